Source: an optimization exercise on an open RTL-to-GDS flow (aim: small area and a short achievable clock period). Production flows keep margins and buffers that such runs may drop.
Where RTL was checked, it was by simulation tests only, not by an equivalence proof against the original.
Runs are listed by start time; runs that overlapped did not see each other's results, and the first one shown may already differ from the original design.
The series may have gaps, and a smaller design here may also do less where the tests do not look.
Only the layout flow was run in runs 3 to 6, 13 and 14; the RTL was not checked for function there.
In runs 12 to 22 the design's own scripts or RTL, not TritonCTS, make the clock network.
The clock input has no modelled driver; a real chip could not lean on it and would need a root buffer or a full tree.

[flow/run.sh]
#!/bin/bash
# synth_recipe.tcl (not shown) runs the flow's synth.tcl, then flattens the netlist and writes it again
# the make line also repeats each setting of config.mk as NAME=value (left out here)
make -C /OpenROAD-flow-scripts/flow DESIGN_CONFIG=/design/flow/config.mk WORK_HOME=/design/flow/orfs CLKGATE_MAP_FILE= SYNTH_SCRIPT=/design/flow/synth_recipe.tcl finish
[flow/design.v]
module k2mix_rxdec (
    input  wire        clk,
    input  wire        rst,         
    input  wire        in_valid,
    input  wire [7:0]  in_byte,
    input  wire        in_last,
    output wire        out_valid,
    output reg  [2:0]  out_st,
    output reg  [7:0]  out_cmd,
    output reg  [7:0]  out_plen,
    output reg  [2:0]  out_kind,
    output reg  [7:0]  out_node,
    output reg  [31:0] out_val
);
    localparam [7:0] START_BYTE            = 8'h02;
    localparam [7:0] STOP_BYTE             = 8'h03;
    localparam [7:0] CMD_GET_VALUES        = 8'h04;
    localparam [7:0] CMD_SET_DUTY          = 8'h05;
    localparam [7:0] CMD_SET_CURRENT       = 8'h06;
    localparam [7:0] CMD_SET_CURRENT_BRAKE = 8'h07;
    localparam [7:0] CMD_FORWARD           = 8'h22;
    localparam [2:0] ST_OK    = 3'd1;
    localparam [2:0] ST_SHORT = 3'd2;
    localparam [2:0] ST_START = 3'd3;
    localparam [2:0] ST_LEN   = 3'd4;
    localparam [2:0] ST_SIZE  = 3'd5;
    localparam [2:0] ST_STOP  = 3'd6;
    localparam [2:0] ST_CRC   = 3'd7;
    localparam [2:0] K_RAW = 3'd0, K_DUTY = 3'd1, K_CURRENT = 3'd2,
                     K_BRAKE = 3'd3, K_GETVALUES = 3'd4, K_ROUTED = 3'd5;
    function [15:0] crc_byte;
        input [15:0] c;
        input [7:0]  b;
        integer j;
        begin
            crc_byte = c ^ {b, 8'h00};
            for (j = 0; j < 8; j = j + 1)
                crc_byte = crc_byte[15] ? ((crc_byte << 1) ^ 16'h1021) : (crc_byte << 1);
        end
    endfunction
    reg [8:0]  idx;           
    reg [7:0]  b0;            
    reg [7:0]  len;           
    reg [15:0] crc;           
    reg [7:0]  rx_hi;         
    reg [7:0]  rx_lo;         
    reg [7:0]  lastb;         
    reg [7:0]  p [0:6];       
    reg [8:0]  n;             
    reg        fin;           
    integer i;
    always @(posedge clk) begin
        if (rst) begin
            idx <= 9'd0;
            fin <= 1'b0;
        end else begin
            fin <= in_valid & in_last;
            if (in_valid) begin
                if (idx == 9'd0) begin
                    b0  <= in_byte;
                    crc <= 16'h0000;
                end
                if (idx == 9'd1)
                    len <= in_byte;
                if (idx >= 9'd2 && idx <= {1'b0, len} + 9'd1)
                    crc <= crc_byte(crc, in_byte);
                if (idx == {1'b0, len} + 9'd2)
                    rx_hi <= in_byte;
                if (idx == {1'b0, len} + 9'd3)
                    rx_lo <= in_byte;
                for (i = 0; i < 7; i = i + 1)
                    if (idx == i + 2)
                        p[i] <= in_byte;
                if (in_last) begin
                    lastb <= in_byte;
                    n     <= (idx == 9'd511) ? 9'd511 : idx + 9'd1;
                    idx   <= 9'd0;
                end else if (idx != 9'd511) begin
                    idx <= idx + 9'd1;
                end
            end
        end
    end
    assign out_valid = fin;
    always @(*) begin
        out_cmd  = 8'd0;
        out_plen = 8'd0;
        out_kind = K_RAW;
        out_node = 8'd0;
        out_val  = 32'd0;
        if (n < 9'd6)
            out_st = ST_SHORT;
        else if (b0 != START_BYTE)
            out_st = ST_START;
        else if (len == 8'd0)
            out_st = ST_LEN;
        else if (n != {1'b0, len} + 9'd5)
            out_st = ST_SIZE;
        else if (lastb != STOP_BYTE)
            out_st = ST_STOP;
        else if (crc != {rx_hi, rx_lo})
            out_st = ST_CRC;
        else
            out_st = ST_OK;
        if (out_st == ST_OK) begin
            out_cmd  = p[0];
            out_plen = len;
            if (len == 8'd5 && p[0] == CMD_SET_DUTY) begin
                out_kind = K_DUTY;
                out_val  = {p[1], p[2], p[3], p[4]};
            end else if (len == 8'd5 && p[0] == CMD_SET_CURRENT) begin
                out_kind = K_CURRENT;
                out_val  = {p[1], p[2], p[3], p[4]};
            end else if (len == 8'd5 && p[0] == CMD_SET_CURRENT_BRAKE) begin
                out_kind = K_BRAKE;
                out_val  = {p[1], p[2], p[3], p[4]};
            end else if (len == 8'd1 && p[0] == CMD_GET_VALUES) begin
                out_kind = K_GETVALUES;
            end else if (len == 8'd7 && p[0] == CMD_FORWARD && p[2] == CMD_SET_DUTY) begin
                out_kind = K_ROUTED;
                out_node = p[1];
                out_val  = {p[3], p[4], p[5], p[6]};
            end
        end
    end
endmodule
[flow/config.mk]
export PLATFORM = sky130hd
export DESIGN_NAME = k2mix_rxdec
export DESIGN_NICKNAME = k2mix_rxdec
export VERILOG_FILES = /design/flow/design.v
export SDC_FILE = /design/flow/constraint.sdc
export NUM_CORES = 4
export LEC_CHECK = 0
export CAP_MARGIN = 20
export CORE_MARGIN = 2
export CORE_UTILIZATION = 40
export PLACE_DENSITY = 0.6
export SLEW_MARGIN = 20
[flow/constraint.sdc]
create_clock -name core_clock -period 10.0 [get_ports {clk}]
set_input_delay 2.0000 -clock core_clock [delete_from_list [all_inputs] [get_ports {clk}]]
set_output_delay 2.0000 -clock core_clock [all_outputs]
set_load 0.01 [all_outputs]
==> results of run 1 <==
==> layer usage <==
metal	part of all wire, %	vias to the layer above	global-route usage, %
li1	-	2395	-
met1	46	2523	26.9
met2	47	162	30.9
met3	5.4	15	4.07
met4	0.88	0	4.87
met5	0	-	0
==> synthesized netlist by cell type, drive strengths merged (2+ instances only) <==
master	n
nand3	21
xnor2	46
or4	5
inv	18
ha	20
and2	12
nor2	62
edfxtp	121
o31ai	2
nor3	51
or2	5
buf	23
nor3b	4
nand2	44
dfxtp	10
nand4	8
and3	11
a21oi	20
nor4	12
a22oi	32
mux2i	3
o211ai	2
a211o	2
xor2	31
o21ai	13
nand3b	4
o21a	2
nor2b	6
a2111oi	2
clkbuf	15
a21o	2
==> worst max-delay path, cell delays in order, from the launching register on <==
cell             delay, ns
edfxtp_1              0.58
ha_1                  0.54
o21ai_0               0.18
xnor2_1               0.19
nor3_1                0.32
o2111ai_1             0.28
nand4bb_1             0.89
nor3_1                0.46
clkdlybuf4s50_1       0.59
==> final cells by class <==
| type | count | area share [%] |
|---|---|---|
| clock inverter | 13 | 1.58 |
| clock buffer | 18 | 5.02 |
| multi-input combinational | 437 | 35.2 |
| timing repair buffer | 80 | 9.33 |
| sequential | 131 | 44.8 |
| tap | 225 | 3.29 |
| inverter | 18 | 0.790 |
==> kinds of logic after synthesis <==
group                      after synthesis  share of synthesized area (%)
and+or+nand+nor                        250                           20.1
DFF                                    131                           54.2
AOI/OAI and AO/OA                       86                           8.35
xor gates and xnor gates                77                           9.53
buffers and inverters                   56                           3.77
adders and majority gates               20                           3.54
muxes                                    4                          0.584
==> per-stage QoR <==
| step | hold slack (ns) | area [um^2] | cells | setup slack, ns | util (%) |
|---|---|---|---|---|---|
| floorplan | 0.492 | 7080 | 624 | 5.42 | - |
| global placement | 0.537 | 7970 | 890 | 3.99 | 46.1 |
| detailed placement | 0.533 | 7970 | 890 | 4.01 | 46.1 |
| CTS | 0.552 | 8540 | 921 | 3.57 | 49.3 |
| global route | 0.595 | 8560 | 922 | 3.28 | 49.5 |
| finish | 0.563 | 8560 | 922 | 3.54 | 49.5 |
==> state kept, by name, summed over array words and instances, names as in the netlist <==
| signal | cells |
|---|---|
| rx_hi | 8 |
| lastb | 8 |
| n | 9 |
| rx_lo | 8 |
| fin | 1 |
| idx | 9 |
| len | 8 |
| b0 | 8 |
| crc | 16 |
| p | 56 |
==> path summary, 6_finish.rpt <==
check / start / end / slack (ns) / cells past startpoint
worst min-delay path: idx[0] / n[0] / 0.56 / 1
worst max-delay path: len[0] / out_kind[2] / 3.54 / 8
worst max register to register: len[2] / crc[15] / 5.83 / 11
worst min register to register: idx[0] / n[0] / 0.56 / 1
==> flow_metrics.env, run 1 <==
export IMPL_routabilityCongestion=0.909
export IMPL_route_final_wire_length_mm=18.0
export IMPL_grt_max_degree=43
export IMPL_rows=48
export IMPL_status="finished clean"
export IMPL_syn_area_um2=7080
export IMPL_hold_viol=0
export IMPL_design_die_area_um2=18800
export IMPL_cp_end_kind="output pin"
export IMPL_port_buffers=74
export IMPL_htreeDepth=4
export IMPL_dieHeight_um=137
export IMPL_grt_pass1_vias=4840
export IMPL_final_cell_mix="edfxtp_1, clkdlybuf4s50_1, nor2_1, xnor2_1, nand2_1"
export IMPL_initial_utilization_pct=40.9
export IMPL_antenna_found_initial=0
export IMPL_ioPinCount=75
export IMPL_antenna_cells=0
export IMPL_cp_arrival_ns=4.46
export IMPL_syn_area_per_cell_um2=11.3
export IMPL_synth_edf_count=121
export IMPL_clk_path_buf_depth=2
export IMPL_worstPathMaxFanout=22
export IMPL_final_nets=717
export IMPL_cts_sinks=131
export IMPL_cts_setup_buffers=0
export IMPL_core_um2=17300
export IMPL_num_vias=5095
export IMPL_cap_violations=0
export IMPL_relSlewSlack_pct=29.2
export IMPL_drv_slew=0
export IMPL_rsz0062_at_grt="no"
export IMPL_hold_path_class="reg2reg"
export IMPL_multi_input_area_um2=3010
export IMPL_async_reset_ff_share_pct=0
export IMPL_clock_latency_ns=0.41
export IMPL_finalCritPeriodShare_pct=64.6
export IMPL_fmax_mhz=155
export IMPL_synthTopCellsByArea="edfxtp_1, xnor2_1, nor3_2, xor2_1, ha_1"
export IMPL_yosysSeqAreaShare_pct=54.2
export IMPL_cts_hold_buf=0
export IMPL_worst_pin_slew_ns=1.06
export IMPL_die_x_um=137
export IMPL_synth_top_area_share_pct=51.4
export IMPL_grt_ovfl_total=0
export IMPL_period_minus_slack_ns=6.46
export IMPL_final_common_cell="edfxtp_1"
export IMPL_synth_area_leader_cell="edfxtp_1"
export IMPL_gr_usage_all_layers_pct=19.4
export IMPL_worstSetupPathType="reg2out"
export IMPL_setup_viol=0
export IMPL_synthesis_nets=656
export IMPL_syn_inst=624
export IMPL_ys_ff_latch=131
export IMPL_post_drt_wl_per_cell_um=19.5
export IMPL_area_delta_synth_final_pct=20.9
export IMPL_grt_pass1_wl_mm=27.2
export IMPL_finalSetupTns_ns=0
export IMPL_drtIter0Drc=401
export IMPL_drc=0
export IMPL_path_clk_slew_ns=0.06
export IMPL_cts_buffers_inserted=17
export IMPL_ff_latch_area_um2=3830
export IMPL_cts_root_buf="clkbuf_16"
export IMPL_skew_ns=0.00980
export IMPL_nFillCells=1556
export IMPL_post_cts_resized=0
export IMPL_startpoint_type="register"
export IMPL_layout_drive_gt1_share_pct=11.5
export IMPL_drt_vias_per_instance=5.53
export IMPL_synth_main_ff_cell="edfxtp_1"
export IMPL_drtAntennaViolNets=0
export IMPL_cp_required_ns=8.00
export IMPL_yosys_warnings=2
export IMPL_hpwl_mm=12.5
export IMPL_cts_tree="built"
export IMPL_synth_cell_types=58
export IMPL_drtPass1Iterations=5
Power of run 1 is not shown: the default activity estimate is doubtful for this run.
==> run 2: changes to the inputs <==
==> flow/design.v (replaced) <==
module k2mix_rxdec (
    input  wire        clk,
    input  wire        rst,         
    input  wire        in_valid,
    input  wire [7:0]  in_byte,
    input  wire        in_last,
    output reg         out_valid,
    output reg  [2:0]  out_st,
    output reg  [7:0]  out_cmd,
    output reg  [7:0]  out_plen,
    output reg  [2:0]  out_kind,
    output reg  [7:0]  out_node,
    output reg  [31:0] out_val
);
    localparam [7:0] START_BYTE            = 8'h02;
    localparam [7:0] STOP_BYTE             = 8'h03;
    localparam [7:0] CMD_GET_VALUES        = 8'h04;
    localparam [7:0] CMD_SET_DUTY          = 8'h05;
    localparam [7:0] CMD_SET_CURRENT       = 8'h06;
    localparam [7:0] CMD_SET_CURRENT_BRAKE = 8'h07;
    localparam [7:0] CMD_FORWARD           = 8'h22;
    localparam [2:0] ST_OK    = 3'd1;
    localparam [2:0] ST_SHORT = 3'd2;
    localparam [2:0] ST_START = 3'd3;
    localparam [2:0] ST_LEN   = 3'd4;
    localparam [2:0] ST_SIZE  = 3'd5;
    localparam [2:0] ST_STOP  = 3'd6;
    localparam [2:0] ST_CRC   = 3'd7;
    localparam [2:0] K_RAW = 3'd0, K_DUTY = 3'd1, K_CURRENT = 3'd2,
                     K_BRAKE = 3'd3, K_GETVALUES = 3'd4, K_ROUTED = 3'd5;
    localparam [8:0] POS0 = 9'd508;
    reg  [8:0]  pos;
    reg  [15:0] crc;
    reg         b0ok;       
    reg         p2is5;      
    wire [15:0] crc_nx;
    wire [7:0]  cx = crc[15:8] ^ in_byte;
    wire [7:0]  cy = cx ^ {4'd0, cx[7:4]};
    assign crc_nx = {crc[7:0], 8'd0} ^ {cy[3:0], 12'd0} ^ {3'd0, cy, 5'd0} ^ {8'd0, cy};
    wire at0 = (pos == POS0);
    wire at1 = (pos == POS0 + 9'd1);
    wire at2 = (pos == POS0 + 9'd2);
    wire at3 = (pos == POS0 + 9'd3);
    wire at4 = (pos == 9'd0);
    wire l5  = (out_plen == 8'd5);
    wire l7  = (out_plen == 8'd7);
    wire l1  = (out_plen == 8'd1);
    wire val_sh = (l5 & (at3 | (pos <= 9'd2))) | (l7 & (pos >= 9'd1) & (pos <= 9'd4));
    wire short_c = (pos[8] & pos[7]) | at4;
    wire size_ok = (pos == {1'b0, out_plen});
    reg  [2:0] st;
    always @(*) begin
        if (short_c)                st = ST_SHORT;
        else if (!b0ok)             st = ST_START;
        else if (out_plen == 8'd0)  st = ST_LEN;
        else if (!size_ok)          st = ST_SIZE;
        else if (in_byte != STOP_BYTE) st = ST_STOP;
        else if (crc != 16'd0)      st = ST_CRC;
        else                        st = ST_OK;
    end
    wire ok = (st == ST_OK);
    reg [2:0] kind;
    always @(*) begin
        if (l5 && out_cmd == CMD_SET_DUTY)                 kind = K_DUTY;
        else if (l5 && out_cmd == CMD_SET_CURRENT)         kind = K_CURRENT;
        else if (l5 && out_cmd == CMD_SET_CURRENT_BRAKE)   kind = K_BRAKE;
        else if (l1 && out_cmd == CMD_GET_VALUES)          kind = K_GETVALUES;
        else if (l7 && out_cmd == CMD_FORWARD && p2is5)    kind = K_ROUTED;
        else                                               kind = K_RAW;
    end
    wire has_val = (kind == K_DUTY) | (kind == K_CURRENT) | (kind == K_BRAKE) | (kind == K_ROUTED);
    wire last = in_valid & in_last;
    always @(posedge clk) begin
        if (rst) begin
            pos       <= POS0;
            out_valid <= 1'b0;
        end else begin
            out_valid <= last;
            if (in_valid) begin
                if (in_last)
                    pos <= POS0;
                else if (!(pos[8] & !pos[7]))
                    pos <= pos + 9'd1;
            end
        end
    end
    always @(posedge clk) begin
        if (in_valid) begin
            crc <= (at0 | at1) ? 16'd0 : crc_nx;
            if (at0) b0ok  <= (in_byte == START_BYTE);
            if (at4) p2is5 <= (in_byte == CMD_SET_DUTY);
        end
        if (last) begin
            out_st   <= st;
            out_kind <= ok ? kind : K_RAW;
            if (!ok) out_cmd  <= 8'd0;
            if (!ok) out_plen <= 8'd0;
            if (!(ok && kind == K_ROUTED)) out_node <= 8'd0;
            if (!(ok && has_val)) out_val <= 32'd0;
        end else if (in_valid) begin
            if (at1) out_plen <= in_byte;
            if (at2) out_cmd  <= in_byte;
            if (at3) out_node <= in_byte;
            if (val_sh) out_val <= {out_val[23:0], in_byte};
        end
    end
endmodule
==> flow_metrics.env, run 2 <==
export IMPL_reg2reg_depth=7
export IMPL_top_register="out_val"
export IMPL_die_x_um=105
export IMPL_synth_area_leader_cell="edfxtp_1"
export IMPL_syn_inst=313
export IMPL_setup_ws_ns=5.84
export IMPL_drt_vias_per_instance=4.95
export IMPL_ioPinCount=75
export IMPL_cts_buffers_inserted=9
export IMPL_drc=0
export IMPL_design_die_area_um2=10900
export IMPL_status="finished clean"
export IMPL_reg_top3="out_val x32, crc x16, pos x9"
export IMPL_route_final_wire_length_mm=8.54
export IMPL_clock_latency_ns=0.36
export IMPL_final_nets=407
export IMPL_synth_edf_count=80
export IMPL_yosysSeqAreaShare_pct=64.3
export IMPL_ys_ff_latch=90
export IMPL_async_reset_ff_share_pct=0
export IMPL_post_cts_resized=0
export IMPL_cts_root_buf="clkbuf_8"
export IMPL_drtAntennaViolNets=0
export IMPL_ff2ff_setup_slack_ns=7.08
export IMPL_final_common_cell="edfxtp_1"
export IMPL_yosysMostFrequentCell="edfxtp_1"
export IMPL_antenna_cells=0
export IMPL_relSlewSlack_pct=29.2
export IMPL_synthesis_nets=330
export IMPL_dieHeight_um=105
export IMPL_cp_endpoint="out_val[16]"
export IMPL_finalSetupTns_ns=0
export IMPL_routabilityCongestion=0.812
export IMPL_cts_setup_buffers=0
export IMPL_cap_violations=0
export IMPL_htreeDepth=3
export IMPL_r2r_end="out_val[16]"
export IMPL_synth_main_ff_cell="edfxtp_1"
export IMPL_yosys_warnings=1
export IMPL_rsz0062_at_grt="no"
export IMPL_synth_cell_types=43
export IMPL_period_minus_slack_ns=4.16
export IMPL_largest_reg_flops=32
export IMPL_cts_sinks=90
export IMPL_grt_pass1_vias=2516
export IMPL_path_clk_slew_ns=0.10
export IMPL_num_vias=2614
export IMPL_antenna_found_initial=0
export IMPL_initial_utilization_pct=41.2
export IMPL_cts_tree="built"
export IMPL_synth_top_area_share_pct=59.3
export IMPL_drtIter0Drc=144
export IMPL_hold_slack_ns=0.549
export IMPL_worst_pin_slew_ns=1.06
export IMPL_port_buffers=74
export IMPL_worstPathMaxFanout=32
export IMPL_cp_required_ns=9.98
export IMPL_final_cell_mix="edfxtp_1, clkdlybuf4s50_1, and2_1, nor2_1"
export IMPL_nFillCells=891
export IMPL_hold_viol=0
export IMPL_worstSetupPathType="in2reg"
export IMPL_finalCritPeriodShare_pct=41.6
export IMPL_grt_max_degree=43
export IMPL_setup_viol=0
export IMPL_hold_path_class="reg2reg"
export IMPL_synth_common_cells="edfxtp_1, and2_1, nor2_1"
export IMPL_post_drt_wl_per_cell_um=16.2
export IMPL_startpoint="in_byte[1]"
export IMPL_clk_path_buf_depth=2
export IMPL_pre_cts_ws_ns=5.17
export IMPL_r2r_start="pos[2]"
export IMPL_gr_usage_all_layers_pct=15.9
export IMPL_layout_drive_gt1_share_pct=6.84
export IMPL_core_um2=9820
export IMPL_drv_slew=0
export IMPL_syn_area_um2=4050
export IMPL_grt_ovfl_total=0
export IMPL_area_delta_synth_final_pct=26.4
export IMPL_rows=36
export IMPL_cp_end_kind="register"
export IMPL_hpwl_mm=6.10
export IMPL_stdcell_area_um2=5120
export IMPL_syn_area_per_cell_um2=12.9
export IMPL_fmax_mhz=240
export IMPL_cts_hold_buf=0
export IMPL_drtPass1Iterations=4
export IMPL_synthTopCellsByArea="edfxtp_1, and2_1, dfxtp_1, xnor2_1, xor2_1"
export IMPL_cp_arrival_ns=4.14
export IMPL_skew_ns=0.0110
export IMPL_startpoint_type="input port"
export IMPL_grt_pass1_wl_mm=13.5
export IMPL_placed_cell_area_um2=4930
==> run 2: cell types whose count changed in the layout (fill, tap and decap cells not counted), moves of 25 or more <==
cell	delta
and2_1	+32
nor3_2	-29
edfxtp_1	-41
nor2_1	-36
xnor2_1	-27
a22oi_1	-31
nand2_1	-25
==> run 2: kinds of logic after synthesis <==
kind of cell,Yosys count,share of synthesized area (%)
compound gates,21,3.68
xor+xnor,36,7.97
fa+ha+maj,5,1.55
buf+inv,16,1.85
flops,90,64.3
mux,2,0.494
simple gates,143,20.2
==> run 2: area by class of cell <==
| type | count | area, um^2 | area share, % |
|---|---|---|---|
| inverters | 7 | 26.3 | 0.513 |
| multi-input cells | 207 | 1390 | 27.1 |
| well taps | 133 | 166 | 3.25 |
| clock inverters | 7 | 61.3 | 1.20 |
| repair buffers | 75 | 748 | 14.6 |
| clock buffers | 9 | 124 | 2.42 |
| flip-flops and latches | 90 | 2600 | 50.9 |
==> run 2: how the worst min path moves through the flow <==
stage	depth (start not counted)	end	startpoint
after global placement	1	out_val[22]	out_val[14]
after global routing	1	out_val[24]	out_val[16]
after detailed placement	1	out_val[17]	out_val[9]
after CTS	1	out_val[24]	out_val[16]
after floorplan	2	pos[5]	pos[5]
final	1	out_val[24]	out_val[16]
==> run 2: per-layer routing <==
| metal | GRT usage [%] | vias up | part of all wire (%) | wire length [um] |
|---|---|---|---|---|
| li1 | - | 1285 | - | - |
| met1 | 21.6 | 1247 | 46 | 3930 |
| met4 | 6.00 | 0 | 1.5 | 127 |
| met5 | 0 | - | 0 | 0 |
| met2 | 25.4 | 71 | 47 | 3990 |
| met3 | 3.18 | 11 | 5.7 | 486 |
==> run 2: stage by stage <==
step,std cells,utilization (%)
after global routing,528,52.1
after global placement,512,50.2
after detailed placement,512,50.2
after CTS,528,52.1
after floorplan,313,-
final,528,52.1
==> run 2: worst max-delay path, stage by stage <==
cell and delay (ns):
clkdlybuf4s50_1 0.55, and3b_1 0.25, and3_1 0.20, nand2_1 0.16
nor3_2 0.11, a31oi_4 0.85
Power of run 2 is not shown: the default activity estimate is doubtful for this run.
==> run 3: changes to the inputs <==
--- a/flow/design.v
+++ b/flow/design.v
@@ -50,12 +50,15 @@
     wire size_ok = (pos == {1'b0, out_plen});
-    reg  [2:0] st;
+    reg  [2:0] st_pre;      
     always @(*) begin
-        if (short_c)                st = ST_SHORT;
-        else if (!b0ok)             st = ST_START;
-        else if (out_plen == 8'd0)  st = ST_LEN;
-        else if (!size_ok)          st = ST_SIZE;
-        else if (in_byte != STOP_BYTE) st = ST_STOP;
-        else if (crc != 16'd0)      st = ST_CRC;
-        else                        st = ST_OK;
+        if (short_c)                st_pre = ST_SHORT;
+        else if (!b0ok)             st_pre = ST_START;
+        else if (out_plen == 8'd0)  st_pre = ST_LEN;
+        else if (!size_ok)          st_pre = ST_SIZE;
+        else if (crc != 16'd0)      st_pre = ST_CRC;
+        else                        st_pre = ST_OK;
     end
+    reg  [2:0] st_r;
+    reg        stop_ok;
+    reg        fin;         
+    wire [2:0] st = ((st_r == ST_OK || st_r == ST_CRC) && !stop_ok) ? ST_STOP : st_r;
     wire ok = (st == ST_OK);
@@ -75,5 +78,7 @@
             pos       <= POS0;
+            fin       <= 1'b0;
             out_valid <= 1'b0;
         end else begin
-            out_valid <= last;
+            fin       <= last;
+            out_valid <= fin;
             if (in_valid) begin
@@ -87,3 +92,7 @@
     always @(posedge clk) begin
-        if (in_valid) begin
+        if (last) begin
+            st_r    <= st_pre;
+            stop_ok <= (in_byte == STOP_BYTE);
+        end
+        if (in_valid && !in_last) begin
             crc <= (at0 | at1) ? 16'd0 : crc_nx;
@@ -92,3 +101,3 @@
         end
-        if (last) begin
+        if (fin) begin
             out_st   <= st;
@@ -99,3 +108,4 @@
             if (!(ok && has_val)) out_val <= 32'd0;
-        end else if (in_valid) begin
+        end
+        if (in_valid) begin
             if (at1) out_plen <= in_byte;
==> flow/flow/run.sh (new file) <==
#!/bin/bash
# The standard layout, with the port buffers made of the smallest
# buffer (buf_1) instead of the one buffer_ports picks by default.
set -euo pipefail
bash standard.sh 'BUFFER_PORTS_ARGS=-buffer_cell sky130_fd_sc_hd__buf_1' finish > standard_flow.log 2>&1
==> flow/standard.sh (new file) <==
#!/bin/bash
# synth_recipe.tcl (not shown) runs the flow's synth.tcl, then flattens the netlist and writes it again
# the make line also repeats each setting of config.mk as NAME=value (left out here)
make -C /OpenROAD-flow-scripts/flow DESIGN_CONFIG=/design/flow/config.mk WORK_HOME=/design/flow/orfs CLKGATE_MAP_FILE= SYNTH_SCRIPT=/design/flow/synth_recipe.tcl "${@:-finish}"
removed: flow/run.sh
==> flow_metrics.env, run 3 <==
export IMPL_cp_arrival_ns=3.36
export IMPL_initial_utilization_pct=41.5
export IMPL_synth_common_cells="dfxtp_1, nand2_1, a22o_1"
export IMPL_design_die_area_um2=11000
export IMPL_rows=36
export IMPL_synth_area_leader_cell="dfxtp_1"
export IMPL_r2r_start="pos[2]"
export IMPL_cp_required_ns=10.08
export IMPL_yosysMostFrequentCell="dfxtp_1"
export IMPL_area_delta_synth_final_pct=13.1
export IMPL_synth_top_area_share_pct=32.9
export IMPL_reg2reg_depth=7
export IMPL_startpoint_type="input port"
export IMPL_setup_viol=0
export IMPL_layout_drive_gt1_share_pct=6.48
export IMPL_worstPathMaxFanout=19
export IMPL_ioPinCount=75
export IMPL_final_cell_mix="buf_1, dfxtp_1, nand2_1, a22o_1, xnor2_1"
export IMPL_synthTopCellsByArea="dfxtp_1, edfxtp_1, a22o_1, xnor2_1, nand2_1"
export IMPL_synth_main_ff_cell="dfxtp_1"
export IMPL_hold_slack_ns=0.464
export IMPL_syn_area_um2=4080
export IMPL_cts_setup_buffers=0
export IMPL_cp_end_kind="register"
export IMPL_core_um2=9820
export IMPL_largest_reg_flops=32
export IMPL_holdPathStages=2
export IMPL_synth_edf_count=28
export IMPL_antenna_found_initial=0
export IMPL_status="finished clean"
export IMPL_port_buffers=74
export IMPL_async_reset_ff_share_pct=0
export IMPL_syn_inst=395
export IMPL_drv_slew=0
export IMPL_grt_pass1_vias=2857
export IMPL_final_common_cell="buf_1"
export IMPL_finalSetupTns_ns=0
export IMPL_route_final_wire_length_mm=9.41
export IMPL_post_cts_resized=0
export IMPL_final_nets=475
export IMPL_path_clk_slew_ns=0.10
export IMPL_cts_sinks=95
export IMPL_clock_latency_ns=0.37
export IMPL_drt_vias_per_instance=5.17
export IMPL_worst_pin_slew_ns=0.935
export IMPL_synth_cell_types=52
export IMPL_grt_ovfl_total=0
export IMPL_grt_pass1_wl_mm=15.0
export IMPL_worstSetupPathType="in2reg"
export IMPL_synthesis_nets=412
export IMPL_period_minus_slack_ns=3.28
export IMPL_htreeDepth=3
export IMPL_cts_hold_buf=0
export IMPL_ff2ff_setup_slack_ns=7.27
export IMPL_drtAntennaViolNets=0
export IMPL_drc=0
export IMPL_dieHeight_um=105
export IMPL_holdPathEnd="out_node[0]"
export IMPL_gr_usage_all_layers_pct=17.3
export IMPL_cap_violations=0
export IMPL_fmax_mhz=305
export IMPL_hold_viol=0
export IMPL_grt_max_degree=33
export IMPL_reg_top3="out_val x32, crc x16, pos x9"
export IMPL_drtIter0Drc=155
export IMPL_cts_root_buf="clkbuf_8"
export IMPL_hold_path_startpoint="out_node[0]"
export IMPL_top_register="out_val"
export IMPL_num_vias=3080
export IMPL_die_x_um=105
export IMPL_r2r_end="out_val[31]"
export IMPL_post_drt_wl_per_cell_um=15.8
export IMPL_cts_buffers_inserted=9
export IMPL_finalCritPeriodShare_pct=32.8
export IMPL_hpwl_mm=6.63
export IMPL_hold_path_class="reg2reg"
export IMPL_yosys_warnings=1
export IMPL_antenna_cells=0
export IMPL_drtPass1Iterations=5
export IMPL_ys_ff_latch=95
export IMPL_relSlewSlack_pct=37.4
export IMPL_skew_ns=0.0138
export IMPL_rsz0062_at_grt="no"
export IMPL_yosysSeqAreaShare_pct=53.5
export IMPL_clk_path_buf_depth=2
export IMPL_routabilityCongestion=0.806
export IMPL_cts_tree="built"
export IMPL_syn_area_per_cell_um2=10.3
## run 3: cell count changes after synthesis, sizes merged, moves of 11 or more
| cell | delta |
|---|---|
| dfxtp | +57 |
| edfxtp | -52 |
| nand2 | +35 |
| clkbuf | +11 |
| a22o | +32 |
| nand3 | +16 |
| and2 | -42 |
| o21ai | +16 |
## run 3: worst max-delay path by stage
stage | end | startpoint | slack [ns] | cells after the start
5_1_grt | p2is5 | in_valid | 6.60 | 4
3_5_place_dp | out_val[31] | in_valid | 6.07 | 6
4_1_cts | out_val[31] | in_valid | 6.45 | 6
6_report | p2is5 | in_valid | 6.72 | 4
3_3_place_gp | out_val[27] | in_valid | 6.13 | 6
2_1_floorplan | b0ok | in_valid | 6.34 | 3
## run 3: area by class of cell
type / count / area (um^2)
Clock inverter: 6 / 56.3
Inverter: 7 / 26.3
Clock buffer: 10 / 149
Timing Repair Buffer: 76 / 293
Tap cell: 133 / 166
Sequential cell: 95 / 2180
Fill cell: 1018 / 5210
Multi-Input combinational cell: 269 / 1740
## run 3: worst max-delay path: stages
cell	delay (ns)
buf_1	0.06
buf_4	0.22
nor2b_2	0.80
and3_1	0.27
## run 3: cells by family (layout without fill, tap and decap cells)
| kind of cell | after synthesis | after routing | synth area share, % |
|---|---|---|---|
| flops | 95 | 95 | 53.5 |
| fa+ha+maj | 5 | 5 | 1.53 |
| simple gates | 150 | 150 | 19.1 |
| xor+xnor | 37 | 37 | 7.95 |
| buf+inv | 31 | 99 | 3.87 |
| compound gates | 77 | 77 | 14.1 |
## run 3: per-stage QoR
stage	setup WS, ns	util [%]	area, um^2	instances
2_1_floorplan	6.34	-	4080	395
3_3_place_gp	6.13	44.9	4410	580
3_5_place_dp	6.07	44.9	4410	580
4_1_cts	6.45	47.0	4610	596
5_1_grt	6.60	47.0	4610	596
6_report	6.72	47.0	4610	596
## run 3: per-layer routing
layer / wire [um] / GRT usage [%]
met5: 0 / 0
met4: 90 / 5.43
met3: 486 / 3.99
met2: 4350 / 26.6
met1: 4480 / 24.0
Power of run 3 is not shown: the default activity estimate is doubtful for this run.
==> run 4: changes to the inputs <==
==> flow/run.sh (new file) <==
#!/bin/bash
# synth_recipe.tcl (not shown) runs the flow's synth.tcl, then flattens the netlist and writes it again
# the make line also repeats each setting of config.mk as NAME=value (left out here)
make -C /OpenROAD-flow-scripts/flow DESIGN_CONFIG=/design/flow/config.mk WORK_HOME=/design/flow/orfs CLKGATE_MAP_FILE= SYNTH_SCRIPT=/design/flow/synth_recipe.tcl finish
removed: flow/flow/run.sh
removed: flow/standard.sh
==> flow_metrics.env, run 4 <==
export IMPL_ys_ff_latch=95
export IMPL_worstPathMaxFanout=32
export IMPL_yosysMostFrequentCell="dfxtp_1"
export IMPL_final_nets=475
export IMPL_synth_area_leader_cell="dfxtp_1"
export IMPL_finalSetupTns_ns=0
export IMPL_clk_path_buf_depth=2
export IMPL_cp_arrival_ns=4.24
export IMPL_fmax_mhz=254
export IMPL_cts_setup_buffers=0
export IMPL_cts_buffers_inserted=9
export IMPL_grt_max_degree=33
export IMPL_cap_violations=0
export IMPL_rsz0062_at_grt="no"
export IMPL_synthTopCellsByArea="dfxtp_1, edfxtp_1, a22o_1, xnor2_1, nand2_1"
export IMPL_rows=36
export IMPL_htreeDepth=3
export IMPL_period_minus_slack_ns=3.94
export IMPL_grt_pass1_wl_mm=15.3
export IMPL_dieHeight_um=105
export IMPL_yosysSeqAreaShare_pct=53.5
export IMPL_layout_drive_gt1_share_pct=6.26
export IMPL_synth_top_area_share_pct=32.9
export IMPL_num_vias=3052
export IMPL_area_delta_synth_final_pct=24.7
export IMPL_gr_usage_all_layers_pct=17.6
export IMPL_reg_top3="out_val x32, crc x16, pos x9"
export IMPL_port_buffers=74
export IMPL_drt_vias_per_instance=5.12
export IMPL_cts_sinks=95
export IMPL_syn_area_um2=4080
export IMPL_relSlewSlack_pct=55.9
export IMPL_drtPass1Iterations=5
export IMPL_fin_util_pct=51.8
export IMPL_drtAntennaViolNets=0
export IMPL_synth_main_ff_cell="dfxtp_1"
export IMPL_synth_cell_types=52
export IMPL_worst_pin_slew_ns=0.660
export IMPL_path_clk_slew_ns=0.09
export IMPL_grt_pass1_vias=2824
export IMPL_largest_reg_flops=32
export IMPL_drv_slew=0
export IMPL_hold_path_class="reg2reg"
export IMPL_async_reset_ff_share_pct=0
export IMPL_synth_common_cells="dfxtp_1, nand2_1, a22o_1"
export IMPL_yosys_warnings=1
export IMPL_antenna_cells=0
export IMPL_skew_ns=0.00953
export IMPL_route_final_wire_length_mm=9.63
export IMPL_final_common_cell="clkdlybuf4s50_1"
export IMPL_core_um2=9820
export IMPL_finalCritPeriodShare_pct=39.4
export IMPL_hold_viol=0
export IMPL_synthesis_nets=412
export IMPL_startpoint_type="input port"
export IMPL_initial_utilization_pct=41.5
export IMPL_final_cell_mix="clkdlybuf4s50_1, dfxtp_1, nand2_1, a22o_1, xnor2_1"
export IMPL_ioPinCount=75
export IMPL_syn_area_per_cell_um2=10.3
export IMPL_die_x_um=105
export IMPL_drc=0
export IMPL_drtIter0Drc=157
export IMPL_synth_edf_count=28
export IMPL_clock_latency_ns=0.36
export IMPL_setup_viol=0
export IMPL_cts_hold_buf=0
export IMPL_top_register="out_val"
export IMPL_worstSetupPathType="in2reg"
export IMPL_cts_tree="built"
export IMPL_design_die_area_um2=11000
export IMPL_cp_end_kind="register"
export IMPL_syn_inst=395
export IMPL_antenna_found_initial=0
export IMPL_cts_root_buf="clkbuf_8"
export IMPL_cp_required_ns=10.30
export IMPL_status="finished clean"
export IMPL_grt_ovfl_total=0
export IMPL_hpwl_mm=6.90
export IMPL_post_drt_wl_per_cell_um=16.2
export IMPL_routabilityCongestion=0.797
export IMPL_post_cts_resized=0
## run 4: cell count changes in the layout (fill, tap and decap cells not counted)
cell / delta
clkdlybuf4s50_1: +74
bufinv_16: +1
clkinv_4: +1
clkinv_2: +2
inv_8: -2
inv_6: -1
clkinvlp_4: -1
nor2b_1: +1
buf_1: -74
nor2b_2: -1
## run 4: layout make-up
cell class	instances	area [um^2]
clock buffers	10	149
clock inverters	6	66.3
fillers	932	4740
inverters	7	26.3
multi-input cells	269	1740
flip-flops and latches	95	2180
well taps	133	166
repair buffers	76	756
## run 4: routing by layer
| layer | global-route usage, % | part of all wire (%) | routed length [um] | vias to the layer above |
|---|---|---|---|---|
| met5 | 0 | 0 | 0 | - |
| met4 | 5.52 | 0.98 | 94 | 0 |
| met3 | 3.74 | 5.5 | 533 | 9 |
| met2 | 27.7 | 46 | 4390 | 83 |
| met1 | 24.2 | 48 | 4610 | 1441 |
| li1 | - | - | - | 1519 |
## run 4: logic make-up (layout without fill, tap and decap cells)
| logic type | Yosys count | after routing | share of synthesized area [%] |
|---|---|---|---|
| flops | 95 | 95 | 53.5 |
| xor+xnor | 37 | 37 | 7.95 |
| simple gates | 150 | 150 | 19.1 |
| fa+ha+maj | 5 | 5 | 1.53 |
| buf+inv | 31 | 99 | 3.87 |
| compound gates | 77 | 77 | 14.1 |
## run 4: worst max-delay path, stage by stage
cell,delay (ns)
clkdlybuf4s50_1,0.89
nand3_1,0.26
nor3_2,0.28
or2_2,0.57
a22o_2,0.23
## run 4: final timing paths
kind | from | endpoint | slack (ns) | cells after the start
worst max register to register | pos[2] | out_val[31] | 7.30 | 7
worst max-delay path | in_valid | out_val[31] | 6.06 | 5
worst min register to register | out_node[4] | out_node[4] | 0.46 | 2
worst min-delay path | out_node[4] | out_node[4] | 0.46 | 2
## run 4: stage by stage
stage | setup WS [ns] | std cells | hold slack, ns | area (um^2)
after floorplan | 6.34 | 395 | 0.481 | 4080
after global placement | 5.48 | 580 | 0.445 | 4870
after detailed placement | 5.35 | 580 | 0.448 | 4870
after CTS | 5.73 | 596 | 0.463 | 5080
after global routing | 5.95 | 596 | 0.484 | 5080
final | 6.06 | 596 | 0.463 | 5080
Power of run 4 is not shown: the default activity estimate is doubtful for this run.
==> run 5: changes to the inputs <==
--- a/flow/design.v
+++ b/flow/design.v
@@ -92,7 +92,9 @@
     always @(posedge clk) begin
-        if (last) begin
-            st_r    <= st_pre;
-            stop_ok <= (in_byte == STOP_BYTE);
-        end
-        if (in_valid && !in_last) begin
+        st_r     <= st_pre;
+        stop_ok  <= (in_byte == STOP_BYTE);
+        out_st   <= st;
+        out_kind <= ok ? kind : K_RAW;
+    end
+    always @(posedge clk) begin
+        if (in_valid) begin
             crc <= (at0 | at1) ? 16'd0 : crc_nx;
@@ -102,4 +104,2 @@
         if (fin) begin
-            out_st   <= st;
-            out_kind <= ok ? kind : K_RAW;
             if (!ok) out_cmd  <= 8'd0;
==> flow/flow/run.sh (new file) <==
#!/bin/bash
set -euo pipefail
bash standard.sh 'BUFFER_PORTS_ARGS=-buffer_cell sky130_fd_sc_hd__buf_1' SETUP_SLACK_MARGIN=7.2 finish > standard_flow.log 2>&1
==> flow/standard.sh (new file) <==
#!/bin/bash
# synth_recipe.tcl (not shown) runs the flow's synth.tcl, then flattens the netlist and writes it again
# the make line also repeats each setting of config.mk as NAME=value (left out here)
make -C /OpenROAD-flow-scripts/flow DESIGN_CONFIG=/design/flow/config.mk WORK_HOME=/design/flow/orfs CLKGATE_MAP_FILE= SYNTH_SCRIPT=/design/flow/synth_recipe.tcl "${@:-finish}"
removed: flow/run.sh
==> flow_metrics.env, run 5 <==
export IMPL_synth_common_cells="dfxtp_1, nand2_1, a22o_1"
export IMPL_finalSetupTns_ns=0
export IMPL_area_delta_synth_final_pct=51.9
export IMPL_cp_arrival_ns=3.41
export IMPL_cp_common_cell="buf_12"
export IMPL_layout_drive_gt1_share_pct=48.0
export IMPL_worst_pin_slew_ns=0.604
export IMPL_multi_input_area_um2=1940
export IMPL_fmax_mhz=319
export IMPL_routabilityCongestion=0.877
export IMPL_htreeDepth=3
export IMPL_ys_ff_latch=95
export IMPL_cap_violations=0
export IMPL_hold_path_class="reg2reg"
export IMPL_drtIter0Drc=141
export IMPL_hold_viol=0
export IMPL_finalCritPeriodShare_pct=31.4
export IMPL_design_die_area_um2=10700
export IMPL_hold_path_startpoint="b0ok"
export IMPL_ff2ff_setup_slack_ns=7.17
export IMPL_path_clk_slew_ns=0.10
export IMPL_core_um2=9680
export IMPL_grt_max_degree=33
export IMPL_post_drt_wl_per_cell_um=17.1
export IMPL_syn_area_per_cell_um2=9.91
export IMPL_dieHeight_um=103
export IMPL_cts_hold_buf=0
export IMPL_antenna_cells=0
export IMPL_synth_main_ff_cell="dfxtp_1"
export IMPL_port_buffers=74
export IMPL_setup_viol=0
export IMPL_holdPathEnd="st_r[0]"
export IMPL_drtAntennaViolNets=0
export IMPL_initial_utilization_pct=40.7
export IMPL_crit_family="simple AND/OR/NAND/NOR gates"
export IMPL_cp_required_ns=10.27
export IMPL_synthTopCellsByArea="dfxtp_1, edfxtp_1, a22o_1, nand2_1, xnor2_1"
export IMPL_grt_pass1_vias=3288
export IMPL_syn_area_um2=3940
export IMPL_period_minus_slack_ns=3.14
export IMPL_ff_latch_area_um2=2160
export IMPL_die_x_um=103
export IMPL_synth_cell_types=48
export IMPL_rows=36
export IMPL_antenna_found_initial=0
export IMPL_clk_path_buf_depth=2
export IMPL_drt_vias_per_instance=5.22
export IMPL_ioPinCount=75
export IMPL_status="finished clean"
export IMPL_cts_buffers_inserted=9
export IMPL_final_cell_mix="buf_4, buf_6, nand2_1, dfxtp_2, a22o_1"
export IMPL_r2r_start="out_plen[5]"
export IMPL_num_vias=3510
export IMPL_reg_top3="out_val x32, crc x16, pos x9"
export IMPL_gr_usage_all_layers_pct=21.9
export IMPL_startpoint_type="input port"
export IMPL_synthesis_nets=415
export IMPL_critical_path_buf_inv_count=4
export IMPL_cp_slowest_cell="or4_4"
export IMPL_grt_ovfl_total=0
export IMPL_cts_tree="built"
export IMPL_worstPathMaxFanout=8
export IMPL_crit_chain="buf_8 > buf_12 > nand3_2 > or4_4 > nor2_4 > a311oi_4 > buf_12 > buf_12 > a22o_2"
export IMPL_drv_slew=0
export IMPL_final_common_cell="buf_4"
export IMPL_drc=0
export IMPL_drtPass1Iterations=4
export IMPL_cpPeakStageDelay_ns=0.43
export IMPL_final_nets=552
export IMPL_yosysMostFrequentCell="dfxtp_1"
export IMPL_synth_area_leader_cell="dfxtp_1"
export IMPL_route_final_wire_length_mm=11.5
export IMPL_skew_ns=0.0154
export IMPL_cp_end_kind="register"
export IMPL_yosysSeqAreaShare_pct=52.8
export IMPL_cts_sinks=95
export IMPL_synth_top_area_share_pct=39.1
export IMPL_hpwl_mm=6.67
export IMPL_clock_latency_ns=0.38
export IMPL_relSlewSlack_pct=59.6
export IMPL_largest_reg_flops=32
export IMPL_reg2reg_depth=8
export IMPL_nFillCells=746
export IMPL_rsz0062_at_grt="yes"
export IMPL_grt_pass1_wl_mm=17.6
export IMPL_worstSetupPathType="in2reg"
export IMPL_yosys_warnings=1
export IMPL_synth_edf_count=18
export IMPL_syn_inst=398
export IMPL_top_register="out_val"
export IMPL_holdPathStages=1
export IMPL_async_reset_ff_share_pct=0
export IMPL_cts_root_buf="clkbuf_8"
export IMPL_r2r_end="out_val[14]"
## run 5: cell types whose count changed after synthesis, sizes merged, moves of 4 or more
cell,change
nor3,-6
xor2,+7
dfxtp,+10
or4,+5
a21oi,+4
and3,-5
xnor2,-8
nor2,+5
edfxtp,-10
## run 5: final cells by class
class,count,share of cell area (%)
Clock inverter,7,1.40
Sequential cell,95,36.1
Inverter,10,0.627
Multi-Input combinational cell,271,32.4
Clock buffer,9,2.07
Timing Repair Buffer,148,24.6
Tap cell,133,2.78
## run 5: layer usage
metal / vias to the layer above / part of all wire [%] / global-route usage, %
met4: 0 / 1.4 / 7.39
li1: 1686 / - / -
met2: 109 / 50 / 37.2
met1: 1702 / 43 / 28.2
met3: 13 / 5.8 / 4.10
met5: - / 0 / 0
## run 5: cell families after synthesis
logic type      Yosys count  share of synthesized area [%]
fa+ha+maj                 5                           1.59
buf+inv                  32                           3.71
compound gates           75                           13.8
simple gates            155                           20.1
flops                    95                           52.8
xor+xnor                 36                           8.00
## run 5: what timing repair did
item                                    CTS  global route
pin swaps                                 8            13
setup buffers                            50            17
resized for setup                       214            19
endpoints found under the setup margin  140           119
hold endpoints to repair                  0             0
gates cloned                              3             1
## run 5: how the worst max path moves through the flow
stage                        start     endpoint  slack, ns  cells past startpoint
after CTS                 in_valid  out_val[29]       6.87                      9
after floorplan           in_valid   out_val[0]       6.68                      7
after detailed placement  in_valid  out_val[29]       6.02                      7
after global routing      in_valid  out_val[14]       6.85                      9
after global placement    in_valid  out_val[29]       6.06                      7
final                     in_valid  out_val[29]       6.86                      9
## run 5: stage by stage
| stage | utilization, % | hold slack (ns) | setup slack, ns | instances | instance area (um^2) |
|---|---|---|---|---|---|
| after global routing | 61.8 | 0.492 | 6.85 | 673 | 5990 |
| after CTS | 59.4 | 0.469 | 6.87 | 655 | 5750 |
| after floorplan | - | 0.433 | 6.68 | 398 | 4190 |
| final | 61.8 | 0.467 | 6.86 | 673 | 5990 |
| after detailed placement | 45.6 | 0.447 | 6.02 | 586 | 4420 |
| after global placement | 45.6 | 0.448 | 6.06 | 586 | 4420 |
Power of run 5 is not shown: the default activity estimate is doubtful for this run.
==> run 6: changes to the inputs <==
==> flow/flow/run.sh (replaced) <==
#!/bin/bash
# The standard layout, with the port buffers made of the smallest
# buffer (buf_1) instead of the one buffer_ports picks by default.
set -euo pipefail
bash standard.sh 'BUFFER_PORTS_ARGS=-buffer_cell sky130_fd_sc_hd__buf_1' finish > standard_flow.log 2>&1
==> flow_metrics.env, run 6 <==
export IMPL_setup_viol=0
export IMPL_hold_viol=0
export IMPL_cts_tree="built"
export IMPL_synth_adder_area_share_pct=1.59
export IMPL_skew_ns=0.0172
export IMPL_reg_top3="out_val x32, crc x16, pos x9"
export IMPL_cp_slowest_cell="or4_2"
export IMPL_startpoint_type="input port"
export IMPL_rsz0062_at_grt="no"
export IMPL_dieHeight_um=103
export IMPL_worstSetupPathType="in2reg"
export IMPL_grt_max_degree=36
export IMPL_post_cts_resized=0
export IMPL_syn_area_um2=3940
export IMPL_synth_cell_types=48
export IMPL_pre_cts_ws_ns=5.82
export IMPL_cts_sinks=95
export IMPL_hpwl_mm=6.37
export IMPL_worst_pin_slew_ns=1.00
export IMPL_grt_pass1_wl_mm=13.9
export IMPL_hold_path_class="reg2reg"
export IMPL_hold_slack_ns=0.463
export IMPL_grt_ovfl_total=0
export IMPL_area_delta_synth_final_pct=14.6
export IMPL_htreeDepth=3
export IMPL_synth_top_area_share_pct=39.1
export IMPL_yosysMostFrequentCell="dfxtp_1"
export IMPL_cts_buffers_inserted=9
export IMPL_drt_vias_per_instance=5.06
export IMPL_path_clk_slew_ns=0.10
export IMPL_finalSetupTns_ns=0
export IMPL_top_register="out_val"
export IMPL_initial_utilization_pct=40.7
export IMPL_final_common_cell="dfxtp_1"
export IMPL_drv_slew=0
export IMPL_port_buffers=74
export IMPL_syn_inst=398
export IMPL_finalCritPeriodShare_pct=37.8
export IMPL_gr_usage_all_layers_pct=17.3
export IMPL_cp_end_kind="register"
export IMPL_synthesis_nets=415
export IMPL_status="finished clean"
export IMPL_synth_simple_area_share_pct=20.1
export IMPL_cts_root_buf="clkbuf_8"
export IMPL_cp_required_ns=10.32
export IMPL_synth_edf_count=18
export IMPL_antenna_found_initial=0
export IMPL_drtPass1Iterations=5
export IMPL_cpPeakStageDelay_ns=0.55
export IMPL_final_nets=481
export IMPL_antenna_cells=0
export IMPL_async_reset_ff_share_pct=0
export IMPL_synth_xor_area_share_pct=8.00
export IMPL_final_cell_mix="dfxtp_1, buf_1, nand2_1, a22o_1, nor2_1"
export IMPL_cts_setup_buffers=0
export IMPL_synth_comb_area_leader="simple AND/OR/NAND/NOR gates"
export IMPL_core_um2=9680
export IMPL_layout_drive_gt1_share_pct=7.68
export IMPL_ys_ff_latch=95
export IMPL_drc=0
export IMPL_period_minus_slack_ns=3.78
export IMPL_synth_common_cells="dfxtp_1, nand2_1, a22o_1"
export IMPL_ioPinCount=75
export IMPL_drtAntennaViolNets=0
export IMPL_yosysSeqAreaShare_pct=52.8
export IMPL_synth_compound_area_share_pct=13.8
export IMPL_routabilityCongestion=0.879
export IMPL_rows=36
export IMPL_fmax_mhz=264
export IMPL_clk_path_buf_depth=2
export IMPL_synth_main_ff_cell="dfxtp_1"
export IMPL_yosys_warnings=1
export IMPL_clock_latency_ns=0.38
export IMPL_cp_arrival_ns=4.11
export IMPL_post_drt_wl_per_cell_um=14.8
export IMPL_grt_pass1_vias=2767
export IMPL_drtIter0Drc=164
export IMPL_num_vias=3049
export IMPL_relSlewSlack_pct=32.8
export IMPL_crit_chain="buf_1 > buf_4 > nand3_1 > or4_2 > nor2_1 > or2_2 > a22o_2"
export IMPL_largest_reg_flops=32
export IMPL_cts_hold_buf=0
export IMPL_route_final_wire_length_mm=8.90
export IMPL_design_die_area_um2=10700
export IMPL_synth_area_leader_cell="dfxtp_1"
export IMPL_synth_mux_area_share_pct=0
export IMPL_syn_area_per_cell_um2=9.91
export IMPL_worstPathMaxFanout=35
export IMPL_die_x_um=103
export IMPL_synthTopCellsByArea="dfxtp_1, edfxtp_1, a22o_1, nand2_1, xnor2_1"
export IMPL_cap_violations=0
export IMPL_setup_ws_ns=6.22
## run 6: cell counts after synthesis
No cell type changed its count.
## run 6: worst paths after layout
path,from,end,slack (ns),cells after the start
worst min register to register,st_r[0],out_st[0],0.46,1
worst max-delay path,in_valid,out_val[31],6.22,7
worst min-delay path,st_r[0],out_st[0],0.46,1
worst max register to register,out_plen[5],out_val[11],7.26,6
## run 6: final cells by class
| type | instances | area [um^2] |
|---|---|---|
| sequential | 95 | 2080 |
| multi-input combinational | 271 | 1710 |
| tap | 133 | 166 |
| inverter | 10 | 37.5 |
| clock buffer | 10 | 149 |
| clock inverter | 6 | 67.6 |
| timing repair buffer | 77 | 300 |
| fill | 975 | 5170 |
## run 6: kinds of logic after synthesis
| kind of cell | Yosys count |
|---|---|
| fa+ha+maj | 5 |
| buf+inv | 32 |
| flops | 95 |
| simple gates | 155 |
| compound gates | 75 |
| xor+xnor | 36 |
## run 6: worst max-delay path, delay by kind of cell
kind                   cells  cell delay, ns
AND/OR/NAND/NOR            4            1.44
AO/OA/AOI/OAI              1            0.23
buffers and inverters      2            0.42
## run 6: through the flow
step / util [%] / cell area (um^2) / std cells
global placement: 44.4 / 4300 / 586
CTS: 46.6 / 4520 / 602
global route: 46.6 / 4520 / 602
floorplan: - / 3940 / 398
detailed placement: 44.4 / 4300 / 586
finish: 46.6 / 4520 / 602
## run 6: metal layers
metal | vias to the layer above | track usage (%) | wire [um]
met4 | 0 | 8.20 | 211
met1 | 1428 | 23.4 | 4180
met5 | - | 0 | 0
li1 | 1539 | - | -
met3 | 17 | 4.10 | 385
met2 | 65 | 26.3 | 4130
Power of run 6 is not shown: the default activity estimate is doubtful for this run.
==> run 7: changes to the inputs <==
--- a/flow/design.v
+++ b/flow/design.v
@@ -31,2 +31,10 @@
     localparam [8:0] POS0 = 9'd508;
+    reg         v_r;        
+    reg         l_r;        
+    reg  [7:0]  b_r;
+    always @(posedge clk) begin
+        v_r <= in_valid & ~rst;
+        l_r <= in_last;
+        b_r <= in_byte;
+    end
     reg  [8:0]  pos;
@@ -36,3 +44,3 @@
     wire [15:0] crc_nx;
-    wire [7:0]  cx = crc[15:8] ^ in_byte;
+    wire [7:0]  cx = crc[15:8] ^ b_r;
     wire [7:0]  cy = cx ^ {4'd0, cx[7:4]};
@@ -50,15 +58,12 @@
     wire size_ok = (pos == {1'b0, out_plen});
-    reg  [2:0] st_pre;      
+    reg  [2:0] st;
     always @(*) begin
-        if (short_c)                st_pre = ST_SHORT;
-        else if (!b0ok)             st_pre = ST_START;
-        else if (out_plen == 8'd0)  st_pre = ST_LEN;
-        else if (!size_ok)          st_pre = ST_SIZE;
-        else if (crc != 16'd0)      st_pre = ST_CRC;
-        else                        st_pre = ST_OK;
+        if (short_c)                st = ST_SHORT;
+        else if (!b0ok)             st = ST_START;
+        else if (out_plen == 8'd0)  st = ST_LEN;
+        else if (!size_ok)          st = ST_SIZE;
+        else if (b_r != STOP_BYTE) st = ST_STOP;
+        else if (crc != 16'd0)      st = ST_CRC;
+        else                        st = ST_OK;
     end
-    reg  [2:0] st_r;
-    reg        stop_ok;
-    reg        fin;         
-    wire [2:0] st = ((st_r == ST_OK || st_r == ST_CRC) && !stop_ok) ? ST_STOP : st_r;
     wire ok = (st == ST_OK);
@@ -74,3 +79,3 @@
     wire has_val = (kind == K_DUTY) | (kind == K_CURRENT) | (kind == K_BRAKE) | (kind == K_ROUTED);
-    wire last = in_valid & in_last;
+    wire last = v_r & l_r;
     always @(posedge clk) begin
@@ -78,9 +83,7 @@
             pos       <= POS0;
-            fin       <= 1'b0;
             out_valid <= 1'b0;
         end else begin
-            fin       <= last;
-            out_valid <= fin;
-            if (in_valid) begin
-                if (in_last)
+            out_valid <= last;
+            if (v_r) begin
+                if (l_r)
                     pos <= POS0;
@@ -92,14 +95,10 @@
     always @(posedge clk) begin
-        st_r     <= st_pre;
-        stop_ok  <= (in_byte == STOP_BYTE);
+        if (v_r) begin
+            crc <= (at0 | at1) ? 16'd0 : crc_nx;
+            if (at0) b0ok  <= (b_r == START_BYTE);
+            if (at4) p2is5 <= (b_r == CMD_SET_DUTY);
+        end
         out_st   <= st;
         out_kind <= ok ? kind : K_RAW;
-    end
-    always @(posedge clk) begin
-        if (in_valid) begin
-            crc <= (at0 | at1) ? 16'd0 : crc_nx;
-            if (at0) b0ok  <= (in_byte == START_BYTE);
-            if (at4) p2is5 <= (in_byte == CMD_SET_DUTY);
-        end
-        if (fin) begin
+        if (last) begin
             if (!ok) out_cmd  <= 8'd0;
@@ -108,8 +107,7 @@
             if (!(ok && has_val)) out_val <= 32'd0;
-        end
-        if (in_valid) begin
-            if (at1) out_plen <= in_byte;
-            if (at2) out_cmd  <= in_byte;
-            if (at3) out_node <= in_byte;
-            if (val_sh) out_val <= {out_val[23:0], in_byte};
+        end else if (v_r) begin
+            if (at1) out_plen <= b_r;
+            if (at2) out_cmd  <= b_r;
+            if (at3) out_node <= b_r;
+            if (val_sh) out_val <= {out_val[23:0], b_r};
         end
--- a/flow/config.mk
+++ b/flow/config.mk
@@ -9,4 +9,4 @@
 export CORE_MARGIN = 2
-export CORE_UTILIZATION = 40
-export PLACE_DENSITY = 0.6
+export CORE_UTILIZATION = 70
+export PLACE_DENSITY = 0.8
 export SLEW_MARGIN = 20
==> flow_metrics.env, run 7 <==
export IMPL_route_final_wire_length_mm=8.56
export IMPL_synth_cell_types=46
export IMPL_syn_inst=323
export IMPL_design_die_area_um2=6610
export IMPL_cts_buffers_inserted=9
export IMPL_ys_ff_latch=100
export IMPL_layout_drive_gt1_share_pct=8.11
export IMPL_instances_no_fill=482
export IMPL_rows=28
export IMPL_cap_violations=0
export IMPL_final_cell_mix="edfxtp_1, buf_1, and2_1, dfxtp_1, nor2_1"
export IMPL_skew_ns=0.0152
export IMPL_initial_utilization_pct=71.4
export IMPL_setup_ws_ns=6.89
export IMPL_r2r_start="pos[8]"
export IMPL_num_vias=2864
export IMPL_clock_latency_ns=0.37
export IMPL_post_cts_resized=0
export IMPL_cts_hold_buf=0
export IMPL_cts_setup_buffers=0
export IMPL_cpPeakStageDelay_ns=0.55
export IMPL_status="finished clean"
export IMPL_setup_viol=0
export IMPL_critical_path_buf_inv_count=1
export IMPL_pre_cts_ws_ns=7.19
export IMPL_finalSetupTns_ns=0
export IMPL_relSlewSlack_pct=29.0
export IMPL_dieHeight_um=81.3
export IMPL_antenna_cells=0
export IMPL_yosysMostFrequentCell="edfxtp_1"
export IMPL_cts_root_buf="clkbuf_8"
export IMPL_crit_cells=1
export IMPL_drv_slew=0
export IMPL_port_buffers=74
export IMPL_hpwl_mm=6.11
export IMPL_rsz0062_at_grt="no"
export IMPL_synthesis_nets=340
export IMPL_startpoint_type="register"
export IMPL_crit_family="flip-flops"
export IMPL_worst_pin_slew_ns=1.06
export IMPL_cts_tree="built"
export IMPL_grt_ovfl_total=0
export IMPL_clk_path_buf_depth=2
export IMPL_cp_required_ns=8.00
export IMPL_drtIter0Drc=200
export IMPL_top_register="out_val"
export IMPL_largest_reg_flops=32
export IMPL_drtAntennaViolNets=0
export IMPL_die_x_um=81.3
export IMPL_reg2reg_depth=5
export IMPL_finalCritPeriodShare_pct=31.1
export IMPL_drtPass1Iterations=5
export IMPL_hold_slack_ns=0.515
export IMPL_syn_area_per_cell_um2=12.9
export IMPL_ff2ff_setup_slack_ns=7.30
export IMPL_syn_area_um2=4180
export IMPL_grt_max_degree=41
export IMPL_grt_pass1_wl_mm=12.5
export IMPL_routabilityCongestion=0.911
export IMPL_cp_end_kind="output pin"
export IMPL_async_reset_ff_share_pct=0
export IMPL_grt_pass1_vias=2639
export IMPL_synth_main_ff_cell="edfxtp_1"
export IMPL_period_minus_slack_ns=3.11
export IMPL_r2r_end="out_plen[6]"
export IMPL_htreeDepth=3
export IMPL_cts_sinks=100
export IMPL_yosys_warnings=1
export IMPL_hold_path_class="reg2reg"
export IMPL_synth_area_leader_cell="edfxtp_1"
export IMPL_nFillCells=362
export IMPL_worstSetupPathType="reg2out"
export IMPL_hold_viol=0
export IMPL_startpoint="out_plen[1]"
export IMPL_cp_endpoint="out_plen[1]"
export IMPL_yosysSeqAreaShare_pct=65.6
export IMPL_dp_cells=466
export IMPL_gr_usage_all_layers_pct=26.5
export IMPL_area_delta_synth_final_pct=13.4
export IMPL_ioPinCount=75
export IMPL_synth_top_area_share_pct=53.2
export IMPL_drc=0
export IMPL_worstPathMaxFanout=7
export IMPL_cp_slowest_cell="edfxtp_1"
export IMPL_synth_common_cells="edfxtp_1, and2_1, dfxtp_1"
export IMPL_fmax_mhz=322
export IMPL_antenna_found_initial=0
export IMPL_drt_vias_per_instance=5.94
export IMPL_final_nets=419
export IMPL_crit_chain="buf_1"
export IMPL_post_drt_wl_per_cell_um=17.7
export IMPL_hold_path_startpoint="b0ok"
export IMPL_synth_edf_count=74
export IMPL_cp_arrival_ns=1.11
export IMPL_core_um2=5850
export IMPL_reg_top3="out_val x32, crc x16, pos x9"
export IMPL_path_clk_slew_ns=0.11
export IMPL_synthTopCellsByArea="edfxtp_1, dfxtp_1, and2_1, xnor2_1, xor2_1"
run 7: cell count changes in the layout (fill, tap and decap cells not counted), sizes merged, moves of 4 or more:
cell	delta
a21oi	-4
a22o	-31
and2	+39
dfxtp	-51
edfxtp	+56
nand2	-39
nand3	-9
nor3	+10
o21ai	-11
or4	-4
run 7: how the worst min path moves through the flow:
stage	end	slack, ns	cells past startpoint
after floorplan	out_st[0]	0.42	1
after global placement	out_st[0]	0.47	1
after detailed placement	out_st[0]	0.46	1
after CTS	out_st[0]	0.48	1
after global routing	out_st[0]	0.52	1
final	out_st[0]	0.52	1
run 7: routing by layer:
metal	track usage (%)	share of wire, %
met5	0	0
met4	11.2	2.0
met3	7.78	7.9
met2	44.2	51
met1	32.1	39
run 7: layout make-up:
type | count | area, um^2 | share of cell area, %
Clock buffer | 9 | 124 | 2.61
Tap cell | 75 | 93.8 | 1.98
Sequential cell | 100 | 2740 | 57.9
Multi-Input combinational cell | 207 | 1380 | 29.1
Inverter | 8 | 30.0 | 0.633
Timing Repair Buffer | 76 | 293 | 6.18
Clock inverter | 7 | 75.1 | 1.58
run 7: cells by family (layout without fill, tap and decap cells):
family                     count (synthesis)  count (layout)  synth area share [%]
AOI/OAI and AO/OA                         28              28                  4.13
xor gates and xnor gates                  33              33                  6.91
adders and majority gates                  5               5                  1.50
buffers and inverters                     16             100                  1.56
DFF                                      100             100                  65.6
and+or+nand+nor                          141             141                  20.3
run 7: per-stage QoR:
stage / area [um^2] / util (%)
floorplan: 4180 / -
global placement: 4540 / 77.5
detailed placement: 4540 / 77.5
CTS: 4730 / 80.9
global route: 4740 / 81.0
finish: 4740 / 81.0
Power of run 7 is not shown: the default activity estimate is doubtful for this run.
==> run 8: changes to the inputs <==
==> flow/flow/run.sh (replaced) <==
#!/bin/bash
# The standard layout, with the port buffers made of the smallest
# buffer (buf_1) instead of the one buffer_ports picks by default.
set -euo pipefail
bash standard.sh 'BUFFER_PORTS_ARGS=-buffer_cell sky130_fd_sc_hd__buf_1' SETUP_SLACK_MARGIN=7.2 finish > standard_flow.log 2>&1
--- a/flow/config.mk
+++ b/flow/config.mk
@@ -9,4 +9,4 @@
 export CORE_MARGIN = 2
-export CORE_UTILIZATION = 70
-export PLACE_DENSITY = 0.8
+export CORE_UTILIZATION = 40
+export PLACE_DENSITY = 0.6
 export SLEW_MARGIN = 20
==> flow_metrics.env, run 8 <==
export IMPL_status="finished clean"
export IMPL_design_die_area_um2=11300
export IMPL_grt_pass1_vias=2552
export IMPL_synthesis_nets=340
export IMPL_final_common_cell="edfxtp_1"
export IMPL_hold_viol=0
export IMPL_drc=0
export IMPL_startpoint="out_plen[2]"
export IMPL_ys_ff_latch=100
export IMPL_synth_adder_area_share_pct=1.50
export IMPL_synth_compound_area_share_pct=4.13
export IMPL_cp_endpoint="out_plen[2]"
export IMPL_cts_tree="built"
export IMPL_synth_main_ff_cell="edfxtp_1"
export IMPL_antenna_cells=0
export IMPL_dieHeight_um=106
export IMPL_post_drt_wl_per_cell_um=15.7
export IMPL_synth_xor_area_share_pct=6.91
export IMPL_grt_max_degree=40
export IMPL_syn_area_per_cell_um2=12.9
export IMPL_cp_slowest_cell="edfxtp_1"
export IMPL_grt_ovfl_total=0
export IMPL_synthTopCellsByArea="edfxtp_1, dfxtp_1, and2_1, xnor2_1, xor2_1"
export IMPL_top_register="out_val"
export IMPL_cp_arrival_ns=0.97
export IMPL_async_reset_ff_share_pct=0
export IMPL_finalSetupTns_ns=0
export IMPL_cpPeakStageDelay_ns=0.45
export IMPL_crit_cells=1
export IMPL_hpwl_mm=6.06
export IMPL_crit_family="flip-flops"
export IMPL_gr_usage_all_layers_pct=15.8
export IMPL_syn_area_um2=4180
export IMPL_drv_slew=0
export IMPL_reg2reg_depth=7
export IMPL_die_x_um=106
export IMPL_cp_end_kind="output pin"
export IMPL_clk_path_buf_depth=2
export IMPL_drtIter0Drc=170
export IMPL_stdcell_area_um2=5050
export IMPL_syn_inst=323
export IMPL_yosysMostFrequentCell="edfxtp_1"
export IMPL_initial_utilization_pct=40.9
export IMPL_port_buffers=74
export IMPL_synth_simple_area_share_pct=20.3
export IMPL_cts_root_buf="clkbuf_8"
export IMPL_final_cell_mix="edfxtp_1, clkbuf_2, and2_1, dfxtp_1, buf_4"
export IMPL_largest_reg_flops=32
export IMPL_synth_top_area_share_pct=53.2
export IMPL_synth_area_leader_cell="edfxtp_1"
export IMPL_clock_latency_ns=0.38
export IMPL_cp_required_ns=8.00
export IMPL_skew_ns=0.0171
export IMPL_nFillCells=927
export IMPL_rsz0062_at_grt="yes"
export IMPL_cts_hold_buf=0
export IMPL_r2r_start="out_plen[1]"
export IMPL_htreeDepth=3
export IMPL_reg_top3="out_val x32, crc x16, pos x9"
export IMPL_period_minus_slack_ns=2.97
export IMPL_grt_pass1_wl_mm=13.3
export IMPL_setup_viol=0
export IMPL_relSlewSlack_pct=40.0
export IMPL_drtAntennaViolNets=0
export IMPL_layout_drive_gt1_share_pct=25.1
export IMPL_cts_buffers_inserted=9
export IMPL_ff2ff_setup_slack_ns=7.32
export IMPL_rows=37
export IMPL_path_clk_slew_ns=0.09
export IMPL_dp_cells=529
export IMPL_area_delta_synth_final_pct=20.8
export IMPL_synth_common_cells="edfxtp_1, and2_1, dfxtp_1"
export IMPL_r2r_end="out_val[0]"
export IMPL_critical_path_buf_inv_count=1
export IMPL_cts_sinks=100
export IMPL_worstSetupPathType="reg2out"
export IMPL_finalCritPeriodShare_pct=29.7
export IMPL_worst_pin_slew_ns=0.896
export IMPL_cap_violations=0
export IMPL_synth_mux_area_share_pct=0
export IMPL_synth_comb_area_leader="simple AND/OR/NAND/NOR gates"
export IMPL_yosysSeqAreaShare_pct=65.6
export IMPL_drt_vias_per_instance=4.81
export IMPL_crit_chain="clkbuf_2"
export IMPL_worstPathMaxFanout=2
export IMPL_antenna_found_initial=0
export IMPL_num_vias=2725
export IMPL_synth_edf_count=74
export IMPL_route_final_wire_length_mm=8.88
export IMPL_fmax_mhz=337
export IMPL_core_um2=10200
export IMPL_synth_cell_types=46
export IMPL_final_nets=442
export IMPL_ioPinCount=75
export IMPL_routabilityCongestion=0.781
export IMPL_startpoint_type="register"
export IMPL_drtPass1Iterations=4
export IMPL_placed_cell_area_um2=4630
export IMPL_instances_no_fill=566
export IMPL_yosys_warnings=1
export IMPL_hold_path_class="reg2reg"
[run 8: layout make-up]
cell class | count | area (um^2) | share of cell area [%]
clock buffers | 9 | 124 | 2.45
clock inverters | 7 | 41.3 | 0.818
inverters | 8 | 30.0 | 0.595
multi-input cells | 208 | 1410 | 27.9
flip-flops and latches | 100 | 2740 | 54.3
well taps | 136 | 170 | 3.37
repair buffers | 98 | 532 | 10.5
[run 8: layer usage]
metal  vias to the layer above  part of all wire, %  global-route usage, %
met5                         -                    0                      0
met4                         0                  1.5                   7.99
met3                        10                  3.7                   3.19
met2                        57                   50                   25.1
met1                      1305                   45                   20.5
li1                       1353                    -                      -
[run 8: stage by stage]
stage          utilization [%]  setup slack, ns  hold slack (ns)
2_1_floorplan                -             7.48            0.421
3_3_place_gp              45.3             7.23            0.480
3_5_place_dp              45.3             7.17            0.487
4_1_cts                   48.0             7.01            0.492
5_1_grt                   49.3             7.00            0.490
6_report                  49.3             7.03            0.482
[run 8: how the worst min path moves through the flow]
stage	cells after the start	end	slack (ns)	from
after floorplan	1	out_st[0]	0.42	b0ok
after global placement	1	out_st[0]	0.48	b0ok
after detailed placement	1	out_st[0]	0.49	b0ok
after CTS	1	out_st[0]	0.49	b0ok
after global routing	1	out_st[0]	0.49	b0ok
final	1	out_st[0]	0.48	b0ok
[run 8: kinds of logic after synthesis]
kind of cell             after synthesis
AND/OR/NAND/NOR                      141
buffers and inverters                 16
AO/OA/AOI/OAI                         28
XOR/XNOR                              33
adder cells (fa/ha/maj)                5
flip-flops                           100
[run 8: timing repair]
item,4_1_cts,5_1_grt
pin swaps,0,1
gates resized for setup,10,49
setup buffers,13,7
gates cloned,0,1
endpoints found under the setup margin,63,95
Power of run 8 is not shown: the default activity estimate is doubtful for this run.
==> run 9: changes to the inputs <==
==> flow/flow/run.sh (replaced) <==
#!/bin/bash
# The standard layout, with the port buffers made of the smallest
# buffer (buf_1) instead of the one buffer_ports picks by default.
set -euo pipefail
bash standard.sh 'BUFFER_PORTS_ARGS=-buffer_cell sky130_fd_sc_hd__buf_1' SETUP_SLACK_MARGIN=7.5 finish > standard_flow.log 2>&1
==> flow_metrics.env, run 9 <==
export IMPL_status="finished clean"
export IMPL_grt_max_degree=41
export IMPL_cts_root_buf="clkbuf_8"
export IMPL_synth_top_area_share_pct=53.2
export IMPL_hold_path_class="reg2reg"
export IMPL_cp_required_ns=8.00
export IMPL_async_reset_ff_share_pct=0
export IMPL_core_um2=10200
export IMPL_rsz0062_at_grt="yes"
export IMPL_period_minus_slack_ns=2.96
export IMPL_antenna_found_initial=0
export IMPL_num_vias=2739
export IMPL_rows=37
export IMPL_finalCritPeriodShare_pct=29.6
export IMPL_nFillCells=916
export IMPL_clk_path_buf_depth=2
export IMPL_stdcell_area_um2=5080
export IMPL_finalSetupTns_ns=0
export IMPL_worst_pin_slew_ns=0.660
export IMPL_worstSetupPathType="reg2out"
export IMPL_drtIter0Drc=165
export IMPL_cap_violations=0
export IMPL_layout_drive_gt1_share_pct=26.2
export IMPL_synth_edf_count=74
export IMPL_largest_reg_flops=32
export IMPL_setup_viol=0
export IMPL_grt_pass1_vias=2557
export IMPL_relSlewSlack_pct=55.6
export IMPL_crit_chain="buf_1"
export IMPL_routabilityCongestion=0.788
export IMPL_clock_latency_ns=0.36
export IMPL_final_common_cell="edfxtp_1"
export IMPL_antenna_cells=0
export IMPL_cts_tree="built"
export IMPL_drt_vias_per_instance=4.87
export IMPL_synthTopCellsByArea="edfxtp_1, dfxtp_1, and2_1, xnor2_1, xor2_1"
export IMPL_area_delta_synth_final_pct=21.6
export IMPL_top_register="out_val"
export IMPL_pre_cts_ws_ns=7.30
export IMPL_htreeDepth=3
export IMPL_crit_family="flip-flops"
export IMPL_yosysMostFrequentCell="edfxtp_1"
export IMPL_final_cell_mix="edfxtp_1, clkbuf_2, and2_1, dfxtp_1, nor2_1"
export IMPL_drtAntennaViolNets=0
export IMPL_cp_end_kind="output pin"
export IMPL_drtPass1Iterations=4
export IMPL_cp_arrival_ns=0.96
export IMPL_yosys_warnings=1
export IMPL_synth_cell_types=46
export IMPL_synth_common_cells="edfxtp_1, and2_1, dfxtp_1"
export IMPL_synth_main_ff_cell="edfxtp_1"
export IMPL_ioPinCount=75
export IMPL_ys_ff_latch=100
export IMPL_setup_ws_ns=7.04
export IMPL_dieHeight_um=106
export IMPL_fmax_mhz=338
export IMPL_syn_area_per_cell_um2=12.9
export IMPL_hold_slack_ns=0.477
export IMPL_cp_slowest_cell="edfxtp_1"
export IMPL_grt_ovfl_total=0
export IMPL_hold_viol=0
export IMPL_critical_path_buf_inv_count=1
export IMPL_route_final_wire_length_mm=8.57
export IMPL_worstPathMaxFanout=2
export IMPL_placed_cell_area_um2=4620
export IMPL_drc=0
export IMPL_port_buffers=74
export IMPL_path_clk_slew_ns=0.10
export IMPL_synth_area_leader_cell="edfxtp_1"
export IMPL_cpPeakStageDelay_ns=0.46
export IMPL_post_drt_wl_per_cell_um=15.2
export IMPL_syn_inst=323
export IMPL_cts_sinks=100
export IMPL_yosysSeqAreaShare_pct=65.6
export IMPL_final_nets=439
export IMPL_syn_area_um2=4180
export IMPL_reg_top3="out_val x32, crc x16, pos x9"
export IMPL_synthesis_nets=340
export IMPL_cts_buffers_inserted=9
export IMPL_hpwl_mm=5.95
export IMPL_grt_pass1_wl_mm=13.3
export IMPL_die_x_um=106
export IMPL_skew_ns=0.0125
export IMPL_design_die_area_um2=11300
export IMPL_drv_slew=0
export IMPL_startpoint_type="register"
export IMPL_initial_utilization_pct=40.9
export IMPL_gr_usage_all_layers_pct=15.5
## run 9: cell types whose count changed in the layout (fill, tap and decap cells not counted), sizes merged
cell | before | now
clkbuf | 53 | 51
o21ai | 10 | 9
## run 9: area by class of cell
class	count	area (um^2)	share of cell area (%)
inverter	8	30.0	0.591
sequential	100	2750	54.0
tap	136	170	3.35
timing repair buffer	96	531	10.4
multi-input combinational	207	1420	27.9
clock inverter	7	62.6	1.23
clock buffer	9	124	2.44
## run 9: path summary, 6_finish.rpt
| check | startpoint | to | slack (ns) | depth (start not counted) |
|---|---|---|---|---|
| max | out_plen[1] | out_plen[1] | 7.04 | 1 |
| min | b0ok | out_st[0] | 0.48 | 1 |
| max reg2reg | out_plen[2] | out_node[0] | 7.63 | 7 |
| min reg2reg | b0ok | out_st[0] | 0.48 | 1 |
## run 9: stage by stage
step / utilization [%] / std cells
after floorplan: - / 323
after detailed placement: 45.2 / 528
after CTS: 48.4 / 559
after global placement: 45.2 / 528
final: 49.7 / 563
after global routing: 49.7 / 563
## run 9: metal layers
layer  track usage, %  wire [um]  vias up
met3             3.13        328       14
li1                 -          -     1351
met2             23.6       4100       73
met4             6.30        149        0
met5                0          0        -
met1             21.9       3990     1301
## run 9: logic make-up after synthesis
family	count (synthesis)	synth area share [%]
AOI/OAI and AO/OA	28	4.13
xor gates and xnor gates	33	6.91
adders and majority gates	5	1.50
buffers and inverters	16	1.56
DFF	100	65.6
and+or+nand+nor	141	20.3
## run 9: repair_timing
action,in CTS,in global routing
resized for setup,15,50
endpoints found under the setup margin,111,103
hold buffers,0,0
endpoints found under the hold margin,0,0
setup buffers,15,4
cloned,0,0
Power of run 9 is not shown: the default activity estimate is doubtful for this run.
==> run 10: changes to the inputs <==
==> flow/flow/run.sh (replaced) <==
#!/bin/bash
# The standard layout, with the port buffers made of the smallest
# buffer (buf_1) instead of the one buffer_ports picks by default.
set -euo pipefail
bash standard.sh 'BUFFER_PORTS_ARGS=-buffer_cell sky130_fd_sc_hd__buf_1' finish > standard_flow.log 2>&1
==> flow_metrics.env, run 10 <==
export IMPL_routabilityCongestion=0.773
export IMPL_clock_latency_ns=0.36
export IMPL_hold_path_class="reg2reg"
export IMPL_largest_reg_flops=32
export IMPL_cp_slowest_cell="edfxtp_1"
export IMPL_cap_violations=0
export IMPL_antenna_found_initial=0
export IMPL_grt_max_degree=40
export IMPL_ioPinCount=75
export IMPL_hpwl_mm=6.13
export IMPL_route_final_wire_length_mm=8.21
export IMPL_drtPass1Iterations=4
export IMPL_worstSetupPathType="reg2out"
export IMPL_nFillCells=940
export IMPL_syn_area_per_cell_um2=12.9
export IMPL_drtAntennaViolNets=0
export IMPL_reg_top3="out_val x32, crc x16, pos x9"
export IMPL_synth_main_ff_cell="edfxtp_1"
export IMPL_num_vias=2623
export IMPL_drt_vias_per_instance=4.81
export IMPL_syn_inst=323
export IMPL_dp_cells=529
export IMPL_gr_usage_all_layers_pct=15.1
export IMPL_port_buffers=74
export IMPL_grt_pass1_wl_mm=12.7
export IMPL_clk_path_buf_depth=2
export IMPL_status="finished clean"
export IMPL_ys_ff_latch=100
export IMPL_hold_viol=0
export IMPL_die_x_um=106
export IMPL_synthesis_nets=340
export IMPL_antenna_cells=0
export IMPL_yosys_warnings=1
export IMPL_multi_input_area_um2=1380
export IMPL_reg2reg_depth=5
export IMPL_startpoint_type="register"
export IMPL_critical_path_buf_inv_count=1
export IMPL_dieHeight_um=106
export IMPL_crit_family="flip-flops"
export IMPL_holdPathStages=1
export IMPL_worst_pin_slew_ns=0.965
export IMPL_cts_setup_buffers=0
export IMPL_synthTopCellsByArea="edfxtp_1, dfxtp_1, and2_1, xnor2_1, xor2_1"
export IMPL_path_clk_slew_ns=0.09
export IMPL_final_nets=421
export IMPL_synth_common_cells="edfxtp_1, and2_1, dfxtp_1"
export IMPL_cp_arrival_ns=1.10
export IMPL_core_um2=10200
export IMPL_instances_no_fill=545
export IMPL_htreeDepth=3
export IMPL_crit_cells=1
export IMPL_worstPathMaxFanout=8
export IMPL_design_die_area_um2=11300
export IMPL_cp_end_kind="output pin"
export IMPL_relSlewSlack_pct=35.4
export IMPL_grt_ovfl_total=0
export IMPL_finalSetupTns_ns=0
export IMPL_final_cell_mix="edfxtp_1, buf_1, and2_1, dfxtp_1, nor2_1"
export IMPL_area_delta_synth_final_pct=15.4
export IMPL_synth_area_leader_cell="edfxtp_1"
export IMPL_hold_slack_ns=0.475
export IMPL_drv_slew=0
export IMPL_fmax_mhz=323
export IMPL_post_drt_wl_per_cell_um=15.1
export IMPL_skew_ns=0.0122
export IMPL_cpPeakStageDelay_ns=0.54
export IMPL_synth_top_area_share_pct=53.2
export IMPL_cts_sinks=100
export IMPL_cp_required_ns=8.00
export IMPL_cts_tree="built"
export IMPL_period_minus_slack_ns=3.10
export IMPL_placed_cell_area_um2=4630
export IMPL_finalCritPeriodShare_pct=31.0
export IMPL_cts_buffers_inserted=9
export IMPL_layout_drive_gt1_share_pct=7.58
export IMPL_crit_chain="buf_1"
export IMPL_grt_pass1_vias=2433
export IMPL_synth_cell_types=46
export IMPL_stdcell_area_um2=4820
export IMPL_yosysMostFrequentCell="edfxtp_1"
export IMPL_cts_hold_buf=0
export IMPL_cts_root_buf="clkbuf_8"
export IMPL_post_cts_resized=0
export IMPL_initial_utilization_pct=40.9
export IMPL_drc=0
export IMPL_top_register="out_val"
export IMPL_async_reset_ff_share_pct=0
export IMPL_synth_edf_count=74
export IMPL_ff_latch_area_um2=2740
export IMPL_rsz0062_at_grt="no"
export IMPL_syn_area_um2=4180
export IMPL_drtIter0Drc=194
export IMPL_yosysSeqAreaShare_pct=65.6
export IMPL_setup_viol=0
export IMPL_rows=37
run 10: cell counts after synthesis:
No cell type changed its count.
run 10: metal layers:
metal	track usage [%]	share of wire [%]
met5	0	0
met4	7.33	1.9
met3	2.64	4.3
met2	24.0	48
met1	20.0	46
run 10: final timing paths:
kind                       to   startpoint  slack (ns)
setup / recovery  out_plen[2]  out_plen[2]        6.90
hold / removal      out_st[0]         b0ok        0.47
setup reg to reg  out_val[26]       pos[8]        7.38
hold reg to reg     out_st[0]         b0ok        0.47
run 10: area by class of cell:
class,instances,area share [%]
Tap cell,136,3.53
Multi-Input combinational cell,207,28.7
Timing Repair Buffer,78,6.38
Clock inverter,7,1.35
Inverter,8,0.623
Clock buffer,9,2.57
Sequential cell,100,56.9
run 10: metrics by stage:
step                setup WS [ns]  util [%]
finish                       6.90      47.1
global route                 6.85      47.1
CTS                          6.90      47.1
detailed placement           7.19      45.3
global placement             7.22      45.3
floorplan                    6.92         -
run 10: cells by family (layout without fill, tap and decap cells):
kind of cell / after synthesis / in the layout / share of synthesized area (%)
AO/OA/AOI/OAI: 28 / 28 / 4.13
XOR/XNOR: 33 / 33 / 6.91
adder cells (fa/ha/maj): 5 / 5 / 1.50
buffers and inverters: 16 / 102 / 1.56
flip-flops: 100 / 100 / 65.6
AND/OR/NAND/NOR: 141 / 141 / 20.3
Power of run 10 is not shown: the default activity estimate is doubtful for this run.
==> run 11: changes to the inputs <==
--- a/flow/config.mk
+++ b/flow/config.mk
@@ -10,2 +10,4 @@
 export CORE_UTILIZATION = 40
+export CTS_CLUSTER_DIAMETER = 150
+export CTS_CLUSTER_SIZE = 50
 export PLACE_DENSITY = 0.6
==> flow_metrics.env, run 11 <==
export IMPL_grt_ovfl_total=0
export IMPL_synth_cell_types=46
export IMPL_antenna_cells=0
export IMPL_grtUsageMet1_pct=20.0
export IMPL_cts_sinks=100
export IMPL_yosys_warnings=1
export IMPL_clk_path_buf_depth=2
export IMPL_top_register="out_val"
export IMPL_cts_buffers_inserted=9
export IMPL_route_final_wire_length_mm=8.21
export IMPL_gr_usage_met3_pct=2.64
export IMPL_die_x_um=106
export IMPL_rows=37
export IMPL_port_buffers=74
export IMPL_largest_reg_flops=32
export IMPL_drt_vias_per_instance=4.81
export IMPL_placed_cell_area_um2=4630
export IMPL_cp_arrival_ns=1.10
export IMPL_stdcell_area_um2=4820
export IMPL_holdPathStages=1
export IMPL_holdPathEnd="out_st[0]"
export IMPL_setup_viol=0
export IMPL_worstSetupPathType="reg2out"
export IMPL_synth_main_ff_cell="edfxtp_1"
export IMPL_final_nets=421
export IMPL_initial_utilization_pct=40.9
export IMPL_cts_tree="built"
export IMPL_cpPeakStageDelay_ns=0.54
export IMPL_synthTopCellsByArea="edfxtp_1, dfxtp_1, and2_1, xnor2_1, xor2_1"
export IMPL_worst_pin_slew_ns=0.965
export IMPL_reg_top3="out_val x32, crc x16, pos x9"
export IMPL_synth_common_cells="edfxtp_1, and2_1, dfxtp_1"
export IMPL_drtPass1Iterations=4
export IMPL_finalCritPeriodShare_pct=31.0
export IMPL_synthesis_nets=340
export IMPL_cp_slowest_cell="edfxtp_1"
export IMPL_synth_top_area_share_pct=53.2
export IMPL_antenna_found_initial=0
export IMPL_final_cell_mix="edfxtp_1, buf_1, and2_1, dfxtp_1, nor2_1"
export IMPL_r2r_end="out_val[26]"
export IMPL_syn_inst=323
export IMPL_ioPinCount=75
export IMPL_rsz0062_at_grt="no"
export IMPL_drv_slew=0
export IMPL_grt_pass1_wl_mm=12.7
export IMPL_post_cts_resized=0
export IMPL_yosysMostFrequentCell="edfxtp_1"
export IMPL_skew_ns=0.0122
export IMPL_crit_family="flip-flops"
export IMPL_critical_path_buf_inv_count=1
export IMPL_hold_path_startpoint="b0ok"
export IMPL_worstPathMaxFanout=8
export IMPL_path_clk_slew_ns=0.09
export IMPL_synth_area_leader_cell="edfxtp_1"
export IMPL_drtAntennaViolNets=0
export IMPL_period_minus_slack_ns=3.10
export IMPL_core_um2=10200
export IMPL_finalSetupTns_ns=0
export IMPL_crit_chain="buf_1"
export IMPL_design_die_area_um2=11300
export IMPL_post_drt_wl_per_cell_um=15.1
export IMPL_yosysSeqAreaShare_pct=65.6
export IMPL_nFillCells=940
export IMPL_status="finished clean"
export IMPL_ff2ff_setup_slack_ns=7.38
export IMPL_layout_drive_gt1_share_pct=7.58
export IMPL_cts_root_buf="clkbuf_8"
export IMPL_num_vias=2623
export IMPL_cp_end_kind="output pin"
export IMPL_drc=0
export IMPL_startpoint_type="register"
export IMPL_grt_pass1_vias=2433
export IMPL_grt_max_degree=40
export IMPL_synth_edf_count=74
export IMPL_ys_ff_latch=100
export IMPL_clock_latency_ns=0.36
export IMPL_syn_area_um2=4180
export IMPL_busiest_layer="met2"
export IMPL_cap_violations=0
export IMPL_syn_area_per_cell_um2=12.9
export IMPL_relSlewSlack_pct=35.4
export IMPL_gr_usage_met2_pct=24.0
export IMPL_async_reset_ff_share_pct=0
export IMPL_gr_usage_all_layers_pct=15.1
export IMPL_drtIter0Drc=194
export IMPL_fmax_mhz=323
export IMPL_area_delta_synth_final_pct=15.4
export IMPL_cp_required_ns=8.00
export IMPL_cts_setup_buffers=0
export IMPL_routabilityCongestion=0.773
export IMPL_hold_viol=0
export IMPL_cts_hold_buf=0
export IMPL_hpwl_mm=6.13
export IMPL_dieHeight_um=106
export IMPL_hold_path_class="reg2reg"
export IMPL_htreeDepth=3
export IMPL_reg2reg_depth=5
export IMPL_r2r_start="pos[8]"
[run 11: cell counts after synthesis]
No cell type changed its count.
[run 11: cell type report]
cell class / count / area, um^2 / area share [%]
Clock buffer: 9 / 124 / 2.57
Clock inverter: 7 / 65.1 / 1.35
Inverter: 8 / 30.0 / 0.623
Multi-Input combinational cell: 207 / 1380 / 28.7
Sequential cell: 100 / 2740 / 56.9
Tap cell: 136 / 170 / 3.53
Timing Repair Buffer: 78 / 308 / 6.38
[run 11: cells by family after synthesis]
group / count (synthesis) / synth area share [%]
simple gates: 141 / 20.3
flops: 100 / 65.6
xor+xnor: 33 / 6.91
compound gates: 28 / 4.13
buf+inv: 16 / 1.56
fa+ha+maj: 5 / 1.50
[run 11: per-layer routing]
| layer | share of wire, % | vias up |
|---|---|---|
| met3 | 4.3 | 11 |
| met4 | 1.9 | 0 |
| met2 | 48 | 54 |
| li1 | - | 1318 |
| met1 | 46 | 1240 |
| met5 | 0 | - |
[run 11: how the worst max path moves through the flow]
stage | start | end | slack [ns] | cells after the start
after floorplan | pos[8] | out_val[0] | 6.92 | 5
after global placement | rst | pos[7] | 7.22 | 3
after detailed placement | rst | pos[5] | 7.19 | 3
after CTS | out_plen[1] | out_plen[1] | 6.90 | 1
after global routing | out_plen[2] | out_plen[2] | 6.85 | 1
final | out_plen[2] | out_plen[2] | 6.90 | 1
[run 11: metrics by stage]
step | hold WS, ns | util, % | setup WS [ns] | instances
after floorplan | 0.421 | - | 6.92 | 323
after global placement | 0.479 | 45.3 | 7.22 | 529
after detailed placement | 0.472 | 45.3 | 7.19 | 529
after CTS | 0.481 | 47.1 | 6.90 | 545
after global routing | 0.494 | 47.1 | 6.85 | 545
final | 0.475 | 47.1 | 6.90 | 545
Power of run 11 is not shown: the default activity estimate is doubtful for this run.
==> run 12: changes to the inputs <==
==> flow/flow/run.sh (replaced) <==
#!/bin/bash
# The standard layout, with two changes:
# - the port buffers are made of the smallest buffer (buf_1) instead of the
#   one buffer_ports picks by default;
# - the clock tree is one level of clock buffers (cts.tcl) instead of
#   ORFS's CTS step, for a shorter clock insertion delay.
set -euo pipefail
here=$(pwd)
ARGS=('BUFFER_PORTS_ARGS=-buffer_cell sky130_fd_sc_hd__buf_1')
bash standard.sh "${ARGS[@]}" place > flow_place.log 2>&1
RES=$(ls -d "$here"/orfs/results/*/k2mix_rxdec/base)
RES=$RES NBUF=${NBUF:-4} BUFCELL=${BUFCELL:-sky130_fd_sc_hd__clkbuf_16} \
  openroad -no_init -exit "$here/flow/cts.tcl" > flow_cts.log 2>&1
cp "$RES/4_1_cts.odb" "$RES/4_cts.odb"
cp "$RES/3_place.sdc" "$RES/4_cts.sdc"
bash standard.sh "${ARGS[@]}" finish > flow_finish.log 2>&1
==> flow/flow/cts.tcl (new file) <==
# A one-level clock tree: the clock port drives NBUF clock buffers, each
# placed at the centre of a group of nearby flip-flops (k-means on their
# placed positions) and driving that group's clock pins. Replaces ORFS's
# CTS step; reads 3_place.odb and writes 4_1_cts.odb.
set R $::env(RES)
set P $::env(FLOW_HOME)/platforms/sky130hd
set nbuf $::env(NBUF)
set bufcell $::env(BUFCELL)
read_db $R/3_place.odb
read_liberty $P/lib/sky130_fd_sc_hd__tt_025C_1v80.lib
read_sdc $R/3_place.sdc
source $P/setRC.tcl

set db [ord::get_db]
set block [ord::get_db_block]
set clknet [$block findNet clk]
set sinks {}
foreach it [$clknet getITerms] {
  lappend sinks $it
}
puts "clock sinks: [llength $sinks]"

# positions
set xs {}; set ys {}
foreach it $sinks {
  set b [[$it getInst] getBBox]
  lappend xs [expr {([$b xMin] + [$b xMax]) / 2.0}]
  lappend ys [expr {([$b yMin] + [$b yMax]) / 2.0}]
}
set n [llength $sinks]

# k-means, seeded with sinks spread along the sorted x+y order
set order [lsort -real -indices [lmap x $xs y $ys {expr {$x + $y}}]]
set cx {}; set cy {}
for {set k 0} {$k < $nbuf} {incr k} {
  set i [lindex $order [expr {int(($k + 0.5) * $n / $nbuf)}]]
  lappend cx [lindex $xs $i]; lappend cy [lindex $ys $i]
}
set cap [expr {int(ceil(double($n) / $nbuf)) + 2}]
for {set iter 0} {$iter < 50} {incr iter} {
  # balanced assignment: nearest centre with room, sinks in order of
  # their best distance
  set pairs {}
  for {set i 0} {$i < $n} {incr i} {
    for {set k 0} {$k < $nbuf} {incr k} {
      set d [expr {abs([lindex $xs $i] - [lindex $cx $k]) + abs([lindex $ys $i] - [lindex $cy $k])}]
      lappend pairs [list $d $i $k]
    }
  }
  set pairs [lsort -real -index 0 $pairs]
  set asg [lrepeat $n -1]
  set cnt [lrepeat $nbuf 0]
  foreach p $pairs {
    lassign $p d i k
    if {[lindex $asg $i] >= 0} continue
    if {[lindex $cnt $k] >= $cap} continue
    lset asg $i $k
    lset cnt $k [expr {[lindex $cnt $k] + 1}]
  }
  set sx [lrepeat $nbuf 0.0]; set sy [lrepeat $nbuf 0.0]
  for {set i 0} {$i < $n} {incr i} {
    set k [lindex $asg $i]
    lset sx $k [expr {[lindex $sx $k] + [lindex $xs $i]}]
    lset sy $k [expr {[lindex $sy $k] + [lindex $ys $i]}]
  }
  set moved 0
  for {set k 0} {$k < $nbuf} {incr k} {
    set c [lindex $cnt $k]
    if {$c == 0} continue
    set nx [expr {[lindex $sx $k] / $c}]; set ny [expr {[lindex $sy $k] / $c}]
    if {abs($nx - [lindex $cx $k]) > 1 || abs($ny - [lindex $cy $k]) > 1} { set moved 1 }
    lset cx $k $nx; lset cy $k $ny
  }
  if {!$moved} break
}
puts "groups: $cnt"

set master [$db findMaster $bufcell]
for {set k 0} {$k < $nbuf} {incr k} {
  set inst [odb::dbInst_create $block $master "clkbuf_cts_$k"]
  set net [odb::dbNet_create $block "clk_cts_$k"]
  $net setSigType CLOCK
  [$inst findITerm A] connect $clknet
  [$inst findITerm X] connect $net
  $inst setLocation [expr {int([lindex $cx $k])}] [expr {int([lindex $cy $k])}]
  $inst setPlacementStatus PLACED
  set nets($k) $net
}
for {set i 0} {$i < $n} {incr i} {
  set it [lindex $sinks $i]
  $it disconnect
  $it connect $nets([lindex $asg $i])
}

detailed_placement
check_placement -verbose
estimate_parasitics -placement
set_propagated_clock [all_clocks]
report_clock_skew
report_checks -path_delay max -group_path_count 3
report_checks -path_delay min -group_path_count 1
report_worst_slack -max
report_worst_slack -min
write_db $R/4_1_cts.odb
--- a/flow/config.mk
+++ b/flow/config.mk
@@ -10,4 +10,2 @@
 export CORE_UTILIZATION = 40
-export CTS_CLUSTER_DIAMETER = 150
-export CTS_CLUSTER_SIZE = 50
 export PLACE_DENSITY = 0.6
==> flow_metrics.env, run 12 <==
export IMPL_ff_latch_area_um2=2740
export IMPL_worstSetupPathType="reg2out"
export IMPL_worst_pin_slew_ns=0.956
export IMPL_cpPeakStageDelay_ns=0.55
export IMPL_drt_vias_per_instance=4.80
export IMPL_yosys_warnings=1
export IMPL_drtIter0Drc=158
export IMPL_finalSetupTns_ns=0
export IMPL_largest_reg_flops=32
export IMPL_dieHeight_um=106
export IMPL_port_buffers=74
export IMPL_synth_top_area_share_pct=53.2
export IMPL_synth_edf_count=74
export IMPL_period_minus_slack_ns=2.90
export IMPL_grt_pass1_vias=2371
export IMPL_grt_max_degree=40
export IMPL_layout_drive_gt1_share_pct=5.29
export IMPL_critical_path_buf_inv_count=1
export IMPL_area_delta_synth_final_pct=13.3
export IMPL_routabilityCongestion=0.773
export IMPL_synth_cell_types=46
export IMPL_antenna_cells=0
export IMPL_fin_util_pct=46.3
export IMPL_route_final_wire_length_mm=8.10
export IMPL_yosysMostFrequentCell="edfxtp_1"
export IMPL_post_drt_wl_per_cell_um=15.2
export IMPL_drtAntennaViolNets=0
export IMPL_drv_slew=0
export IMPL_rsz0062_at_grt="no"
export IMPL_ioPinCount=75
export IMPL_skew_ns=0.0130
export IMPL_clock_latency_ns=0.16
export IMPL_syn_area_um2=4180
export IMPL_finalCritPeriodShare_pct=29.0
export IMPL_syn_area_per_cell_um2=12.9
export IMPL_cp_required_ns=8.00
export IMPL_synth_common_cells="edfxtp_1, and2_1, dfxtp_1"
export IMPL_worstPathMaxFanout=8
export IMPL_relSlewSlack_pct=36.0
export IMPL_hold_path_class="reg2reg"
export IMPL_core_um2=10200
export IMPL_fmax_mhz=345
export IMPL_die_x_um=106
export IMPL_stdcell_area_um2=4730
export IMPL_design_die_area_um2=11300
export IMPL_drc=0
export IMPL_crit_family="flip-flops"
export IMPL_hold_slack_ns=0.479
export IMPL_hpwl_mm=6.13
export IMPL_reg_top3="out_val x32, crc x16, pos x9"
export IMPL_drtPass1Iterations=4
export IMPL_top_register="out_val"
export IMPL_cp_arrival_ns=0.90
export IMPL_crit_chain="buf_1"
export IMPL_synth_area_leader_cell="edfxtp_1"
export IMPL_final_nets=416
export IMPL_hold_viol=0
export IMPL_placed_cell_area_um2=4630
export IMPL_status="finished clean"
export IMPL_gr_usage_all_layers_pct=13.9
export IMPL_final_cell_mix="edfxtp_1, buf_1, and2_1, dfxtp_1, nor2_1"
export IMPL_syn_inst=323
export IMPL_yosysSeqAreaShare_pct=65.6
export IMPL_antenna_found_initial=0
export IMPL_grt_pass1_wl_mm=12.6
export IMPL_synthTopCellsByArea="edfxtp_1, dfxtp_1, and2_1, xnor2_1, xor2_1"
export IMPL_synth_main_ff_cell="edfxtp_1"
export IMPL_rows=37
export IMPL_initial_utilization_pct=40.9
export IMPL_grt_ovfl_total=0
export IMPL_ys_ff_latch=100
export IMPL_cp_end_kind="output pin"
export IMPL_startpoint_type="register"
export IMPL_cp_slowest_cell="edfxtp_1"
export IMPL_nFillCells=945
export IMPL_path_clk_slew_ns=0.09
export IMPL_synthesis_nets=340
export IMPL_cap_violations=0
export IMPL_num_vias=2559
export IMPL_async_reset_ff_share_pct=0
export IMPL_setup_viol=0
export IMPL_multi_input_area_um2=1380
run 12: cell types whose count changed in the layout (fill, tap and decap cells not counted):
cell | previous run | this run
clkinv_1 | 2 | 0
inv_6 | 2 | 0
bufinv_16 | 1 | 0
clkinv_2 | 1 | 0
clkbuf_8 | 9 | 0
clkinvlp_2 | 1 | 0
clkbuf_16 | 0 | 4
run 12: final cells by class:
class / instances / share of cell area [%]
Timing Repair Buffer: 78 / 6.50
Sequential cell: 100 / 57.9
Inverter: 8 / 0.634
Multi-Input combinational cell: 207 / 29.2
Buffer: 4 / 2.11
Tap cell: 136 / 3.59
run 12: layer usage:
layer / wire length, um / track usage (%)
met5: 0 / 0
met4: 81 / 1.22
met3: 318 / 0.981
met2: 3960 / 24.1
met1: 3740 / 20.1
run 12: final timing paths:
| kind | startpoint | to | cells after the start | slack, ns |
|---|---|---|---|---|
| max | out_plen[2] | out_plen[2] | 1 | 7.10 |
| min reg2reg | b0ok | out_st[0] | 1 | 0.48 |
| min | b0ok | out_st[0] | 1 | 0.48 |
| max reg2reg | pos[8] | out_val[26] | 5 | 7.41 |
run 12: cell families after synthesis:
| logic type | after synthesis | share of synthesized area [%] |
|---|---|---|
| xor gates and xnor gates | 33 | 6.91 |
| AOI/OAI and AO/OA | 28 | 4.13 |
| buffers and inverters | 16 | 1.56 |
| DFF | 100 | 65.6 |
| adders and majority gates | 5 | 1.50 |
| and+or+nand+nor | 141 | 20.3 |
run 12: stage by stage:
stage	setup WS (ns)	std cells
floorplan	6.92	323
global placement	7.22	529
detailed placement	7.19	529
global route	7.06	533
finish	7.10	533
Power of run 12 is not shown: the default activity estimate is doubtful for this run.
==> run 13: changes to the inputs <==
--- a/flow/design.v
+++ b/flow/design.v
@@ -80,35 +80,32 @@
     wire last = v_r & l_r;
+    wire take = v_r & ~l_r;             
+    wire pos_sat  = pos[8] & ~pos[7];
+    wire pos_set  = rst | last;
+    wire pos_inc  = ~rst & take & ~pos_sat;
+    wire pos_keep = ~pos_set & ~pos_inc;
+    wire [8:0] pos_p1 = pos + 9'd1;
     always @(posedge clk) begin
-        if (rst) begin
-            pos       <= POS0;
-            out_valid <= 1'b0;
-        end else begin
-            out_valid <= last;
-            if (v_r) begin
-                if (l_r)
-                    pos <= POS0;
-                else if (!(pos[8] & !pos[7]))
-                    pos <= pos + 9'd1;
-            end
-        end
+        pos       <= ({9{pos_set}} & POS0) | ({9{pos_inc}} & pos_p1) | ({9{pos_keep}} & pos);
+        out_valid <= ~rst & last;
     end
+    wire crc_ld   = v_r & ~(at0 | at1);
+    wire b0_ld    = v_r & at0;
+    wire p2_ld    = v_r & at4;
+    wire plen_ld  = take & at1;
+    wire cmd_ld   = take & at2;
+    wire node_ld  = take & at3;
+    wire val_ld   = take & val_sh;
+    wire res_keep = ~last | ok;                        
+    wire node_keep = ~last | (ok & (kind == K_ROUTED));
+    wire val_keep  = ~last | (ok & has_val);
     always @(posedge clk) begin
-        if (v_r) begin
-            crc <= (at0 | at1) ? 16'd0 : crc_nx;
-            if (at0) b0ok  <= (b_r == START_BYTE);
-            if (at4) p2is5 <= (b_r == CMD_SET_DUTY);
-        end
+        crc      <= ({16{crc_ld}} & crc_nx) | ({16{~v_r}} & crc);
+        b0ok     <= (b0_ld & (b_r == START_BYTE)) | (~b0_ld & b0ok);
+        p2is5    <= (p2_ld & (b_r == CMD_SET_DUTY)) | (~p2_ld & p2is5);
         out_st   <= st;
         out_kind <= ok ? kind : K_RAW;
-        if (last) begin
-            if (!ok) out_cmd  <= 8'd0;
-            if (!ok) out_plen <= 8'd0;
-            if (!(ok && kind == K_ROUTED)) out_node <= 8'd0;
-            if (!(ok && has_val)) out_val <= 32'd0;
-        end else if (v_r) begin
-            if (at1) out_plen <= b_r;
-            if (at2) out_cmd  <= b_r;
-            if (at3) out_node <= b_r;
-            if (val_sh) out_val <= {out_val[23:0], b_r};
-        end
+        out_plen <= ({8{plen_ld}} & b_r) | ({8{~plen_ld & res_keep}} & out_plen);
+        out_cmd  <= ({8{cmd_ld}} & b_r)  | ({8{~cmd_ld & res_keep}} & out_cmd);
+        out_node <= ({8{node_ld}} & b_r) | ({8{~node_ld & node_keep}} & out_node);
+        out_val  <= ({32{val_ld}} & {out_val[23:0], b_r}) | ({32{~val_ld & val_keep}} & out_val);
     end
==> flow_metrics.env, run 13 <==
export IMPL_status="finished clean"
export IMPL_cp_endpoint="pos[5]"
export IMPL_ff2ff_setup_slack_ns=7.55
export IMPL_synth_cell_types=42
export IMPL_grt_pass1_vias=2921
export IMPL_synthesis_nets=437
export IMPL_ioPinCount=75
export IMPL_hpwl_mm=6.83
export IMPL_final_cell_mix="dfxtp_1, buf_1, mux2i_1, a21oi_1, xnor2_1"
export IMPL_cp_required_ns=10.03
export IMPL_synth_simple_area_share_pct=14.0
export IMPL_worst_pin_slew_ns=0.849
export IMPL_yosysSeqAreaShare_pct=48.4
export IMPL_relSlewSlack_pct=43.2
export IMPL_clock_latency_ns=0.16
export IMPL_drv_slew=0
export IMPL_routabilityCongestion=0.862
export IMPL_finalCritPeriodShare_pct=31.4
export IMPL_hold_path_startpoint="crc[7]"
export IMPL_port_buffers=74
export IMPL_async_reset_ff_share_pct=0
export IMPL_startpoint="rst"
export IMPL_gr_usage_met3_pct=1.41
export IMPL_worstPathMaxFanout=6
export IMPL_ys_ff_latch=100
export IMPL_hold_path_class="reg2reg"
export IMPL_drtAntennaViolNets=0
export IMPL_synth_area_leader_cell="dfxtp_1"
export IMPL_layout_drive_gt1_share_pct=3.13
export IMPL_fmax_mhz=318
export IMPL_largest_reg_flops=32
export IMPL_area_delta_synth_final_pct=11.0
export IMPL_gr_usage_met2_pct=26.9
export IMPL_num_vias=3194
export IMPL_cap_violations=0
export IMPL_syn_area_per_cell_um2=9.95
export IMPL_initial_utilization_pct=40.9
export IMPL_drtIter0Drc=143
export IMPL_r2r_start="pos[3]"
export IMPL_setup_ws_ns=6.86
export IMPL_startpoint_type="input port"
export IMPL_pre_cts_ws_ns=6.70
export IMPL_placed_cell_area_um2=4540
export IMPL_synth_comb_area_leader="simple AND/OR/NAND/NOR gates"
export IMPL_r2r_end="out_cmd[4]"
export IMPL_antenna_cells=0
export IMPL_synth_main_ff_cell="dfxtp_1"
export IMPL_grtUsageMet1_pct=23.8
export IMPL_synth_common_cells="dfxtp_1, mux2i_1, a21oi_1"
export IMPL_yosysMostFrequentCell="dfxtp_1"
export IMPL_reg2reg_depth=5
export IMPL_dieHeight_um=106
export IMPL_worstSetupPathType="in2reg"
export IMPL_grt_pass1_wl_mm=15.3
export IMPL_drt_vias_per_instance=5.19
export IMPL_skew_ns=0.0158
export IMPL_drtPass1Iterations=4
export IMPL_design_die_area_um2=11300
export IMPL_stdcell_area_um2=4640
export IMPL_core_um2=10200
export IMPL_synth_xor_area_share_pct=7.75
export IMPL_synth_compound_area_share_pct=10.0
export IMPL_synth_adder_area_share_pct=1.50
export IMPL_grt_max_degree=41
export IMPL_synth_mux_area_share_pct=13.6
export IMPL_final_nets=498
export IMPL_yosys_warnings=1
export IMPL_path_clk_slew_ns=0.10
export IMPL_synth_edf_count=2
export IMPL_top_register="out_val"
export IMPL_gr_usage_all_layers_pct=16.3
export IMPL_cp_end_kind="register"
export IMPL_multi_input_area_um2=1970
export IMPL_cp_arrival_ns=3.18
export IMPL_post_drt_wl_per_cell_um=15.6
export IMPL_setup_viol=0
export IMPL_period_minus_slack_ns=3.14
export IMPL_synthTopCellsByArea="dfxtp_1, mux2i_1, xnor2_1, a21oi_1, o22ai_1"
export IMPL_nFillCells=1022
export IMPL_drc=0
export IMPL_die_x_um=106
export IMPL_rsz0062_at_grt="no"
export IMPL_route_final_wire_length_mm=9.59
export IMPL_hold_viol=0
export IMPL_final_common_cell="dfxtp_1"
export IMPL_syn_inst=420
export IMPL_syn_area_um2=4180
export IMPL_antenna_found_initial=0
export IMPL_grt_ovfl_total=0
export IMPL_reg_top3="out_val x32, crc x16, pos x9"
export IMPL_ff_latch_area_um2=2020
export IMPL_synth_top_area_share_pct=46.9
export IMPL_fin_util_pct=45.4
export IMPL_finalSetupTns_ns=0
export IMPL_rows=37
export IMPL_busiest_layer="met2"
## run 13: cell count changes after synthesis, sizes merged, moves of 5 or more
cell    previous run  this run
a21oi              9        42
and2              41         3
clkbuf             6        16
dfxtp             26        98
edfxtp            74         2
inv                8        22
mux2i              0        57
nand4              2         9
nor3              11         6
o21ai              9         4
o22ai              0        16
xnor2             21        27
## run 13: critical path, stage by stage
cell	delay, ns
buf_1	0.14
nor4_1	0.60
nand3_1	0.19
xor2_1	0.17
nand2_1	0.07
## run 13: area by class of cell
| cell class | count | area share [%] |
|---|---|---|
| flip-flops and latches | 100 | 43.6 |
| plain buffers | 4 | 2.16 |
| well taps | 136 | 3.67 |
| inverters | 22 | 1.78 |
| repair buffers | 77 | 6.47 |
| multi-input cells | 276 | 42.4 |
## run 13: worst min path at each step
stage                    to  cells past startpoint  slack, ns
floorplan           crc[14]                      2       0.46
global placement    crc[12]                      2       0.48
detailed placement  crc[15]                      2       0.49
global route         crc[4]                      2       0.52
finish               crc[7]                      2       0.51
## run 13: cell families after synthesis
logic type	Yosys count
simple gates	105
flops	100
compound gates	72
mux	57
buf+inv	44
xor+xnor	37
fa+ha+maj	5
## run 13: routing by layer
metal | wire length [um] | vias to the layer above
met1 | 4600 | 1529
met3 | 385 | 11
met4 | 146 | 0
li1 | - | 1589
met2 | 4460 | 65
met5 | 0 | -
## run 13: metrics by stage
| stage | std cells | hold WS, ns |
|---|---|---|
| floorplan | 420 | 0.464 |
| global placement | 611 | 0.482 |
| detailed placement | 611 | 0.494 |
| global route | 615 | 0.519 |
| finish | 615 | 0.506 |
Power of run 13 is not shown: the default activity estimate is doubtful for this run.
==> run 14: changes to the inputs <==
--- a/flow/design.v
+++ b/flow/design.v
@@ -86,4 +86,6 @@
     wire [8:0] pos_p1 = pos + 9'd1;
+    wire [8:0] pos_nx;
+    k2mix_sel2 #(9) u_pos (.a(pos_inc), .b(pos_keep), .x(pos_p1), .y(pos), .z(pos_nx));
     always @(posedge clk) begin
-        pos       <= ({9{pos_set}} & POS0) | ({9{pos_inc}} & pos_p1) | ({9{pos_keep}} & pos);
+        pos       <= pos_nx | ({9{pos_set}} & POS0);
         out_valid <= ~rst & last;
@@ -97,7 +99,16 @@
     wire val_ld   = take & val_sh;
-    wire res_keep = ~last | ok;                        
+    wire res_keep  = ~last | ok;                        
     wire node_keep = ~last | (ok & (kind == K_ROUTED));
     wire val_keep  = ~last | (ok & has_val);
+    wire [15:0] crc_d;
+    wire [7:0]  plen_d, cmd_d, node_d;
+    wire [31:0] val_d;
+    wire [1:0]  flag_d;
+    k2mix_sel2 #(16) u_crc  (.a(crc_ld),  .b(~v_r),                  .x(crc_nx),   .y(crc),      .z(crc_d));
+    k2mix_sel2 #(8)  u_plen (.a(plen_ld), .b(~plen_ld & res_keep),   .x(b_r),      .y(out_plen), .z(plen_d));
+    k2mix_sel2 #(8)  u_cmd  (.a(cmd_ld),  .b(~cmd_ld & res_keep),    .x(b_r),      .y(out_cmd),  .z(cmd_d));
+    k2mix_sel2 #(8)  u_node (.a(node_ld), .b(~node_ld & node_keep),  .x(b_r),      .y(out_node), .z(node_d));
+    k2mix_sel2 #(32) u_val  (.a(val_ld),  .b(~val_ld & val_keep),    .x({out_val[23:0], b_r}), .y(out_val), .z(val_d));
     always @(posedge clk) begin
-        crc      <= ({16{crc_ld}} & crc_nx) | ({16{~v_r}} & crc);
+        crc      <= crc_d;
         b0ok     <= (b0_ld & (b_r == START_BYTE)) | (~b0_ld & b0ok);
@@ -106,7 +117,16 @@
         out_kind <= ok ? kind : K_RAW;
-        out_plen <= ({8{plen_ld}} & b_r) | ({8{~plen_ld & res_keep}} & out_plen);
-        out_cmd  <= ({8{cmd_ld}} & b_r)  | ({8{~cmd_ld & res_keep}} & out_cmd);
-        out_node <= ({8{node_ld}} & b_r) | ({8{~node_ld & node_keep}} & out_node);
-        out_val  <= ({32{val_ld}} & {out_val[23:0], b_r}) | ({32{~val_ld & val_keep}} & out_val);
+        out_plen <= plen_d;
+        out_cmd  <= cmd_d;
+        out_node <= node_d;
+        out_val  <= val_d;
     end
 endmodule
+module k2mix_sel2 #(parameter W = 8) (
+    input  wire         a,
+    input  wire         b,
+    input  wire [W-1:0] x,
+    input  wire [W-1:0] y,
+    output wire [W-1:0] z
+);
+    assign z = ({W{a}} & x) | ({W{b}} & y);
+endmodule
--- a/flow/config.mk
+++ b/flow/config.mk
@@ -12 +12,3 @@
 export SLEW_MARGIN = 20
+export SYNTH_HIERARCHICAL = 1
+export SYNTH_MINIMUM_KEEP_SIZE = 0
==> flow_metrics.env, run 14 <==
export IMPL_synth_main_ff_cell="dfxtp_1"
export IMPL_syn_area_per_cell_um2=11.4
export IMPL_setup_viol=0
export IMPL_pre_cts_ws_ns=6.67
export IMPL_crit_chain="buf_1 > nor3_1 > a22o_1 > nand2b_1"
export IMPL_finalSetupTns_ns=0
export IMPL_dieHeight_um=104
export IMPL_synth_simple_area_share_pct=12.1
export IMPL_syn_inst=352
export IMPL_final_cell_mix="dfxtp_1, buf_1, a22o_1, xnor2_1, xor2_1"
export IMPL_period_minus_slack_ns=3.18
export IMPL_r2r_start="b_r[5]"
export IMPL_yosys_warnings=7
export IMPL_die_x_um=104
export IMPL_synth_compound_area_share_pct=21.6
export IMPL_worstPathMaxFanout=9
export IMPL_synth_top_area_share_pct=48.9
export IMPL_relSlewSlack_pct=30.3
export IMPL_synth_comb_area_leader="compound AO/OA/AOI/OAI gates"
export IMPL_cp_slowest_cell="nor3_1"
export IMPL_synth_area_leader_cell="dfxtp_1"
export IMPL_fmax_mhz=314
export IMPL_cap_violations=0
export IMPL_syn_area_um2=4010
export IMPL_rsz0062_at_grt="no"
export IMPL_yosysMostFrequentCell="dfxtp_1"
export IMPL_yosysSeqAreaShare_pct=50.4
export IMPL_reg_top3="out_val x32, crc x16, pos x9"
export IMPL_final_nets=429
export IMPL_crit_cells=4
export IMPL_route_final_wire_length_mm=9.06
export IMPL_synthTopCellsByArea="dfxtp_1, a22o_1, xnor2_1, buf_6, xor2_1"
export IMPL_holdPathStages=1
export IMPL_synth_mux_area_share_pct=0
export IMPL_rows=36
export IMPL_core_um2=9770
export IMPL_largest_reg_flops=32
export IMPL_drv_slew=0
export IMPL_grt_pass1_wl_mm=14.6
export IMPL_ys_ff_latch=100
export IMPL_drtPass1Iterations=4
export IMPL_ioPinCount=75
export IMPL_synth_edf_count=2
export IMPL_finalCritPeriodShare_pct=31.8
export IMPL_hpwl_mm=6.35
export IMPL_synth_adder_area_share_pct=1.56
export IMPL_grt_pass1_vias=2726
export IMPL_port_buffers=74
export IMPL_r2r_end="out_node[7]"
export IMPL_setup_ws_ns=6.82
export IMPL_antenna_found_initial=0
export IMPL_async_reset_ff_share_pct=0
export IMPL_cp_arrival_ns=3.28
export IMPL_final_common_cell="dfxtp_1"
export IMPL_antenna_cells=0
export IMPL_synth_cell_types=44
export IMPL_grt_max_degree=34
export IMPL_skew_ns=0.0194
export IMPL_layout_drive_gt1_share_pct=5.85
export IMPL_drtAntennaViolNets=0
export IMPL_routabilityCongestion=0.764
export IMPL_status="finished clean"
export IMPL_post_drt_wl_per_cell_um=16.7
export IMPL_clock_latency_ns=0.16
export IMPL_cp_end_kind="register"
export IMPL_hold_path_class="reg2reg"
export IMPL_worst_pin_slew_ns=1.04
export IMPL_drtIter0Drc=202
export IMPL_reg2reg_depth=6
export IMPL_synthesis_nets=369
export IMPL_gr_usage_all_layers_pct=15.8
export IMPL_area_delta_synth_final_pct=8.64
export IMPL_hold_viol=0
export IMPL_cpPeakStageDelay_ns=0.79
export IMPL_ff2ff_setup_slack_ns=7.14
export IMPL_top_register="out_val"
export IMPL_holdPathEnd="out_val[25]"
export IMPL_design_die_area_um2=10800
export IMPL_worstSetupPathType="in2reg"
export IMPL_synth_xor_area_share_pct=8.30
export IMPL_initial_utilization_pct=41.0
export IMPL_drt_vias_per_instance=5.34
export IMPL_hold_path_startpoint="out_val[25]"
export IMPL_synth_common_cells="dfxtp_1, a22o_1, xnor2_1"
export IMPL_num_vias=2899
export IMPL_crit_family="simple AND/OR/NAND/NOR gates"
export IMPL_path_clk_slew_ns=0.10
export IMPL_cp_required_ns=10.10
export IMPL_drc=0
export IMPL_grt_ovfl_total=0
export IMPL_startpoint_type="input port"
export IMPL_critical_path_buf_inv_count=1
## run 14: changes by cell type in the layout (fill, tap and decap cells not counted), sizes merged, moves of 5 or more
cell / previous run / this run
mux2i: 57 / 0
nand2b: 3 / 9
o22ai: 16 / 0
xor2: 10 / 16
nand4: 9 / 3
inv: 22 / 6
a22o: 0 / 81
nand2: 18 / 12
nor2: 24 / 12
a21oi: 42 / 4
xnor2: 27 / 22
## run 14: worst max path at each step
stage / start / endpoint / slack [ns]
after floorplan: rst / pos[7] / 7.38
after global placement: rst / pos[5] / 6.71
after detailed placement: rst / pos[4] / 6.67
after global routing: rst / pos[4] / 6.75
final: rst / pos[4] / 6.82
## run 14: cell type report
type / count / area (um^2)
timing repair buffer: 76 / 293
inverter: 6 / 22.5
fill: 959 / 5420
buffer: 4 / 100
multi-input combinational: 224 / 1750
sequential: 100 / 2020
tap: 133 / 166
## run 14: kinds of logic after synthesis
family | Yosys count
adders and majority gates | 5
and+or+nand+nor | 82
xor gates and xnor gates | 38
DFF | 100
AOI/OAI and AO/OA | 99
buffers and inverters | 28
## run 14: through the flow
stage / instance area [um^2] / utilization, % / hold slack (ns) / instances
floorplan: 4010 / - / 0.439 / 352
detailed placement: 4260 / 43.5 / 0.458 / 539
global route: 4360 / 44.6 / 0.495 / 543
finish: 4360 / 44.6 / 0.479 / 543
global placement: 4260 / 43.5 / 0.449 / 539
## run 14: metal layers
layer | vias up | GRT usage [%] | share of wire [%]
met5 | - | 0 | 0
met4 | 0 | 1.25 | 0.72
met3 | 5 | 1.57 | 4.0
met2 | 78 | 27.0 | 46
met1 | 1393 | 22.6 | 49
li1 | 1423 | - | -
Power of run 14 is not shown: the default activity estimate is doubtful for this run.
==> run 15: changes to the inputs <==
--- a/flow/design.v
+++ b/flow/design.v
@@ -34,3 +34,5 @@
     reg  [7:0]  b_r;
+    reg         rst_r;      
     always @(posedge clk) begin
+        rst_r <= rst;
         v_r <= in_valid & ~rst;
@@ -82,4 +84,4 @@
     wire pos_sat  = pos[8] & ~pos[7];
-    wire pos_set  = rst | last;
-    wire pos_inc  = ~rst & take & ~pos_sat;
+    wire pos_set  = rst_r | last;
+    wire pos_inc  = take & ~pos_sat;
     wire pos_keep = ~pos_set & ~pos_inc;
==> flow_metrics.env, run 15 <==
export IMPL_drt_vias_per_instance=5.26
export IMPL_finalCritPeriodShare_pct=29.2
export IMPL_fmax_mhz=342
export IMPL_num_vias=2885
export IMPL_cap_violations=0
export IMPL_post_drt_wl_per_cell_um=16.2
export IMPL_critical_path_buf_inv_count=0
export IMPL_core_um2=9730
export IMPL_worst_pin_slew_ns=0.789
export IMPL_cp_slowest_cell="a31oi_1"
export IMPL_synthTopCellsByArea="dfxtp_1, a22o_1, xnor2_1, buf_6, xor2_1"
export IMPL_drv_slew=0
export IMPL_area_delta_synth_final_pct=9.41
export IMPL_status="finished clean"
export IMPL_syn_area_um2=3980
export IMPL_cp_required_ns=10.11
export IMPL_top_register="out_val"
export IMPL_finalSetupTns_ns=0
export IMPL_period_minus_slack_ns=2.92
export IMPL_grt_pass1_wl_mm=14.2
export IMPL_antenna_found_initial=0
export IMPL_synth_main_ff_cell="dfxtp_1"
export IMPL_antenna_cells=0
export IMPL_cp_end_kind="register"
export IMPL_setup_viol=0
export IMPL_route_final_wire_length_mm=8.88
export IMPL_die_x_um=104
export IMPL_holdPathStages=1
export IMPL_ys_ff_latch=101
export IMPL_r2r_end="out_node[2]"
export IMPL_startpoint_type="register"
export IMPL_routabilityCongestion=0.846
export IMPL_drtAntennaViolNets=0
export IMPL_hpwl_mm=6.26
export IMPL_clock_latency_ns=0.17
export IMPL_synth_cell_types=40
export IMPL_final_cell_mix="dfxtp_1, buf_1, a22o_1, xnor2_1, nor2_1"
export IMPL_ioPinCount=75
export IMPL_rsz0062_at_grt="no"
export IMPL_yosysSeqAreaShare_pct=51.4
export IMPL_r2r_start="pos[6]"
export IMPL_design_die_area_um2=10800
export IMPL_layout_drive_gt1_share_pct=4.34
export IMPL_drtIter0Drc=154
export IMPL_drtPass1Iterations=4
export IMPL_path_clk_slew_ns=0.10
export IMPL_reg_top3="out_val x32, crc x16, pos x9"
export IMPL_syn_area_per_cell_um2=11.1
export IMPL_port_buffers=74
export IMPL_hold_viol=0
export IMPL_multi_input_area_um2=1720
export IMPL_startpoint="pos[6]"
export IMPL_synth_top_area_share_pct=49.8
export IMPL_synth_area_leader_cell="dfxtp_1"
export IMPL_reg2reg_depth=6
export IMPL_async_reset_ff_share_pct=0
export IMPL_hold_path_class="reg2reg"
export IMPL_cp_endpoint="out_node[2]"
export IMPL_ff2ff_setup_slack_ns=7.08
export IMPL_synth_common_cells="dfxtp_1, a22o_1, xnor2_1"
export IMPL_initial_utilization_pct=40.9
export IMPL_grt_max_degree=34
export IMPL_drc=0
export IMPL_largest_reg_flops=32
export IMPL_yosys_warnings=7
export IMPL_cp_arrival_ns=3.03
export IMPL_worstPathMaxFanout=8
export IMPL_synth_edf_count=2
export IMPL_relSlewSlack_pct=47.2
export IMPL_final_nets=434
export IMPL_dieHeight_um=104
export IMPL_synthesis_nets=374
export IMPL_ff_latch_area_um2=2040
export IMPL_gr_usage_all_layers_pct=15.5
export IMPL_syn_inst=357
export IMPL_worstSetupPathType="reg2reg"
export IMPL_rows=36
export IMPL_crit_chain="xor2_1 > nor4_1 > nand4b_1 > or4_1 > a31oi_1 > a22o_1"
export IMPL_grt_pass1_vias=2702
export IMPL_yosysMostFrequentCell="dfxtp_1"
export IMPL_crit_cells=6
export IMPL_crit_family="simple AND/OR/NAND/NOR gates"
export IMPL_skew_ns=0.0188
export IMPL_grt_ovfl_total=0
export IMPL_final_common_cell="dfxtp_1"
export IMPL_nFillCells=988
export IMPL_cpPeakStageDelay_ns=0.63
[run 15: worst min-delay path by stage]
stage	from	end	slack (ns)
detailed placement	out_val[24]	out_val[24]	0.45
finish	out_node[0]	out_node[0]	0.48
floorplan	register	out_st[0]	0.42
global route	out_val[26]	out_val[26]	0.49
global placement	out_val[28]	out_val[28]	0.45
[run 15: cell families (layout without fill, tap and decap cells)]
logic type      Yosys count  count (layout)  share of synthesized area (%)
flops                   101             101                           51.4
compound gates           97              97                           20.8
simple gates             88              88                           12.4
xor+xnor                 38              38                           8.37
buf+inv                  28              86                           5.51
fa+ha+maj                 5               5                           1.57
[run 15: final cells by class]
cell class / count / share of cell area (%)
plain buffers: 4 / 2.30
multi-input cells: 228 / 39.6
well taps: 133 / 3.83
inverters: 5 / 0.431
repair buffers: 77 / 6.90
flip-flops and latches: 101 / 46.9
[run 15: stage by stage]
stage / std cells / area, um^2 / setup WS, ns / hold slack [ns] / util (%)
3_3_place_gp: 543 / 4240 / 6.91 / 0.451 / 43.6
5_1_grt: 548 / 4350 / 6.91 / 0.491 / 44.7
3_5_place_dp: 543 / 4240 / 6.84 / 0.453 / 43.6
2_1_floorplan: 357 / 3980 / 7.32 / 0.421 / -
6_report: 548 / 4350 / 7.08 / 0.480 / 44.7
[run 15: per-layer routing]
metal	wire length, um	vias up	track usage, %
li1	-	1432	-
met1	4260	1359	22.9
met2	4020	85	25.0
met3	452	9	1.45
met4	139	0	2.32
met5	0	-	0
[run 15: worst register-to-register path, cell delays in order (launching register included)]
cell and delay (ns):
dfxtp_1 0.38, xor2_1 0.19, nor4_1 0.57, nand4b_1 0.28
or4_1 0.59, a31oi_1 0.63, a22o_1 0.24
Power of run 15 is not shown: the default activity estimate is doubtful for this run.
==> run 16: changes to the inputs <==
--- a/flow/flow/run.sh
+++ b/flow/flow/run.sh
@@ -5,3 +5,4 @@
 # - the clock tree is one level of clock buffers (cts.tcl) instead of
-#   ORFS's CTS step, for a shorter clock insertion delay.
+#   ORFS's CTS step, for a shorter clock insertion delay, followed by a
+#   timing repair (sizing, buffering) aimed at a 2.65 ns period.
 set -euo pipefail
@@ -11,3 +12,4 @@
 RES=$(ls -d "$here"/orfs/results/*/k2mix_rxdec/base)
-RES=$RES NBUF=${NBUF:-4} BUFCELL=${BUFCELL:-sky130_fd_sc_hd__clkbuf_16} \
+REPAIR_MARGIN=7.35 REPAIR_SEQ=sizeup,split,buffer \
+  RES=$RES NBUF=${NBUF:-4} BUFCELL=${BUFCELL:-sky130_fd_sc_hd__clkbuf_16} \
   openroad -no_init -exit "$here/flow/cts.tcl" > flow_cts.log 2>&1
--- a/flow/flow/cts.tcl
+++ b/flow/flow/cts.tcl
@@ -3,3 +3,4 @@
 # placed positions) and driving that group's clock pins. Replaces ORFS's
-# CTS step; reads 3_place.odb and writes 4_1_cts.odb.
+# CTS step; reads 3_place.odb and writes 4_1_cts.odb. With REPAIR_MARGIN set,
+# it then repairs setup timing with that margin (REPAIR_SEQ moves).
 set R $::env(RES)
@@ -98,2 +99,14 @@
 set_propagated_clock [all_clocks]
+report_design_area
+report_worst_slack -max
+# Timing repair aimed below the design's period (sizing, buffering and
+# load splitting only), when REPAIR_MARGIN is set.
+if {[info exists ::env(REPAIR_MARGIN)] && $::env(REPAIR_MARGIN) ne ""} {
+  repair_timing -setup -setup_margin $::env(REPAIR_MARGIN) -sequence $::env(REPAIR_SEQ) -verbose
+  detailed_placement
+  check_placement -verbose
+  estimate_parasitics -placement
+  report_design_area
+  report_worst_slack -max
+}
 report_clock_skew
==> flow_metrics.env, run 16 <==
export IMPL_status="finished clean"
export IMPL_drtIter0Drc=169
export IMPL_placed_cell_area_um2=4240
export IMPL_hpwl_mm=6.26
export IMPL_finalSetupTns_ns=0
export IMPL_path_clk_slew_ns=0.10
export IMPL_yosysMostFrequentCell="dfxtp_1"
export IMPL_drt_vias_per_instance=5.26
export IMPL_synth_simple_area_share_pct=12.4
export IMPL_die_x_um=104
export IMPL_syn_area_per_cell_um2=11.1
export IMPL_critical_path_buf_inv_count=1
export IMPL_port_buffers=74
export IMPL_dieHeight_um=104
export IMPL_synth_cell_types=40
export IMPL_cp_arrival_ns=0.70
export IMPL_worstPathMaxFanout=3
export IMPL_antenna_cells=0
export IMPL_synth_comb_area_leader="compound AO/OA/AOI/OAI gates"
export IMPL_synth_area_leader_cell="dfxtp_1"
export IMPL_relSlewSlack_pct=54.2
export IMPL_hold_path_class="reg2reg"
export IMPL_worstSetupPathType="reg2out"
export IMPL_routabilityCongestion=0.846
export IMPL_final_cell_mix="a22o_1, dfxtp_1, clkbuf_2, dfxtp_2, buf_1"
export IMPL_grt_pass1_wl_mm=15.3
export IMPL_setup_viol=0
export IMPL_stdcell_area_um2=4740
export IMPL_top_register="out_val"
export IMPL_grt_pass1_vias=2860
export IMPL_syn_inst=357
export IMPL_gr_usage_all_layers_pct=16.9
export IMPL_skew_ns=0.0248
export IMPL_synthesis_nets=374
export IMPL_yosysSeqAreaShare_pct=51.4
export IMPL_ys_ff_latch=101
export IMPL_final_nets=464
export IMPL_drtAntennaViolNets=0
export IMPL_synthTopCellsByArea="dfxtp_1, a22o_1, xnor2_1, buf_6, xor2_1"
export IMPL_ioPinCount=75
export IMPL_post_drt_wl_per_cell_um=16.8
export IMPL_grt_ovfl_total=0
export IMPL_cp_end_kind="output pin"
export IMPL_rows=36
export IMPL_cp_slowest_cell="dfxtp_1"
export IMPL_synth_top_area_share_pct=49.8
export IMPL_cap_violations=0
export IMPL_fmax_mhz=370
export IMPL_hold_viol=0
export IMPL_worst_pin_slew_ns=0.686
export IMPL_synth_xor_area_share_pct=8.37
export IMPL_clock_latency_ns=0.17
export IMPL_num_vias=3039
export IMPL_largest_reg_flops=32
export IMPL_yosys_warnings=7
export IMPL_rsz0062_at_grt="no"
export IMPL_design_die_area_um2=10800
export IMPL_crit_chain="clkbuf_2"
export IMPL_antenna_found_initial=0
export IMPL_area_delta_synth_final_pct=19.2
export IMPL_synth_mux_area_share_pct=0
export IMPL_async_reset_ff_share_pct=0
export IMPL_syn_area_um2=3980
export IMPL_synth_common_cells="dfxtp_1, a22o_1, xnor2_1"
export IMPL_finalCritPeriodShare_pct=27.0
export IMPL_synth_edf_count=2
export IMPL_layout_drive_gt1_share_pct=29.9
export IMPL_period_minus_slack_ns=2.70
export IMPL_cpPeakStageDelay_ns=0.38
export IMPL_final_common_cell="a22o_1"
export IMPL_synth_compound_area_share_pct=20.8
export IMPL_grt_max_degree=33
export IMPL_drc=0
export IMPL_crit_family="flip-flops"
export IMPL_cp_required_ns=8.00
export IMPL_route_final_wire_length_mm=9.73
export IMPL_drv_slew=0
export IMPL_initial_utilization_pct=40.9
export IMPL_synth_adder_area_share_pct=1.57
export IMPL_nFillCells=947
export IMPL_drtPass1Iterations=4
export IMPL_core_um2=9730
export IMPL_startpoint_type="register"
export IMPL_synth_main_ff_cell="dfxtp_1"
export IMPL_reg_top3="out_val x32, crc x16, pos x9"
run 16: final cells by class:
class | instances | area, um^2 | area share, %
flip-flops and latches | 101 | 2110 | 44.5
inverters | 5 | 18.8 | 0.396
repair buffers | 107 | 608 | 12.8
well taps | 133 | 166 | 3.51
multi-input cells | 228 | 1740 | 36.6
plain buffers | 4 | 100 | 2.11
run 16: kinds of logic (layout without fill, tap and decap cells):
kind of cell | count (synthesis) | in the layout
AO/OA/AOI/OAI | 97 | 97
XOR/XNOR | 38 | 38
adder cells (fa/ha/maj) | 5 | 5
buffers and inverters | 28 | 116
flip-flops | 101 | 101
AND/OR/NAND/NOR | 88 | 88
run 16: worst paths after layout:
path / from / endpoint / slack, ns / cells past startpoint
setup reg to reg: out_plen[3] / out_node[2] / 7.36 / 7
hold reg to reg: out_val[27] / out_val[27] / 0.48 / 1
hold / removal: out_val[27] / out_val[27] / 0.48 / 1
setup / recovery: out_val[4] / out_val[4] / 7.30 / 1
run 16: routing by layer:
| metal | vias to the layer above | global-route usage [%] | share of wire, % |
|---|---|---|---|
| li1 | 1492 | - | - |
| met1 | 1454 | 24.1 | 48 |
| met2 | 84 | 28.6 | 46 |
| met3 | 9 | 1.89 | 4.6 |
| met4 | 0 | 2.03 | 1.3 |
| met5 | - | 0 | 0 |
run 16: metrics by stage:
step	worst slack (ns)	hold slack, ns	instances	util (%)
5_1_grt	7.22	0.492	578	48.7
2_1_floorplan	7.32	0.421	357	-
3_5_place_dp	6.84	0.453	543	43.6
6_report	7.30	0.481	578	48.7
3_3_place_gp	6.91	0.451	543	43.6
Power of run 16 is not shown: the default activity estimate is doubtful for this run.
==> run 17: changes to the inputs <==
--- a/flow/design.v
+++ b/flow/design.v
@@ -86,8 +86,5 @@
     wire pos_inc  = take & ~pos_sat;
-    wire pos_keep = ~pos_set & ~pos_inc;
-    wire [8:0] pos_p1 = pos + 9'd1;
-    wire [8:0] pos_nx;
-    k2mix_sel2 #(9) u_pos (.a(pos_inc), .b(pos_keep), .x(pos_p1), .y(pos), .z(pos_nx));
+    wire [8:0] pos_nx = pos + {8'd0, pos_inc};
     always @(posedge clk) begin
-        pos       <= pos_nx | ({9{pos_set}} & POS0);
+        pos       <= pos_set ? POS0 : pos_nx;
         out_valid <= ~rst & last;
@@ -107,3 +104,3 @@
     wire [31:0] val_d;
-    wire [1:0]  flag_d;
+    wire        b0ok_d, p2is5_d;
     k2mix_sel2 #(16) u_crc  (.a(crc_ld),  .b(~v_r),                  .x(crc_nx),   .y(crc),      .z(crc_d));
@@ -112,2 +109,4 @@
     k2mix_sel2 #(8)  u_node (.a(node_ld), .b(~node_ld & node_keep),  .x(b_r),      .y(out_node), .z(node_d));
+    k2mix_sel2 #(1)  u_b0   (.a(b0_ld),   .b(~b0_ld),                .x(b_r == START_BYTE),   .y(b0ok),  .z(b0ok_d));
+    k2mix_sel2 #(1)  u_p2   (.a(p2_ld),   .b(~p2_ld),                .x(b_r == CMD_SET_DUTY), .y(p2is5), .z(p2is5_d));
     k2mix_sel2 #(32) u_val  (.a(val_ld),  .b(~val_ld & val_keep),    .x({out_val[23:0], b_r}), .y(out_val), .z(val_d));
@@ -115,4 +114,4 @@
         crc      <= crc_d;
-        b0ok     <= (b0_ld & (b_r == START_BYTE)) | (~b0_ld & b0ok);
-        p2is5    <= (p2_ld & (b_r == CMD_SET_DUTY)) | (~p2_ld & p2is5);
+        b0ok     <= b0ok_d;
+        p2is5    <= p2is5_d;
         out_st   <= st;
--- a/flow/flow/run.sh
+++ b/flow/flow/run.sh
@@ -6,3 +6,4 @@
 #   ORFS's CTS step, for a shorter clock insertion delay, followed by a
-#   timing repair (sizing, buffering) aimed at a 2.65 ns period.
+#   timing repair (sizing, buffering; port buffers kept) aimed at a
+#   2.75 ns period.
 set -euo pipefail
@@ -12,3 +13,3 @@
 RES=$(ls -d "$here"/orfs/results/*/k2mix_rxdec/base)
-REPAIR_MARGIN=7.35 REPAIR_SEQ=sizeup,split,buffer \
+KEEP_PORT_BUFS=1 REPAIR_MARGIN=7.25 REPAIR_SEQ=sizeup,split,buffer \
   RES=$RES NBUF=${NBUF:-4} BUFCELL=${BUFCELL:-sky130_fd_sc_hd__clkbuf_16} \
--- a/flow/flow/cts.tcl
+++ b/flow/flow/cts.tcl
@@ -4,3 +4,4 @@
 # CTS step; reads 3_place.odb and writes 4_1_cts.odb. With REPAIR_MARGIN set,
-# it then repairs setup timing with that margin (REPAIR_SEQ moves).
+# it then repairs setup timing with that margin (REPAIR_SEQ moves), leaving
+# the port buffers as they are when KEEP_PORT_BUFS is set.
 set R $::env(RES)
@@ -104,2 +105,9 @@
 if {[info exists ::env(REPAIR_MARGIN)] && $::env(REPAIR_MARGIN) ne ""} {
+  # the port buffers keep the smallest buffer
+  if {[info exists ::env(KEEP_PORT_BUFS)]} {
+    foreach inst [$block getInsts] {
+      set nm [$inst getName]
+      if {[regexp {^(input|output)[0-9]+$} $nm]} { set_dont_touch [get_cells $nm] }
+    }
+  }
   repair_timing -setup -setup_margin $::env(REPAIR_MARGIN) -sequence $::env(REPAIR_SEQ) -verbose
--- a/flow/config.mk
+++ b/flow/config.mk
@@ -9,4 +9,4 @@
 export CORE_MARGIN = 2
-export CORE_UTILIZATION = 40
-export PLACE_DENSITY = 0.6
+export CORE_UTILIZATION = 65
+export PLACE_DENSITY = 0.75
 export SLEW_MARGIN = 20
==> flow_metrics.env, run 17 <==
export IMPL_setup_viol=0
export IMPL_startpoint_type="register"
export IMPL_nFillCells=461
export IMPL_synthesis_nets=365
export IMPL_r2r_start="pos[2]"
export IMPL_startpoint="out_cmd[0]"
export IMPL_grt_max_degree=34
export IMPL_ys_ff_latch=101
export IMPL_yosysMostFrequentCell="dfxtp_1"
export IMPL_async_reset_ff_share_pct=0
export IMPL_rows=28
export IMPL_grt_ovfl_total=0
export IMPL_period_minus_slack_ns=2.78
export IMPL_worstPathMaxFanout=6
export IMPL_finalCritPeriodShare_pct=27.8
export IMPL_drt_vias_per_instance=5.90
export IMPL_critical_path_buf_inv_count=1
export IMPL_hold_viol=0
export IMPL_instances_no_fill=485
export IMPL_layout_drive_gt1_share_pct=7.56
export IMPL_hold_path_startpoint="out_val[27]"
export IMPL_core_um2=5890
export IMPL_skew_ns=0.0170
export IMPL_grt_pass1_wl_mm=12.4
export IMPL_syn_area_per_cell_um2=11.3
export IMPL_crit_chain="buf_1"
export IMPL_reg_top3="out_val x32, crc x16, pos x9"
export IMPL_largest_reg_flops=32
export IMPL_fmax_mhz=360
export IMPL_final_common_cell="dfxtp_1"
export IMPL_die_x_um=82.0
export IMPL_syn_area_um2=3960
export IMPL_route_final_wire_length_mm=8.10
export IMPL_drv_slew=0
export IMPL_cp_end_kind="output pin"
export IMPL_synth_area_leader_cell="dfxtp_1"
export IMPL_gr_usage_all_layers_pct=23.2
export IMPL_worstSetupPathType="reg2out"
export IMPL_initial_utilization_pct=67.2
export IMPL_crit_family="flip-flops"
export IMPL_synth_edf_count=0
export IMPL_cpPeakStageDelay_ns=0.44
export IMPL_post_drt_wl_per_cell_um=16.7
export IMPL_cp_required_ns=8.00
export IMPL_antenna_cells=0
export IMPL_port_buffers=74
export IMPL_clock_latency_ns=0.16
export IMPL_finalSetupTns_ns=0
export IMPL_hpwl_mm=5.65
export IMPL_relSlewSlack_pct=35.0
export IMPL_synth_top_area_share_pct=51.1
export IMPL_antenna_found_initial=0
export IMPL_yosysSeqAreaShare_pct=51.1
export IMPL_drtAntennaViolNets=0
export IMPL_top_register="out_val"
export IMPL_yosys_warnings=7
export IMPL_synthTopCellsByArea="dfxtp_1, a22o_1, xnor2_1, xor2_1, buf_6"
export IMPL_dp_cells=481
export IMPL_final_nets=426
export IMPL_hold_path_class="reg2reg"
export IMPL_grt_pass1_vias=2486
export IMPL_final_cell_mix="dfxtp_1, buf_1, a22o_1, xnor2_1, xor2_1"
export IMPL_cp_slowest_cell="dfxtp_1"
export IMPL_drtPass1Iterations=4
export IMPL_design_die_area_um2=6730
export IMPL_cp_arrival_ns=0.78
export IMPL_synth_cell_types=46
export IMPL_syn_inst=351
export IMPL_synth_common_cells="dfxtp_1, a22o_1, xnor2_1"
export IMPL_ioPinCount=75
export IMPL_drc=0
export IMPL_area_delta_synth_final_pct=7.15
export IMPL_cap_violations=0
export IMPL_routabilityCongestion=0.840
export IMPL_status="finished clean"
export IMPL_rsz0062_at_grt="no"
export IMPL_path_clk_slew_ns=0.10
export IMPL_num_vias=2860
export IMPL_worst_pin_slew_ns=0.968
export IMPL_drtIter0Drc=116
export IMPL_synth_main_ff_cell="dfxtp_1"
export IMPL_dieHeight_um=82.0
==> run 17: cell families after synthesis <==
group | count (synthesis) | synth area share, %
DFF | 101 | 51.1
AOI/OAI and AO/OA | 94 | 20.4
and+or+nand+nor | 86 | 12.8
xor gates and xnor gates | 38 | 8.41
buffers and inverters | 29 | 6.39
adders and majority gates | 2 | 0.632
muxes | 1 | 0.253
==> run 17: cell type report <==
class / count / area, um^2 / share of cell area [%]
flip-flops and latches: 101 / 2030 / 47.8
multi-input cells: 221 / 1690 / 39.9
repair buffers: 77 / 300 / 7.08
plain buffers: 4 / 100 / 2.36
well taps: 75 / 93.8 / 2.21
inverters: 7 / 26.3 / 0.620
==> run 17: routing by layer <==
layer	routed length (um)	vias to the layer above	global-route usage, %	part of all wire, %
met5	0	-	0	0
met4	88	0	3.17	1.1
met3	429	7	1.76	5.3
met2	3800	78	38.3	47
met1	3780	1364	34.2	47
li1	-	1411	-	-
==> run 17: final timing paths <==
kind | endpoint | slack (ns) | depth (start not counted)
min reg2reg | out_val[27] | 0.48 | 1
max | out_cmd[0] | 7.22 | 1
min | out_val[27] | 0.48 | 1
max reg2reg | out_val[31] | 7.27 | 9
==> run 17: stage by stage <==
stage	area [um^2]	hold slack, ns	setup WS [ns]	utilization [%]
after global routing	4240	0.511	7.12	72.0
after global placement	4130	0.450	7.31	70.2
final	4240	0.476	7.22	72.0
after detailed placement	4130	0.457	7.30	70.2
after floorplan	3960	0.440	7.55	-
Power of run 17 is not shown: the default activity estimate is doubtful for this run.
==> run 18: changes to the inputs <==
--- a/flow/flow/run.sh
+++ b/flow/flow/run.sh
@@ -6,4 +6,4 @@
 #   ORFS's CTS step, for a shorter clock insertion delay, followed by a
-#   timing repair (sizing, buffering; port buffers kept) aimed at a
-#   2.75 ns period.
+#   timing repair (gate sizing only; port buffers kept) aimed at a
+#   2.7 ns period.
 set -euo pipefail
@@ -13,3 +13,3 @@
 RES=$(ls -d "$here"/orfs/results/*/k2mix_rxdec/base)
-KEEP_PORT_BUFS=1 REPAIR_MARGIN=7.25 REPAIR_SEQ=sizeup,split,buffer \
+KEEP_PORT_BUFS=1 REPAIR_MARGIN=7.3 REPAIR_SEQ=sizeup \
   RES=$RES NBUF=${NBUF:-4} BUFCELL=${BUFCELL:-sky130_fd_sc_hd__clkbuf_16} \
==> flow_metrics.env, run 18 <==
export IMPL_syn_area_per_cell_um2=11.3
export IMPL_clock_latency_ns=0.16
export IMPL_port_buffers=74
export IMPL_route_final_wire_length_mm=8.11
export IMPL_reg2reg_depth=6
export IMPL_grt_ovfl_total=0
export IMPL_gr_usage_met2_pct=38.5
export IMPL_synthTopCellsByArea="dfxtp_1, a22o_1, xnor2_1, xor2_1, buf_6"
export IMPL_worstPathMaxFanout=9
export IMPL_dieHeight_um=82.0
export IMPL_reg_top3="out_val x32, crc x16, pos x9"
export IMPL_status="finished clean"
export IMPL_die_x_um=82.0
export IMPL_fmax_mhz=365
export IMPL_skew_ns=0.0159
export IMPL_r2r_start="v_r"
export IMPL_hold_path_class="reg2reg"
export IMPL_yosysMostFrequentCell="dfxtp_1"
export IMPL_ff2ff_setup_slack_ns=7.33
export IMPL_relSlewSlack_pct=34.3
export IMPL_rows=28
export IMPL_cp_slowest_cell="dfxtp_4"
export IMPL_path_clk_slew_ns=0.10
export IMPL_initial_utilization_pct=67.2
export IMPL_busiest_layer="met2"
export IMPL_cp_arrival_ns=0.74
export IMPL_design_die_area_um2=6730
export IMPL_rsz0062_at_grt="no"
export IMPL_final_nets=426
export IMPL_grt_pass1_vias=2473
export IMPL_drv_slew=0
export IMPL_layout_drive_gt1_share_pct=9.27
export IMPL_final_cell_mix="dfxtp_1, buf_1, a22o_1, xnor2_1, xor2_1"
export IMPL_cp_required_ns=8.00
export IMPL_r2r_end="out_plen[1]"
export IMPL_synth_common_cells="dfxtp_1, a22o_1, xnor2_1"
export IMPL_yosysSeqAreaShare_pct=51.1
export IMPL_async_reset_ff_share_pct=0
export IMPL_routabilityCongestion=0.840
export IMPL_post_drt_wl_per_cell_um=16.7
export IMPL_startpoint_type="register"
export IMPL_antenna_cells=0
export IMPL_holdPathEnd="out_val[29]"
export IMPL_ioPinCount=75
export IMPL_synth_edf_count=0
export IMPL_crit_family="flip-flops"
export IMPL_syn_inst=351
export IMPL_critical_path_buf_inv_count=1
export IMPL_synth_cell_types=46
export IMPL_num_vias=2899
export IMPL_synth_main_ff_cell="dfxtp_1"
export IMPL_cp_end_kind="output pin"
export IMPL_gr_usage_met3_pct=1.43
export IMPL_hold_path_startpoint="out_val[29]"
export IMPL_grt_pass1_wl_mm=12.4
export IMPL_synthesis_nets=365
export IMPL_final_common_cell="dfxtp_1"
export IMPL_hpwl_mm=5.65
export IMPL_finalSetupTns_ns=0
export IMPL_area_delta_synth_final_pct=7.81
export IMPL_gr_usage_all_layers_pct=23.4
export IMPL_setup_viol=0
export IMPL_drtIter0Drc=115
export IMPL_crit_chain="buf_1"
export IMPL_drt_vias_per_instance=5.98
export IMPL_top_register="out_val"
export IMPL_core_um2=5890
export IMPL_grtUsageMet1_pct=34.7
export IMPL_drc=0
export IMPL_holdPathStages=1
export IMPL_hold_viol=0
export IMPL_cap_violations=0
export IMPL_grt_max_degree=34
export IMPL_drtPass1Iterations=4
export IMPL_synth_top_area_share_pct=51.1
export IMPL_synth_area_leader_cell="dfxtp_1"
export IMPL_worst_pin_slew_ns=0.984
export IMPL_period_minus_slack_ns=2.74
export IMPL_worstSetupPathType="reg2out"
export IMPL_cpPeakStageDelay_ns=0.42
export IMPL_finalCritPeriodShare_pct=27.4
export IMPL_syn_area_um2=3960
export IMPL_drtAntennaViolNets=0
export IMPL_yosys_warnings=7
export IMPL_antenna_found_initial=0
export IMPL_largest_reg_flops=32
export IMPL_ys_ff_latch=101
run 18: cell counts after synthesis:
No cell type changed its count.
run 18: per-stage QoR:
| step | setup WS (ns) | utilization (%) | hold WS (ns) | std cells | area, um^2 |
|---|---|---|---|---|---|
| 3_3_place_gp | 7.31 | 70.2 | 0.450 | 481 | 4130 |
| 3_5_place_dp | 7.30 | 70.2 | 0.457 | 481 | 4130 |
| 6_report | 7.26 | 72.5 | 0.475 | 485 | 4270 |
| 2_1_floorplan | 7.55 | - | 0.440 | 351 | 3960 |
| 5_1_grt | 7.18 | 72.5 | 0.511 | 485 | 4270 |
run 18: worst max path at each step:
stage	from	to	slack, ns	depth (start not counted)
global placement	pos[2]	out_val[31]	7.31	9
finish	out_plen[1]	out_plen[1]	7.26	1
detailed placement	pos[2]	out_val[31]	7.30	9
global route	v_r	out_plen[1]	7.18	6
floorplan	out_plen[1]	out_plen[1]	7.55	0
run 18: cell type report:
class | count | area [um^2]
flip-flops and latches | 101 | 2050
multi-input cells | 221 | 1690
fillers | 460 | 1620
repair buffers | 77 | 300
plain buffers | 4 | 100
well taps | 75 | 93.8
inverters | 7 | 26.3
run 18: logic make-up (layout without fill, tap and decap cells):
| family | Yosys count | in the layout | share of synthesized area, % |
|---|---|---|---|
| mux | 1 | 1 | 0.253 |
| flops | 101 | 101 | 51.1 |
| compound gates | 94 | 94 | 20.4 |
| xor+xnor | 38 | 38 | 8.41 |
| fa+ha+maj | 2 | 2 | 0.632 |
| simple gates | 86 | 86 | 12.8 |
| buf+inv | 29 | 88 | 6.39 |
run 18: layer usage:
| layer | vias to the layer above | part of all wire (%) |
|---|---|---|
| met5 | - | 0 |
| met4 | 0 | 1.1 |
| met3 | 7 | 6.1 |
| met2 | 84 | 47 |
| met1 | 1391 | 46 |
| li1 | 1417 | - |
Power of run 18 is not shown: the default activity estimate is doubtful for this run.
==> run 19: changes to the inputs <==
--- a/flow/flow/cts.tcl
+++ b/flow/flow/cts.tcl
@@ -113,2 +113,8 @@
   repair_timing -setup -setup_margin $::env(REPAIR_MARGIN) -sequence $::env(REPAIR_SEQ) -verbose
+  # later steps connect power only to cells that are not dont_touch
+  foreach inst [$block getInsts] {
+    set nm [$inst getName]
+    if {[regexp {^(input|output)[0-9]+$} $nm]} { unset_dont_touch [get_cells $nm] }
+  }
+  global_connect
   detailed_placement
==> flow_metrics.env, run 19 <==
export IMPL_hold_slack_ns=0.475
export IMPL_ioPinCount=75
export IMPL_route_final_wire_length_mm=8.11
export IMPL_synth_main_ff_cell="dfxtp_1"
export IMPL_drtAntennaViolNets=0
export IMPL_grt_pass1_wl_mm=12.4
export IMPL_cp_required_ns=8.00
export IMPL_initial_utilization_pct=67.2
export IMPL_crit_chain="buf_1"
export IMPL_drv_slew=0
export IMPL_setup_viol=0
export IMPL_post_drt_wl_per_cell_um=16.7
export IMPL_synth_area_leader_cell="dfxtp_1"
export IMPL_synth_compound_area_share_pct=20.4
export IMPL_rows=28
export IMPL_r2r_start="v_r"
export IMPL_skew_ns=0.0159
export IMPL_cp_endpoint="out_plen[1]"
export IMPL_final_cell_mix="dfxtp_1, buf_1, a22o_1, xnor2_1, xor2_1"
export IMPL_synth_cell_types=46
export IMPL_syn_area_per_cell_um2=11.3
export IMPL_synth_adder_area_share_pct=0.633
export IMPL_fmax_mhz=365
export IMPL_drtPass1Iterations=4
export IMPL_grt_max_degree=34
export IMPL_synth_edf_count=0
export IMPL_stdcell_area_um2=4270
export IMPL_clock_latency_ns=0.16
export IMPL_layout_drive_gt1_share_pct=9.27
export IMPL_antenna_cells=0
export IMPL_yosysMostFrequentCell="dfxtp_1"
export IMPL_fin_util_pct=72.5
export IMPL_final_common_cell="dfxtp_1"
export IMPL_ff_latch_area_um2=2050
export IMPL_top_register="out_val"
export IMPL_synthTopCellsByArea="dfxtp_1, a22o_1, xnor2_1, xor2_1, buf_6"
export IMPL_reg_top3="out_val x32, crc x16, pos x9"
export IMPL_grt_pass1_vias=2473
export IMPL_worstPathMaxFanout=9
export IMPL_synth_common_cells="dfxtp_1, a22o_1, xnor2_1"
export IMPL_nFillCells=460
export IMPL_syn_area_um2=3960
export IMPL_path_clk_slew_ns=0.10
export IMPL_reg2reg_depth=6
export IMPL_period_minus_slack_ns=2.74
export IMPL_synth_simple_area_share_pct=12.8
export IMPL_area_delta_synth_final_pct=7.81
export IMPL_worst_pin_slew_ns=0.984
export IMPL_cpPeakStageDelay_ns=0.42
export IMPL_antenna_found_initial=0
export IMPL_finalSetupTns_ns=0
export IMPL_yosys_warnings=7
export IMPL_design_die_area_um2=6730
export IMPL_async_reset_ff_share_pct=0
export IMPL_dieHeight_um=82.0
export IMPL_cp_end_kind="output pin"
export IMPL_largest_reg_flops=32
export IMPL_multi_input_area_um2=1690
export IMPL_num_vias=2899
export IMPL_drc=0
export IMPL_grt_ovfl_total=0
export IMPL_cap_violations=0
export IMPL_critical_path_buf_inv_count=1
export IMPL_finalCritPeriodShare_pct=27.4
export IMPL_synthesis_nets=365
export IMPL_placed_cell_area_um2=4130
export IMPL_hold_path_class="reg2reg"
export IMPL_ys_ff_latch=101
export IMPL_relSlewSlack_pct=34.3
export IMPL_crit_family="flip-flops"
export IMPL_final_nets=426
export IMPL_synth_mux_area_share_pct=0.253
export IMPL_die_x_um=82.0
export IMPL_startpoint_type="register"
export IMPL_port_buffers=74
export IMPL_synth_comb_area_leader="compound AO/OA/AOI/OAI gates"
export IMPL_yosysSeqAreaShare_pct=51.1
export IMPL_cp_slowest_cell="dfxtp_4"
export IMPL_drtIter0Drc=115
export IMPL_r2r_end="out_plen[1]"
export IMPL_status="finished clean"
export IMPL_rsz0062_at_grt="no"
export IMPL_drt_vias_per_instance=5.98
export IMPL_routabilityCongestion=0.840
export IMPL_syn_inst=351
export IMPL_ff2ff_setup_slack_ns=7.33
export IMPL_synth_top_area_share_pct=51.1
export IMPL_cp_arrival_ns=0.74
export IMPL_synth_xor_area_share_pct=8.41
export IMPL_hpwl_mm=5.65
export IMPL_worstSetupPathType="reg2out"
export IMPL_crit_cells=1
export IMPL_gr_usage_all_layers_pct=23.4
export IMPL_startpoint="out_plen[1]"
export IMPL_core_um2=5890
export IMPL_hold_viol=0
-- run 19: worst min path at each step --
stage	from	endpoint	cells after the start
final	out_val[29]	out_val[29]	1
after global routing	out_val[31]	out_val[31]	1
after detailed placement	out_val[26]	out_val[26]	1
after global placement	out_val[29]	out_val[29]	1
after floorplan	p2is5	p2is5	1
-- run 19: per-stage QoR --
| stage | cells | worst slack, ns |
|---|---|---|
| after floorplan | 351 | 7.55 |
| after global placement | 481 | 7.31 |
| after detailed placement | 481 | 7.30 |
| after global routing | 485 | 7.18 |
| final | 485 | 7.26 |
-- run 19: routing by layer --
metal / global-route usage (%) / share of wire [%] / vias up
met5: 0 / 0 / -
li1: - / - / 1417
met1: 34.7 / 46 / 1391
met2: 38.5 / 47 / 84
met4: 3.17 / 1.1 / 0
met3: 1.43 / 6.1 / 7
-- run 19: cell type report --
class / instances / share of cell area (%)
Sequential cell: 101 / 48.1
Multi-Input combinational cell: 221 / 39.7
Timing Repair Buffer: 77 / 7.04
Buffer: 4 / 2.35
Tap cell: 75 / 2.20
Inverter: 7 / 0.616
-- run 19: cells by family (layout without fill, tap and decap cells) --
kind of cell / count (synthesis) / in the layout
simple gates: 86 / 86
buf+inv: 29 / 88
flops: 101 / 101
mux: 1 / 1
compound gates: 94 / 94
fa+ha+maj: 2 / 2
xor+xnor: 38 / 38
Power of run 19 is not shown: the default activity estimate is doubtful for this run.
==> run 20: changes to the inputs <==
--- a/flow/config.mk
+++ b/flow/config.mk
@@ -9,4 +9,4 @@
 export CORE_MARGIN = 2
-export CORE_UTILIZATION = 65
-export PLACE_DENSITY = 0.75
+export CORE_UTILIZATION = 80
+export PLACE_DENSITY = 0.85
 export SLEW_MARGIN = 20
==> flow_metrics.env, run 20 <==
export IMPL_grt_pass1_vias=2892
export IMPL_routabilityCongestion=0.919
export IMPL_drtAntennaViolNets=0
export IMPL_cp_required_ns=10.06
export IMPL_clock_latency_ns=0.17
export IMPL_post_drt_wl_per_cell_um=19.1
export IMPL_die_x_um=74.3
export IMPL_antenna_found_initial=0
export IMPL_synth_area_leader_cell="dfxtp_1"
export IMPL_syn_area_per_cell_um2=11.3
export IMPL_async_reset_ff_share_pct=0
export IMPL_reg_top3="out_val x32, crc x16, pos x9"
export IMPL_num_vias=3127
export IMPL_status="finished clean"
export IMPL_drtPass1Iterations=5
export IMPL_worstPathMaxFanout=18
export IMPL_cpPeakStageDelay_ns=0.85
export IMPL_layout_drive_gt1_share_pct=9.27
export IMPL_gr_usage_all_layers_pct=32.6
export IMPL_syn_area_um2=3960
export IMPL_r2r_start="v_r"
export IMPL_relSlewSlack_pct=25.9
export IMPL_synthTopCellsByArea="dfxtp_1, a22o_1, xnor2_1, xor2_1, buf_6"
export IMPL_period_minus_slack_ns=2.83
export IMPL_synth_edf_count=0
export IMPL_grt_ovfl_total=0
export IMPL_area_delta_synth_final_pct=7.78
export IMPL_hold_viol=0
export IMPL_worst_pin_slew_ns=1.10
export IMPL_rsz0062_at_grt="no"
export IMPL_cp_arrival_ns=2.89
export IMPL_dp_cells=473
export IMPL_synthesis_nets=365
export IMPL_grt_pass1_wl_mm=14.2
export IMPL_path_clk_slew_ns=0.10
export IMPL_drtIter0Drc=334
export IMPL_setup_viol=0
export IMPL_ys_ff_latch=101
export IMPL_route_final_wire_length_mm=9.11
export IMPL_fin_util_pct=89.7
export IMPL_antenna_cells=0
export IMPL_initial_utilization_pct=83.2
export IMPL_syn_inst=351
export IMPL_final_nets=426
export IMPL_drv_slew=0
export IMPL_cap_violations=0
export IMPL_gr_usage_met2_pct=56.0
export IMPL_yosys_warnings=7
export IMPL_worstSetupPathType="reg2reg"
export IMPL_rows=25
export IMPL_stdcell_area_um2=4260
export IMPL_placed_cell_area_um2=4120
export IMPL_instances_no_fill=477
export IMPL_synth_cell_types=46
export IMPL_drt_vias_per_instance=6.56
export IMPL_hold_path_startpoint="out_val[26]"
export IMPL_synth_top_area_share_pct=51.1
export IMPL_top_register="out_val"
export IMPL_yosysSeqAreaShare_pct=51.1
export IMPL_yosysMostFrequentCell="dfxtp_1"
export IMPL_grt_max_degree=34
export IMPL_startpoint_type="register"
export IMPL_finalCritPeriodShare_pct=28.3
export IMPL_final_cell_mix="dfxtp_1, buf_1, a22o_1, xnor2_1, xor2_1"
export IMPL_nFillCells=237
export IMPL_critical_path_buf_inv_count=1
export IMPL_design_die_area_um2=5520
export IMPL_startpoint="v_r"
export IMPL_ioPinCount=75
export IMPL_synth_main_ff_cell="dfxtp_1"
export IMPL_largest_reg_flops=32
export IMPL_finalSetupTns_ns=0
export IMPL_grtUsageMet1_pct=43.9
export IMPL_skew_ns=0.0272
export IMPL_cp_end_kind="register"
export IMPL_crit_family="simple AND/OR/NAND/NOR gates"
export IMPL_fmax_mhz=353
export IMPL_busiest_layer="met2"
export IMPL_core_um2=4750
export IMPL_crit_chain="inv_1 > nor2_1 > nand2_1 > nor3_1 > o21ba_2 > a22o_1"
export IMPL_gr_usage_met3_pct=3.39
export IMPL_synth_common_cells="dfxtp_1, a22o_1, xnor2_1"
export IMPL_port_buffers=74
export IMPL_cp_slowest_cell="nor3_1"
export IMPL_drc=0
export IMPL_dieHeight_um=74.3
export IMPL_hpwl_mm=6.16
export IMPL_final_common_cell="dfxtp_1"
export IMPL_hold_path_class="reg2reg"
## run 20: kinds of logic after synthesis
family          count (synthesis)  synth area share (%)
compound gates                 94                  20.4
xor+xnor                       38                  8.41
fa+ha+maj                       2                 0.632
buf+inv                        29                  6.39
flops                         101                  51.1
mux                             1                 0.253
simple gates                   86                  12.8
## run 20: layout make-up
cell class / count / area (um^2) / area share, %
repair buffers: 77 / 304 / 7.13
inverters: 7 / 26.3 / 0.616
well taps: 67 / 83.8 / 1.97
plain buffers: 4 / 100 / 2.35
multi-input cells: 221 / 1700 / 39.9
flip-flops and latches: 101 / 2050 / 48.0
## run 20: final timing paths
| check | to | slack [ns] | cells past startpoint |
|---|---|---|---|
| setup / recovery | out_cmd[4] | 7.17 | 6 |
| hold / removal | out_val[26] | 0.48 | 1 |
| setup reg to reg | out_cmd[4] | 7.17 | 6 |
| hold reg to reg | out_val[26] | 0.48 | 1 |
## run 20: metrics by stage
stage,hold slack (ns),worst slack (ns)
2_1_floorplan,0.440,7.55
3_3_place_gp,0.452,7.33
3_5_place_dp,0.451,7.20
5_1_grt,0.499,7.09
6_report,0.477,7.17
## run 20: routing by layer
metal / up-vias / share of wire, %
met1: 1478 / 40
met3: 34 / 7.7
met4: 0 / 3.3
li1: 1415 / -
met2: 200 / 49
met5: - / 0
Power of run 20 is not shown: the default activity estimate is doubtful for this run.
==> run 21: changes to the inputs <==
--- a/flow/config.mk
+++ b/flow/config.mk
@@ -9,3 +9,3 @@
 export CORE_MARGIN = 2
-export CORE_UTILIZATION = 80
+export CORE_UTILIZATION = 60
 export PLACE_DENSITY = 0.85
==> flow_metrics.env, run 21 <==
export IMPL_status="finished clean"
export IMPL_ioPinCount=75
export IMPL_rows=29
export IMPL_synth_main_ff_cell="dfxtp_1"
export IMPL_post_drt_wl_per_cell_um=16.7
export IMPL_yosysSeqAreaShare_pct=51.1
export IMPL_busiest_layer="met2"
export IMPL_fmax_mhz=360
export IMPL_finalCritPeriodShare_pct=27.8
export IMPL_gr_usage_all_layers_pct=21.4
export IMPL_grt_max_degree=34
export IMPL_cp_end_kind="register"
export IMPL_reg2reg_depth=6
export IMPL_drtPass1Iterations=4
export IMPL_grt_pass1_vias=2686
export IMPL_drtAntennaViolNets=0
export IMPL_syn_area_um2=3960
export IMPL_hpwl_mm=5.74
export IMPL_crit_chain="inv_1 > nor2_1 > nand2_1 > nor3b_1 > o21ba_2 > a22o_1"
export IMPL_antenna_found_initial=0
export IMPL_grt_pass1_wl_mm=13.1
export IMPL_dieHeight_um=85.2
export IMPL_grtUsageMet1_pct=30.8
export IMPL_syn_area_per_cell_um2=11.3
export IMPL_cp_arrival_ns=2.82
export IMPL_yosys_warnings=7
export IMPL_drv_slew=0
export IMPL_core_um2=6350
export IMPL_port_buffers=74
export IMPL_num_vias=2966
export IMPL_nFillCells=499
export IMPL_ff2ff_setup_slack_ns=7.22
export IMPL_worst_pin_slew_ns=1.03
export IMPL_synth_edf_count=0
export IMPL_holdPathStages=1
export IMPL_drtIter0Drc=238
export IMPL_final_nets=426
export IMPL_crit_family="simple AND/OR/NAND/NOR gates"
export IMPL_hold_viol=0
export IMPL_clock_latency_ns=0.16
export IMPL_finalSetupTns_ns=0
export IMPL_relSlewSlack_pct=31.5
export IMPL_design_die_area_um2=7260
export IMPL_final_common_cell="dfxtp_1"
export IMPL_async_reset_ff_share_pct=0
export IMPL_area_delta_synth_final_pct=7.43
export IMPL_hold_slack_ns=0.473
export IMPL_cp_required_ns=10.04
export IMPL_top_register="out_val"
export IMPL_syn_inst=351
export IMPL_drc=0
export IMPL_synth_top_area_share_pct=51.1
export IMPL_r2r_end="out_plen[3]"
export IMPL_synth_cell_types=46
export IMPL_cpPeakStageDelay_ns=0.85
export IMPL_layout_drive_gt1_share_pct=8.29
export IMPL_hold_path_startpoint="out_val[27]"
export IMPL_hold_path_class="reg2reg"
export IMPL_path_clk_slew_ns=0.10
export IMPL_startpoint_type="register"
export IMPL_die_x_um=85.2
export IMPL_synth_common_cells="dfxtp_1, a22o_1, xnor2_1"
export IMPL_synthesis_nets=365
export IMPL_cap_violations=0
export IMPL_ys_ff_latch=101
export IMPL_reg_top3="out_val x32, crc x16, pos x9"
export IMPL_skew_ns=0.0186
export IMPL_gr_usage_met3_pct=1.95
export IMPL_rsz0062_at_grt="no"
export IMPL_worstSetupPathType="reg2reg"
export IMPL_r2r_start="v_r"
export IMPL_gr_usage_met2_pct=35.2
export IMPL_final_cell_mix="dfxtp_1, buf_1, a22o_1, xnor2_1, xor2_1"
export IMPL_initial_utilization_pct=62.3
export IMPL_grt_ovfl_total=0
export IMPL_worstPathMaxFanout=18
export IMPL_holdPathEnd="out_val[27]"
export IMPL_synth_area_leader_cell="dfxtp_1"
export IMPL_route_final_wire_length_mm=8.15
export IMPL_synthTopCellsByArea="dfxtp_1, a22o_1, xnor2_1, xor2_1, buf_6"
export IMPL_antenna_cells=0
export IMPL_period_minus_slack_ns=2.78
export IMPL_critical_path_buf_inv_count=1
export IMPL_routabilityCongestion=0.903
export IMPL_yosysMostFrequentCell="dfxtp_1"
export IMPL_setup_viol=0
export IMPL_drt_vias_per_instance=6.09
export IMPL_largest_reg_flops=32
export IMPL_cp_slowest_cell="nor3b_1"
==> run 21: cell types whose count changed in the layout (fill, tap and decap cells not counted) <==
cell	before	now
dfxtp_2	3	5
nor3b_2	1	0
nor3_1	8	9
buf_6	1	0
dfxtp_1	92	94
dfxtp_4	6	2
nor3b_1	3	4
buf_4	2	3
nor3_2	1	0
==> run 21: final cells by class <==
| class | instances | area, um^2 | share of cell area [%] |
|---|---|---|---|
| inverters | 7 | 26.3 | 0.618 |
| multi-input cells | 221 | 1690 | 39.8 |
| flip-flops and latches | 101 | 2040 | 47.9 |
| plain buffers | 4 | 100 | 2.36 |
| repair buffers | 77 | 300 | 7.07 |
| well taps | 77 | 96.3 | 2.27 |
==> run 21: worst max path at each step <==
| stage | startpoint | end | slack, ns | depth (start not counted) |
|---|---|---|---|---|
| 2_1_floorplan | out_plen[1] | out_plen[1] | 7.55 | 0 |
| 3_3_place_gp | out_plen[1] | out_plen[1] | 7.35 | 1 |
| 3_5_place_dp | v_r | out_plen[3] | 7.32 | 6 |
| 5_1_grt | pos[2] | out_val[31] | 7.07 | 9 |
| 6_report | v_r | out_plen[3] | 7.22 | 6 |
==> run 21: per-stage QoR <==
stage	setup slack, ns	instances	cell area, um^2	util [%]
floorplan	7.55	351	3960	-
global placement	7.35	483	4130	65.1
detailed placement	7.32	483	4130	65.1
global route	7.07	487	4250	66.9
finish	7.22	487	4250	66.9
==> run 21: logic make-up (layout without fill, tap and decap cells) <==
kind of cell,count (synthesis),count (layout),synth area share (%)
AOI/OAI and AO/OA,94,94,20.4
xor gates and xnor gates,38,38,8.41
adders and majority gates,2,2,0.632
buffers and inverters,29,88,6.39
DFF,101,101,51.1
muxes,1,1,0.253
and+or+nand+nor,86,86,12.8
==> run 21: metal layers <==
metal,up-vias,share of wire [%]
li1,1414,-
met1,1409,44
met2,127,47
met3,16,6.3
met4,0,2.4
met5,-,0
Power of run 21 is not shown: the default activity estimate is doubtful for this run.
==> run 22: changes to the inputs <==
--- a/flow/config.mk
+++ b/flow/config.mk
@@ -9,4 +9,4 @@
 export CORE_MARGIN = 2
-export CORE_UTILIZATION = 60
-export PLACE_DENSITY = 0.85
+export CORE_UTILIZATION = 70
+export PLACE_DENSITY = 0.8
 export SLEW_MARGIN = 20
==> flow_metrics.env, run 22 <==
export IMPL_reg_top3="out_val x32, crc x16, pos x9"
export IMPL_startpoint_type="register"
export IMPL_synthTopCellsByArea="dfxtp_1, a22o_1, xnor2_1, xor2_1, buf_6"
export IMPL_cap_violations=0
export IMPL_worstSetupPathType="reg2out"
export IMPL_syn_area_um2=3960
export IMPL_synth_edf_count=0
export IMPL_final_cell_mix="dfxtp_1, buf_1, a22o_1, xnor2_1, xor2_1"
export IMPL_finalCritPeriodShare_pct=27.5
export IMPL_final_common_cell="dfxtp_1"
export IMPL_dieHeight_um=79.2
export IMPL_drtAntennaViolNets=0
export IMPL_antenna_cells=0
export IMPL_post_drt_wl_per_cell_um=16.7
export IMPL_antenna_found_initial=0
export IMPL_setup_viol=0
export IMPL_initial_utilization_pct=72.3
export IMPL_status="finished clean"
export IMPL_crit_family="flip-flops"
export IMPL_synthesis_nets=365
export IMPL_ys_ff_latch=101
export IMPL_hold_path_class="reg2reg"
export IMPL_syn_inst=351
export IMPL_yosys_warnings=7
export IMPL_route_final_wire_length_mm=8.07
export IMPL_largest_reg_flops=32
export IMPL_drtPass1Iterations=4
export IMPL_drv_slew=0
export IMPL_fmax_mhz=363
export IMPL_clock_latency_ns=0.16
export IMPL_skew_ns=0.0175
export IMPL_hpwl_mm=5.76
export IMPL_syn_area_per_cell_um2=11.3
export IMPL_async_reset_ff_share_pct=0
export IMPL_core_um2=5470
export IMPL_yosysMostFrequentCell="dfxtp_1"
export IMPL_final_nets=426
export IMPL_grt_pass1_vias=2541
export IMPL_grt_ovfl_total=0
export IMPL_crit_chain="buf_1"
export IMPL_drtIter0Drc=174
export IMPL_layout_drive_gt1_share_pct=9.02
export IMPL_top_register="out_val"
export IMPL_synth_cell_types=46
export IMPL_worst_pin_slew_ns=0.917
export IMPL_drt_vias_per_instance=6.04
export IMPL_cpPeakStageDelay_ns=0.44
export IMPL_ioPinCount=75
export IMPL_highest_layer="met4"
export IMPL_cp_required_ns=8.00
export IMPL_period_minus_slack_ns=2.75
export IMPL_cp_arrival_ns=0.75
export IMPL_dr_wl_met3_um=431
export IMPL_rows=27
export IMPL_yosysSeqAreaShare_pct=51.1
export IMPL_path_clk_slew_ns=0.09
export IMPL_grt_pass1_wl_mm=12.7
export IMPL_die_x_um=79.2
export IMPL_nFillCells=391
export IMPL_met1_length_mm=3.81
export IMPL_gr_usage_all_layers_pct=24.9
export IMPL_synth_area_leader_cell="dfxtp_1"
export IMPL_finalSetupTns_ns=0
export IMPL_grt_max_degree=34
export IMPL_num_vias=2911
export IMPL_worstPathMaxFanout=9
export IMPL_port_buffers=74
export IMPL_hold_viol=0
export IMPL_cp_end_kind="output pin"
export IMPL_cp_slowest_cell="dfxtp_2"
export IMPL_critical_path_buf_inv_count=1
export IMPL_synth_common_cells="dfxtp_1, a22o_1, xnor2_1"
export IMPL_relSlewSlack_pct=38.4
export IMPL_routabilityCongestion=0.834
export IMPL_synth_top_area_share_pct=51.1
export IMPL_rsz0062_at_grt="no"
export IMPL_synth_main_ff_cell="dfxtp_1"
export IMPL_area_delta_synth_final_pct=7.43
export IMPL_route_met2_wl_mm=3.68
export IMPL_drc=0
export IMPL_design_die_area_um2=6270
export IMPL_hold_slack_ns=0.479
## run 22: final cells by class
cell class              count  area, um^2  share of cell area [%]
multi-input cells         221        1690                    39.8
repair buffers             77         300                    7.07
plain buffers               4         100                    2.36
well taps                  72        90.1                    2.12
inverters                   7        26.3                   0.618
flip-flops and latches    101        2040                    48.0
## run 22: worst paths after layout
check	start	endpoint	slack (ns)	cells past startpoint
worst max-delay path	out_plen[1]	out_plen[1]	7.25	1
worst min-delay path	out_val[24]	out_val[24]	0.48	1
worst max register to register	pos[6]	out_val[31]	7.36	8
worst min register to register	out_val[24]	out_val[24]	0.48	1
## run 22: logic make-up (layout without fill, tap and decap cells)
family          Yosys count  count (layout)  share of synthesized area [%]
simple gates             86              86                           12.8
buf+inv                  29              88                           6.39
compound gates           94              94                           20.4
fa+ha+maj                 2               2                          0.632
flops                   101             101                           51.1
xor+xnor                 38              38                           8.41
mux                       1               1                          0.253
## run 22: layer usage
layer	GRT usage [%]	vias to the layer above
met5	0	-
met4	5.00	0
met3	1.82	12
met2	41.5	101
met1	36.0	1384
li1	-	1414
## run 22: through the flow
stage	instances	util [%]	setup slack, ns	cell area [um^2]
finish	482	77.7	7.25	4250
global route	482	77.7	7.15	4250
detailed placement	478	75.4	7.29	4130
global placement	478	75.4	7.34	4130
floorplan	351	-	7.55	3960
Power of run 22 is not shown: the default activity estimate is doubtful for this run.

-- what the ideal ports hide --
How much do the figures lean on ideal ports? The routed layouts below were timed once more, with nothing changed but the port constraints.
Step 1 assumes that a clkbuf_16 drives the clock port and a buf_2 every other input.
Step 2 adds t to the input delays and takes it off the output delays; t is the mean of the earliest and latest rising clock arrival at the registers after step 1. Input paths then give back, and output paths get back, about the clock's delay inside the block.
Slacks: ideal ports / drivers / drivers and shift; pairs: ideal ports / drivers.
run | shift t [ns] | setup WS [ns] | worst setup path after step 2 | latest minus earliest clock arrival (ns) | cell pins on the clock port's net
run 1 | 0.448 | 3.541 / 3.498 / 3.946 | register to output | 0.011 / 0.010 | 1
run 2 | 0.389 | 5.838 / 5.839 / 5.451 | input to register | 0.011 / 0.011 | 1
run 3 | 0.393 | 6.722 / 6.732 / 6.339 | input to register | 0.015 / 0.014 | 1
run 4 | 0.386 | 6.062 / 6.072 / 5.686 | input to register | 0.009 / 0.010 | 1
run 5 | 0.404 | 6.861 / 6.845 / 6.440 | input to register | 0.015 / 0.015 | 1
run 6 | 0.399 | 6.215 / 6.225 / 5.825 | input to register | 0.017 / 0.017 | 1
run 7 | 0.397 | 6.895 / 6.862 / 7.173 | input to register | 0.015 / 0.015 | 1
run 8 | 0.399 | 7.032 / 7.000 / 7.184 | input to register | 0.018 / 0.018 | 1
run 9 | 0.384 | 7.038 / 7.007 / 7.335 | input to register | 0.013 / 0.012 | 1
run 10 | 0.390 | 6.905 / 6.873 / 7.224 | input to register | 0.012 / 0.013 | 1
run 11 | 0.390 | 6.905 / 6.873 / 7.224 | input to register | 0.012 / 0.013 | 1
run 12 | 0.232 | 7.101 / 7.022 / 7.212 | input to register | 0.013 / 0.013 | 4
run 13 | 0.239 | 6.857 / 6.921 / 6.682 | input to register | 0.016 / 0.016 | 4
run 14 | 0.229 | 6.816 / 6.873 / 6.643 | input to register | 0.020 / 0.019 | 4
run 15 | 0.238 | 7.077 / 7.000 / 7.077 | register to register | 0.019 / 0.019 | 4
run 16 | 0.241 | 7.301 / 7.220 / 7.355 | register to register | 0.025 / 0.024 | 4
run 17 | 0.226 | 7.224 / 7.149 / 7.267 | register to register | 0.017 / 0.017 | 4
run 18 | 0.228 | 7.261 / 7.184 / 7.329 | register to register | 0.016 / 0.016 | 4
run 19 | 0.228 | 7.261 / 7.184 / 7.329 | register to register | 0.016 / 0.016 | 4
run 20 | 0.229 | 7.170 / 7.170 / 7.170 | register to register | 0.027 / 0.028 | 4
run 21 | 0.227 | 7.220 / 7.187 / 7.219 | register to register | 0.019 / 0.019 | 4
run 22 | 0.228 | 7.245 / 7.170 / 7.358 | register to register | 0.017 / 0.017 | 4
After both steps setup and hold are still met in every run listed. The setup slack of run 5, which loses most, moves by -0.016 ns with the drivers and by -0.421 ns with both steps.
